This is an optimization exercise on Yosys and OpenROAD, whose aim is small area, a short achievable clock period and few clock cycles per item, not a production implementation.
RTL that was checked went through simulation tests only; none was proved equivalent to the original.
The runs stand in the order in which they began. Some may have run side by side, so a run need not build on the results above it, and the first need not be the original design.
Some runs may be left out. An edit can pass the tests and still lose a function that they never use.
For runs 2 and 3, only the layout was checked, not whether the RTL still works.

==> design.v <==
module seq_div #(
    parameter NW = 72,
    parameter DW = 38
) (
    input  wire          clk,
    input  wire          rst,
    input  wire          start,
    input  wire [NW-1:0] num,
    input  wire [DW-1:0] den,
    output reg           busy,
    output reg           done,
    output reg  [NW-1:0] quo,
    output reg  [DW-1:0] rem
);
    reg [$clog2(NW+1)-1:0] count;
    reg [NW-1:0]           dividend;
    reg [DW-1:0]           divisor;
    wire [DW:0] trial = {rem, dividend[NW-1]};
    wire [DW:0] diff  = trial - {1'b0, divisor};
    always @(posedge clk) begin
        done <= 1'b0;
        if (rst) begin
            busy <= 1'b0;
        end else if (start) begin
            busy     <= 1'b1;
            count    <= NW[$clog2(NW+1)-1:0];
            dividend <= num;
            divisor  <= den;
            quo      <= {NW{1'b0}};
            rem      <= {DW{1'b0}};
        end else if (busy) begin
            dividend <= {dividend[NW-2:0], 1'b0};
            if (!diff[DW]) begin
                rem <= diff[DW-1:0];
                quo <= {quo[NW-2:0], 1'b1};
            end else begin
                rem <= trial[DW-1:0];
                quo <= {quo[NW-2:0], 1'b0};
            end
            count <= count - 1'b1;
            if (count == 1) begin
                busy <= 1'b0;
                done <= 1'b1;
            end
        end
    end
endmodule
module bit_modulator (
    input  wire        clk,
    input  wire        rst,           
    input  wire        cmd_valid,
    output wire        cmd_ready,
    input  wire [2:0]  cmd_op,        
    input  wire [47:0] cmd_ts,        
    input  wire [31:0] cmd_fps,       
    input  wire [6:0]  cmd_len,       
    input  wire [63:0] cmd_code,      
    output reg         rsp_valid,
    output reg         rsp_status,    
    output reg         ev_valid,      
    output reg         ev_bit,
    output wire        active,
    output reg  [1:0]  phase,         
    output reg  [5:0]  bit_index,
    output reg         cur_valid,     
    output reg         cur_bit,
    output wire        color,         
    output reg  [31:0] meas_fps       
);
    localparam OP_START = 3'd1;
    localparam OP_TICK  = 3'd2;
    localparam OP_STOP  = 3'd3;
    localparam PH_IDLE = 2'd0;
    localparam PH_CAL  = 2'd1;
    localparam PH_RUN  = 2'd2;
    localparam [47:0] E_MAX_RATE = 48'd500000;     
    localparam [47:0] E_MIN_RATE = 48'd2000000;    
    localparam [47:0] E_MULT3    = 48'd666666;     
    localparam [47:0] E_MULT2    = 48'd1000000;    
    localparam signed [31:0] FPS_30  = 32'sd1966080;   
    localparam signed [31:0] FPS_60  = 32'sd3932160;
    localparam signed [31:0] FPS_90  = 32'sd5898240;
    localparam signed [31:0] FPS_120 = 32'sd7864320;
    localparam [70:0] CAL_NUM = 71'd3932160000000;  
    localparam S_IDLE   = 3'd0;
    localparam S_CMUL   = 3'd1;   
    localparam S_CSEL   = 3'd2;   
    localparam S_CDIV   = 3'd3;   
    localparam S_RMUL   = 3'd4;   
    localparam S_RDIV   = 3'd5;   
    localparam S_RMOD   = 3'd6;   
    localparam S_RFIN   = 3'd7;
    reg [2:0]  state;
    reg [63:0] code;
    reg [6:0]  code_len;
    reg signed [31:0] target_fps;
    reg [47:0] cal_t0;
    reg [5:0]  cal_count;
    reg [47:0] epoch;
    reg [47:0] fps_t0;
    reg [15:0] fps_count;
    reg [22:0] rate_a;        
    reg [37:0] rate_b;
    reg [47:0] t_cur;
    reg [47:0] cal_e;
    reg [70:0] prod;
    reg [47:0] mul_x;
    reg [22:0] mul_y;
    wire [70:0] mul_p = mul_x * mul_y;
    reg         div_start;
    reg  [71:0] div_num;
    reg  [37:0] div_den;
    wire        div_busy;    
    wire        div_done;
    wire [71:0] div_quo;
    wire [37:0] div_rem;
    seq_div #(.NW(72), .DW(38)) u_div (
        .clk(clk), .rst(rst), .start(div_start), .num(div_num), .den(div_den),
        .busy(div_busy), .done(div_done), .quo(div_quo), .rem(div_rem)
    );
    assign cmd_ready = (state == S_IDLE) && !rst;
    assign active    = (phase != PH_IDLE);
    assign color     = cur_valid & cur_bit;
    wire accept = cmd_valid && cmd_ready;
    wire m_120 = (cal_e <= E_MAX_RATE);            
    wire m_30  = (cal_e >= E_MIN_RATE);
    wire t_lo  = (target_fps <= FPS_30);
    wire t_hi  = (target_fps >= FPS_120);
    wire m_le_t = (CAL_NUM <= prod);               
    wire [1:0] mult_m = (cal_e <= E_MULT3) ? 2'd3 : (cal_e <= E_MULT2) ? 2'd2 : 2'd1;
    wire [1:0] mult_t = (target_fps >= FPS_90) ? 2'd3 : (target_fps >= FPS_60) ? 2'd2 : 2'd1;
    wire [47:0] fps_elapsed = t_cur - fps_t0;
    wire [15:0] fps_next    = fps_count + 1'b1;
    wire [5:0]  new_index   = div_rem[5:0];
    task clear_run;
        begin
            phase      <= PH_IDLE;
            code       <= 64'd0;
            code_len   <= 7'd0;
            bit_index  <= 6'd0;
            cur_valid  <= 1'b0;
            cur_bit    <= 1'b0;
            target_fps <= 32'sd0;
            cal_t0     <= 48'd0;
            cal_count  <= 6'd0;
            rate_a     <= 23'd0;
            rate_b     <= 38'd0;
            epoch      <= 48'd0;
            meas_fps   <= 32'd0;
            fps_count  <= 16'd0;
            fps_t0     <= 48'd0;
        end
    endtask
    task respond(input status, input ev, input bitv);
        begin
            rsp_valid  <= 1'b1;
            rsp_status <= status;
            ev_valid   <= ev;
            ev_bit     <= bitv;
        end
    endtask
    always @(posedge clk) begin
        div_start <= 1'b0;
        rsp_valid <= 1'b0;
        if (rst) begin
            state      <= S_IDLE;
            rsp_status <= 1'b0;
            ev_valid   <= 1'b0;
            ev_bit     <= 1'b0;
            clear_run;
        end else begin
            case (state)
            S_IDLE: if (accept) begin
                case (cmd_op)
                OP_START: begin
                    if (cmd_len == 7'd0 || cmd_len > 7'd64) begin
                        respond(1'b1, 1'b0, 1'b0);
                    end else begin
                        clear_run;
                        code       <= cmd_code;
                        code_len   <= cmd_len;
                        target_fps <= cmd_fps;
                        cal_t0     <= cmd_ts;
                        phase      <= PH_CAL;
                        respond(1'b0, 1'b0, 1'b0);
                    end
                end
                OP_TICK: begin
                    t_cur <= cmd_ts;
                    if (phase == PH_CAL) begin
                        cal_count <= cal_count + 1'b1;
                        if (cal_count == 6'd59) begin
                            cal_e <= cmd_ts - cal_t0;
                            mul_x <= cmd_ts - cal_t0;
                            mul_y <= target_fps[22:0];
                            state <= S_CMUL;
                        end else begin
                            respond(1'b0, 1'b0, 1'b0);
                        end
                    end else if (phase == PH_RUN) begin
                        mul_x <= cmd_ts - epoch;
                        mul_y <= rate_a;
                        state <= S_RMUL;
                    end else begin
                        respond(1'b0, 1'b0, 1'b0);
                    end
                end
                OP_STOP: begin
                    clear_run;
                    respond(1'b0, 1'b0, 1'b0);
                end
                default: respond(1'b0, 1'b0, 1'b0);
                endcase
            end
            S_CMUL: begin
                prod  <= mul_p;
                state <= S_CSEL;
            end
            S_CSEL: begin
                if (t_lo || m_30) begin
                    rate_a <= 23'd3;                  
                    rate_b <= 38'd100000;
                end else if (m_120) begin
                    if (t_hi) begin
                        rate_a <= 23'd3;              
                        rate_b <= 38'd100000;
                    end else begin
                        rate_a <= target_fps[22:0];
                        rate_b <= mult_t * 38'd65536000000;
                    end
                end else if (t_hi || m_le_t) begin
                    rate_a <= 23'd60;                 
                    rate_b <= mult_m * cal_e[37:0];
                end else begin
                    rate_a <= target_fps[22:0];
                    rate_b <= mult_t * 38'd65536000000;
                end
                if (m_120) begin
                    meas_fps <= 32'd7864320;
                    state    <= S_RFIN;
                end else if (m_30) begin
                    meas_fps <= 32'd1966080;
                    state    <= S_RFIN;
                end else begin
                    div_num   <= {1'b0, CAL_NUM};
                    div_den   <= cal_e[37:0];
                    div_start <= 1'b1;
                    state     <= S_CDIV;
                end
            end
            S_CDIV: if (div_done) begin
                meas_fps <= div_quo[31:0];
                state    <= S_RFIN;
            end
            S_RMUL: begin
                div_num   <= {1'b0, mul_p};
                div_den   <= rate_b;
                div_start <= 1'b1;
                state     <= S_RDIV;
            end
            S_RDIV: if (div_done) begin
                div_num   <= div_quo;
                div_den   <= {31'd0, code_len};
                div_start <= 1'b1;
                state     <= S_RMOD;
            end
            S_RMOD: if (div_done) begin
                fps_count <= fps_next;
                if (fps_elapsed >= 48'd1000000) begin
                    meas_fps  <= {fps_next, 16'd0};
                    fps_count <= 16'd0;
                    fps_t0    <= t_cur;
                end
                if (new_index != bit_index) begin
                    bit_index <= new_index;
                    cur_bit   <= code[new_index];
                    respond(1'b0, 1'b1, code[new_index]);
                end else begin
                    respond(1'b0, 1'b0, 1'b0);
                end
                state <= S_IDLE;
            end
            S_RFIN: begin
                epoch     <= t_cur;
                fps_t0    <= t_cur;
                fps_count <= 16'd0;
                bit_index <= 6'd0;
                cur_valid <= 1'b1;
                cur_bit   <= code[0];
                phase     <= PH_RUN;
                respond(1'b0, 1'b1, code[0]);
                state     <= S_IDLE;
            end
            default: state <= S_IDLE;
            endcase
        end
    end
endmodule
==> run.sh <==
#!/bin/bash
# synth_recipe.tcl (not shown) runs the flow's synth.tcl, then flattens the netlist and writes it again
# the make line also repeats each setting of config.mk as NAME=value (left out here)
make -C /OpenROAD-flow-scripts/flow DESIGN_CONFIG=/design/flow/config.mk WORK_HOME=/design/flow/orfs CLKGATE_MAP_FILE= SYNTH_SCRIPT=/design/flow/synth_recipe.tcl finish
==> config.mk <==
export PLATFORM = sky130hd
export DESIGN_NAME = bit_modulator
export DESIGN_NICKNAME = bit_modulator
export VERILOG_FILES = /design/flow/design.v
export SDC_FILE = /design/flow/constraint.sdc
export NUM_CORES = 4
export LEC_CHECK = 0
export CAP_MARGIN = 20
export CORE_MARGIN = 2
export CORE_UTILIZATION = 40
export PLACE_DENSITY = 0.6
export SLEW_MARGIN = 20
==> constraint.sdc <==
create_clock -name core_clock -period 10.0 [get_ports {clk}]
set_input_delay 2.0000 -clock core_clock [delete_from_list [all_inputs] [get_ports {clk}]]
set_output_delay 2.0000 -clock core_clock [all_outputs]
set_load 0.01 [all_outputs]
==> results.json, run 1 <==
{
  "outcome": "timing/DRC/antenna clean",
  "cts_resized": 0,
  "die-area_sq_um": 216000,
  "grt_pass1_wl_um": 401000,
  "fin_crit_sh_pct": 92.9,
  "chipHeight_um": 464,
  "synth_cells": 9226,
  "ys_ff_latch": 956,
  "async_reset_ff_share_pct": 0,
  "cts_buffers": 107,
  "netlist_area_sq_um": 84700,
  "rows": 168,
  "avgRoutedWirePerCell_um": 21.5,
  "multi_input_area_sq_um": 53300,
  "worstPathRequired_ps": 10490,
  "cts_htree_levels": 3,
  "cts_root_buf": "clkbuf_16",
  "cts.sinks": 956,
  "setup_viol": 0,
  "finalNetCount": 10678,
  "cts_setup_buffers": 0,
  "hold_viol": 0,
  "yosys_most_used_dff": "edfxtp_1",
  "maxCapViolCount": 0,
  "maxSlewHeadroom_pct": 19.8,
  "postSynthAreaPerCell_sq_um": 9.18,
  "syn2layout_area_growth_pct": 10.0,
  "min_from": "div_den[25]",
  "synth-edff-count": 575,
  "crit_path_end_kind": "flip-flop",
  "ant_nets": 0,
  "start_util_pct": 40.4,
  "grt_remaining_overflow": 0,
  "seq_area_frac_synth_pct": 29.4,
  "rr_startpoint": "mul_y[21]",
  "holdPathEnd": "u_div.divisor[25]",
  "period_needed_ps": 9290,
  "worst-setup-path-type": "reg2reg",
  "vias": 65625,
  "start_kind": "flip-flop",
  "grt_pass1_vias": 67067,
  "track_usage_pct": 23.9,
  "tightestPinTransition_ps": 1200,
  "drv_slew": 0,
  "arrival_ps": 9780,
  "drc": 0,
  "yosys.cell_types.count": 98,
  "rrSetupSlack_ps": 710,
  "io_pins": 206,
  "routed_wl_um": 259000,
  "reg2reg_to": "div_num[64]",
  "clkTransAtPathRegs_ps": 60,
  "rr_worst_depth": 25,
  "port_buffers": 205,
  "hold_buffers": 0,
  "drt_iter0_markers": 5693,
  "vias_per_cell": 5.45,
  "dp_hpwl_um": 200000,
  "antenna_found_initial": 14,
  "grt_max_degree": 189,
  "first_pass_iters": 6,
  "max_freq_ghz": 0.108,
  "hold_class": "reg2reg",
  "finClkSkew_ps": 68.2,
  "ys_warn_count": 2,
  "cts_buffer_depth": 3,
  "rsz0062_at_grt": "no",
  "nFillCells": 20199,
  "seqCellArea_sq_um": 24900,
  "drive_above_1_share_pct": 5.38,
  "cts_tree": "built",
  "coreArea_sq_um": 210000,
  "hold_depth": 0,
  "place_congestion": 0.928,
  "clkLatencyLatePin_ps": 790,
  "die_w_um": 464,
  "setup_tns_ps": 0,
  "path_max_fanout": 15
}
-- per-layer routing --
metal	global-route usage, %	share of wire, %	vias to the layer above
met5	0	0.021	-
li1	-	-	30005
met3	3.64	6.6	496
met4	10.8	5.2	8
met1	31.9	42	32757
met2	38.4	46	2359
-- cell type report --
class,count,area share (%)
Antenna cell,1,0.00268
Timing Repair Buffer,355,3.51
Clock buffer,143,3.16
Clock inverter,59,0.734
Sequential cell,956,26.7
Tap cell,2805,3.76
Multi-Input combinational cell,6481,57.1
Inverter,1236,4.98
-- placed cells by master, fill, tap and decap left out, types with 142 or more instances in the layout --
cell                n
a21o_1            168
a21oi_1           589
and2_1            327
buf_4             142
clkdlybuf4s50_1   204
dfxtp_1           379
edfxtp_1          575
fa_1              968
ha_1              416
inv_1            1232
nand2_1          1610
nand3_1           329
nor2_1            339
o21ai_0           211
xnor2_1           163
-- flip-flops by register name, indices dropped and copies added, names as in the netlist, 64 cells and up --
register        flops
code               64
div_num            72
prod               71
u_div.dividend     72
u_div.quo          72
-- synth_stat cells, types with 16 or more instances --
| cell | instances | area, sq um |
|---|---|---|
| a211oi_1 | 23 | 173 |
| a21o_1 | 168 | 1260 |
| a21oi_1 | 589 | 2950 |
| a22oi_1 | 53 | 398 |
| a31oi_1 | 38 | 238 |
| and2_1 | 328 | 2050 |
| and3_1 | 46 | 288 |
| buf_1 | 33 | 124 |
| buf_2 | 16 | 80.1 |
| clkbuf_1 | 513 | 1930 |
| dfxtp_1 | 381 | 7630 |
| edfxtp_1 | 575 | 17300 |
| fa_1 | 968 | 19400 |
| ha_1 | 416 | 5200 |
| inv_1 | 1235 | 4640 |
| mux2_2 | 81 | 912 |
| mux2i_1 | 119 | 1190 |
| mux4_2 | 21 | 473 |
| nand2_1 | 1611 | 6050 |
| nand2b_1 | 44 | 275 |
| nand3_1 | 330 | 1650 |
| nand4_1 | 73 | 457 |
| nor2_1 | 350 | 1310 |
| nor2b_1 | 123 | 769 |
| nor3_1 | 67 | 335 |
| nor4_1 | 49 | 307 |
| o211ai_1 | 39 | 293 |
| o21a_1 | 50 | 375 |
| o21ai_0 | 215 | 1080 |
| o21bai_1 | 43 | 323 |
| o31ai_1 | 37 | 278 |
| or2_2 | 16 | 100 |
| or3_1 | 33 | 206 |
| xnor2_1 | 164 | 1440 |
| xor2_1 | 103 | 902 |
-- worst max-delay path by stage --
stage / slack [ps] / endpoint / cells after the start / from
4_1_cts: 740 / div_num[57] / 26 / mul_y[7]
3_5_place_dp: 760 / div_num[57] / 26 / mul_y[7]
5_1_grt: 280 / div_num[64] / 25 / mul_y[21]
3_3_place_gp: 1030 / div_num[57] / 26 / mul_y[7]
6_report: 710 / div_num[64] / 25 / mul_y[21]
2_1_floorplan: 1910 / prod[0] / 4 / rst
-- logic make-up (layout without fill, tap and decap cells) --
family	after synthesis	count (layout)	synth area share [%]
AND/OR/NAND/NOR	3134	3134	16.9
buffers and inverters	1804	1793	8.05
AO/OA/AOI/OAI	1458	1458	10.8
adder cells (fa/ha/maj)	1385	1385	29.0
flip-flops	956	956	29.4
XOR/XNOR	267	267	2.76
multiplexers	221	221	3.04
other	1	17	0.00443
-- metrics by stage --
| step | instance area, sq um | cells | utilization (%) | setup slack, ps | hold slack (ps) |
|---|---|---|---|---|---|
| finish | 93200 | 12036 | 44.4 | 709 | 416 |
| detailed placement | 89500 | 11829 | 42.6 | 761 | 405 |
| global placement | 89500 | 11828 | 42.6 | 1030 | 406 |
| CTS | 93200 | 12031 | 44.4 | 744 | 418 |
| global route | 93200 | 12035 | 44.4 | 283 | 424 |
| floorplan | 84800 | 9241 | - | 1910 | 400 |
-- critical path: stages, from the launching register on --
cell and delay (ps):
edfxtp_1 1080, buf_4 300, and2_1 170, fa_1 460, fa_1 570, fa_1 560, fa_1 540, fa_1 540
fa_1 540, inv_1 50, fa_1 620, inv_1 60, ha_1 440, nand4_1 170, nor4_1 550, a21oi_1 140
o21ai_1 180, a221oi_1 190, o31a_1 410, o41ai_2 240, buf_4 190, a31oi_1 150, o21ai_1 310, a31oi_1 150
xnor2_1 160, a31o_2 250
Testbench counts, summed over its fixed seeds: cycles 726,314, commands 6,776.
Power of run 1 is not shown: the default activity estimate is doubtful for this run.
==> inputs of run 2 (changes only) <==
==> design.v (replaced) <==
module bit_modulator (
    input  wire        clk,
    input  wire        rst,           
    input  wire        cmd_valid,
    output wire        cmd_ready,
    input  wire [2:0]  cmd_op,        
    input  wire [47:0] cmd_ts,        
    input  wire [31:0] cmd_fps,       
    input  wire [6:0]  cmd_len,       
    input  wire [63:0] cmd_code,      
    output reg         rsp_valid,
    output reg         rsp_status,    
    output reg         ev_valid,      
    output reg         ev_bit,
    output wire        active,
    output reg  [1:0]  phase,         
    output reg  [5:0]  bit_index,
    output reg         cur_valid,     
    output reg         cur_bit,
    output wire        color,         
    output reg  [31:0] meas_fps       
);
    localparam PH_IDLE = 2'd0;
    localparam PH_CAL  = 2'd1;
    localparam PH_RUN  = 2'd2;
    localparam M_NORM = 4'd0;    
    localparam M_CDIV = 4'd1;    
    localparam M_CSEL = 4'd2;    
    localparam M_CST1 = 4'd3;    
    localparam M_CST2 = 4'd4;    
    localparam M_LOOP = 4'd5;    
    localparam M_UPA  = 4'd6;    
    localparam M_UPB  = 4'd7;    
    localparam M_DNA  = 4'd8;    
    localparam M_DNB  = 4'd9;    
    localparam M_FIN  = 4'd10;   
    reg        ready_q;
    reg        s1_v;
    reg        s1_start_ok, s1_start_bad, s1_tick, s1_stop;
    reg [47:0] s1_ts;
    reg [63:0] s1_code;
    reg [6:0]  s1_len;
    reg        s1_tlo, s1_thi;
    reg [1:0]  s1_mt;
    reg [22:0] s1_fps;
    assign cmd_ready = ready_q;
    wire accept = cmd_valid & ready_q;
    wire in_len_bad = (cmd_len == 7'd0) || (cmd_len > 7'd64);
    wire signed [31:0] in_fps = cmd_fps;
    always @(posedge clk) begin
        if (rst) begin
            s1_v <= 1'b0;
        end else if (ready_q) begin
            s1_v         <= accept;
            s1_start_ok  <= (cmd_op == 3'd1) && !in_len_bad;
            s1_start_bad <= (cmd_op == 3'd1) && in_len_bad;
            s1_tick      <= (cmd_op == 3'd2);
            s1_stop      <= (cmd_op == 3'd3);
            s1_ts        <= cmd_ts;
            s1_code      <= cmd_code;
            s1_len       <= cmd_len;
            s1_tlo       <= (in_fps <= 32'sd1966080);     
            s1_thi       <= (in_fps >= 32'sd7864320);     
            s1_mt        <= (in_fps >= 32'sd5898240) ? 2'd3 : (in_fps >= 32'sd3932160) ? 2'd2 : 2'd1;
            s1_fps       <= cmd_fps[22:0];
        end
    end
    reg [3:0]  mode;
    reg [63:0] code;
    reg [6:0]  len;
    reg        t_lo, t_hi;
    reg [47:0] cal_t0;        
    reg [5:0]  cal_count;
    reg [48:0] nb, nb2;       
    reg [49:0] Q;             
    reg [22:0] R;             
    reg [22:0] a;
    reg [22:0] s;             
    reg [5:0]  lvl;           
    reg [6:0]  rmod;          
    reg [5:0]  idx0;          
    reg [48:0] fps_end;       
    reg [15:0] fps_count;
    reg [4:0]  dcnt;
    assign active = (phase != PH_IDLE);
    assign color  = cur_valid & cur_bit;
    wire        busy  = (mode != M_NORM);
    wire [47:0] t_cmp = busy ? cal_t0 : s1_ts;
    wire c1 = !nb[48]  && (t_cmp >= nb[47:0]);
    wire c2 = !nb2[48] && (t_cmp >= nb2[47:0]);
    wire [23:0] sd    = {1'b0, s} - {1'b0, R};
    wire        cstep = sd[23];                        
    wire [22:0] s_n   = cstep ? (sd[22:0] + a) : sd[22:0];
    wire [50:0] nsum  = {2'b00, nb2} + {1'b0, Q} + {50'd0, cstep};
    wire [48:0] nsum_sat = {|nsum[50:48], nsum[47:0]};
    wire [5:0]  idx_inc  = (bit_index == len[5:0] - 6'd1) ? 6'd0 : bit_index + 6'd1;
    wire        bit_inc  = code[idx_inc];
    wire [23:0] r2    = {R, 1'b0};
    wire [23:0] r2d   = r2 - {1'b0, a};
    wire        r2ge  = !r2d[23];
    wire [22:0] R_dbl = r2ge ? r2d[22:0] : r2[22:0];
    wire [49:0] Q_dbl = {Q[48:0], r2ge};
    wire [23:0] rh    = {1'b0, R} + (Q[0] ? {1'b0, a} : 24'd0);
    wire [22:0] R_hlv = rh[23:1];
    wire [49:0] Q_hlv = {1'b0, Q[49:1]};
    wire [7:0]  rm2   = {rmod, 1'b0};
    wire [7:0]  rm2p  = rm2 + 8'd1;
    wire        fits  = c1;
    wire [15:0] fps_next = fps_count + 16'd1;
    wire        fps_win  = !fps_end[48] && (s1_ts >= fps_end[47:0]);
    wire [47:0] cal_e  = s1_ts - cal_t0;
    wire        m_120  = (cal_t0 <= 48'd500000);
    wire        m_30   = (cal_t0 >= 48'd2000000);
    wire [1:0]  mult_m = (cal_t0 <= 48'd666666) ? 2'd3 : (cal_t0 <= 48'd1000000) ? 2'd2 : 2'd1;
    wire [22:0] e3     = {1'b0, cal_t0[21:0]} + {cal_t0[21:0], 1'b0};
    wire [21:0] xm     = (mult_m == 2'd3) ? e3[21:0] : (mult_m == 2'd2) ? {cal_t0[20:0], 1'b0} : cal_t0[21:0];
    wire [22:0] mr2    = {nb2[21:0], 1'b0};
    wire [22:0] mrd    = mr2 - {1'b0, cal_t0[21:0]};
    wire        mge    = !mrd[22];
    wire [6:0]  d6     = {s[21:16], s[15]};
    wire        d6ge   = (d6 >= 7'd60);
    wire [5:0]  d6r    = d6ge ? (d6 - 7'd60) : d6[5:0];
    wire [22:0] mq     = meas_fps[22:0];
    wire        m_le_t = (a > mq) || ((a == mq) && (nb2[21:0] == 22'd0));
    task respond(input status, input ev, input bitv);
        begin
            rsp_valid  <= 1'b1;
            rsp_status <= status;
            ev_valid   <= ev;
            ev_bit     <= bitv;
        end
    endtask
    task step_idx;
        begin
            nb        <= nb2;
            nb2       <= nsum_sat;
            s         <= s_n;
            bit_index <= idx_inc;
            cur_bit   <= bit_inc;
        end
    endtask
    always @(posedge clk) begin
        rsp_valid <= 1'b0;
        if (rst) begin
            ready_q    <= 1'b1;
            mode       <= M_NORM;
            phase      <= PH_IDLE;
            bit_index  <= 6'd0;
            cur_valid  <= 1'b0;
            cur_bit    <= 1'b0;
            meas_fps   <= 32'd0;
            rsp_status <= 1'b0;
            ev_valid   <= 1'b0;
            ev_bit     <= 1'b0;
        end else begin
            if (phase == PH_CAL && lvl[4] == 1'b0 && mode == M_NORM) begin
                R   <= R_dbl;
                Q   <= Q_dbl;
                lvl <= lvl + 6'd1;
            end
            case (mode)
            M_NORM: if (s1_v) begin
                if (s1_start_bad) begin
                    respond(1'b1, 1'b0, 1'b0);
                end else if (s1_start_ok) begin
                    phase     <= PH_CAL;
                    code      <= s1_code;
                    len       <= s1_len;
                    t_lo      <= s1_tlo;
                    t_hi      <= s1_thi;
                    a         <= s1_fps;
                    cal_t0    <= s1_ts;
                    cal_count <= 6'd0;
                    bit_index <= 6'd0;
                    cur_valid <= 1'b0;
                    cur_bit   <= 1'b0;
                    meas_fps  <= 32'd0;
                    fps_count <= 16'd0;
                    Q         <= 50'd0;
                    R         <= (s1_mt == 2'd3) ? 23'd3000000 : (s1_mt == 2'd2) ? 23'd2000000 : 23'd1000000;
                    lvl       <= 6'd0;
                    respond(1'b0, 1'b0, 1'b0);
                end else if (s1_stop) begin
                    phase     <= PH_IDLE;
                    bit_index <= 6'd0;
                    cur_valid <= 1'b0;
                    cur_bit   <= 1'b0;
                    meas_fps  <= 32'd0;
                    fps_count <= 16'd0;
                    respond(1'b0, 1'b0, 1'b0);
                end else if (s1_tick && phase == PH_CAL) begin
                    cal_count <= cal_count + 6'd1;
                    if (cal_count == 6'd59) begin
                        cal_t0    <= cal_e;
                        nb        <= {1'b0, s1_ts};             
                        fps_end   <= {1'b0, s1_ts} + 49'd1000000;
                        fps_count <= 16'd0;
                        meas_fps  <= 32'd0;
                        nb2       <= 49'd468750;                
                        dcnt      <= 5'd0;
                        mode      <= M_CDIV;
                        ready_q   <= 1'b0;
                    end else begin
                        respond(1'b0, 1'b0, 1'b0);
                    end
                end else if (s1_tick && phase == PH_RUN) begin
                    fps_count <= fps_next;
                    if (fps_win) begin
                        meas_fps  <= {fps_next, 16'd0};
                        fps_count <= 16'd0;
                        fps_end   <= {1'b0, s1_ts} + 49'd1000000;
                    end
                    if (c1) begin
                        step_idx;
                        if (c2) begin
                            cal_t0  <= s1_ts;
                            idx0    <= bit_index;
                            lvl     <= 6'd0;
                            mode    <= M_LOOP;
                            ready_q <= 1'b0;
                        end else begin
                            respond(1'b0, len != 7'd1, bit_inc);
                        end
                    end else begin
                        respond(1'b0, 1'b0, 1'b0);
                    end
                end else begin
                    respond(1'b0, 1'b0, 1'b0);
                end
            end
            M_CDIV: begin
                dcnt <= dcnt + 5'd1;
                if (dcnt == 5'd0) begin
                    s <= {1'b0, xm};
                end else if (dcnt <= 5'd16) begin
                    s <= {1'b0, d6r, s[14:0], d6ge};
                end
                nb2      <= {27'd0, mge ? mrd[21:0] : mr2[21:0]};
                meas_fps <= {meas_fps[30:0], mge};
                if (m_120 || m_30 || dcnt == 5'd22)
                    mode <= M_CSEL;
            end
            M_CSEL: begin
                if (m_120)
                    meas_fps <= 32'd7864320;
                else if (m_30)
                    meas_fps <= 32'd1966080;
                if (t_lo || m_30 || (m_120 && t_hi)) begin
                    a <= 23'd3;                         
                    Q <= 50'd33333;
                    R <= 23'd1;
                end else if (!m_120 && (t_hi || m_le_t)) begin
                    a <= 23'd60;                        
                    Q <= {34'd0, s[15:0]};
                    R <= {17'd0, s[21:16]};
                end
                nb2  <= nb;                             
                s    <= 23'd0;
                mode <= M_CST1;
            end
            M_CST1: begin
                nb   <= nb2;
                nb2  <= nsum_sat;
                s    <= s_n;
                mode <= M_CST2;
            end
            M_CST2: begin
                nb        <= nb2;
                nb2       <= nsum_sat;
                s         <= s_n;
                phase     <= PH_RUN;
                bit_index <= 6'd0;
                cur_valid <= 1'b1;
                cur_bit   <= code[0];
                respond(1'b0, 1'b1, code[0]);
                mode      <= M_NORM;
                ready_q   <= 1'b1;
            end
            M_LOOP: begin
                if (c2 && lvl == 6'd31) begin
                    lvl  <= 6'd0;
                    rmod <= 7'd0;
                    mode <= M_UPA;
                end else begin
                    step_idx;
                    lvl <= lvl + 6'd1;
                    if (!c2) begin
                        respond(1'b0, idx_inc != idx0, bit_inc);
                        mode    <= M_NORM;
                        ready_q <= 1'b1;
                    end
                end
            end
            M_UPA: begin
                nb   <= nsum_sat;
                mode <= M_UPB;
            end
            M_UPB: begin
                if (fits) begin
                    Q    <= Q_dbl;
                    R    <= R_dbl;
                    lvl  <= lvl + 6'd1;
                    mode <= M_UPA;
                end else if (lvl == 6'd0) begin
                    mode <= M_FIN;
                end else begin
                    Q    <= Q_hlv;
                    R    <= R_hlv;
                    lvl  <= lvl - 6'd1;
                    mode <= M_DNA;
                end
            end
            M_DNA: begin
                nb   <= nsum_sat;
                mode <= M_DNB;
            end
            M_DNB: begin
                if (fits) begin
                    nb2  <= nb;
                    s    <= s_n;
                    rmod <= (rm2p >= {1'b0, len}) ? rm2p[6:0] - len : rm2p[6:0];
                end else begin
                    rmod <= (rm2 >= {1'b0, len}) ? rm2[6:0] - len : rm2[6:0];
                end
                if (lvl == 6'd0) begin
                    mode <= M_FIN;
                end else begin
                    Q    <= Q_hlv;
                    R    <= R_hlv;
                    lvl  <= lvl - 6'd1;
                    mode <= M_DNA;
                end
            end
            M_FIN: begin
                bit_index <= ({1'b0, bit_index} + rmod >= len) ? ({1'b0, bit_index} + rmod - len) : ({1'b0, bit_index} + rmod);
                lvl  <= 6'd0;
                mode <= M_LOOP;
            end
            default: mode <= M_NORM;
            endcase
        end
    end
endmodule
==> results.json, run 2 <==
{
  "outcome": "timing/DRC/antenna clean",
  "clkTransAtPathRegs_ps": 60,
  "max_freq_ghz": 0.128,
  "place_congestion": 0.996,
  "place_area_sq_um": 50500,
  "seq_area_frac_synth_pct": 39.7,
  "crit_path_end_kind": "flip-flop",
  "ant_nets": 0,
  "drive_above_1_share_pct": 5.59,
  "final_area_sq_um": 53200,
  "antenna_found_initial": 0,
  "die-area_sq_um": 119000,
  "seqCellArea_sq_um": 18500,
  "synth.area.top_cells": "edfxtp_1 38%, ha_1 13%, a21oi_1 3.8%",
  "maxSlewHeadroom_pct": 24.9,
  "netlist_area_sq_um": 46700,
  "port_buffers": 205,
  "yosys_most_used_dff": "edfxtp_1",
  "timing.final.ws_setup_ps": 2190,
  "tightestPinTransition_ps": 1130,
  "synth-edff-count": 583,
  "first_pass_iters": 9,
  "synth_cells": 4887,
  "rsz0062_at_grt": "no",
  "hold_buffers": 0,
  "ys_ff_latch": 634,
  "synth_top_area_share_pct": 37.5,
  "nFillCells": 10997,
  "cts_root_buf": "clkbuf_16",
  "multi_input_area_sq_um": 26100,
  "fin_crit_sh_pct": 78.1,
  "final_cells": 6642,
  "worstPathRequired_ps": 10450,
  "path_max_fanout": 22,
  "ys_warn_count": 1,
  "syn2layout_area_growth_pct": 14.1,
  "worst-setup-path-type": "reg2reg",
  "cts_htree_levels": 3,
  "diodes": 0,
  "hold_class": "reg2reg",
  "final_cell_mix": "583 x edfxtp_1, 467 x ha_1, 407 x inv_1",
  "post-place-ws_ps": 2330,
  "avgRoutedWirePerCell_um": 22.1,
  "cts_buffer_depth": 3,
  "yosys.cell_types.count": 101,
  "drv_slew": 0,
  "period_needed_ps": 7810,
  "async_reset_ff_share_pct": 0,
  "finClkSkew_ps": 59.3,
  "die_w_um": 346,
  "coreArea_sq_um": 116000,
  "setup_tns_ps": 0,
  "arrival_ps": 8260,
  "vias_per_cell": 5.82,
  "clkLatencyLatePin_ps": 700,
  "cts_tree": "built",
  "synth_most_common_cell": "edfxtp_1",
  "vias": 38642,
  "cts_setup_buffers": 0,
  "routed_wl_um": 147000,
  "yosys-top-cells-count": "583 x edfxtp_1, 467 x ha_1, 407 x inv_1",
  "biggestRegsByFlops": "code x64, s1_code x64, Q x50",
  "finalNetCount": 5692,
  "yosysTopAreaCell": "edfxtp_1",
  "drc": 0,
  "final_common_cell": "edfxtp_1",
  "grt_pass1_wl_um": 223000,
  "dp_hpwl_um": 110000,
  "cts_buffers": 78,
  "grt_remaining_overflow": 0,
  "maxCapViolCount": 0,
  "grt_pass1_vias": 37521,
  "track_usage_pct": 23.8,
  "cts_resized": 0,
  "io_pins": 206,
  "chipHeight_um": 346,
  "dp_cells": 6498,
  "cts.sinks": 634,
  "setup_viol": 0,
  "postSynthAreaPerCell_sq_um": 9.55,
  "start_kind": "flip-flop",
  "drt_iter0_markers": 3661,
  "hold_viol": 0,
  "start_util_pct": 40.3,
  "rows": 125,
  "grt_max_degree": 124
}
==> run 2: cell types whose count changed after synthesis, moves of 69 or more <==
cell | previous run | this run
nand2_1 | 1611 | 398
fa_1 | 968 | 13
inv_1 | 1235 | 407
clkbuf_1 | 513 | 146
dfxtp_1 | 381 | 51
and2_1 | 328 | 20
a21oi_1 | 589 | 353
nand3_1 | 330 | 109
o21ai_0 | 215 | 326
mux2_2 | 81 | 12
==> run 2: kinds of logic (layout without fill, tap and decap cells) <==
logic type / Yosys count / in the layout / synth area share (%)
XOR/XNOR: 267 / 267 / 5.07
adder cells (fa/ha/maj): 480 / 480 / 13.1
flip-flops: 634 / 634 / 39.7
multiplexers: 129 / 129 / 2.91
buffers and inverters: 587 / 818 / 4.82
AO/OA/AOI/OAI: 1478 / 1478 / 21.1
AND/OR/NAND/NOR: 1312 / 1312 / 13.3
==> run 2: path summary, 6_finish.rpt <==
path,slack [ps],cells after the start,endpoint,startpoint
setup / recovery,2190,25,nb[48],R[1]
hold / removal,420,0,code[49],s1_code[49]
setup reg to reg,2190,25,nb[48],R[1]
hold reg to reg,420,0,code[49],s1_code[49]
==> run 2: area by class of cell <==
type / instances / share of cell area, %
clock buffers: 92 / 3.78
clock inverters: 51 / 1.22
inverters: 409 / 2.89
multi-input cells: 3666 / 49.0
flip-flops and latches: 634 / 34.8
well taps: 1524 / 3.58
repair buffers: 266 / 4.75
==> run 2: critical path, stage by stage (launching register included) <==
cell and delay (ps):
edfxtp_1 480, inv_1 140, ha_1 300, nor2b_1 140, o211ai_1 230, and3_1 250
or3_1 170, nand3_1 120, nand4_1 150, a21oi_1 130, o21ai_1 400, and2_1 900
inv_1 390, fa_1 500, fa_1 410, nand2b_1 180, a21oi_1 210, o41a_1 230
a31oi_1 150, o21ai_1 460, a21oi_1 280, o21ai_1 330, o41ai_2 140, a21o_1 190
a2111o_1 400, a32o_1 270
==> run 2: routing by layer <==
metal | GRT usage, % | wire length [um]
met3 | 3.20 | 8860
met2 | 40.0 | 69600
met5 | 0 | 0
met4 | 8.86 | 5140
met1 | 31.1 | 63100
==> run 2: through the flow <==
step / utilization, % / hold slack, ps
finish: 45.9 / 415
detailed placement: 43.6 / 405
global route: 45.9 / 419
floorplan: - / 400
CTS: 45.9 / 409
global placement: 43.6 / 402
Power of run 2 is not shown: the default activity estimate is doubtful for this run.
==> inputs of run 3 (changes only) <==
--- a/config.mk
+++ b/config.mk
@@ -5,8 +5,10 @@
 export SDC_FILE = /design/flow/constraint.sdc
 export NUM_CORES = 4
 export LEC_CHECK = 0
+export ABC_CLOCK_PERIOD_IN_PS = 4000
 export CAP_MARGIN = 20
 export CORE_MARGIN = 2
 export CORE_UTILIZATION = 40
 export PLACE_DENSITY = 0.6
+export SETUP_SLACK_MARGIN = 5
 export SLEW_MARGIN = 20
==> results.json, run 3 <==
{
  "outcome": "timing/DRC/antenna clean",
  "maxSlewHeadroom_pct": 19.3,
  "biggestRegsByFlops": "code x64, s1_code x64, Q x50",
  "hold_viol": 0,
  "synth_cells": 4887,
  "grt_pass1_wl_um": 225000,
  "endpoint": "nb[48]",
  "syn2layout_area_growth_pct": 17.3,
  "die_w_um": 346,
  "place_congestion": 0.956,
  "rsz0062_at_grt": "yes",
  "yosysTopAreaCell": "edfxtp_1",
  "drt_iter0_markers": 3640,
  "antenna_found_initial": 1,
  "synth.area.top_cells": "edfxtp_1 38%, ha_1 13%, a21oi_1 3.8%",
  "avgRoutedWirePerCell_um": 22.0,
  "worst_path_max_delay_cell": "a21oi_1",
  "synth_compound_gate_area_share_pct": 21.1,
  "coreArea_sq_um": 116000,
  "clkTransAtPathRegs_ps": 60,
  "first_pass_iters": 11,
  "routed_wl_um": 148000,
  "start_util_pct": 40.3,
  "rr_worst_depth": 20,
  "synth_top_area_share_pct": 37.5,
  "path_max_fanout": 8,
  "synth_most_common_cell": "edfxtp_1",
  "hold_class": "reg2reg",
  "postSynthAreaPerCell_sq_um": 9.55,
  "worst-path-stages": 20,
  "setup_tns_ps": 0,
  "critPathMaxStageDelay_ps": 520,
  "grt_max_degree": 74,
  "die-area_sq_um": 119000,
  "finalNetCount": 5760,
  "finClkSkew_ps": 62.5,
  "cts_tree": "built",
  "drv_slew": 0,
  "setup_viol": 0,
  "drc": 0,
  "maxCapViolCount": 0,
  "rrSetupSlack_ps": 4800,
  "rows": 125,
  "io_pins": 206,
  "crit_path_end_kind": "flip-flop",
  "yosys_most_used_dff": "edfxtp_1",
  "synth-edff-count": 583,
  "vias_per_cell": 5.86,
  "yosys.cell_types.count": 101,
  "cts_htree_levels": 3,
  "worstSetupStartpoint": "R[20]",
  "cts.sinks": 634,
  "chipHeight_um": 346,
  "path_cells": "inv_1 -> ha_1 -> a21oi_1 -> o21bai_1 -> a21oi_1 -> and2_4 -> inv_6 -> fa_2 -> fa_2 -> nand2b_4 -> a21oi_4 -> o41a_1 -> a31oi_4 -> o21ai_4 -> a21oi_4 -> o21ai_4 -> o41ai_4 -> a21o_1 -> a2111o_1 -> a32o_1",
  "arrival_ps": 5650,
  "ys_warn_count": 1,
  "grt_pass1_vias": 37708,
  "cts_buffers": 78,
  "ys_ff_latch": 634,
  "drive_above_1_share_pct": 8.78,
  "hold_buffers": 0,
  "final_common_cell": "edfxtp_1",
  "yosys-top-cells-count": "583 x edfxtp_1, 467 x ha_1, 407 x inv_1",
  "seq_area_frac_synth_pct": 39.7,
  "netlist_area_sq_um": 46700,
  "worstPathRequired_ps": 10450,
  "port_buffers": 205,
  "synth_mux_area_share_pct": 2.91,
  "start_kind": "flip-flop",
  "crit_buf_inv": 2,
  "rr_startpoint": "R[20]",
  "final_cell_mix": "583 x edfxtp_1, 461 x ha_1, 404 x inv_1",
  "synth_comb_area_leader": "compound AO/OA/AOI/OAI gates",
  "fin_crit_sh_pct": 52.0,
  "period_needed_ps": 5200,
  "cts_root_buf": "clkbuf_16",
  "crit_family": "compound AO/OA/AOI/OAI gates",
  "vias": 39284,
  "async_reset_ff_share_pct": 0,
  "synth_xor_xnor_area_share_pct": 5.07,
  "clkLatencyLatePin_ps": 700,
  "dp_hpwl_um": 108000,
  "cts_buffer_depth": 3,
  "diodes": 0,
  "tightestPinTransition_ps": 1200,
  "synthAdderAreaFrac_pct": 13.1,
  "worst-setup-path-type": "reg2reg",
  "reg2reg_to": "nb[48]",
  "grt_remaining_overflow": 0,
  "track_usage_pct": 23.9,
  "max_freq_ghz": 0.192,
  "ant_nets": 0,
  "synthSimpleGateAreaFrac_pct": 13.3
}
## run 3: cell type report
type	count	area, sq um
fill	10847	61200
multi-input combinational	3667	26800
sequential	634	18500
timing repair buffer	333	3200
clock buffer	91	2010
tap	1524	1910
inverter	409	1550
clock inverter	51	707
## run 3: timing repair
item	CTS	global route
gates cloned	4	1
resized for setup	79	91
setup buffers	32	31
pin swaps	40	68
setup endpoints to repair	381	300
## run 3: kinds of logic after synthesis
logic type      Yosys count
compound gates         1478
xor+xnor                267
fa+ha+maj               480
buf+inv                 587
flops                   634
mux                     129
simple gates           1312
## run 3: worst min-delay path by stage
stage | start | to | slack (ps) | cells after the start
after global placement | s1_code[9] | code[9] | 400 | 0
after CTS | s1_code[16] | code[16] | 420 | 0
final | s1_code[8] | code[8] | 410 | 0
after floorplan | s1_code[0] | code[0] | 400 | 0
after detailed placement | s1_code[16] | code[16] | 400 | 0
after global routing | s1_code[43] | code[43] | 420 | 0
## run 3: routing by layer
layer	GRT usage [%]	wire [um]	up-vias
met4	9.04	5400	0
li1	-	-	18739
met5	0	0	-
met1	31.9	64400	19021
met3	2.72	8390	254
met2	39.9	69500	1270
## run 3: per-stage QoR
step / area [sq um] / std cells / hold slack (ps) / setup slack (ps) / utilization (%)
after floorplan: 46900 / 4887 / 400 / 4780 / -
after global placement: 50600 / 6499 / 401 / 3320 / 43.7
after detailed placement: 50600 / 6499 / 405 / 3120 / 43.7
after CTS: 54000 / 6677 / 417 / 4650 / 46.6
after global routing: 54700 / 6709 / 420 / 4610 / 47.2
final: 54700 / 6709 / 415 / 4800 / 47.2
Power of run 3 is not shown: the default activity estimate is doubtful for this run.
==> inputs of run 4 (changes only) <==
--- a/design.v
+++ b/design.v
@@ -34,35 +34,26 @@
     localparam M_DNA  = 4'd8;    
     localparam M_DNB  = 4'd9;    
     localparam M_FIN  = 4'd10;   
-    reg        ready_q;
     reg        s1_v;
     reg        s1_start_ok, s1_start_bad, s1_tick, s1_stop;
     reg [47:0] s1_ts;
-    reg [63:0] s1_code;
-    reg [6:0]  s1_len;
-    reg        s1_tlo, s1_thi;
-    reg [1:0]  s1_mt;
-    reg [22:0] s1_fps;
-    assign cmd_ready = ready_q;
-    wire accept = cmd_valid & ready_q;
+    wire ready;
+    assign cmd_ready = ready;
+    wire accept = cmd_valid & ready;
     wire in_len_bad = (cmd_len == 7'd0) || (cmd_len > 7'd64);
+    wire in_start   = accept && (cmd_op == 3'd1) && !in_len_bad;
     wire signed [31:0] in_fps = cmd_fps;
+    wire [1:0] in_mt = (in_fps >= 32'sd5898240) ? 2'd3 : (in_fps >= 32'sd3932160) ? 2'd2 : 2'd1;
     always @(posedge clk) begin
         if (rst) begin
             s1_v <= 1'b0;
-        end else if (ready_q) begin
+        end else if (ready) begin
             s1_v         <= accept;
             s1_start_ok  <= (cmd_op == 3'd1) && !in_len_bad;
             s1_start_bad <= (cmd_op == 3'd1) && in_len_bad;
             s1_tick      <= (cmd_op == 3'd2);
             s1_stop      <= (cmd_op == 3'd3);
             s1_ts        <= cmd_ts;
-            s1_code      <= cmd_code;
-            s1_len       <= cmd_len;
-            s1_tlo       <= (in_fps <= 32'sd1966080);     
-            s1_thi       <= (in_fps >= 32'sd7864320);     
-            s1_mt        <= (in_fps >= 32'sd5898240) ? 2'd3 : (in_fps >= 32'sd3932160) ? 2'd2 : 2'd1;
-            s1_fps       <= cmd_fps[22:0];
         end
     end
     reg [3:0]  mode;
@@ -79,13 +70,13 @@
     reg [5:0]  lvl;           
     reg [6:0]  rmod;          
     reg [5:0]  idx0;          
-    reg [48:0] fps_end;       
+    reg [47:0] fps_t0;        
+    reg [47:0] epoch;         
     reg [15:0] fps_count;
     reg [4:0]  dcnt;
     assign active = (phase != PH_IDLE);
     assign color  = cur_valid & cur_bit;
-    wire        busy  = (mode != M_NORM);
-    wire [47:0] t_cmp = busy ? cal_t0 : s1_ts;
+    wire [47:0] t_cmp = s1_ts;
     wire c1 = !nb[48]  && (t_cmp >= nb[47:0]);
     wire c2 = !nb2[48] && (t_cmp >= nb2[47:0]);
     wire [23:0] sd    = {1'b0, s} - {1'b0, R};
@@ -107,7 +98,13 @@
     wire [7:0]  rm2p  = rm2 + 8'd1;
     wire        fits  = c1;
     wire [15:0] fps_next = fps_count + 16'd1;
-    wire        fps_win  = !fps_end[48] && (s1_ts >= fps_end[47:0]);
+    wire [47:0] fps_el   = s1_ts - fps_t0;
+    wire        fps_win  = (fps_el >= 48'd1000000);
+    wire        c0       = (s1_ts < cal_t0);
+    wire [5:0]  len_m2   = (len == 7'd1) ? 6'd0 : len[5:0] - 6'd2;
+    wire        multi    = s1_v && s1_tick &&
+                           (phase == PH_RUN ? (c2 || c0) : (phase == PH_CAL && cal_count == 6'd59));
+    assign ready = (mode == M_NORM && !multi) || (mode == M_LOOP && !c2) || (mode == M_CST2);
     wire [47:0] cal_e  = s1_ts - cal_t0;
     wire        m_120  = (cal_t0 <= 48'd500000);
     wire        m_30   = (cal_t0 >= 48'd2000000);
@@ -142,7 +139,6 @@
     always @(posedge clk) begin
         rsp_valid <= 1'b0;
         if (rst) begin
-            ready_q    <= 1'b1;
             mode       <= M_NORM;
             phase      <= PH_IDLE;
             bit_index  <= 6'd0;
@@ -164,11 +160,6 @@
                     respond(1'b1, 1'b0, 1'b0);
                 end else if (s1_start_ok) begin
                     phase     <= PH_CAL;
-                    code      <= s1_code;
-                    len       <= s1_len;
-                    t_lo      <= s1_tlo;
-                    t_hi      <= s1_thi;
-                    a         <= s1_fps;
                     cal_t0    <= s1_ts;
                     cal_count <= 6'd0;
                     bit_index <= 6'd0;
@@ -176,9 +167,6 @@
                     cur_bit   <= 1'b0;
                     meas_fps  <= 32'd0;
                     fps_count <= 16'd0;
-                    Q         <= 50'd0;
-                    R         <= (s1_mt == 2'd3) ? 23'd3000000 : (s1_mt == 2'd2) ? 23'd2000000 : 23'd1000000;
-                    lvl       <= 6'd0;
                     respond(1'b0, 1'b0, 1'b0);
                 end else if (s1_stop) begin
                     phase     <= PH_IDLE;
@@ -192,14 +180,13 @@
                     cal_count <= cal_count + 6'd1;
                     if (cal_count == 6'd59) begin
                         cal_t0    <= cal_e;
-                        nb        <= {1'b0, s1_ts};             
-                        fps_end   <= {1'b0, s1_ts} + 49'd1000000;
+                        epoch     <= s1_ts;
+                        fps_t0    <= s1_ts;
                         fps_count <= 16'd0;
                         meas_fps  <= 32'd0;
                         nb2       <= 49'd468750;                
                         dcnt      <= 5'd0;
                         mode      <= M_CDIV;
-                        ready_q   <= 1'b0;
                     end else begin
                         respond(1'b0, 1'b0, 1'b0);
                     end
@@ -208,16 +195,23 @@
                     if (fps_win) begin
                         meas_fps  <= {fps_next, 16'd0};
                         fps_count <= 16'd0;
-                        fps_end   <= {1'b0, s1_ts} + 49'd1000000;
+                        fps_t0    <= s1_ts;
                     end
-                    if (c1) begin
+                    if (c0) begin
+                        nb2       <= {1'b0, epoch};
+                        s         <= 23'd0;
+                        idx0      <= bit_index;
+                        bit_index <= len_m2;
+                        lvl       <= 6'd0;
+                        rmod      <= 7'd0;
+                        mode      <= M_UPA;
+                    end else if (c1) begin
                         step_idx;
+                        cal_t0 <= nb[47:0];
                         if (c2) begin
-                            cal_t0  <= s1_ts;
                             idx0    <= bit_index;
                             lvl     <= 6'd0;
                             mode    <= M_LOOP;
-                            ready_q <= 1'b0;
                         end else begin
                             respond(1'b0, len != 7'd1, bit_inc);
                         end
@@ -254,7 +248,7 @@
                     Q <= {34'd0, s[15:0]};
                     R <= {17'd0, s[21:16]};
                 end
-                nb2  <= nb;                             
+                nb2  <= {1'b0, epoch};                  
                 s    <= 23'd0;
                 mode <= M_CST1;
             end
@@ -272,9 +266,9 @@
                 bit_index <= 6'd0;
                 cur_valid <= 1'b1;
                 cur_bit   <= code[0];
+                cal_t0    <= epoch;
                 respond(1'b0, 1'b1, code[0]);
                 mode      <= M_NORM;
-                ready_q   <= 1'b1;
             end
             M_LOOP: begin
                 if (c2 && lvl == 6'd31) begin
@@ -283,11 +277,11 @@
                     mode <= M_UPA;
                 end else begin
                     step_idx;
+                    cal_t0 <= nb[47:0];
                     lvl <= lvl + 6'd1;
                     if (!c2) begin
                         respond(1'b0, idx_inc != idx0, bit_inc);
                         mode    <= M_NORM;
-                        ready_q <= 1'b1;
                     end
                 end
             end
@@ -338,6 +332,16 @@
             end
             default: mode <= M_NORM;
             endcase
+            if (in_start) begin
+                code <= cmd_code;
+                len  <= cmd_len;
+                t_lo <= (in_fps <= 32'sd1966080);       
+                t_hi <= (in_fps >= 32'sd7864320);       
+                a    <= cmd_fps[22:0];
+                Q    <= 50'd0;
+                R    <= (in_mt == 2'd3) ? 23'd3000000 : (in_mt == 2'd2) ? 23'd2000000 : 23'd1000000;
+                lvl  <= 6'd0;
+            end
         end
     end
 endmodule
==> results.json, run 4 <==
{
  "outcome": "timing/DRC/antenna clean",
  "clkTransAtPathRegs_ps": 60,
  "die-area_sq_um": 122000,
  "use_met2_pct": 43.4,
  "yosysTopAreaCell": "edfxtp_1",
  "grt_remaining_overflow": 0,
  "reg2reg_to": "nb2[48]",
  "routed_wl_um": 177000,
  "io_pins": 206,
  "period_needed_ps": 5910,
  "yosys_most_used_dff": "edfxtp_1",
  "hold_depth": 2,
  "finalNetCount": 6319,
  "hold_class": "reg2reg",
  "grt_pass1_wl_um": 261000,
  "hold_viol": 0,
  "yosys.cell_types.count": 93,
  "rsz0062_at_grt": "yes",
  "cts_htree_levels": 3,
  "crit_path_end_kind": "output pin",
  "cts_tree": "built",
  "yosys-top-cells-count": "532 x edfxtp_1, 530 x nand2_1, 470 x a21oi_1",
  "synth-edff-count": 532,
  "drt_iter0_markers": 5152,
  "drive_above_1_share_pct": 12.3,
  "grt_max_degree": 72,
  "dp_hpwl_um": 125000,
  "largest_reg_flops": 64,
  "clkLatencyLatePin_ps": 680,
  "largest-register": "code",
  "seq_area_frac_synth_pct": 35.6,
  "path_max_fanout": 6,
  "vias": 44734,
  "chipHeight_um": 349,
  "cts_root_buf": "clkbuf_16",
  "rr_startpoint": "s[1]",
  "final_common_cell": "edfxtp_1",
  "worst-setup-path-type": "reg2out",
  "coreArea_sq_um": 118000,
  "drc": 0,
  "grtUsageMet1_pct": 38.8,
  "hold_buffers": 0,
  "path_cells": "inv_2 -> ha_1 -> nand2b_1 -> a21o_1 -> a21oi_1 -> o21ai_1 -> o41a_1 -> o2111ai_2 -> o211ai_1 -> a21oi_1 -> buf_4 -> a221o_1 -> buf_6",
  "critPathMaxStageDelay_ps": 530,
  "rrSetupSlack_ps": 4170,
  "track_usage_pct": 27.8,
  "cts.sinks": 582,
  "ys_ff_latch": 582,
  "diodes": 0,
  "port_buffers": 205,
  "cts_buffer_depth": 3,
  "vias_per_cell": 6.15,
  "ant_nets": 0,
  "maxSlewHeadroom_pct": 21.6,
  "worst_path_max_delay_cell": "o41a_1",
  "rr_worst_depth": 25,
  "synth_top_area_share_pct": 33.5,
  "first_pass_iters": 14,
  "synth_most_common_cell": "edfxtp_1",
  "start_kind": "flip-flop",
  "finClkSkew_ps": 63.2,
  "setup_viol": 0,
  "synth.area.top_cells": "edfxtp_1 33%, ha_1 12%, a21oi_1 4.9%",
  "ys_warn_count": 1,
  "start_util_pct": 40.3,
  "grt_pass1_vias": 41711,
  "biggestRegsByFlops": "code x64, Q x50",
  "cp_common_cell": "a21oi_1",
  "async_reset_ff_share_pct": 0,
  "antenna_found_initial": 5,
  "place_congestion": 0.991,
  "arrival_ps": 3910,
  "use_met3_pct": 4.43,
  "worstPathRequired_ps": 8000,
  "max_freq_ghz": 0.169,
  "fin_crit_sh_pct": 59.1,
  "top_usage_layer": "met2",
  "min_from": "meas_fps[3]",
  "syn2layout_area_growth_pct": 20.4,
  "synth_cells": 5380,
  "postSynthAreaPerCell_sq_um": 8.87,
  "avgRoutedWirePerCell_um": 24.3,
  "nFillCells": 11082,
  "maxCapViolCount": 0,
  "netlist_area_sq_um": 47700,
  "drv_slew": 0,
  "setup_tns_ps": 0,
  "holdPathEnd": "meas_fps[4]",
  "tightestPinTransition_ps": 1170,
  "final_cell_mix": "532 x edfxtp_1, 519 x nand2_1, 453 x ha_1",
  "cts_buffers": 75,
  "rows": 126,
  "die_w_um": 349
}
## run 4: changes by cell type after synthesis, moves of 51 or more
cell | before | now
nor2_1 | 341 | 461
o211ai_1 | 30 | 99
edfxtp_1 | 583 | 532
nand2_1 | 398 | 530
o21ai_0 | 326 | 382
a21oi_1 | 353 | 470
mux2i_1 | 112 | 51
## run 4: worst max path at each step
stage	start	to	slack, ps	cells past startpoint
floorplan	R[1]	nb2[48]	4620	26
global placement	R[1]	nb2[48]	3530	26
detailed placement	R[1]	nb2[48]	3470	26
CTS	cal_t0[0]	cmd_ready	4010	13
global route	s1_ts[0]	cmd_ready	4010	13
finish	s1_ts[0]	cmd_ready	4090	13
## run 4: per-layer routing
| metal | vias to the layer above | part of all wire (%) |
|---|---|---|
| li1 | 20719 | - |
| met1 | 21652 | 43 |
| met2 | 2016 | 44 |
| met3 | 345 | 8.8 |
| met4 | 2 | 3.9 |
| met5 | - | 0.0051 |
## run 4: area by class of cell
class	instances	area [sq um]	area share, %
timing repair inverter	1	5.00	0.00872
sequential	582	17000	29.6
clock buffer	91	2010	3.50
multi-input combinational	4204	30100	52.5
tap	1536	1920	3.35
inverter	362	1380	2.39
timing repair buffer	454	4270	7.43
clock inverter	46	737	1.28
## run 4: cells by family (layout without fill, tap and decap cells)
group,Yosys count,count (layout),synth area share (%)
muxes,74,74,1.61
buffers and inverters,598,954,4.81
adders and majority gates,482,482,12.9
AOI/OAI and AO/OA,1779,1779,24.8
and+or+nand+nor,1592,1596,15.3
xor gates and xnor gates,273,273,5.01
DFF,582,582,35.6
## run 4: critical path: cells and delay by family (launching register included)
kind,cells,cell delay (ps)
AOI/OAI and AO/OA,8,1990
buffers and inverters,3,460
and+or+nand+nor,1,150
adders and majority gates,1,240
DFF,1,400
## run 4: what timing repair did
action | CTS | global route
cloned | 5 | 3
endpoints found under the hold margin | 0 | 0
resized for setup | 213 | 170
setup buffers | 87 | 95
setup endpoints to repair | 565 | 504
pin swaps | 96 | 112
## run 4: metrics by stage
| stage | worst slack (ps) | utilization (%) | hold WS [ps] | cells | cell area (sq um) |
|---|---|---|---|---|---|
| global route | 4010 | 48.6 | 461 | 7276 | 57400 |
| floorplan | 4620 | - | 469 | 5380 | 47900 |
| finish | 4090 | 48.6 | 436 | 7276 | 57400 |
| detailed placement | 3470 | 43.6 | 476 | 6949 | 51500 |
| CTS | 4010 | 47.2 | 436 | 7178 | 55800 |
| global placement | 3530 | 43.6 | 481 | 6949 | 51500 |
Testbench counts for the RTL of run 4, summed over its fixed seeds: cycles 8,042, commands 6,776.
Power of run 4 is not shown: the default activity estimate is doubtful for this run.
==> inputs of run 5 (changes only) <==
==> design.v (replaced) <==
module bit_modulator (
    input  wire        clk,
    input  wire        rst,           
    input  wire        cmd_valid,
    output wire        cmd_ready,
    input  wire [2:0]  cmd_op,        
    input  wire [47:0] cmd_ts,        
    input  wire [31:0] cmd_fps,       
    input  wire [6:0]  cmd_len,       
    input  wire [63:0] cmd_code,      
    output reg         rsp_valid,
    output reg         rsp_status,    
    output reg         ev_valid,      
    output reg         ev_bit,
    output wire        active,
    output reg  [1:0]  phase,         
    output reg  [5:0]  bit_index,
    output reg         cur_valid,     
    output reg         cur_bit,
    output wire        color,         
    output reg  [31:0] meas_fps       
);
    localparam PH_IDLE = 2'd0;
    localparam PH_CAL  = 2'd1;
    localparam PH_RUN  = 2'd2;
    localparam M_NORM = 4'd0;    
    localparam M_CDIV = 4'd1;    
    localparam M_CSEL = 4'd2;    
    localparam M_CST1 = 4'd3;    
    localparam M_CST2 = 4'd4;    
    localparam M_LOOP = 4'd5;    
    localparam M_LA   = 4'd6;    
    localparam M_LB   = 4'd7;    
    localparam M_LC   = 4'd8;    
    localparam M_FIN  = 4'd9;    
    reg        ready_q;
    reg        s1_v;
    reg        s1_start_ok, s1_start_bad, s1_tick, s1_stop;
    reg        s1_multi;      
    reg        s1_c1, s1_c2, s1_c0;
    reg [47:0] s1_ts;
    reg [3:0]  mode;
    reg [63:0] code;
    reg [6:0]  len;
    reg        t_lo, t_hi;
    reg [47:0] cal_t0;        
    reg [5:0]  cal_count;
    reg [48:0] nb, nb2;       
    reg [49:0] Q;             
    reg [22:0] R;             
    reg [22:0] a;
    reg [22:0] s;             
    reg        cq;            
    reg        more;          
    reg        lup;           
    reg        lfit;          
    reg [5:0]  lvl;           
    reg [6:0]  rmod;          
    reg [5:0]  idx0;          
    reg [47:0] fps_t0;        
    reg [47:0] epoch;         
    reg [15:0] fps_count;
    reg [4:0]  dcnt;
    assign cmd_ready = ready_q;
    assign active    = (phase != PH_IDLE);
    assign color     = cur_valid & cur_bit;
    wire accept = cmd_valid & ready_q;
    wire [23:0] sd    = {1'b0, s} - {1'b0, R};
    wire [22:0] s_n   = cq ? (sd[22:0] + a) : sd[22:0];
    wire        cq_n  = (s_n < R);
    wire [50:0] nsum  = {2'b00, nb2} + {1'b0, Q} + {50'd0, cq};
    wire [48:0] nsum_sat = {|nsum[50:48], nsum[47:0]};
    wire        t_ns  = !nsum_sat[48] && (s1_ts >= nsum_sat[47:0]);
    wire [5:0]  idx_inc  = (bit_index == len[5:0] - 6'd1) ? 6'd0 : bit_index + 6'd1;
    wire        bit_inc  = code[idx_inc];
    wire [23:0] r2    = {R, 1'b0};
    wire [23:0] r2d   = r2 - {1'b0, a};
    wire        r2ge  = !r2d[23];
    wire [22:0] R_dbl = r2ge ? r2d[22:0] : r2[22:0];
    wire [49:0] Q_dbl = {Q[48:0], r2ge};
    wire [23:0] rh    = {1'b0, R} + (Q[0] ? {1'b0, a} : 24'd0);
    wire [22:0] R_hlv = rh[23:1];
    wire [49:0] Q_hlv = {1'b0, Q[49:1]};
    wire [7:0]  rm2   = {rmod, 1'b0};
    wire [7:0]  rm2p  = rm2 + 8'd1;
    wire [5:0]  len_m2 = (len == 7'd1) ? 6'd0 : len[5:0] - 6'd2;
    wire [15:0] fps_next = fps_count + 16'd1;
    wire [47:0] fps_el   = s1_ts - fps_t0;
    wire        fps_win  = (fps_el >= 48'd1000000);
    wire        m_120  = (cal_t0 <= 48'd500000);
    wire        m_30   = (cal_t0 >= 48'd2000000);
    wire [1:0]  mult_m = (cal_t0 <= 48'd666666) ? 2'd3 : (cal_t0 <= 48'd1000000) ? 2'd2 : 2'd1;
    wire [22:0] e3     = {1'b0, cal_t0[21:0]} + {cal_t0[21:0], 1'b0};
    wire [21:0] xm     = (mult_m == 2'd3) ? e3[21:0] : (mult_m == 2'd2) ? {cal_t0[20:0], 1'b0} : cal_t0[21:0];
    wire [22:0] mr2    = {nb2[21:0], 1'b0};
    wire [22:0] mrd    = mr2 - {1'b0, cal_t0[21:0]};
    wire        mge    = !mrd[22];
    wire [6:0]  d6     = {s[21:16], s[15]};
    wire        d6ge   = (d6 >= 7'd60);
    wire [5:0]  d6r    = d6ge ? (d6 - 7'd60) : d6[5:0];
    wire [22:0] mq     = meas_fps[22:0];
    wire        m_le_t = (a > mq) || ((a == mq) && (nb2[21:0] == 22'd0));
    wire norm      = (mode == M_NORM);
    wire run_tick  = norm && s1_v && s1_tick && phase == PH_RUN;
    wire cal_tick  = norm && s1_v && s1_tick && phase == PH_CAL;
    wire step_1    = run_tick && !s1_multi && s1_c1;
    wire loop_last = (mode == M_LOOP) && !more;
    wire stp       = step_1 || loop_last || (mode == M_CST2);
    wire fin_norm  = norm && !(s1_v && s1_multi);
    wire in_len_bad = (cmd_len == 7'd0) || (cmd_len > 7'd64);
    wire in_start   = accept && (cmd_op == 3'd1) && !in_len_bad;
    wire in_tick    = (cmd_op == 3'd2);
    wire signed [31:0] in_fps = cmd_fps;
    wire [1:0] in_mt = (in_fps >= 32'sd5898240) ? 2'd3 : (in_fps >= 32'sd3932160) ? 2'd2 : 2'd1;
    wire g_nb  = !nb[48]       && (cmd_ts >= nb[47:0]);
    wire g_nb2 = !nb2[48]      && (cmd_ts >= nb2[47:0]);
    wire g_ns  = !nsum_sat[48] && (cmd_ts >= nsum_sat[47:0]);
    wire l_t0  = (cmd_ts < cal_t0);
    wire p_c1  = stp ? g_nb2 : g_nb;
    wire p_c2  = stp ? g_ns  : g_nb2;
    wire p_c0  = stp ? !g_nb : l_t0;
    wire [1:0] ph_next = (mode == M_CST2) ? PH_RUN :
                         (norm && s1_v && s1_start_ok) ? PH_CAL :
                         (norm && s1_v && s1_stop) ? PH_IDLE : phase;
    wire [5:0] cnt_next = (norm && s1_v && s1_start_ok) ? 6'd0 :
                          cal_tick ? cal_count + 6'd1 : cal_count;
    wire p_multi = in_tick && ((ph_next == PH_RUN && (p_c2 || p_c0)) ||
                               (ph_next == PH_CAL && cnt_next == 6'd59));
    task respond(input status, input ev, input bitv);
        begin
            rsp_valid  <= 1'b1;
            rsp_status <= status;
            ev_valid   <= ev;
            ev_bit     <= bitv;
        end
    endtask
    task step_idx;
        begin
            nb        <= nb2;
            nb2       <= nsum_sat;
            s         <= s_n;
            cq        <= cq_n;
            cal_t0    <= nb[47:0];
            bit_index <= idx_inc;
            cur_bit   <= bit_inc;
        end
    endtask
    always @(posedge clk) begin
        if (rst) begin
            s1_v <= 1'b0;
        end else if (ready_q) begin
            s1_v         <= accept;
            s1_start_ok  <= (cmd_op == 3'd1) && !in_len_bad;
            s1_start_bad <= (cmd_op == 3'd1) && in_len_bad;
            s1_tick      <= in_tick;
            s1_stop      <= (cmd_op == 3'd3);
            s1_multi     <= p_multi;
            s1_c1        <= p_c1;
            s1_c2        <= p_c2;
            s1_c0        <= p_c0;
            s1_ts        <= cmd_ts;
        end
    end
    always @(posedge clk) begin
        rsp_valid <= 1'b0;
        if (rst) begin
            ready_q    <= 1'b1;
            mode       <= M_NORM;
            phase      <= PH_IDLE;
            bit_index  <= 6'd0;
            cur_valid  <= 1'b0;
            cur_bit    <= 1'b0;
            meas_fps   <= 32'd0;
            rsp_status <= 1'b0;
            ev_valid   <= 1'b0;
            ev_bit     <= 1'b0;
        end else begin
            ready_q <= !(accept && p_multi);
            if (phase == PH_CAL && lvl[4] == 1'b0 && norm) begin
                R   <= R_dbl;
                Q   <= Q_dbl;
                lvl <= lvl + 6'd1;
            end
            case (mode)
            M_NORM: if (s1_v) begin
                if (s1_start_bad) begin
                    respond(1'b1, 1'b0, 1'b0);
                end else if (s1_start_ok) begin
                    phase     <= PH_CAL;
                    fps_t0    <= s1_ts;
                    cal_count <= 6'd0;
                    bit_index <= 6'd0;
                    cur_valid <= 1'b0;
                    cur_bit   <= 1'b0;
                    meas_fps  <= 32'd0;
                    fps_count <= 16'd0;
                    respond(1'b0, 1'b0, 1'b0);
                end else if (s1_stop) begin
                    phase     <= PH_IDLE;
                    bit_index <= 6'd0;
                    cur_valid <= 1'b0;
                    cur_bit   <= 1'b0;
                    meas_fps  <= 32'd0;
                    fps_count <= 16'd0;
                    respond(1'b0, 1'b0, 1'b0);
                end else if (cal_tick) begin
                    cal_count <= cal_count + 6'd1;
                    if (s1_multi) begin                  
                        cal_t0    <= fps_el;             
                        epoch     <= s1_ts;
                        fps_t0    <= s1_ts;
                        fps_count <= 16'd0;
                        meas_fps  <= 32'd0;
                        nb2       <= 49'd468750;         
                        dcnt      <= 5'd0;
                        mode      <= M_CDIV;
                        ready_q   <= 1'b0;
                    end else begin
                        respond(1'b0, 1'b0, 1'b0);
                    end
                end else if (run_tick) begin
                    fps_count <= fps_next;
                    if (fps_win) begin
                        meas_fps  <= {fps_next, 16'd0};
                        fps_count <= 16'd0;
                        fps_t0    <= s1_ts;
                    end
                    if (s1_c0) begin
                        nb2       <= {1'b0, epoch};
                        s         <= 23'd0;
                        idx0      <= bit_index;
                        bit_index <= len_m2;
                        lvl       <= 6'd0;
                        rmod      <= 7'd0;
                        lup       <= 1'b1;
                        mode      <= M_LA;
                        ready_q   <= 1'b0;
                    end else if (s1_c1) begin
                        step_idx;
                        if (s1_c2) begin
                            idx0    <= bit_index;
                            lvl     <= 6'd0;
                            more    <= t_ns;
                            mode    <= M_LOOP;
                            ready_q <= !t_ns;
                        end else begin
                            respond(1'b0, len != 7'd1, bit_inc);
                        end
                    end else begin
                        respond(1'b0, 1'b0, 1'b0);
                    end
                end else begin
                    respond(1'b0, 1'b0, 1'b0);
                end
            end
            M_CDIV: begin
                ready_q <= 1'b0;
                dcnt <= dcnt + 5'd1;
                if (dcnt == 5'd0) begin
                    s <= {1'b0, xm};
                end else if (dcnt <= 5'd16) begin
                    s <= {1'b0, d6r, s[14:0], d6ge};
                end
                nb2      <= {27'd0, mge ? mrd[21:0] : mr2[21:0]};
                meas_fps <= {meas_fps[30:0], mge};
                if (m_120 || m_30 || dcnt == 5'd22)
                    mode <= M_CSEL;
            end
            M_CSEL: begin
                ready_q <= 1'b0;
                if (m_120)
                    meas_fps <= 32'd7864320;
                else if (m_30)
                    meas_fps <= 32'd1966080;
                if (t_lo || m_30 || (m_120 && t_hi)) begin
                    a  <= 23'd3;                        
                    Q  <= 50'd33333;
                    R  <= 23'd1;
                    cq <= 1'b1;
                end else if (!m_120 && (t_hi || m_le_t)) begin
                    a  <= 23'd60;                       
                    Q  <= {34'd0, s[15:0]};
                    R  <= {17'd0, s[21:16]};
                    cq <= (s[21:16] != 6'd0);
                end else begin
                    cq <= (R != 23'd0);                 
                end
                nb2  <= {1'b0, epoch};                  
                s    <= 23'd0;
                mode <= M_CST1;
            end
            M_CST1: begin
                ready_q <= 1'b1;                        
                nb   <= nb2;
                nb2  <= nsum_sat;
                s    <= s_n;
                cq   <= cq_n;
                mode <= M_CST2;
            end
            M_CST2: begin
                nb        <= nb2;
                nb2       <= nsum_sat;
                s         <= s_n;
                cq        <= cq_n;
                phase     <= PH_RUN;
                bit_index <= 6'd0;
                cur_valid <= 1'b1;
                cur_bit   <= code[0];
                cal_t0    <= epoch;
                respond(1'b0, 1'b1, code[0]);
                mode      <= M_NORM;
            end
            M_LOOP: begin
                if (more && lvl == 6'd31) begin
                    lvl     <= 6'd0;
                    rmod    <= 7'd0;
                    lup     <= 1'b1;
                    mode    <= M_LA;
                    ready_q <= 1'b0;
                end else begin
                    step_idx;
                    lvl <= lvl + 6'd1;
                    if (!more) begin
                        respond(1'b0, idx_inc != idx0, bit_inc);
                        mode <= M_NORM;
                    end else begin
                        more    <= t_ns;
                        ready_q <= !t_ns;
                    end
                end
            end
            M_LA: begin
                ready_q <= 1'b0;
                cq   <= (s < R);
                mode <= M_LB;
            end
            M_LB: begin
                ready_q <= 1'b0;
                nb   <= nsum_sat;
                lfit <= t_ns;
                mode <= M_LC;
            end
            M_LC: begin
                ready_q <= 1'b0;
                mode <= M_LA;
                if (lup) begin
                    if (lfit) begin
                        Q   <= Q_dbl;
                        R   <= R_dbl;
                        lvl <= lvl + 6'd1;
                    end else if (lvl == 6'd0) begin
                        mode <= M_FIN;
                    end else begin
                        Q   <= Q_hlv;
                        R   <= R_hlv;
                        lvl <= lvl - 6'd1;
                        lup <= 1'b0;
                    end
                end else begin
                    if (lfit) begin
                        nb2  <= nb;
                        s    <= s_n;
                        rmod <= (rm2p >= {1'b0, len}) ? rm2p[6:0] - len : rm2p[6:0];
                    end else begin
                        rmod <= (rm2 >= {1'b0, len}) ? rm2[6:0] - len : rm2[6:0];
                    end
                    if (lvl == 6'd0) begin
                        mode <= M_FIN;
                    end else begin
                        Q   <= Q_hlv;
                        R   <= R_hlv;
                        lvl <= lvl - 6'd1;
                    end
                end
            end
            M_FIN: begin
                ready_q   <= 1'b0;
                bit_index <= ({1'b0, bit_index} + rmod >= len) ? ({1'b0, bit_index} + rmod - len) : ({1'b0, bit_index} + rmod);
                cq   <= (s < R);
                more <= 1'b1;
                lvl  <= 6'd0;
                mode <= M_LOOP;
            end
            default: mode <= M_NORM;
            endcase
            if (in_start) begin
                code <= cmd_code;
                len  <= cmd_len;
                t_lo <= (in_fps <= 32'sd1966080);       
                t_hi <= (in_fps >= 32'sd7864320);       
                a    <= cmd_fps[22:0];
                Q    <= 50'd0;
                R    <= (in_mt == 2'd3) ? 23'd3000000 : (in_mt == 2'd2) ? 23'd2000000 : 23'd1000000;
                lvl  <= 6'd0;
            end
        end
    end
endmodule
==> results.json, run 5 <==
{
  "drive_above_1_share_pct": 9.32,
  "crit_buf_inv": 1,
  "yosys.cell_types.count": 100,
  "track_usage_pct": 26.9,
  "hold_viol": 0,
  "first_pass_iters": 7,
  "vias_per_cell": 6.01,
  "grt_remaining_overflow": 0,
  "nFillCells": 11871,
  "reg2reg_to": "ready_q",
  "io_pins": 206,
  "synth_cells": 5504,
  "yosysTopAreaCell": "edfxtp_1",
  "maxCapViolCount": 0,
  "dp_cells": 7176,
  "synth_top_area_share_pct": 32.7,
  "chipHeight_um": 356,
  "avgRoutedWirePerCell_um": 23.7,
  "grt_pass1_wl_um": 263000,
  "cp_common_cell": "a21oi_2",
  "ys_warn_count": 1,
  "rows": 129,
  "path_max_fanout": 4,
  "worstSetupStartpoint": "cq",
  "holdPathEnd": "rsp_status",
  "clkLatencyLatePin_ps": 680,
  "maxSlewHeadroom_pct": 24.2,
  "synth-edff-count": 540,
  "hold_class": "reg2reg",
  "async_reset_ff_share_pct": 0,
  "finClkSkew_ps": 35.7,
  "routed_wl_um": 175000,
  "synth_xor_xnor_area_share_pct": 4.58,
  "rsz0062_at_grt": "yes",
  "cts_root_buf": "clkbuf_16",
  "max_freq_ghz": 0.168,
  "cts_htree_levels": 3,
  "finalNetCount": 6447,
  "grt_max_degree": 80,
  "setup_viol": 0,
  "clkTransAtPathRegs_ps": 60,
  "seq_area_frac_synth_pct": 34.8,
  "syn2layout_area_growth_pct": 16.2,
  "drc": 0,
  "period_needed_ps": 5970,
  "min_from": "rsp_status",
  "final_common_cell": "ha_1",
  "die_w_um": 356,
  "cts.sinks": 591,
  "worstPathRequired_ps": 10550,
  "critPathMaxStageDelay_ps": 420,
  "setup_tns_ps": 0,
  "largest-register": "code",
  "netlist_area_sq_um": 49500,
  "yosys-top-cells-count": "585 x ha_1, 540 x edfxtp_1, 514 x a21oi_1",
  "place_congestion": 0.942,
  "fin_crit_sh_pct": 59.7,
  "vias": 44420,
  "final_cell_mix": "569 x ha_1, 540 x edfxtp_1, 483 x a21oi_1",
  "rrSetupSlack_ps": 4030,
  "worst_path_max_delay_cell": "edfxtp_1",
  "largest_reg_flops": 64,
  "start_kind": "flip-flop",
  "synthSimpleGateAreaFrac_pct": 15.0,
  "tightestPinTransition_ps": 1130,
  "crit_path_end_kind": "flip-flop",
  "synth_most_common_cell": "ha_1",
  "cts_tree": "built",
  "grt_pass1_vias": 42584,
  "ys_ff_latch": 591,
  "rr_startpoint": "cq",
  "ant_nets": 0,
  "cts_buffers": 75,
  "antenna_found_initial": 1,
  "biggestRegsByFlops": "code x64, Q x50",
  "diodes": 0,
  "synth_mux_area_share_pct": 2.08,
  "synth_comb_area_leader": "compound AO/OA/AOI/OAI gates",
  "rr_worst_depth": 27,
  "worst-setup-path-type": "reg2reg",
  "start_util_pct": 40.2,
  "synthAdderAreaFrac_pct": 15.3,
  "coreArea_sq_um": 123000,
  "port_buffers": 205,
  "drv_slew": 0,
  "postSynthAreaPerCell_sq_um": 9.00,
  "dp_hpwl_um": 131000,
  "die-area_sq_um": 127000,
  "hold_depth": 2,
  "crit_family": "compound AO/OA/AOI/OAI gates",
  "synth.area.top_cells": "edfxtp_1 33%, ha_1 15%, a21oi_1 5.2%",
  "drt_iter0_markers": 4241,
  "yosys_most_used_dff": "edfxtp_1",
  "arrival_ps": 6520,
  "synth_compound_gate_area_share_pct": 23.3,
  "final_cells": 7391,
  "cts_buffer_depth": 3,
  "outcome": "timing/DRC/antenna clean"
}
==> run 5: repair_timing <==
action,in CTS,in global routing
hold buffers,0,0
resized for setup,88,72
gates cloned,1,1
setup buffers,43,31
pin swaps,46,63
endpoints found under the setup margin,105,171
==> run 5: final cells by class <==
class	instances	area, sq um	share of cell area [%]
Inverter	418	1570	2.73
Clock inverter	38	369	0.641
Sequential cell	591	17200	29.9
Timing Repair Buffer	342	3180	5.52
Tap cell	1637	2050	3.56
Clock buffer	101	2110	3.67
Multi-Input combinational cell	4264	31000	53.9
==> run 5: worst max-delay path by stage <==
| stage | end | slack [ps] | depth (start not counted) |
|---|---|---|---|
| 6_report | ready_q | 4030 | 27 |
| 5_1_grt | ready_q | 3770 | 28 |
| 4_1_cts | ready_q | 4080 | 27 |
| 2_1_floorplan | ready_q | 4790 | 26 |
| 3_5_place_dp | ready_q | 2930 | 27 |
| 3_3_place_gp | ready_q | 3170 | 27 |
==> run 5: per-layer routing <==
metal / part of all wire, % / GRT usage (%) / vias up
met1: 42 / 35.4 / 21503
met4: 3.8 / 9.81 / 0
met3: 7.0 / 3.84 / 348
met2: 47 / 44.8 / 1672
li1: - / - / 20897
met5: 0 / 0 / -
==> run 5: per-stage QoR <==
step	hold slack (ps)	utilization (%)	setup slack (ps)	instance area (sq um)
detailed placement	469	43.5	2930	53600
global placement	463	43.5	3170	53600
global route	501	46.7	3770	57600
finish	476	46.7	4030	57600
CTS	476	46.2	4080	57000
floorplan	445	-	4790	49700
==> run 5: cells by family (layout without fill, tap and decap cells) <==
kind of cell / Yosys count / count (layout)
mux: 94 / 94
xor+xnor: 259 / 259
buf+inv: 650 / 899
simple gates: 1550 / 1551
compound gates: 1762 / 1762
flops: 591 / 591
fa+ha+maj: 598 / 598
==> run 5: worst min-delay path: stages (launching register included) <==
cell,delay [ps]
dfxtp_1,310
nand2b_1,70
a21oi_1,50
Testbench counts for the RTL of run 5, summed over its fixed seeds: cycles 8,042, commands 6,776.
Power of run 5 is not shown: the default activity estimate is doubtful for this run.
==> inputs of run 6 (changes only) <==
--- a/design.v
+++ b/design.v
@@ -33,6 +33,7 @@
     localparam M_LB   = 4'd7;    
     localparam M_LC   = 4'd8;    
     localparam M_FIN  = 4'd9;    
+    localparam M_CST3 = 4'd10;   
     reg        ready_q;
     reg        s1_v;
     reg        s1_start_ok, s1_start_bad, s1_tick, s1_stop;
@@ -45,7 +46,7 @@
     reg        t_lo, t_hi;
     reg [47:0] cal_t0;        
     reg [5:0]  cal_count;
-    reg [48:0] nb, nb2;       
+    reg [48:0] nb, nb2, nb3;  
     reg [49:0] Q;             
     reg [22:0] R;             
     reg [22:0] a;
@@ -53,7 +54,6 @@
     reg        cq;            
     reg        more;          
     reg        lup;           
-    reg        lfit;          
     reg [5:0]  lvl;           
     reg [6:0]  rmod;          
     reg [5:0]  idx0;          
@@ -68,9 +68,10 @@
     wire [23:0] sd    = {1'b0, s} - {1'b0, R};
     wire [22:0] s_n   = cq ? (sd[22:0] + a) : sd[22:0];
     wire        cq_n  = (s_n < R);
-    wire [50:0] nsum  = {2'b00, nb2} + {1'b0, Q} + {50'd0, cq};
+    wire [50:0] nsum  = {2'b00, nb3} + {1'b0, Q} + {50'd0, cq};
     wire [48:0] nsum_sat = {|nsum[50:48], nsum[47:0]};
-    wire        t_ns  = !nsum_sat[48] && (s1_ts >= nsum_sat[47:0]);
+    wire [48:0] tx_ref = (mode == M_LC) ? nb : nb3;
+    wire        t_x   = !tx_ref[48] && (s1_ts >= tx_ref[47:0]);
     wire [5:0]  idx_inc  = (bit_index == len[5:0] - 6'd1) ? 6'd0 : bit_index + 6'd1;
     wire        bit_inc  = code[idx_inc];
     wire [23:0] r2    = {R, 1'b0};
@@ -83,7 +84,7 @@
     wire [49:0] Q_hlv = {1'b0, Q[49:1]};
     wire [7:0]  rm2   = {rmod, 1'b0};
     wire [7:0]  rm2p  = rm2 + 8'd1;
-    wire [5:0]  len_m2 = (len == 7'd1) ? 6'd0 : len[5:0] - 6'd2;
+    wire [5:0]  len_m3 = (len == 7'd1) ? 6'd0 : (len == 7'd2) ? 6'd1 : len[5:0] - 6'd3;
     wire [15:0] fps_next = fps_count + 16'd1;
     wire [47:0] fps_el   = s1_ts - fps_t0;
     wire        fps_win  = (fps_el >= 48'd1000000);
@@ -92,12 +93,16 @@
     wire [1:0]  mult_m = (cal_t0 <= 48'd666666) ? 2'd3 : (cal_t0 <= 48'd1000000) ? 2'd2 : 2'd1;
     wire [22:0] e3     = {1'b0, cal_t0[21:0]} + {cal_t0[21:0], 1'b0};
     wire [21:0] xm     = (mult_m == 2'd3) ? e3[21:0] : (mult_m == 2'd2) ? {cal_t0[20:0], 1'b0} : cal_t0[21:0];
-    wire [22:0] mr2    = {nb2[21:0], 1'b0};
-    wire [22:0] mrd    = mr2 - {1'b0, cal_t0[21:0]};
-    wire        mge    = !mrd[22];
-    wire [6:0]  d6     = {s[21:16], s[15]};
-    wire        d6ge   = (d6 >= 7'd60);
-    wire [5:0]  d6r    = d6ge ? (d6 - 7'd60) : d6[5:0];
+    wire [23:0] mr4    = {nb2[21:0], 2'b00};
+    wire [23:0] md1    = mr4 - {2'b00, cal_t0[21:0]};
+    wire [23:0] md2    = mr4 - {1'b0, cal_t0[21:0], 1'b0};
+    wire [23:0] md3    = mr4 - {1'b0, e3};
+    wire [1:0]  mdig   = !md3[23] ? 2'd3 : !md2[23] ? 2'd2 : !md1[23] ? 2'd1 : 2'd0;
+    wire [21:0] mrem   = !md3[23] ? md3[21:0] : !md2[23] ? md2[21:0] : !md1[23] ? md1[21:0] : mr4[21:0];
+    wire [7:0]  d6     = {s[21:16], s[15:14]};
+    wire [1:0]  d6q    = (d6 >= 8'd180) ? 2'd3 : (d6 >= 8'd120) ? 2'd2 : (d6 >= 8'd60) ? 2'd1 : 2'd0;
+    wire [7:0]  d6s    = d6 - ((d6q == 2'd3) ? 8'd180 : (d6q == 2'd2) ? 8'd120 : (d6q == 2'd1) ? 8'd60 : 8'd0);
+    wire [5:0]  d6r    = d6s[5:0];
     wire [22:0] mq     = meas_fps[22:0];
     wire        m_le_t = (a > mq) || ((a == mq) && (nb2[21:0] == 22'd0));
     wire norm      = (mode == M_NORM);
@@ -105,7 +110,7 @@
     wire cal_tick  = norm && s1_v && s1_tick && phase == PH_CAL;
     wire step_1    = run_tick && !s1_multi && s1_c1;
     wire loop_last = (mode == M_LOOP) && !more;
-    wire stp       = step_1 || loop_last || (mode == M_CST2);
+    wire stp       = step_1 || loop_last || (mode == M_CST3);
     wire fin_norm  = norm && !(s1_v && s1_multi);
     wire in_len_bad = (cmd_len == 7'd0) || (cmd_len > 7'd64);
     wire in_start   = accept && (cmd_op == 3'd1) && !in_len_bad;
@@ -114,12 +119,12 @@
     wire [1:0] in_mt = (in_fps >= 32'sd5898240) ? 2'd3 : (in_fps >= 32'sd3932160) ? 2'd2 : 2'd1;
     wire g_nb  = !nb[48]       && (cmd_ts >= nb[47:0]);
     wire g_nb2 = !nb2[48]      && (cmd_ts >= nb2[47:0]);
-    wire g_ns  = !nsum_sat[48] && (cmd_ts >= nsum_sat[47:0]);
+    wire g_nb3 = !nb3[48]      && (cmd_ts >= nb3[47:0]);
     wire l_t0  = (cmd_ts < cal_t0);
     wire p_c1  = stp ? g_nb2 : g_nb;
-    wire p_c2  = stp ? g_ns  : g_nb2;
+    wire p_c2  = stp ? g_nb3 : g_nb2;
     wire p_c0  = stp ? !g_nb : l_t0;
-    wire [1:0] ph_next = (mode == M_CST2) ? PH_RUN :
+    wire [1:0] ph_next = (mode == M_CST3) ? PH_RUN :
                          (norm && s1_v && s1_start_ok) ? PH_CAL :
                          (norm && s1_v && s1_stop) ? PH_IDLE : phase;
     wire [5:0] cnt_next = (norm && s1_v && s1_start_ok) ? 6'd0 :
@@ -137,7 +142,8 @@
     task step_idx;
         begin
             nb        <= nb2;
-            nb2       <= nsum_sat;
+            nb2       <= nb3;
+            nb3       <= nsum_sat;
             s         <= s_n;
             cq        <= cq_n;
             cal_t0    <= nb[47:0];
@@ -211,7 +217,7 @@
                         fps_t0    <= s1_ts;
                         fps_count <= 16'd0;
                         meas_fps  <= 32'd0;
-                        nb2       <= 49'd468750;         
+                        nb2       <= 49'd234375;         
                         dcnt      <= 5'd0;
                         mode      <= M_CDIV;
                         ready_q   <= 1'b0;
@@ -226,10 +232,10 @@
                         fps_t0    <= s1_ts;
                     end
                     if (s1_c0) begin
-                        nb2       <= {1'b0, epoch};
+                        nb3       <= {1'b0, epoch};
                         s         <= 23'd0;
                         idx0      <= bit_index;
-                        bit_index <= len_m2;
+                        bit_index <= len_m3;
                         lvl       <= 6'd0;
                         rmod      <= 7'd0;
                         lup       <= 1'b1;
@@ -240,9 +246,9 @@
                         if (s1_c2) begin
                             idx0    <= bit_index;
                             lvl     <= 6'd0;
-                            more    <= t_ns;
+                            more    <= t_x;
                             mode    <= M_LOOP;
-                            ready_q <= !t_ns;
+                            ready_q <= !t_x;
                         end else begin
                             respond(1'b0, len != 7'd1, bit_inc);
                         end
@@ -258,12 +264,12 @@
                 dcnt <= dcnt + 5'd1;
                 if (dcnt == 5'd0) begin
                     s <= {1'b0, xm};
-                end else if (dcnt <= 5'd16) begin
-                    s <= {1'b0, d6r, s[14:0], d6ge};
+                end else if (dcnt <= 5'd8) begin
+                    s <= {1'b0, d6r, s[13:0], d6q};
                 end
-                nb2      <= {27'd0, mge ? mrd[21:0] : mr2[21:0]};
-                meas_fps <= {meas_fps[30:0], mge};
-                if (m_120 || m_30 || dcnt == 5'd22)
+                nb2      <= {27'd0, mrem};
+                meas_fps <= {meas_fps[29:0], mdig};
+                if (m_120 || m_30 || dcnt == 5'd11)
                     mode <= M_CSEL;
             end
             M_CSEL: begin
@@ -285,28 +291,30 @@
                 end else begin
                     cq <= (R != 23'd0);                 
                 end
-                nb2  <= {1'b0, epoch};                  
+                nb3  <= {1'b0, epoch};                  
                 s    <= 23'd0;
                 mode <= M_CST1;
             end
-            M_CST1: begin
-                ready_q <= 1'b1;                        
+            M_CST1, M_CST2: begin
+                ready_q <= (mode == M_CST2);            
                 nb   <= nb2;
-                nb2  <= nsum_sat;
+                nb2  <= nb3;
+                nb3  <= nsum_sat;
                 s    <= s_n;
                 cq   <= cq_n;
-                mode <= M_CST2;
+                mode <= (mode == M_CST1) ? M_CST2 : M_CST3;
             end
-            M_CST2: begin
+            M_CST3: begin
                 nb        <= nb2;
-                nb2       <= nsum_sat;
+                nb2       <= nb3;
+                nb3       <= nsum_sat;
                 s         <= s_n;
                 cq        <= cq_n;
                 phase     <= PH_RUN;
                 bit_index <= 6'd0;
                 cur_valid <= 1'b1;
                 cur_bit   <= code[0];
-                cal_t0    <= epoch;
+                cal_t0    <= nb[47:0];                  
                 respond(1'b0, 1'b1, code[0]);
                 mode      <= M_NORM;
             end
@@ -324,8 +332,8 @@
                         respond(1'b0, idx_inc != idx0, bit_inc);
                         mode <= M_NORM;
                     end else begin
-                        more    <= t_ns;
-                        ready_q <= !t_ns;
+                        more    <= t_x;
+                        ready_q <= !t_x;
                     end
                 end
             end
@@ -337,14 +345,13 @@
             M_LB: begin
                 ready_q <= 1'b0;
                 nb   <= nsum_sat;
-                lfit <= t_ns;
                 mode <= M_LC;
             end
             M_LC: begin
                 ready_q <= 1'b0;
                 mode <= M_LA;
                 if (lup) begin
-                    if (lfit) begin
+                    if (t_x) begin
                         Q   <= Q_dbl;
                         R   <= R_dbl;
                         lvl <= lvl + 6'd1;
@@ -357,8 +364,8 @@
                         lup <= 1'b0;
                     end
                 end else begin
-                    if (lfit) begin
-                        nb2  <= nb;
+                    if (t_x) begin
+                        nb3  <= nb;
                         s    <= s_n;
                         rmod <= (rm2p >= {1'b0, len}) ? rm2p[6:0] - len : rm2p[6:0];
                     end else begin
==> results.json, run 6 <==
{
  "outcome": "timing/DRC/antenna clean",
  "final_common_cell": "ha_1",
  "start_util_pct": 40.3,
  "yosys_most_used_dff": "edfxtp_1",
  "synth_xor_xnor_area_share_pct": 4.75,
  "cts_root_buf": "clkbuf_16",
  "drive_above_1_share_pct": 9.72,
  "maxSlewHeadroom_pct": 31.3,
  "seqCellArea_sq_um": 18700,
  "ant_nets": 0,
  "cts.sinks": 639,
  "synth_top_area_share_pct": 32.4,
  "fin_crit_sh_pct": 59.5,
  "clkTransAtPathRegs_ps": 70,
  "drv_slew": 0,
  "dp_hpwl_um": 149000,
  "place_congestion": 0.966,
  "io_pins": 206,
  "yosys.cell_types.count": 109,
  "vias": 49842,
  "multi_input_area_sq_um": 34600,
  "die_w_um": 373,
  "avgRoutedWirePerCell_um": 24.5,
  "biggestRegsByFlops": "code x64, Q x50",
  "largest-register": "code",
  "synth.area.top_cells": "edfxtp_1 32%, ha_1 14%, a21oi_1 5.5%",
  "seq_area_frac_synth_pct": 34.2,
  "yosysTopAreaCell": "edfxtp_1",
  "cp_common_cell": "o21ai_2",
  "largest_reg_flops": 64,
  "setup_viol": 0,
  "finClkSkew_ps": 29.0,
  "synth_mux_area_share_pct": 2.44,
  "die-area_sq_um": 139000,
  "nFillCells": 13044,
  "netlist_area_sq_um": 54600,
  "finalNetCount": 7213,
  "arrival_ps": 6380,
  "crit_buf_inv": 1,
  "clkLatencyLatePin_ps": 700,
  "final_cell_mix": "619 x ha_1, 588 x edfxtp_1, 574 x a21oi_1",
  "coreArea_sq_um": 135000,
  "port_buffers": 205,
  "cts_tree": "built",
  "critPathMaxStageDelay_ps": 420,
  "chipHeight_um": 373,
  "crit_path_end_kind": "flip-flop",
  "first_pass_iters": 6,
  "post-place-ws_ps": 3040,
  "cts_buffers": 80,
  "yosys-top-cells-count": "632 x ha_1, 596 x a21oi_1, 588 x edfxtp_1",
  "tightestPinTransition_ps": 1030,
  "crit_family": "compound AO/OA/AOI/OAI gates",
  "worst_path_max_delay_cell": "edfxtp_1",
  "synth_cells": 6181,
  "synthSimpleGateAreaFrac_pct": 15.9,
  "cts_htree_levels": 3,
  "grt_max_degree": 78,
  "rsz0062_at_grt": "yes",
  "track_usage_pct": 27.8,
  "antenna_found_initial": 4,
  "hold_class": "reg2reg",
  "synth-edff-count": 588,
  "timing.final.ws_setup_ps": 4050,
  "hold_viol": 0,
  "worstPathRequired_ps": 10430,
  "synth_comb_area_leader": "compound AO/OA/AOI/OAI gates",
  "start_kind": "flip-flop",
  "cts_buffer_depth": 3,
  "grt_pass1_wl_um": 298000,
  "synth_most_common_cell": "ha_1",
  "vias_per_cell": 6.03,
  "postSynthAreaPerCell_sq_um": 8.83,
  "ys_ff_latch": 639,
  "drc": 0,
  "maxCapViolCount": 0,
  "setup_tns_ps": 0,
  "max_freq_ghz": 0.168,
  "synth_compound_gate_area_share_pct": 22.8,
  "grt_pass1_vias": 46992,
  "ys_warn_count": 1,
  "drt_iter0_markers": 4985,
  "path_max_fanout": 4,
  "async_reset_ff_share_pct": 0,
  "worst-setup-path-type": "reg2reg",
  "routed_wl_um": 203000,
  "synthAdderAreaFrac_pct": 15.0,
  "rows": 135,
  "grt_remaining_overflow": 0,
  "syn2layout_area_growth_pct": 16.5,
  "period_needed_ps": 5950
}
==> run 6: cell count changes after synthesis, moves of 29 or more <==
cell / change
a21oi_1: +82
a22oi_1: -32
edfxtp_1: +48
ha_1: +47
nand2_1: +138
nor2_1: +137
o211ai_1: +53
o21ai_0: +63
xnor2_1: +29
==> run 6: through the flow <==
step / area, sq um / hold WS [ps] / util (%) / instances
2_1_floorplan: 54900 / 445 / - / 6181
3_3_place_gp: 58700 / 442 / 43.4 / 7980
3_5_place_dp: 58800 / 445 / 43.4 / 7981
4_1_cts: 62700 / 452 / 46.3 / 8200
5_1_grt: 63600 / 465 / 46.9 / 8258
6_report: 63600 / 452 / 46.9 / 8259
==> run 6: cells by family (layout without fill, tap and decap cells) <==
logic type | Yosys count | in the layout
AO/OA/AOI/OAI | 1945 | 1946
AND/OR/NAND/NOR | 1855 | 1859
buffers and inverters | 684 | 972
adder cells (fa/ha/maj) | 646 | 646
flip-flops | 639 | 639
XOR/XNOR | 296 | 296
multiplexers | 116 | 116
other | 0 | 4
==> run 6: layout make-up <==
class / count / area share, %
multi-input cells: 4863 / 54.4
inverters: 436 / 2.62
well taps: 1781 / 3.50
repair buffers: 390 / 5.78
clock buffers: 100 / 3.38
clock inverters: 46 / 0.880
diodes: 4 / 0.0157
flip-flops and latches: 639 / 29.4
==> run 6: final timing paths <==
kind | from | endpoint | slack (ps) | cells after the start
worst max-delay path | R[0] | cq | 4050 | 29
worst min-delay path | ev_valid | ev_valid | 450 | 2
worst max register to register | R[0] | cq | 4050 | 29
worst min register to register | ev_valid | ev_valid | 450 | 2
==> run 6: tightest hold or removal path, stage by stage, from the launching register on <==
cell     delay, ps
dfxtp_1        310
nand2_1         50
a21oi_1         50
==> run 6: routing by layer <==
metal	up-vias	global-route usage [%]	share of wire [%]
li1	23409	-	-
met1	24077	36.9	42
met2	1978	45.5	46
met3	378	3.58	7.0
met4	0	11.4	4.4
met5	-	0	0
==> run 6: repair_timing <==
item | CTS | global route
setup buffers | 65 | 53
hold buffers | 0 | 0
cloned | 8 | 2
endpoints found under the setup margin | 377 | 300
pin swaps | 58 | 48
gates resized for setup | 156 | 98
endpoints found under the hold margin | 0 | 0
Testbench counts for the RTL of run 6, summed over its fixed seeds: cycles 7,799, commands 6,776.
Power of run 6 is not shown: the default activity estimate is doubtful for this run.
==> inputs of run 7 (changes only) <==
==> flow/run.sh (new file) <==
#!/bin/bash
set -euo pipefail
bash standard.sh SETUP_SLACK_MARGIN=6.5 finish > standard_flow.log 2>&1
==> standard.sh (new file) <==
#!/bin/bash
# synth_recipe.tcl (not shown) runs the flow's synth.tcl, then flattens the netlist and writes it again
# the make line also repeats each setting of config.mk as NAME=value (left out here)
make -C /OpenROAD-flow-scripts/flow DESIGN_CONFIG=/design/flow/config.mk WORK_HOME=/design/flow/orfs CLKGATE_MAP_FILE= SYNTH_SCRIPT=/design/flow/synth_recipe.tcl "${@:-finish}"
--- a/config.mk
+++ b/config.mk
@@ -10,5 +10,4 @@
 export CORE_MARGIN = 2
 export CORE_UTILIZATION = 40
 export PLACE_DENSITY = 0.6
-export SETUP_SLACK_MARGIN = 5
 export SLEW_MARGIN = 20
removed: run.sh
==> results.json, run 7 <==
{
  "setup_viol": 0,
  "fin_util_pct": 52.8,
  "largest_reg_flops": 64,
  "outcome": "timing/DRC/antenna clean",
  "yosys_most_used_dff": "edfxtp_1",
  "start_util_pct": 40.3,
  "vias": 52896,
  "grt_max_degree": 69,
  "tightestPinTransition_ps": 1070,
  "synth_most_common_cell": "ha_1",
  "chipHeight_um": 373,
  "period_needed_ps": 6040,
  "vias_per_cell": 6.12,
  "ys_warn_count": 1,
  "drt_iter0_markers": 5371,
  "ant_nets": 0,
  "cts.sinks": 639,
  "coreArea_sq_um": 135000,
  "synth_top_area_share_pct": 32.4,
  "rrSetupSlack_ps": 3960,
  "yosysTopAreaCell": "edfxtp_1",
  "finClkSkew_ps": 31.7,
  "routed_wl_um": 220000,
  "finalNetCount": 7592,
  "port_buffers": 205,
  "seq_area_frac_synth_pct": 34.2,
  "hold_class": "reg2reg",
  "path_max_fanout": 3,
  "syn2layout_area_growth_pct": 30.9,
  "ys_ff_latch": 639,
  "arrival_ps": 6470,
  "cts_htree_levels": 3,
  "die_w_um": 373,
  "rsz0062_at_grt": "yes",
  "io_pins": 206,
  "grt_remaining_overflow": 0,
  "reg2reg_to": "cq",
  "worst-setup-path-type": "reg2reg",
  "fin_crit_sh_pct": 60.4,
  "drv_slew": 0,
  "max_freq_ghz": 0.166,
  "netlist_area_sq_um": 54600,
  "min_from": "ev_valid",
  "clkLatencyLatePin_ps": 710,
  "yosys-top-cells-count": "632 x ha_1, 596 x a21oi_1, 588 x edfxtp_1",
  "antenna_found_initial": 7,
  "hold_buffers": 0,
  "maxCapViolCount": 0,
  "die-area_sq_um": 139000,
  "largest-register": "code",
  "first_pass_iters": 8,
  "postSynthAreaPerCell_sq_um": 8.83,
  "cts_tree": "built",
  "dp_hpwl_um": 150000,
  "synth_cells": 6181,
  "track_usage_pct": 30.0,
  "holdPathEnd": "ev_valid",
  "grt_pass1_wl_um": 321000,
  "async_reset_ff_share_pct": 0,
  "worst_path_max_delay_cell": "edfxtp_1",
  "timing.final.ws_setup_ps": 3960,
  "cts_root_buf": "clkbuf_16",
  "hold_viol": 0,
  "rows": 135,
  "yosys.cell_types.count": 109,
  "maxSlewHeadroom_pct": 28.5,
  "synth-edff-count": 588,
  "place_congestion": 1.00,
  "rr_worst_depth": 29,
  "post-place-ws_ps": 3280,
  "cts_buffers": 81,
  "critPathMaxStageDelay_ps": 470,
  "synth.area.top_cells": "edfxtp_1 32%, ha_1 14%, a21oi_1 5.5%",
  "drc": 0,
  "avgRoutedWirePerCell_um": 25.5,
  "crit_path_end_kind": "flip-flop",
  "final_common_cell": "edfxtp_1",
  "worstPathRequired_ps": 10430,
  "final_cell_mix": "588 x edfxtp_1, 573 x ha_1, 543 x nor2_1",
  "hold_depth": 2,
  "rr_startpoint": "s[1]",
  "drive_above_1_share_pct": 22.0,
  "setup_tns_ps": 0,
  "cts_buffer_depth": 3,
  "clkTransAtPathRegs_ps": 60,
  "grt_pass1_vias": 50049,
  "start_kind": "flip-flop",
  "biggestRegsByFlops": "code x64, Q x50"
}
-- run 7: changes by cell type in the layout (fill, tap and decap cells not counted), sizes merged, moves of 2 or more --
cell           change
buf              +388
bufbuf             +8
clkbuf            +17
clkdlybuf4s15     +13
clkdlybuf4s50     -97
clkinv             +8
clkinvlp           -2
dlygate4sd2       +51
-- run 7: worst max-delay path, delay by kind of cell, from the launching register on --
kind / cells / cell delay, ps
AO/OA/AOI/OAI: 16 / 3020
adder cells (fa/ha/maj): 3 / 840
multiplexers: 1 / 290
XOR/XNOR: 2 / 300
AND/OR/NAND/NOR: 6 / 780
buffers and inverters: 1 / 80
flip-flops: 1 / 470
-- run 7: cell type report --
type / count / area [sq um]
well taps: 1781 / 2230
repair buffers: 768 / 8460
diodes: 3 / 7.51
fillers: 12189 / 64000
multi-input cells: 4863 / 37600
clock inverters: 51 / 568
flip-flops and latches: 639 / 18700
inverters: 436 / 1680
clock buffers: 101 / 2220
-- run 7: stage by stage --
| stage | area, sq um | std cells | hold WS (ps) |
|---|---|---|---|
| after floorplan | 55200 | 6181 | 445 |
| after global placement | 59000 | 7985 | 445 |
| after detailed placement | 59000 | 7985 | 449 |
| after CTS | 68700 | 8492 | 455 |
| after global routing | 71500 | 8641 | 465 |
| final | 71500 | 8642 | 464 |
-- run 7: repair_timing --
item / CTS / global route
setup buffers: 301 / 139
gates cloned: 54 / 8
gates resized for setup: 1044 / 367
pin swaps: 329 / 230
endpoints found under the setup margin: 824 / 647
-- run 7: kinds of logic after synthesis --
group | count (synthesis) | share of synthesized area (%)
AND/OR/NAND/NOR | 1855 | 15.9
flip-flops | 639 | 34.2
multiplexers | 116 | 2.44
XOR/XNOR | 296 | 4.75
adder cells (fa/ha/maj) | 646 | 15.0
buffers and inverters | 684 | 4.81
AO/OA/AOI/OAI | 1945 | 22.8
-- run 7: how the worst max path moves through the flow --
stage,start,endpoint,slack (ps)
after floorplan,R[1],cq,4250
after global placement,cmd_ts[0],s1_multi,3220
after detailed placement,cmd_ts[0],s1_multi,3280
after CTS,R[0],cq,4110
after global routing,s[1],cq,3790
final,s[1],cq,3960
-- run 7: metal layers --
metal  vias to the layer above  share of wire, %  wire (um)  global-route usage, %
met5                         -             0.012         26                      0
met4                         4               5.6      12400                   15.2
met3                       548               7.7      17000                   4.52
met2                      2390                46     101000                   48.3
met1                     25746                41      89800                   39.1
li1                      24208                 -          -                      -
Power of run 7 is not shown: the default activity estimate is doubtful for this run.
==> inputs of run 8 (changes only) <==
--- a/design.v
+++ b/design.v
@@ -52,6 +52,7 @@
     reg [22:0] a;
     reg [22:0] s;             
     reg        cq;            
+    reg [22:0] aR;            
     reg        more;          
     reg        lup;           
     reg [5:0]  lvl;           
@@ -66,8 +67,11 @@
     assign color     = cur_valid & cur_bit;
     wire accept = cmd_valid & ready_q;
     wire [23:0] sd    = {1'b0, s} - {1'b0, R};
-    wire [22:0] s_n   = cq ? (sd[22:0] + a) : sd[22:0];
-    wire        cq_n  = (s_n < R);
+    wire [23:0] sa    = {1'b0, s} + {1'b0, aR};
+    wire [24:0] sar   = {2'b00, s} + {2'b00, aR} - {2'b00, R};
+    wire [24:0] s2r   = {2'b00, s} - {1'b0, R, 1'b0};
+    wire [22:0] s_n   = cq ? sa[22:0] : sd[22:0];
+    wire        cq_n  = cq ? sar[24] : s2r[24];       
     wire [50:0] nsum  = {2'b00, nb3} + {1'b0, Q} + {50'd0, cq};
     wire [48:0] nsum_sat = {|nsum[50:48], nsum[47:0]};
     wire [48:0] tx_ref = (mode == M_LC) ? nb : nb3;
@@ -96,7 +100,7 @@
     wire [23:0] mr4    = {nb2[21:0], 2'b00};
     wire [23:0] md1    = mr4 - {2'b00, cal_t0[21:0]};
     wire [23:0] md2    = mr4 - {1'b0, cal_t0[21:0], 1'b0};
-    wire [23:0] md3    = mr4 - {1'b0, e3};
+    wire [23:0] md3    = mr4 - {1'b0, nb[22:0]};
     wire [1:0]  mdig   = !md3[23] ? 2'd3 : !md2[23] ? 2'd2 : !md1[23] ? 2'd1 : 2'd0;
     wire [21:0] mrem   = !md3[23] ? md3[21:0] : !md2[23] ? md2[21:0] : !md1[23] ? md1[21:0] : mr4[21:0];
     wire [7:0]  d6     = {s[21:16], s[15:14]};
@@ -263,13 +267,15 @@
                 ready_q <= 1'b0;
                 dcnt <= dcnt + 5'd1;
                 if (dcnt == 5'd0) begin
-                    s <= {1'b0, xm};
-                end else if (dcnt <= 5'd8) begin
-                    s <= {1'b0, d6r, s[13:0], d6q};
+                    s  <= {1'b0, xm};
+                    nb <= {26'd0, e3};                  
+                end else begin
+                    if (dcnt <= 5'd8)
+                        s <= {1'b0, d6r, s[13:0], d6q};
+                    nb2      <= {27'd0, mrem};
+                    meas_fps <= {meas_fps[29:0], mdig};
                 end
-                nb2      <= {27'd0, mrem};
-                meas_fps <= {meas_fps[29:0], mdig};
-                if (m_120 || m_30 || dcnt == 5'd11)
+                if (m_120 || m_30 || dcnt == 5'd12)
                     mode <= M_CSEL;
             end
             M_CSEL: begin
@@ -282,13 +288,16 @@
                     a  <= 23'd3;                        
                     Q  <= 50'd33333;
                     R  <= 23'd1;
+                    aR <= 23'd2;
                     cq <= 1'b1;
                 end else if (!m_120 && (t_hi || m_le_t)) begin
                     a  <= 23'd60;                       
                     Q  <= {34'd0, s[15:0]};
                     R  <= {17'd0, s[21:16]};
+                    aR <= 23'd60 - {17'd0, s[21:16]};
                     cq <= (s[21:16] != 6'd0);
                 end else begin
+                    aR <= a - R;
                     cq <= (R != 23'd0);                 
                 end
                 nb3  <= {1'b0, epoch};                  
@@ -340,6 +349,7 @@
             M_LA: begin
                 ready_q <= 1'b0;
                 cq   <= (s < R);
+                aR   <= a - R;
                 mode <= M_LB;
             end
             M_LB: begin
@@ -384,6 +394,7 @@
                 ready_q   <= 1'b0;
                 bit_index <= ({1'b0, bit_index} + rmod >= len) ? ({1'b0, bit_index} + rmod - len) : ({1'b0, bit_index} + rmod);
                 cq   <= (s < R);
+                aR   <= a - R;
                 more <= 1'b1;
                 lvl  <= 6'd0;
                 mode <= M_LOOP;
==> run.sh (new file) <==
#!/bin/bash
# synth_recipe.tcl (not shown) runs the flow's synth.tcl, then flattens the netlist and writes it again
# the make line also repeats each setting of config.mk as NAME=value (left out here)
make -C /OpenROAD-flow-scripts/flow DESIGN_CONFIG=/design/flow/config.mk WORK_HOME=/design/flow/orfs CLKGATE_MAP_FILE= SYNTH_SCRIPT=/design/flow/synth_recipe.tcl finish
--- a/config.mk
+++ b/config.mk
@@ -10,4 +10,5 @@
 export CORE_MARGIN = 2
 export CORE_UTILIZATION = 40
 export PLACE_DENSITY = 0.6
+export SETUP_SLACK_MARGIN = 5
 export SLEW_MARGIN = 20
removed: flow/run.sh
removed: standard.sh
==> results.json, run 8 <==
{
  "outcome": "timing/DRC/antenna clean",
  "dp_hpwl_um": 159000,
  "crit_path_end_kind": "flip-flop",
  "start_kind": "flip-flop",
  "path_cells": "inv_1 -> ha_1 -> fa_2 -> nand2b_4 -> a211oi_4 -> or4_4 -> nand3_4 -> o21ai_4 -> a211oi_4 -> and2_4 -> a2111oi_4 -> nand4bb_1 -> nor4_4 -> buf_4 -> nand2_1 -> o21a_1 -> o31a_4 -> buf_12",
  "synth_cells": 6344,
  "async_reset_ff_share_pct": 0,
  "grt_max_degree": 93,
  "largest_reg_flops": 64,
  "start_util_pct": 40.2,
  "whs_ps": 482,
  "final_cell_mix": "672 x ha_1, 619 x a21oi_1, 611 x edfxtp_1",
  "grt_pass1_vias": 49155,
  "seq_area_frac_synth_pct": 33.7,
  "clkLatencyLatePin_ps": 710,
  "period_needed_ps": 4940,
  "routed_wl_um": 213000,
  "netlist_area_sq_um": 57400,
  "cts_tree": "built",
  "synth_top_area_share_pct": 32.0,
  "cts_htree_levels": 3,
  "vias_per_cell": 6.11,
  "cts.sinks": 662,
  "ant_nets": 0,
  "die_w_um": 383,
  "worst_path_max_delay_cell": "fa_2",
  "tightestPinTransition_ps": 1180,
  "yosys-top-cells-count": "680 x ha_1, 634 x a21oi_1, 611 x edfxtp_1",
  "synth-edff-count": 611,
  "fin_crit_sh_pct": 49.4,
  "cts_buffer_depth": 3,
  "hold_class": "reg2reg",
  "arrival_ps": 5340,
  "largest-register": "code",
  "yosys.cell_types.count": 117,
  "wl_met1_um": 87500,
  "drv_slew": 0,
  "die-area_sq_um": 147000,
  "critPathMaxStageDelay_ps": 480,
  "grt_pass1_wl_um": 313000,
  "track_usage_pct": 27.9,
  "ys_warn_count": 1,
  "io_pins": 206,
  "drc": 0,
  "routed.top_layer": "met5",
  "chipHeight_um": 383,
  "maxSlewHeadroom_pct": 21.2,
  "final_common_cell": "ha_1",
  "hold_buffers": 0,
  "wl_met3_um": 15700,
  "cts_buffers": 82,
  "cts_root_buf": "clkbuf_16",
  "port_buffers": 205,
  "nFillCells": 13754,
  "path_max_fanout": 41,
  "rsz0062_at_grt": "no",
  "avgRoutedWirePerCell_um": 25.1,
  "syn2layout_area_growth_pct": 14.1,
  "setup_viol": 0,
  "synth.area.top_cells": "edfxtp_1 32%, ha_1 15%, a21oi_1 5.5%",
  "synth_most_common_cell": "ha_1",
  "drt_iter0_markers": 5301,
  "clkTransAtPathRegs_ps": 60,
  "cp_common_cell": "a211oi_4",
  "rows": 139,
  "postSynthAreaPerCell_sq_um": 9.05,
  "place_congestion": 0.997,
  "vias": 51839,
  "dp_cells": 8274,
  "finClkSkew_ps": 26.7,
  "dr_wl_met2_um": 98400,
  "first_pass_iters": 8,
  "yosys_most_used_dff": "edfxtp_1",
  "coreArea_sq_um": 143000,
  "drive_above_1_share_pct": 7.62,
  "worstPathRequired_ps": 10400,
  "ys_ff_latch": 662,
  "yosysTopAreaCell": "edfxtp_1",
  "antenna_found_initial": 8,
  "hold_viol": 0,
  "grt_remaining_overflow": 0,
  "max_freq_ghz": 0.202,
  "final_cells": 8478,
  "setup_tns_ps": 0,
  "worst-setup-path-type": "reg2reg",
  "biggestRegsByFlops": "code x64, Q x50",
  "finalNetCount": 7379,
  "maxCapViolCount": 0
}
[run 8: area by class of cell]
class                           count  area, sq um  share of cell area [%]
Multi-Input combinational cell   4926        35900                    54.8
Sequential cell                   662        19400                    29.6
Timing Repair Buffer              331         3070                    4.69
Tap cell                         1903         2380                    3.64
Clock buffer                      106         2270                    3.46
Inverter                          502         1890                    2.89
Clock inverter                     47          593                   0.906
Antenna cell                        1         2.50                 0.00382
[run 8: what timing repair did]
| action | in CTS | in global routing |
|---|---|---|
| gates cloned | 3 | 1 |
| resized for setup | 77 | 92 |
| pin swaps | 12 | 31 |
| setup endpoints to repair | 361 | 338 |
| hold endpoints to repair | 0 | 0 |
| setup buffers | 10 | 35 |
[run 8: critical path, delay by kind of cell, from the launching register on]
| family | cells | cell delay, ps |
|---|---|---|
| AND/OR/NAND/NOR | 7 | 1310 |
| flip-flops | 1 | 400 |
| adder cells (fa/ha/maj) | 2 | 730 |
| AO/OA/AOI/OAI | 6 | 1630 |
| buffers and inverters | 3 | 490 |
[run 8: metrics by stage]
| step | utilization (%) | setup WS (ps) | area (sq um) |
|---|---|---|---|
| after floorplan | - | 5020 | 57500 |
| after global placement | 43.0 | 3190 | 61500 |
| after detailed placement | 43.0 | 3230 | 61500 |
| after CTS | 45.3 | 5010 | 64800 |
| after global routing | 45.8 | 4960 | 65500 |
| final | 45.8 | 5060 | 65500 |
[run 8: path summary, 6_finish.rpt]
path / start / slack, ps / cells after the start / to
worst max-delay path: s1_ts[0] / 5060 / 18 / fps_t0[6]
worst min-delay path: rsp_status / 480 / 2 / rsp_status
worst max register to register: s1_ts[0] / 5060 / 18 / fps_t0[6]
worst min register to register: rsp_status / 480 / 2 / rsp_status
[run 8: layer usage]
layer | global-route usage [%] | vias up
met5 | 0 | -
met3 | 3.79 | 439
li1 | - | 23988
met1 | 36.3 | 25218
met2 | 45.8 | 2190
met4 | 13.0 | 4
[run 8: kinds of logic (layout without fill, tap and decap cells)]
group | after synthesis | in the layout | synth area share [%]
multiplexers | 82 | 82 | 1.62
adder cells (fa/ha/maj) | 717 | 717 | 16.1
buffers and inverters | 760 | 986 | 5.37
flip-flops | 662 | 662 | 33.7
AND/OR/NAND/NOR | 1751 | 1754 | 14.6
other | 0 | 1 | 0
AO/OA/AOI/OAI | 2066 | 2067 | 23.8
XOR/XNOR | 306 | 306 | 4.71
Testbench counts for the RTL of run 8, summed over its fixed seeds: cycles 7,824, commands 6,776.
Power of run 8 is not shown: the default activity estimate is doubtful for this run.
==> inputs of run 9 (changes only) <==
--- a/config.mk
+++ b/config.mk
@@ -10,5 +10,5 @@
 export CORE_MARGIN = 2
 export CORE_UTILIZATION = 40
 export PLACE_DENSITY = 0.6
-export SETUP_SLACK_MARGIN = 5
+export SETUP_SLACK_MARGIN = 4
 export SLEW_MARGIN = 20
==> results.json, run 9 <==
{
  "final_cells": 8437,
  "maxSlewHeadroom_pct": 17.0,
  "cts_tree": "built",
  "rsz0062_at_grt": "no",
  "grt_remaining_overflow": 0,
  "coreArea_sq_um": 143000,
  "path_max_fanout": 56,
  "seq_area_frac_synth_pct": 33.7,
  "worstPathRequired_ps": 10410,
  "drv_slew": 0,
  "die-area_sq_um": 147000,
  "largest_reg_flops": 64,
  "cts_root_buf": "clkbuf_16",
  "first_pass_iters": 6,
  "clkLatencyLatePin_ps": 710,
  "postSynthAreaPerCell_sq_um": 9.05,
  "routed_wl_um": 210000,
  "final_cell_mix": "680 x ha_1, 629 x a21oi_1, 611 x edfxtp_1",
  "place_congestion": 0.980,
  "ys_ff_latch": 662,
  "yosysTopAreaCell": "edfxtp_1",
  "track_usage_pct": 27.7,
  "vias_per_cell": 6.09,
  "top_usage_layer": "met2",
  "async_reset_ff_share_pct": 0,
  "ant_nets": 0,
  "avgRoutedWirePerCell_um": 24.9,
  "yosys.cell_types.count": 117,
  "synth.area.top_cells": "edfxtp_1 32%, ha_1 15%, a21oi_1 5.5%",
  "yosys-top-cells-count": "680 x ha_1, 634 x a21oi_1, 611 x edfxtp_1",
  "setup_viol": 0,
  "grt_pass1_vias": 48523,
  "start_util_pct": 40.2,
  "drt_iter0_markers": 5070,
  "dp_hpwl_um": 159000,
  "fin_crit_sh_pct": 58.4,
  "io_pins": 206,
  "grtUsageMet1_pct": 36.4,
  "yosys_most_used_dff": "edfxtp_1",
  "place_area_sq_um": 61500,
  "netlist_area_sq_um": 57400,
  "drc": 0,
  "die_w_um": 383,
  "cts.sinks": 662,
  "start_kind": "flip-flop",
  "fin_util_pct": 45.0,
  "synth-edff-count": 611,
  "drive_above_1_share_pct": 5.79,
  "use_met3_pct": 3.63,
  "cts_htree_levels": 3,
  "dp_cells": 8272,
  "biggestRegsByFlops": "code x64, Q x50",
  "use_met2_pct": 44.8,
  "nFillCells": 13893,
  "maxCapViolCount": 0,
  "arrival_ps": 6240,
  "clkTransAtPathRegs_ps": 60,
  "cts_buffers": 84,
  "final_area_sq_um": 64300,
  "tightestPinTransition_ps": 1240,
  "antenna_found_initial": 3,
  "max_freq_ghz": 0.171,
  "period_needed_ps": 5840,
  "cts_buffer_depth": 3,
  "synth_cells": 6344,
  "final_common_cell": "ha_1",
  "worst-setup-path-type": "reg2reg",
  "hold_viol": 0,
  "crit_path_end_kind": "flip-flop",
  "chipHeight_um": 383,
  "port_buffers": 205,
  "ys_warn_count": 1,
  "setup_tns_ps": 0,
  "outcome": "timing/DRC/antenna clean",
  "synth_most_common_cell": "ha_1",
  "rows": 139,
  "finalNetCount": 7335,
  "syn2layout_area_growth_pct": 12.0,
  "finClkSkew_ps": 40.8,
  "hold_buffers": 0,
  "grt_max_degree": 92,
  "hold_class": "reg2reg",
  "grt_pass1_wl_um": 310000,
  "vias": 51409,
  "synth_top_area_share_pct": 32.0,
  "largest-register": "code"
}
[run 9: cell counts after synthesis]
No cell type changed its count.
[run 9: path summary, 6_finish.rpt]
path | slack (ps) | cells past startpoint | to | start
min | 470 | 2 | rsp_status | rsp_status
min reg2reg | 470 | 2 | rsp_status | rsp_status
max | 4160 | 21 | R[1] | mode[3]
max reg2reg | 4160 | 21 | R[1] | mode[3]
[run 9: layout make-up]
cell class / instances / area (sq um) / share of cell area, %
multi-input cells: 4922 / 35300 / 54.9
well taps: 1903 / 2380 / 3.70
repair buffers: 289 / 2690 / 4.19
flip-flops and latches: 662 / 19400 / 30.1
inverters: 502 / 1890 / 2.93
clock buffers: 106 / 2280 / 3.54
diodes: 4 / 10.0 / 0.0156
clock inverters: 49 / 408 / 0.634
[run 9: per-layer routing]
metal | part of all wire, % | vias up | routed length [um]
met5 | 0 | - | 0
met4 | 5.1 | 0 | 10700
met3 | 7.3 | 404 | 15300
met2 | 46 | 2070 | 96800
met1 | 42 | 25071 | 87400
li1 | - | 23864 | -
[run 9: kinds of logic (layout without fill, tap and decap cells)]
kind of cell    count (synthesis)  after routing  synth area share [%]
flops                         662            662                  33.7
mux                            82             82                  1.62
buf+inv                       760            946                  5.37
fa+ha+maj                     717            717                  16.1
xor+xnor                      306            306                  4.71
other cells                     0              4                     0
compound gates               2066           2066                  23.8
simple gates                 1751           1751                  14.6
[run 9: repair_timing]
action	4_1_cts	5_1_grt
pin swaps	0	2
setup buffers	0	6
gates resized for setup	5	13
endpoints found under the hold margin	0	0
setup endpoints to repair	61	107
gates cloned	0	0
[run 9: per-stage QoR]
| stage | setup WS (ps) | hold WS (ps) |
|---|---|---|
| detailed placement | 3550 | 461 |
| global placement | 3640 | 455 |
| finish | 4160 | 467 |
| global route | 3990 | 498 |
| floorplan | 4090 | 445 |
| CTS | 4120 | 469 |
[run 9: worst max-delay path: stages, from the launching register on]
cell and delay [ps]:
dfxtp_1 310, buf_4 300, nor2b_2 410, nand2_8 260
buf_4 430, nand2_1 130, o21ai_0 90, ha_1 290
nand2b_1 140, a21o_1 170, a21oi_1 190, o221ai_1 140
o31ai_1 420, a2111o_1 300, a211o_1 140, buf_4 310
or2_4 440, nand3_1 290, o22ai_1 290, nor3_1 60
o21ai_0 200, a21oi_1 90
Power of run 9 is not shown: the default activity estimate is doubtful for this run.
==> inputs of run 10 (changes only) <==
--- a/config.mk
+++ b/config.mk
@@ -10,5 +10,5 @@
 export CORE_MARGIN = 2
 export CORE_UTILIZATION = 40
 export PLACE_DENSITY = 0.6
-export SETUP_SLACK_MARGIN = 4
+export SETUP_SLACK_MARGIN = 3
 export SLEW_MARGIN = 20
==> results.json, run 10 <==
{
  "first_pass_iters": 6,
  "arrival_ps": 6920,
  "worst-setup-path-type": "reg2reg",
  "critPathMaxStageDelay_ps": 770,
  "setup_tns_ps": 0,
  "grt_pass1_wl_um": 312000,
  "cts.sinks": 662,
  "synth_cells": 6344,
  "largest-register": "code",
  "synth-edff-count": 611,
  "die-area_sq_um": 147000,
  "rows": 139,
  "avgRoutedWirePerCell_um": 24.9,
  "finalNetCount": 7326,
  "routed_wl_um": 210000,
  "finClkSkew_ps": 36.2,
  "worstSetupStartpoint": "mode[0]",
  "path_max_fanout": 86,
  "yosys-top-cells-count": "680 x ha_1, 634 x a21oi_1, 611 x edfxtp_1",
  "vias": 51144,
  "maxSlewHeadroom_pct": 13.3,
  "min_from": "rsp_status",
  "start_kind": "flip-flop",
  "postSynthAreaPerCell_sq_um": 9.05,
  "drc": 0,
  "fin_crit_sh_pct": 65.1,
  "drive_above_1_share_pct": 5.63,
  "final_area_sq_um": 64300,
  "hold_class": "reg2reg",
  "period_needed_ps": 6510,
  "largest_reg_flops": 64,
  "track_usage_pct": 27.9,
  "cts_buffer_depth": 3,
  "synth_most_common_cell": "ha_1",
  "max_freq_ghz": 0.154,
  "coreArea_sq_um": 143000,
  "hold_viol": 0,
  "ys_warn_count": 1,
  "chipHeight_um": 383,
  "path_cells": "nor2_1 -> nand2_4 -> buf_4 -> nor2_1 -> a21oi_1 -> ha_1 -> a21o_1 -> a21o_1 -> a2111oi_0 -> o31ai_1 -> nand4b_1 -> nor3_1 -> a211o_2 -> nor2_4 -> buf_4 -> nor2_1 -> a221oi_1 -> a21oi_1 -> nand2_1 -> a21oi_1",
  "biggestRegsByFlops": "code x64, Q x50",
  "yosys.cell_types.count": 117,
  "syn2layout_area_growth_pct": 12.1,
  "place_area_sq_um": 61500,
  "clkTransAtPathRegs_ps": 60,
  "rr_startpoint": "mode[0]",
  "crit_path_end_kind": "flip-flop",
  "drt_iter0_markers": 5192,
  "final_cell_mix": "680 x ha_1, 630 x a21oi_1, 611 x edfxtp_1",
  "nFillCells": 13880,
  "seq_area_frac_synth_pct": 33.7,
  "grt_remaining_overflow": 0,
  "crit_buf_inv": 2,
  "ant_nets": 0,
  "cts_root_buf": "clkbuf_16",
  "antenna_found_initial": 2,
  "final_cells": 8426,
  "yosys_most_used_dff": "edfxtp_1",
  "start_util_pct": 40.2,
  "async_reset_ff_share_pct": 0,
  "hold_buffers": 0,
  "place_congestion": 0.980,
  "maxCapViolCount": 0,
  "ys_ff_latch": 662,
  "crit_family": "simple AND/OR/NAND/NOR gates",
  "worst_path_max_delay_cell": "buf_4",
  "whs_ps": 462,
  "die_w_um": 383,
  "final_common_cell": "ha_1",
  "drv_slew": 0,
  "cts_buffers": 83,
  "dp_cells": 8270,
  "rsz0062_at_grt": "no",
  "netlist_area_sq_um": 57400,
  "synth_top_area_share_pct": 32.0,
  "tightestPinTransition_ps": 1300,
  "yosysTopAreaCell": "edfxtp_1",
  "synth.area.top_cells": "edfxtp_1 32%, ha_1 15%, a21oi_1 5.5%",
  "grt_pass1_vias": 48427,
  "grt_max_degree": 87,
  "outcome": "timing/DRC/antenna clean",
  "cts_tree": "built",
  "port_buffers": 205,
  "io_pins": 206,
  "clkLatencyLatePin_ps": 720,
  "worstPathRequired_ps": 10410,
  "cts_htree_levels": 3,
  "dp_hpwl_um": 159000,
  "vias_per_cell": 6.07,
  "setup_viol": 0
}
-- run 10: cell counts after synthesis --
No cell type changed its count.
-- run 10: worst min-delay path, stage by stage (launching register included) --
cell and delay (ps):
dfxtp_1 310, nand2_1 50, a21oi_1 50
-- run 10: cells by family after synthesis --
family          Yosys count  share of synthesized area (%)
mux                      82                           1.62
buf+inv                 760                           5.37
flops                   662                           33.7
compound gates         2066                           23.8
xor+xnor                306                           4.71
fa+ha+maj               717                           16.1
simple gates           1751                           14.6
-- run 10: final timing paths --
kind	endpoint	slack [ps]	cells past startpoint
hold reg to reg	rsp_status	460	2
setup reg to reg	lvl[4]	3490	20
hold / removal	rsp_status	460	2
setup / recovery	lvl[4]	3490	20
-- run 10: layout make-up --
type                    instances  area, sq um  area share, %
inverters                     502         1890           2.93
clock buffers                  97         2210           3.44
repair buffers                281         2630           4.08
diodes                          1         2.50        0.00389
well taps                    1903         2380           3.70
clock inverters                58          636          0.988
flip-flops and latches        662        19400           30.1
multi-input cells            4922        35200           54.7
-- run 10: routing by layer --
metal / part of all wire, % / vias up / track usage [%] / routed length [um]
met2: 46 / 2077 / 45.7 / 97400
li1: - / 23879 / - / -
met5: 0 / - / 0 / 0
met3: 6.9 / 358 / 3.07 / 14600
met1: 42 / 24830 / 37.0 / 88000
met4: 4.7 / 0 / 12.4 / 9930
-- run 10: per-stage QoR --
step                      setup WS, ps  utilization [%]
after floorplan                   3200                -
after global placement            3290             43.0
after detailed placement          3180             43.0
after CTS                         3160             45.0
after global routing              2970             45.0
final                             3490             45.0
-- run 10: repair_timing --
action	CTS	global route
endpoints found under the setup margin	0	53
gates resized for setup	0	4
setup buffers	0	0
Power of run 10 is not shown: the default activity estimate is doubtful for this run.
==> inputs of run 11 (changes only) <==
--- a/design.v
+++ b/design.v
@@ -37,8 +37,8 @@
     reg        ready_q;
     reg        s1_v;
     reg        s1_start_ok, s1_start_bad, s1_tick, s1_stop;
-    reg        s1_multi;      
-    reg        s1_c1, s1_c2, s1_c0;
+    reg [3:0]  s1_g1, s1_g2, s1_g0;
+    reg        s1_run, s1_cal59;
     reg [47:0] s1_ts;
     reg [3:0]  mode;
     reg [63:0] code;
@@ -62,10 +62,11 @@
     reg [47:0] epoch;         
     reg [15:0] fps_count;
     reg [4:0]  dcnt;
-    assign cmd_ready = ready_q;
+    wire   ready;
+    assign cmd_ready = ready;
     assign active    = (phase != PH_IDLE);
     assign color     = cur_valid & cur_bit;
-    wire accept = cmd_valid & ready_q;
+    wire accept = cmd_valid & ready;
     wire [23:0] sd    = {1'b0, s} - {1'b0, R};
     wire [23:0] sa    = {1'b0, s} + {1'b0, aR};
     wire [24:0] sar   = {2'b00, s} + {2'b00, aR} - {2'b00, R};
@@ -112,29 +113,30 @@
     wire norm      = (mode == M_NORM);
     wire run_tick  = norm && s1_v && s1_tick && phase == PH_RUN;
     wire cal_tick  = norm && s1_v && s1_tick && phase == PH_CAL;
+    wire s1_c1     = !s1_g1[3] && (s1_g1[2] || (s1_g1[1] && s1_g1[0]));
+    wire s1_c2     = !s1_g2[3] && (s1_g2[2] || (s1_g2[1] && s1_g2[0]));
+    wire s1_c0     = !(!s1_g0[3] && (s1_g0[2] || (s1_g0[1] && s1_g0[0])));
+    wire s1_multi  = s1_tick && ((s1_run && (s1_c2 || s1_c0)) || s1_cal59);
     wire step_1    = run_tick && !s1_multi && s1_c1;
     wire loop_last = (mode == M_LOOP) && !more;
     wire stp       = step_1 || loop_last || (mode == M_CST3);
-    wire fin_norm  = norm && !(s1_v && s1_multi);
+    assign ready   = ready_q && !(norm && s1_v && s1_multi);
     wire in_len_bad = (cmd_len == 7'd0) || (cmd_len > 7'd64);
     wire in_start   = accept && (cmd_op == 3'd1) && !in_len_bad;
     wire in_tick    = (cmd_op == 3'd2);
     wire signed [31:0] in_fps = cmd_fps;
     wire [1:0] in_mt = (in_fps >= 32'sd5898240) ? 2'd3 : (in_fps >= 32'sd3932160) ? 2'd2 : 2'd1;
-    wire g_nb  = !nb[48]       && (cmd_ts >= nb[47:0]);
-    wire g_nb2 = !nb2[48]      && (cmd_ts >= nb2[47:0]);
-    wire g_nb3 = !nb3[48]      && (cmd_ts >= nb3[47:0]);
-    wire l_t0  = (cmd_ts < cal_t0);
-    wire p_c1  = stp ? g_nb2 : g_nb;
-    wire p_c2  = stp ? g_nb3 : g_nb2;
-    wire p_c0  = stp ? !g_nb : l_t0;
+    wire [48:0] ref1 = stp ? nb2 : nb;
+    wire [48:0] ref2 = stp ? nb3 : nb2;
+    wire [48:0] ref0 = stp ? nb  : {1'b0, cal_t0};
+    wire [3:0]  p_g1 = {ref1[48], cmd_ts[47:24] > ref1[47:24], cmd_ts[47:24] == ref1[47:24], cmd_ts[23:0] >= ref1[23:0]};
+    wire [3:0]  p_g2 = {ref2[48], cmd_ts[47:24] > ref2[47:24], cmd_ts[47:24] == ref2[47:24], cmd_ts[23:0] >= ref2[23:0]};
+    wire [3:0]  p_g0 = {ref0[48], cmd_ts[47:24] > ref0[47:24], cmd_ts[47:24] == ref0[47:24], cmd_ts[23:0] >= ref0[23:0]};
     wire [1:0] ph_next = (mode == M_CST3) ? PH_RUN :
                          (norm && s1_v && s1_start_ok) ? PH_CAL :
                          (norm && s1_v && s1_stop) ? PH_IDLE : phase;
     wire [5:0] cnt_next = (norm && s1_v && s1_start_ok) ? 6'd0 :
                           cal_tick ? cal_count + 6'd1 : cal_count;
-    wire p_multi = in_tick && ((ph_next == PH_RUN && (p_c2 || p_c0)) ||
-                               (ph_next == PH_CAL && cnt_next == 6'd59));
     task respond(input status, input ev, input bitv);
         begin
             rsp_valid  <= 1'b1;
@@ -158,16 +160,17 @@
     always @(posedge clk) begin
         if (rst) begin
             s1_v <= 1'b0;
-        end else if (ready_q) begin
+        end else if (ready) begin
             s1_v         <= accept;
             s1_start_ok  <= (cmd_op == 3'd1) && !in_len_bad;
             s1_start_bad <= (cmd_op == 3'd1) && in_len_bad;
             s1_tick      <= in_tick;
             s1_stop      <= (cmd_op == 3'd3);
-            s1_multi     <= p_multi;
-            s1_c1        <= p_c1;
-            s1_c2        <= p_c2;
-            s1_c0        <= p_c0;
+            s1_g1        <= p_g1;
+            s1_g2        <= p_g2;
+            s1_g0        <= p_g0;
+            s1_run       <= (ph_next == PH_RUN);
+            s1_cal59     <= (ph_next == PH_CAL && cnt_next == 6'd59);
             s1_ts        <= cmd_ts;
         end
     end
@@ -185,7 +188,7 @@
             ev_valid   <= 1'b0;
             ev_bit     <= 1'b0;
         end else begin
-            ready_q <= !(accept && p_multi);
+            ready_q <= 1'b1;
             if (phase == PH_CAL && lvl[4] == 1'b0 && norm) begin
                 R   <= R_dbl;
                 Q   <= Q_dbl;
--- a/config.mk
+++ b/config.mk
@@ -10,5 +10,5 @@
 export CORE_MARGIN = 2
 export CORE_UTILIZATION = 40
 export PLACE_DENSITY = 0.6
-export SETUP_SLACK_MARGIN = 3
+export SETUP_SLACK_MARGIN = 5
 export SLEW_MARGIN = 20
==> results.json, run 11 <==
{
  "outcome": "timing/DRC/antenna clean",
  "worstPathRequired_ps": 10480,
  "synth-edff-count": 621,
  "ant_nets": 0,
  "period_needed_ps": 4910,
  "rr_startpoint": "nb[2]",
  "drc": 0,
  "worst-setup-path-type": "reg2reg",
  "synthSimpleGateAreaFrac_pct": 14.8,
  "drive_above_1_share_pct": 6.75,
  "coreArea_sq_um": 144000,
  "vias_per_cell": 6.21,
  "io_pins": 206,
  "largest_reg_flops": 64,
  "nFillCells": 13679,
  "postSynthAreaPerCell_sq_um": 9.08,
  "yosysTopAreaCell": "edfxtp_1",
  "hold_buffers": 0,
  "rsz0062_at_grt": "no",
  "dp_hpwl_um": 158000,
  "synth_mux_area_share_pct": 4.85,
  "grt_remaining_overflow": 0,
  "seq_area_frac_synth_pct": 33.9,
  "cts_root_buf": "clkbuf_16",
  "setup_viol": 0,
  "worstSetupStartpoint": "nb[2]",
  "synth_top_area_share_pct": 32.1,
  "synth_comb_area_leader": "compound AO/OA/AOI/OAI gates",
  "synth_cells": 6397,
  "vias": 52753,
  "synth_compound_gate_area_share_pct": 22.7,
  "cts_buffers": 86,
  "async_reset_ff_share_pct": 0,
  "cts_buffer_depth": 3,
  "synthAdderAreaFrac_pct": 14.9,
  "chipHeight_um": 385,
  "hold_class": "reg2reg",
  "grt_max_degree": 79,
  "antenna_found_initial": 7,
  "multi_input_area_sq_um": 36700,
  "cts_htree_levels": 3,
  "die_w_um": 385,
  "fin_crit_sh_pct": 49.1,
  "max_freq_ghz": 0.204,
  "ys_ff_latch": 672,
  "min_from": "ev_bit",
  "hold_viol": 0,
  "drv_slew": 0,
  "track_usage_pct": 28.2,
  "finalNetCount": 7347,
  "final_cell_mix": "634 x a21oi_1, 627 x ha_1, 621 x edfxtp_1",
  "biggestRegsByFlops": "code x64, Q x50",
  "wl_met3_um": 17800,
  "first_pass_iters": 6,
  "tightestPinTransition_ps": 1240,
  "synth.area.top_cells": "edfxtp_1 32%, ha_1 14%, a21oi_1 5.6%",
  "rows": 139,
  "finClkSkew_ps": 35.5,
  "avgRoutedWirePerCell_um": 25.6,
  "clkLatencyLatePin_ps": 720,
  "fin_util_pct": 46.0,
  "syn2layout_area_growth_pct": 14.0,
  "port_buffers": 205,
  "path_max_fanout": 14,
  "netlist_area_sq_um": 58100,
  "start_util_pct": 40.4,
  "largest-register": "code",
  "routed_wl_um": 218000,
  "ys_warn_count": 1,
  "dr_wl_met2_um": 101000,
  "clkTransAtPathRegs_ps": 70,
  "start_kind": "flip-flop",
  "seqCellArea_sq_um": 19700,
  "synth_most_common_cell": "a21oi_1",
  "grt_pass1_wl_um": 318000,
  "drt_iter0_markers": 5642,
  "grt_pass1_vias": 49532,
  "wl_met1_um": 89800,
  "synth_xor_xnor_area_share_pct": 4.66,
  "maxCapViolCount": 0,
  "yosys-top-cells-count": "649 x a21oi_1, 631 x ha_1, 621 x edfxtp_1",
  "place_congestion": 0.979,
  "cts.sinks": 672,
  "setup_tns_ps": 0,
  "yosys.cell_types.count": 93,
  "die-area_sq_um": 148000,
  "arrival_ps": 5390,
  "maxSlewHeadroom_pct": 16.8,
  "yosys_most_used_dff": "edfxtp_1",
  "final_common_cell": "a21oi_1",
  "crit_path_end_kind": "flip-flop",
  "cts_tree": "built",
  "routed.top_layer": "met5"
}
run 11: worst max-delay path, stage by stage, from the launching register on:
cell and delay (ps):
edfxtp_1 380, inv_1 100, ha_1 360, nor4bb_2 420
o2111ai_1 310, a311oi_2 390, a31oi_1 220, a21oi_1 230
o21ai_0 190, a211o_1 340, a31oi_1 260, xnor2_2 140
buf_4 320, nand2_1 310, nor2_4 370, a221oi_1 170
o21a_1 170
run 11: layout make-up:
type                       count  area share [%]
multi-input combinational   5073            55.4
sequential                   672            29.7
timing repair buffer         325            4.76
tap                         1903            3.60
clock buffer                 109            3.44
inverter                     364            2.07
clock inverter                50            1.00
antenna                        2         0.00756
run 11: path summary, 6_finish.rpt:
kind / slack (ps) / cells after the start / to
hold / removal: 450 / 2 / ev_bit
setup reg to reg: 5090 / 16 / nb2[15]
setup / recovery: 5090 / 16 / nb2[15]
hold reg to reg: 450 / 2 / ev_bit
run 11: metal layers:
layer  GRT usage [%]  vias up
met4            11.0        4
met5               0        -
met1            37.6    25754
met3            4.30      436
li1                -    24287
met2            45.8     2272
run 11: kinds of logic (layout without fill, tap and decap cells):
group	Yosys count	in the layout
AO/OA/AOI/OAI	2039	2039
XOR/XNOR	309	309
adder cells (fa/ha/maj)	668	668
buffers and inverters	658	848
flip-flops	672	672
multiplexers	276	276
other	0	2
AND/OR/NAND/NOR	1775	1781
run 11: timing repair:
action / CTS / global route
cloned: 8 / 4
setup buffers: 11 / 28
gates resized for setup: 71 / 57
setup endpoints to repair: 307 / 283
pin swaps: 13 / 14
run 11: stage by stage:
step           hold slack, ps  cells  worst slack [ps]  cell area, sq um
2_1_floorplan             445   6397              4760             58200
3_3_place_gp              445   8285              3840             62200
3_5_place_dp              448   8285              3830             62200
4_1_cts                   455   8463              4940             65700
5_1_grt                   488   8497              4980             66200
6_report                  454   8498              5090             66200
Testbench counts for the RTL of run 11, summed over its fixed seeds: cycles 7,824, commands 6,776.
Power of run 11 is not shown: the default activity estimate is doubtful for this run.
==> inputs of run 12 (changes only) <==
==> design.v: back to that of run 8 <==
--- a/config.mk
+++ b/config.mk
@@ -8,7 +8,7 @@
 export ABC_CLOCK_PERIOD_IN_PS = 4000
 export CAP_MARGIN = 20
 export CORE_MARGIN = 2
-export CORE_UTILIZATION = 40
-export PLACE_DENSITY = 0.6
+export CORE_UTILIZATION = 55
+export PLACE_DENSITY = 0.75
 export SETUP_SLACK_MARGIN = 5
 export SLEW_MARGIN = 20
==> results.json, run 12 <==
{
  "cts_root_buf": "clkbuf_16",
  "drt_iter0_markers": 6701,
  "clkTransAtPathRegs_ps": 60,
  "hold_viol": 0,
  "rsz0062_at_grt": "yes",
  "grt_max_degree": 109,
  "yosys-top-cells-count": "680 x ha_1, 634 x a21oi_1, 611 x edfxtp_1",
  "max_freq_ghz": 0.198,
  "arrival_ps": 5450,
  "crit_path_end_kind": "flip-flop",
  "synth.area.top_cells": "edfxtp_1 32%, ha_1 15%, a21oi_1 5.5%",
  "maxSlewHeadroom_pct": 22.6,
  "final_area_sq_um": 64700,
  "critPathMaxStageDelay_ps": 540,
  "antenna_found_initial": 3,
  "postSynthAreaPerCell_sq_um": 9.05,
  "synth-edff-count": 611,
  "yosys.cell_types.count": 117,
  "avgRoutedWirePerCell_um": 26.0,
  "ant_nets": 0,
  "use_met2_pct": 58.5,
  "cts_tree": "built",
  "start_kind": "flip-flop",
  "synth_cells": 6344,
  "rows": 118,
  "dp_hpwl_um": 152000,
  "diodes": 0,
  "worst_path_max_delay_cell": "edfxtp_1",
  "vias_per_cell": 6.65,
  "routed_wl_um": 207000,
  "synth_most_common_cell": "ha_1",
  "maxCapViolCount": 0,
  "setup_viol": 0,
  "port_buffers": 205,
  "tightestPinTransition_ps": 1160,
  "yosysTopAreaCell": "edfxtp_1",
  "largest_reg_flops": 64,
  "cts_buffer_depth": 3,
  "final_common_cell": "ha_1",
  "setup_tns_ps": 0,
  "crit_buf_inv": 2,
  "netlist_area_sq_um": 57400,
  "period_needed_ps": 5050,
  "drv_slew": 0,
  "crit_family": "simple AND/OR/NAND/NOR gates",
  "fin_crit_sh_pct": 50.5,
  "vias": 52861,
  "path_cells": "ha_2 -> a21oi_1 -> o21ai_0 -> or4_1 -> o211ai_1 -> o21ai_0 -> nor4_2 -> nor4_2 -> nor3_1 -> nand3_1 -> nor4_4 -> buf_4 -> nand2_1 -> o21a_1 -> o31a_4 -> buf_16",
  "grtUsageMet1_pct": 49.1,
  "io_pins": 206,
  "cts_htree_levels": 3,
  "chipHeight_um": 327,
  "grt_remaining_overflow": 0,
  "synth_top_area_share_pct": 32.0,
  "use_met3_pct": 6.77,
  "first_pass_iters": 7,
  "biggestRegsByFlops": "code x64, Q x50",
  "worst-setup-path-type": "reg2reg",
  "coreArea_sq_um": 103000,
  "drc": 0,
  "ys_ff_latch": 662,
  "grt_pass1_wl_um": 306000,
  "outcome": "timing/DRC/antenna clean",
  "final_cell_mix": "672 x ha_1, 620 x a21oi_1, 611 x edfxtp_1",
  "yosys_most_used_dff": "edfxtp_1",
  "largest-register": "code",
  "path_max_fanout": 24,
  "hold_class": "reg2reg",
  "place_congestion": 1.03,
  "cts.sinks": 662,
  "grt_pass1_vias": 49991,
  "syn2layout_area_growth_pct": 12.7,
  "track_usage_pct": 37.3,
  "place_area_sq_um": 60800,
  "hold_buffers": 0,
  "top_usage_layer": "met2",
  "finalNetCount": 7377,
  "die_w_um": 327,
  "async_reset_ff_share_pct": 0,
  "finClkSkew_ps": 35.3,
  "drive_above_1_share_pct": 7.40,
  "cts_buffers": 81,
  "worstPathRequired_ps": 10400,
  "seq_area_frac_synth_pct": 33.7,
  "clkLatencyLatePin_ps": 690,
  "start_util_pct": 55.5,
  "die-area_sq_um": 107000,
  "ys_warn_count": 1
}
-- run 12: what timing repair did --
action	in CTS	in global routing
endpoints found under the hold margin	0	0
gates cloned	6	2
gates resized for setup	90	81
pin swaps	22	20
setup buffers	26	17
setup endpoints to repair	354	315
-- run 12: through the flow --
stage	setup WS, ps	instances	hold WS [ps]	utilization, %
final	4950	7949	456	62.5
after global placement	3320	7747	443	58.8
after detailed placement	3290	7747	450	58.8
after CTS	5000	7928	456	62.0
after global routing	4960	7949	483	62.5
after floorplan	5020	6344	445	-
-- run 12: cell families after synthesis --
family          after synthesis  synth area share (%)
flops                       662                  33.7
mux                          82                  1.62
fa+ha+maj                   717                  16.1
buf+inv                     760                  5.37
compound gates             2066                  23.8
xor+xnor                    306                  4.71
simple gates               1751                  14.6
-- run 12: worst reg2reg max path, delay by kind of cell, from the launching register on --
| kind | cells | cell delay, ps |
|---|---|---|
| compound gates | 6 | 1510 |
| fa+ha+maj | 1 | 430 |
| simple gates | 7 | 1840 |
| buf+inv | 2 | 410 |
| flops | 1 | 540 |
-- run 12: final timing paths --
check,from,end,slack [ps],cells after the start
worst max-delay path,s1_ts[10],fps_t0[11],4950,16
worst min-delay path,rsp_status,rsp_status,460,2
worst max register to register,s1_ts[10],fps_t0[11],4950,16
worst min register to register,rsp_status,rsp_status,460,2
-- run 12: area by class of cell --
| class | count | area, sq um |
|---|---|---|
| multi-input cells | 4927 | 35900 |
| clock inverters | 54 | 542 |
| inverters | 502 | 1890 |
| fillers | 8718 | 38800 |
| flip-flops and latches | 662 | 19400 |
| clock buffers | 95 | 2080 |
| repair buffers | 329 | 3180 |
| well taps | 1380 | 1730 |
-- run 12: metal layers --
| layer | part of all wire [%] | vias up |
|---|---|---|
| li1 | - | 24004 |
| met1 | 39 | 25381 |
| met2 | 45 | 2893 |
| met3 | 10 | 581 |
| met4 | 6.1 | 2 |
| met5 | 0.0058 | - |
Testbench counts for the RTL of run 12, summed over its fixed seeds: cycles 7,824, commands 6,776.
Power of run 12 is not shown: the default activity estimate is doubtful for this run.
==> inputs of run 13 (changes only) <==
--- a/config.mk
+++ b/config.mk
@@ -8,7 +8,7 @@
 export ABC_CLOCK_PERIOD_IN_PS = 4000
 export CAP_MARGIN = 20
 export CORE_MARGIN = 2
-export CORE_UTILIZATION = 55
-export PLACE_DENSITY = 0.75
+export CORE_UTILIZATION = 62
+export PLACE_DENSITY = 0.82
 export SETUP_SLACK_MARGIN = 5
 export SLEW_MARGIN = 20
==> results.json, run 13 <==
{
  "yosysTopAreaCell": "edfxtp_1",
  "rr_worst_depth": 16,
  "die_w_um": 308,
  "chipHeight_um": 308,
  "largest_reg_flops": 64,
  "finClkSkew_ps": 31.7,
  "vias": 53539,
  "timing.final.ws_setup_ps": 4810,
  "arrival_ps": 5630,
  "grt_pass1_vias": 50109,
  "post-place-ws_ps": 3240,
  "crit_path_end_kind": "flip-flop",
  "min_from": "rsp_status",
  "setup_viol": 0,
  "reg2reg_to": "nb2[7]",
  "track_usage_pct": 41.8,
  "cts_htree_levels": 3,
  "start_util_pct": 62.6,
  "drt_iter0_markers": 7099,
  "ant_nets": 0,
  "yosys.cell_types.count": 117,
  "synth_top_area_share_pct": 32.0,
  "dp_hpwl_um": 151000,
  "grt_max_degree": 109,
  "holdPathEnd": "rsp_status",
  "largest-register": "code",
  "final_cell_mix": "670 x ha_1, 624 x a21oi_1, 611 x edfxtp_1",
  "syn2layout_area_growth_pct": 12.3,
  "max_freq_ghz": 0.193,
  "start_kind": "flip-flop",
  "period_needed_ps": 5190,
  "cts_buffers": 79,
  "tightestPinTransition_ps": 1250,
  "worstPathRequired_ps": 10440,
  "hold_viol": 0,
  "coreArea_sq_um": 91700,
  "die-area_sq_um": 95000,
  "cts.sinks": 662,
  "outcome": "timing/DRC/antenna clean",
  "ys_warn_count": 1,
  "rr_startpoint": "nb2[0]",
  "netlist_area_sq_um": 57400,
  "ys_ff_latch": 662,
  "rsz0062_at_grt": "no",
  "hold_depth": 2,
  "grt_pass1_wl_um": 302000,
  "synth_cells": 6344,
  "worst-setup-path-type": "reg2reg",
  "drive_above_1_share_pct": 7.34,
  "cts_root_buf": "clkbuf_16",
  "synth.area.top_cells": "edfxtp_1 32%, ha_1 15%, a21oi_1 5.5%",
  "yosys_most_used_dff": "edfxtp_1",
  "maxCapViolCount": 0,
  "maxSlewHeadroom_pct": 16.7,
  "cts_buffer_depth": 3,
  "vias_per_cell": 6.92,
  "fin_util_pct": 70.3,
  "fin_crit_sh_pct": 51.9,
  "port_buffers": 205,
  "seq_area_frac_synth_pct": 33.7,
  "synth-edff-count": 611,
  "place_congestion": 1.06,
  "setup_tns_ps": 0,
  "yosys-top-cells-count": "680 x ha_1, 634 x a21oi_1, 611 x edfxtp_1",
  "cts_tree": "built",
  "postSynthAreaPerCell_sq_um": 9.05,
  "biggestRegsByFlops": "code x64, Q x50",
  "drv_slew": 0,
  "clkTransAtPathRegs_ps": 60,
  "grt_remaining_overflow": 0,
  "antenna_found_initial": 4,
  "final_common_cell": "ha_1",
  "synth_most_common_cell": "ha_1",
  "rows": 111,
  "routed_wl_um": 206000,
  "async_reset_ff_share_pct": 0,
  "avgRoutedWirePerCell_um": 26.6,
  "rrSetupSlack_ps": 4810,
  "first_pass_iters": 11,
  "hold_class": "reg2reg",
  "clkLatencyLatePin_ps": 690,
  "finalNetCount": 7362,
  "drc": 0,
  "io_pins": 206,
  "path_max_fanout": 7
}
## run 13: cell counts after synthesis
No cell type changed its count.
## run 13: area by class of cell
| cell class | instances | area, sq um |
|---|---|---|
| Tap cell | 1186 | 1480 |
| Timing Repair Buffer | 316 | 2990 |
| Clock inverter | 49 | 702 |
| Fill cell | 7059 | 27200 |
| Clock buffer | 95 | 2060 |
| Sequential cell | 662 | 19400 |
| Inverter | 502 | 1890 |
| Multi-Input combinational cell | 4927 | 35900 |
| Antenna cell | 4 | 10.0 |
## run 13: logic make-up (layout without fill, tap and decap cells)
group / after synthesis / after routing / share of synthesized area, %
flip-flops: 662 / 662 / 33.7
multiplexers: 82 / 82 / 1.62
buffers and inverters: 760 / 962 / 5.37
adder cells (fa/ha/maj): 717 / 717 / 16.1
AND/OR/NAND/NOR: 1751 / 1754 / 14.6
XOR/XNOR: 306 / 307 / 4.71
other: 0 / 4 / 0
AO/OA/AOI/OAI: 2066 / 2067 / 23.8
## run 13: metal layers
layer	wire length (um)	vias up	share of wire (%)	GRT usage [%]
met4	14100	2	6.8	24.8
met2	90600	3464	44	64.5
met3	24100	698	12	9.41
met1	77000	25423	37	53.8
li1	-	23952	-	-
met5	10	-	0.0049	0
## run 13: worst max-delay path: stages (launching register included)
cell and delay, ps:
edfxtp_1 670, inv_1 250, fa_1 480, nor2b_1 220
o31ai_1 160, a221oi_2 520, o2111ai_1 240, nand4_1 290
a31oi_1 180, a21oi_1 410, a31oi_4 230, buf_4 210
xnor2_4 200, buf_12 190, buf_4 150, o21ai_0 130
a21oi_1 400
## run 13: timing repair
| action | in CTS | in global routing |
|---|---|---|
| setup buffers | 18 | 23 |
| endpoints found under the setup margin | 337 | 277 |
| resized for setup | 88 | 73 |
| hold buffers | 0 | 0 |
| hold endpoints to repair | 0 | 0 |
| cloned | 4 | 1 |
| pin swaps | 18 | 26 |
## run 13: metrics by stage
stage | std cells | hold WS, ps | cell area, sq um
after floorplan | 6344 | 445 | 57500
after global placement | 7547 | 441 | 60500
after detailed placement | 7547 | 454 | 60500
after CTS | 7713 | 470 | 63900
after global routing | 7739 | 501 | 64400
final | 7741 | 471 | 64400
## run 13: how the worst max path moves through the flow
stage	startpoint	endpoint	slack (ps)	cells past startpoint
3_5_place_dp	cmd_ts[46]	ready_q	3240	14
4_1_cts	s1_ts[9]	fps_t0[5]	5000	16
2_1_floorplan	cmd_len[3]	code[0]	5020	7
5_1_grt	s1_ts[3]	fps_t0[4]	4980	18
3_3_place_gp	cmd_ts[47]	ready_q	3230	14
6_report	nb2[0]	nb2[7]	4810	16
Power of run 13 is not shown: the default activity estimate is doubtful for this run.

-- separate check: timing with driven ports --
No port has a modelled driver above. Below, the same layouts with a new extraction and two added sets of constraints. Step 1 assumes that a clkbuf_16 drives the clock port and a buf_2 every other input. Step 2 times the ports against the registers' clock, not the clock port: input delays grow and output delays shrink by t, the midpoint of the rising clock arrivals with the driver on. a / b / c = ideal / step 1 / step 2; a / b = the first two.
run	shift t [ns]	slack for setup (ns)	slew at the worst register clock pin (ns)
run 1	0.841	0.709 / 0.709 / 0.709	0.07 / 0.07
run 2	0.744	2.191 / 2.191 / 2.191	0.07 / 0.07
run 3	0.744	4.795 / 4.795 / 4.795	0.07 / 0.07
run 4	0.721	4.092 / 4.015 / 4.170	0.06 / 0.06
run 5	0.733	4.035 / 4.035 / 4.035	0.07 / 0.07
run 6	0.758	4.053 / 4.053 / 4.053	0.07 / 0.07
run 7	0.778	3.958 / 3.958 / 3.958	0.07 / 0.07
run 8	0.780	5.058 / 5.058 / 4.376	0.07 / 0.07
run 9	0.773	4.165 / 4.165 / 3.581	0.07 / 0.07
run 10	0.783	3.490 / 3.490 / 3.191	0.07 / 0.07
run 11	0.790	5.093 / 5.014 / 4.462	0.07 / 0.07
run 12	0.752	4.951 / 4.951 / 4.374	0.07 / 0.07
run 13	0.756	4.813 / 4.813 / 4.383	0.07 / 0.07
After both steps every run listed still meets setup and hold. The setup slack of run 8, which loses most, moves by 0.000 ns with the drivers and by -0.682 ns with both steps.
